Background: an optimization exercise with open tools, aiming at small area, a short achievable clock period and few clock cycles per item. Do not read the settings as production practice. Where RTL was checked, it was by simulation tests only, not by an equivalence proof against the original. The runs stand in the order in which they began. Some may have run side by side, so a run need not build on the results above it, and the first need not be the original design. The series may have gaps, and a smaller design here may also do less where the tests do not look. Only the layout flow was run in run 1; the RTL was not checked for function there. Power figures rest on the tool's default switching activity, not on a simulated workload.

$ cat config.mk
export PLATFORM = sky130hd
export DESIGN_NAME = bq_engine
export DESIGN_NICKNAME = bq_engine
export VERILOG_FILES = /design/flow/design.v
export SDC_FILE = /design/flow/constraint.sdc
export NUM_CORES = 4
export LEC_CHECK = 0
export CAP_MARGIN = 20
export CORE_MARGIN = 2
export CORE_UTILIZATION = 40
export SLEW_MARGIN = 20
$ cat constraint.sdc
create_clock -name core_clock -period 22.0 [get_ports {clk}]
set_input_delay 4.4000 -clock core_clock [delete_from_list [all_inputs] [get_ports {clk}]]
set_output_delay 4.4000 -clock core_clock [all_outputs]
set_load 0.01 [all_outputs]
$ cat design.v
module fpmul_s1 (
    input  wire [31:0] a,
    input  wire [31:0] b,
    output wire [47:0] prod,
    output wire [6:0]  k,        
    output wire [9:0]  e0,       
    output wire        st0,      
    output wire        st1,      
    output wire        sy,
    output wire        spec,     
    output wire [1:0]  skind     
);
    wire [7:0]  ea = a[30:23];
    wire [7:0]  eb = b[30:23];
    wire a_max = &ea;
    wire b_max = &eb;
    wire a_fz  = ~|a[22:0];
    wire b_fz  = ~|b[22:0];
    wire ah    = |ea;
    wire bh    = |eb;
    wire a_nan = a_max & ~a_fz;
    wire b_nan = b_max & ~b_fz;
    wire a_inf = a_max & a_fz;
    wire b_inf = b_max & b_fz;
    wire a_zero = ~ah & a_fz;
    wire b_zero = ~bh & b_fz;
    assign sy = a[31] ^ b[31];
    assign spec  = a_max | b_max | a_zero | b_zero;
    assign skind = (a_nan | b_nan | (a_inf & b_zero) | (a_zero & b_inf)) ? 2'd2 :
                   (a_inf | b_inf) ? 2'd1 : 2'd0;
    wire [23:0] ma = {ah, a[22:0]};
    wire [23:0] mb = {bh, b[22:0]};
    assign prod = ma * mb;
    reg [4:0] lza, lzb, tza, tzb;
    integer i;
    always @* begin
        lza = 5'd24; lzb = 5'd24; tza = 5'd24; tzb = 5'd24;
        for (i = 0; i < 24; i = i + 1) begin
            if (ma[i]) lza = 5'd23 - i[4:0];
            if (mb[i]) lzb = 5'd23 - i[4:0];
        end
        for (i = 23; i >= 0; i = i - 1) begin
            if (ma[i]) tza = i[4:0];
            if (mb[i]) tzb = i[4:0];
        end
    end
    wire signed [10:0] esum = {3'd0, ea[7:1], ea[0] | ~ah} + {3'd0, eb[7:1], eb[0] | ~bh} - 11'sd127;
    wire        [5:0]  l    = {1'b0, lza} + {1'b0, lzb};
    wire signed [10:0] enrm = esum - {5'd0, l};
    wire        nrm  = (enrm >= 11'sd1);
    wire        pos  = (esum >= 11'sd1);
    wire signed [10:0] rs_s = 11'sd1 - esum;
    wire        [5:0]  lsh = nrm ? l : (pos ? esum[5:0] - 6'd1 : 6'd0);
    wire        [6:0]  rsh = (nrm | pos) ? 7'd0 : ((rs_s > 11'sd63) ? 7'd63 : rs_s[6:0]);
    assign k  = 7'd64 - {1'b0, lsh} + rsh;
    assign e0 = nrm ? enrm[9:0] : 10'd1;
    wire [6:0] tzp = {2'd0, tza} + {2'd0, tzb};
    wire signed [8:0] cut0 = {2'd0, rsh} - {3'd0, lsh} + 9'sd22;
    wire signed [8:0] cut1 = cut0 + 9'sd1;
    assign st0 = $signed({2'b00, tzp}) < cut0;
    assign st1 = $signed({2'b00, tzp}) < cut1;
endmodule
module fpmul_s2 (
    input  wire [47:0] prod,
    input  wire [6:0]  k,
    input  wire [9:0]  e0,
    input  wire        st0,
    input  wire        st1,
    input  wire        sy,
    input  wire        spec,
    input  wire [1:0]  skind,
    output wire [31:0] y
);
    wire [111:0] v = {prod, 64'd0} >> k;
    wire [47:0]  q = v[47:0];
    wire         hi = q[47];
    wire [23:0]  mant = hi ? q[47:24] : q[46:23];
    wire         g    = hi ? q[23] : q[22];
    wire         st   = hi ? st1 : st0;
    wire [9:0]   e    = e0 + {9'd0, hi};
    wire [7:0]   efield = mant[23] ? e[7:0] : 8'd0;
    wire         rnd  = g & (st | mant[0]);
    wire [30:0]  mag  = {efield, mant[22:0]} + {30'd0, rnd};
    wire         ovf  = ~e[9] & (e[8] | (&e[7:0]));
    assign y = spec ? (skind[1] ? 32'h7FC00000 : {sy, skind[0] ? 8'hFF : 8'h00, 23'd0}) :
               ovf  ? {sy, 8'hFF, 23'd0} :
                      {sy, mag};
endmodule
module fpadd_s1 (
    input  wire [31:0] a,
    input  wire [31:0] b,
    input  wire        sub,
    output wire [27:0] sum,      
    output wire [7:0]  el,       
    output wire [26:0] lzmask,   
    output wire        sl,       
    output wire        esub,     
    output wire        spec,     
    output wire        snan,     
    output wire        ssgn      
);
    wire [31:0] bb = {b[31] ^ sub, b[30:0]};
    wire [7:0]  ea = a[30:23];
    wire [7:0]  eb = bb[30:23];
    wire a_max = &ea;
    wire b_max = &eb;
    wire a_fz  = ~|a[22:0];
    wire b_fz  = ~|bb[22:0];
    wire a_nan = a_max & ~a_fz;
    wire b_nan = b_max & ~b_fz;
    wire a_inf = a_max & a_fz;
    wire b_inf = b_max & b_fz;
    assign spec = a_max | b_max;
    assign snan = a_nan | b_nan | (a_inf & b_inf & (a[31] ^ bb[31]));
    assign ssgn = a_inf ? a[31] : bb[31];
    wire        ah = |ea;
    wire        bh = |eb;
    wire [7:0]  ea1 = {ea[7:1], ea[0] | ~ah};
    wire [7:0]  eb1 = {eb[7:1], eb[0] | ~bh};
    wire [23:0] ma = {ah, a[22:0]};
    wire [23:0] mb = {bh, bb[22:0]};
    wire swap = bb[30:0] > a[30:0];
    wire [8:0] dab = {1'b0, ea1} - {1'b0, eb1};
    wire [8:0] dba = {1'b0, eb1} - {1'b0, ea1};
    wire [4:0] sab = (dab[8] | (|dab[7:5])) ? 5'd31 : dab[4:0];
    wire [4:0] sba = (dba[8] | (|dba[7:5])) ? 5'd31 : dba[4:0];
    wire [26:0] ma_al, mb_al;
    fpadd_align u_ala (.m(ma), .d(sba), .y(ma_al));
    fpadd_align u_alb (.m(mb), .d(sab), .y(mb_al));
    wire [26:0] mL  = swap ? {mb, 3'b000} : {ma, 3'b000};
    wire [26:0] mSa = swap ? ma_al : mb_al;
    assign el   = swap ? eb1 : ea1;
    assign sl   = swap ? bb[31] : a[31];
    assign esub = a[31] ^ bb[31];
    assign sum = {1'b0, mL} + ({1'b0, mSa} ^ {28{esub}}) + {27'd0, esub};
    wire [7:0] em1 = el - 8'd1;
    genvar g;
    generate
        for (g = 0; g < 27; g = g + 1) begin : g_mask
            assign lzmask[g] = (em1 == 8'd26 - g);
        end
    endgenerate
endmodule
module fpadd_align (
    input  wire [23:0] m,
    input  wire [4:0]  d,
    output wire [26:0] y
);
    wire [26:0] x  = {m, 3'b000};
    wire [26:0] sh = x >> d;
    reg  [4:0] tz;
    integer i;
    always @* begin
        tz = 5'd31;
        for (i = 23; i >= 0; i = i - 1)
            if (m[i]) tz = i[4:0] + 5'd3;
    end
    wire lost = (d > tz);
    assign y = {sh[26:1], sh[0] | lost};
endmodule
module fpadd_s2 (
    input  wire [27:0] sum,
    input  wire [7:0]  el,
    input  wire [26:0] lzmask,
    input  wire        sl,
    input  wire        esub,
    input  wire        spec,
    input  wire        snan,
    input  wire        ssgn,
    output wire [31:0] y
);
    wire [26:0] v = sum[26:0] | lzmask;
    reg  [4:0] lz;
    integer i;
    always @* begin
        lz = 5'd27;
        for (i = 0; i < 27; i = i + 1)
            if (v[i]) lz = 5'd26 - i[4:0];
    end
    wire [26:0] ml = sum[26:0] << lz;
    wire [26:0] m  = sum[27] ? {sum[27:2], sum[1] | sum[0]} : ml;
    wire [8:0]  e  = sum[27] ? {1'b0, el} + 9'd1 : {1'b0, el} - {4'd0, lz};
    wire [7:0]  efield = m[26] ? e[7:0] : 8'd0;
    wire        rnd    = m[2] & (m[1] | m[0] | m[3]);
    wire [30:0] mag    = {efield, m[25:3]} + {30'd0, rnd};
    wire        zero   = ~|sum;
    wire        ovf    = sum[27] & (&el[7:1]);
    assign y = spec ? (snan ? 32'h7FC00000 : {ssgn, 8'hFF, 23'd0}) :
               zero ? {sl & ~esub, 31'd0} :
               ovf  ? {sl, 8'hFF, 23'd0} :
                      {sl, mag};
endmodule
module bq_engine (
    input  wire        clk,
    input  wire        rst,
    input  wire        cmd_valid,
    output wire        cmd_ready,
    input  wire [2:0]  cmd_op,
    input  wire [1:0]  cmd_idx,
    input  wire [2:0]  cmd_sub,
    input  wire [31:0] cmd_data,
    output reg         res_valid,
    output reg  [31:0] res_data
);
    localparam [2:0] OP_SETCOEF   = 3'd0;
    localparam [2:0] OP_SETTOPO   = 3'd1;
    localparam [2:0] OP_RESET     = 3'd2;
    localparam [2:0] OP_TRANSFORM = 3'd3;
    localparam [2:0] OP_RDCOEF    = 3'd4;
    localparam [2:0] OP_RDSTATE   = 3'd5;
    localparam [2:0] OP_RDTOPO    = 3'd6;
    localparam [2:0] OP_NOP       = 3'd7;
    function [31:0] flush;
        input [31:0] v;
        flush = (v[30:23] == 8'd0 && v[22:0] != 23'd0) ? 32'd0 : v;
    endfunction
    reg        q0v, q1v;
    reg [39:0] q0, q1;
    wire [39:0] cin = {cmd_op, cmd_idx, cmd_sub, cmd_data};
    assign cmd_ready = ~q1v;
    wire push = cmd_valid & ~q1v;
    wire pop;
    wire [2:0]  h_op   = q0[39:37];
    wire [1:0]  h_idx  = q0[36:35];
    wire [2:0]  h_sub  = q0[34:32];
    wire [31:0] h_data = q0[31:0];
    always @(posedge clk) begin
        if (rst) begin
            q0v <= 1'b0;
            q1v <= 1'b0;
        end else begin
            if (pop) begin
                q0v <= q1v | push;
                q1v <= q1v & push;
            end else if (push) begin
                q0v <= 1'b1;
                q1v <= q0v;
            end
        end
    end
    always @(posedge clk) begin
        if (pop | ~q0v) q0 <= q1v ? q1 : cin;
        if (push)       q1 <= cin;
    end
    reg        ph;                  
    reg [1:0]  busy;
    reg [1:0]  inst0, inst1;
    reg [1:0]  ttop0, ttop1;
    reg [2:0]  step0, step1;
    reg [31:0] tx0, tx1, tu0, tu1, tv0, tv1;
    reg        wv;                  
    reg        wq;                  
    reg [1:0]  wt;                  
    reg [2:0]  wk;                  
    wire [32*20-1:0] cf;            
    wire [32*16-1:0] st;            
    wire [2*4-1:0]   tp;
    wire       p      = ph;
    wire [1:0] pinst  = p ? inst1 : inst0;
    wire [1:0] ptop   = p ? ttop1 : ttop0;
    wire [2:0] pk     = p ? step1 : step0;
    wire       pbusy  = busy[p];
    wire       anyb   = |busy;
    wire [1:0] ridx = anyb ? pinst : h_idx;
    reg  [31:0] rc0, rc1, rc2, rc3, rc4, rs0, rs1, rs2, rs3;
    always @* begin
        case (ridx)
            2'd0: begin rc0 = cf[0 +: 32];  rc1 = cf[32 +: 32];  rc2 = cf[64 +: 32];  rc3 = cf[96 +: 32];  rc4 = cf[128 +: 32];
                        rs0 = st[0 +: 32];  rs1 = st[32 +: 32];  rs2 = st[64 +: 32];  rs3 = st[96 +: 32];  end
            2'd1: begin rc0 = cf[160 +: 32];  rc1 = cf[192 +: 32];  rc2 = cf[224 +: 32];  rc3 = cf[256 +: 32];  rc4 = cf[288 +: 32];
                        rs0 = st[128 +: 32];  rs1 = st[160 +: 32];  rs2 = st[192 +: 32];  rs3 = st[224 +: 32];  end
            2'd2: begin rc0 = cf[320 +: 32]; rc1 = cf[352 +: 32]; rc2 = cf[384 +: 32]; rc3 = cf[416 +: 32]; rc4 = cf[448 +: 32];
                        rs0 = st[256 +: 32];  rs1 = st[288 +: 32];  rs2 = st[320 +: 32]; rs3 = st[352 +: 32]; end
            default: begin rc0 = cf[480 +: 32]; rc1 = cf[512 +: 32]; rc2 = cf[544 +: 32]; rc3 = cf[576 +: 32]; rc4 = cf[608 +: 32];
                        rs0 = st[384 +: 32]; rs1 = st[416 +: 32]; rs2 = st[448 +: 32]; rs3 = st[480 +: 32]; end
        endcase
    end
    reg  [31:0] m_acc;             
    reg  [31:0] m_bcc;             
    reg  [31:0] a_acc, a_bcc;      
    reg         a_sub;
    reg  [31:0] rm, ra;            
    wire [31:0] px = p ? tx1 : tx0;
    wire [31:0] pu = p ? tu1 : tu0;
    wire [31:0] pv = p ? tv1 : tv0;
    reg [2:0] csel;
    reg [2:0] mbsel;
    reg [2:0] aasel;
    reg [1:0] absel;
    always @* begin
        csel = 3'd0; mbsel = 3'd0; aasel = 3'd3; absel = 2'd0; a_sub = 1'b0;
        case ({ptop, pk})
            {2'd0, 3'd0}: begin csel = 3'd0; mbsel = 3'd0; end
            {2'd0, 3'd1}: begin csel = 3'd1; mbsel = 3'd1; end
            {2'd0, 3'd2}: begin csel = 3'd2; mbsel = 3'd2; aasel = 3'd1; absel = 2'd0; end
            {2'd0, 3'd3}: begin csel = 3'd3; mbsel = 3'd3; aasel = 3'd3; absel = 2'd0; end
            {2'd0, 3'd4}: begin csel = 3'd4; mbsel = 3'd4; aasel = 3'd3; absel = 2'd0; a_sub = 1'b1; end
            {2'd0, 3'd5}: begin aasel = 3'd3; absel = 2'd0; a_sub = 1'b1; end
            {2'd1, 3'd0}: begin csel = 3'd3; mbsel = 3'd1; end
            {2'd1, 3'd1}: begin csel = 3'd4; mbsel = 3'd2; aasel = 3'd0; absel = 2'd0; a_sub = 1'b1; end
            {2'd1, 3'd2}: begin csel = 3'd1; mbsel = 3'd1; aasel = 3'd3; absel = 2'd0; a_sub = 1'b1; end
            {2'd1, 3'd3}: begin csel = 3'd0; mbsel = 3'd5; end
            {2'd1, 3'd4}: begin csel = 3'd2; mbsel = 3'd2; aasel = 3'd2; absel = 2'd0; end
            {2'd1, 3'd5}: begin aasel = 3'd3; absel = 2'd0; end
            {2'd2, 3'd0}: begin aasel = 3'd0; absel = 2'd3; end
            {2'd2, 3'd1}: begin csel = 3'd0; mbsel = 3'd0; end
            {2'd2, 3'd2}: begin csel = 3'd1; mbsel = 3'd0; aasel = 3'd4; absel = 2'd1; end
            {2'd2, 3'd3}: begin csel = 3'd2; mbsel = 3'd0; aasel = 3'd4; absel = 2'd2; end
            {2'd2, 3'd4}: begin csel = 3'd3; mbsel = 3'd0; end
            {2'd2, 3'd5}: begin csel = 3'd4; mbsel = 3'd0; aasel = 3'd5; absel = 2'd0; a_sub = 1'b1; end
            {2'd3, 3'd0}: begin csel = 3'd0; mbsel = 3'd0; end
            {2'd3, 3'd1}: begin csel = 3'd1; mbsel = 3'd0; aasel = 3'd4; absel = 2'd1; end
            {2'd3, 3'd2}: begin csel = 3'd3; mbsel = 3'd5; end
            {2'd3, 3'd3}: begin csel = 3'd2; mbsel = 3'd0; aasel = 3'd1; absel = 2'd0; a_sub = 1'b1; end
            {2'd3, 3'd4}: begin csel = 3'd4; mbsel = 3'd6; aasel = 3'd3; absel = 2'd2; end
            {2'd3, 3'd5}: begin aasel = 3'd1; absel = 2'd0; a_sub = 1'b1; end
            default: ;
        endcase
    end
    always @* begin
        case (csel)
            3'd0: m_acc = rc0;
            3'd1: m_acc = rc1;
            3'd2: m_acc = rc2;
            3'd3: m_acc = rc3;
            default: m_acc = rc4;
        endcase
        case (mbsel)
            3'd0: m_bcc = px;
            3'd1: m_bcc = rs0;
            3'd2: m_bcc = rs1;
            3'd3: m_bcc = rs2;
            3'd4: m_bcc = rs3;
            3'd5: m_bcc = ra;
            default: m_bcc = pv;
        endcase
        case (aasel)
            3'd0: a_acc = px;
            3'd1: a_acc = pu;
            3'd2: a_acc = pv;
            3'd3: a_acc = ra;
            3'd4: a_acc = rm;
            default: a_acc = rs3;
        endcase
        case (absel)
            2'd0: a_bcc = rm;
            2'd1: a_bcc = rs0;
            2'd2: a_bcc = rs1;
            default: a_bcc = rs2;
        endcase
    end
    wire [47:0] m1_prod; wire [6:0] m1_k; wire [9:0] m1_e0;
    wire m1_st0, m1_st1, m1_sy, m1_spec; wire [1:0] m1_skind;
    fpmul_s1 u_m1 (.a(m_acc), .b(m_bcc), .prod(m1_prod), .k(m1_k), .e0(m1_e0),
                   .st0(m1_st0), .st1(m1_st1), .sy(m1_sy), .spec(m1_spec), .skind(m1_skind));
    reg [47:0] m2_prod; reg [6:0] m2_k; reg [9:0] m2_e0;
    reg m2_st0, m2_st1, m2_sy, m2_spec; reg [1:0] m2_skind;
    always @(posedge clk) begin
        m2_prod <= m1_prod; m2_k <= m1_k; m2_e0 <= m1_e0; m2_st0 <= m1_st0;
        m2_st1 <= m1_st1; m2_sy <= m1_sy; m2_spec <= m1_spec; m2_skind <= m1_skind;
    end
    wire [31:0] mul_y;
    fpmul_s2 u_m2 (.prod(m2_prod), .k(m2_k), .e0(m2_e0), .st0(m2_st0), .st1(m2_st1),
                   .sy(m2_sy), .spec(m2_spec), .skind(m2_skind), .y(mul_y));
    wire [27:0] a1_sum; wire [7:0] a1_el; wire [26:0] a1_lzm;
    wire a1_sl, a1_esub, a1_spec, a1_snan, a1_ssgn;
    fpadd_s1 u_a1 (.a(a_acc), .b(a_bcc), .sub(a_sub), .sum(a1_sum), .el(a1_el), .lzmask(a1_lzm),
                   .sl(a1_sl), .esub(a1_esub), .spec(a1_spec), .snan(a1_snan), .ssgn(a1_ssgn));
    reg [27:0] a2_sum; reg [7:0] a2_el; reg [26:0] a2_lzm;
    reg a2_sl, a2_esub, a2_spec, a2_snan, a2_ssgn;
    always @(posedge clk) begin
        a2_sum <= a1_sum; a2_el <= a1_el; a2_lzm <= a1_lzm; a2_sl <= a1_sl;
        a2_esub <= a1_esub; a2_spec <= a1_spec; a2_snan <= a1_snan; a2_ssgn <= a1_ssgn;
    end
    wire [31:0] add_y;
    fpadd_s2 u_a2 (.sum(a2_sum), .el(a2_el), .lzmask(a2_lzm), .sl(a2_sl), .esub(a2_esub),
                   .spec(a2_spec), .snan(a2_snan), .ssgn(a2_ssgn), .y(add_y));
    wire [31:0] add_f = flush(add_y);
    wire       q    = wq;
    wire [1:0] qinst = q ? inst1 : inst0;
    wire [31:0] qx = q ? tx1 : tx0;
    wire [31:0] qu = q ? tu1 : tu0;
    wire [31:0] qv = q ? tv1 : tv0;
    wire wb_last = wv & (wk == 3'd5);
    reg wr_s0, wr_s1, wr_s2, wr_s3, wr_x, wr_u, wr_v;
    reg [31:0] d_s0, d_s1, d_s2, d_s3, d_x, d_u, d_v;
    always @* begin
        wr_s0 = 1'b0; wr_s1 = 1'b0; wr_s2 = 1'b0; wr_s3 = 1'b0;
        wr_x = 1'b0; wr_u = 1'b0; wr_v = 1'b0;
        d_s0 = add_y; d_s1 = add_y; d_s2 = add_y; d_s3 = {~mul_y[31], mul_y[30:0]};
        d_x = add_y; d_u = mul_y; d_v = add_f;
        case ({wt, wk})
            {2'd0, 3'd0}: begin wr_u = 1'b1; d_u = mul_y; end
            {2'd0, 3'd5}: begin
                wr_s0 = 1'b1; d_s0 = qx;
                wr_s1 = 1'b1; d_s1 = qv;
                wr_s2 = 1'b1; d_s2 = add_f;
                wr_s3 = 1'b1; d_s3 = qu;
            end
            {2'd1, 3'd2}: begin wr_u = 1'b1; d_u = add_y; wr_v = 1'b1; d_v = mul_y; end
            {2'd1, 3'd5}: begin
                wr_s0 = 1'b1; d_s0 = qu;
                wr_s1 = 1'b1; d_s1 = qv;
            end
            {2'd2, 3'd0}: begin wr_x = 1'b1; d_x = add_y; end
            {2'd2, 3'd2}: begin wr_v = 1'b1; d_v = add_f; end
            {2'd2, 3'd3}: begin wr_s0 = 1'b1; d_s0 = add_y; wr_s1 = 1'b1; d_s1 = mul_y; end
            {2'd2, 3'd5}: begin wr_s2 = 1'b1; d_s2 = add_y; wr_s3 = 1'b1; d_s3 = {~mul_y[31], mul_y[30:0]}; end
            {2'd3, 3'd1}: begin wr_v = 1'b1; d_v = add_f; wr_u = 1'b1; d_u = mul_y; end
            {2'd3, 3'd3}: begin wr_u = 1'b1; d_u = mul_y; end
            {2'd3, 3'd4}: begin wr_s0 = 1'b1; d_s0 = add_y; end
            {2'd3, 3'd5}: begin wr_s1 = 1'b1; d_s1 = add_y; end
            default: ;
        endcase
    end
    wire st_v = pbusy & (({ptop, pk} == {2'd0, 3'd1}) | ({ptop, pk} == {2'd1, 3'd4}));
    wire st_u = pbusy & ({ptop, pk} == {2'd0, 3'd3});
    wire       nq     = ~p;         
    wire       nfree  = ~busy[nq] | (wb_last & (wq == nq));
    wire       haz    = pbusy & (pinst == h_idx);
    wire       ibusy  = (busy[0] & (inst0 == h_idx)) | (busy[1] & (inst1 == h_idx));
    wire       is_tr  = (h_op == OP_TRANSFORM);
    wire       launch = q0v & is_tr & nfree & ~haz;
    wire       do_sc  = q0v & (h_op == OP_SETCOEF) & ~ibusy;
    wire       do_clr = q0v & ((h_op == OP_SETTOPO) | (h_op == OP_RESET)) & ~anyb;
    wire       do_rd  = q0v & (h_op[2] & (h_op != OP_NOP)) & ~anyb;
    wire       do_nop = q0v & (h_op == OP_NOP);
    assign pop = launch | do_sc | do_clr | do_rd | do_nop;
    reg [31:0] rd_val;
    always @* begin
        case (h_op)
            OP_RDCOEF: begin
                case (h_sub)
                    3'd0: rd_val = rc0;
                    3'd1: rd_val = rc1;
                    3'd2: rd_val = rc2;
                    3'd3: rd_val = rc3;
                    3'd4: rd_val = rc4;
                    default: rd_val = 32'd0;
                endcase
            end
            OP_RDSTATE: begin
                case (h_sub[1:0])
                    2'd0: rd_val = rs0;
                    2'd1: rd_val = rs1;
                    2'd2: rd_val = rs2;
                    default: rd_val = rs3;
                endcase
            end
            default: rd_val = {30'd0, tp[2*h_idx +: 2]};
        endcase
    end
    always @(posedge clk) begin
        if (rst) begin
            ph        <= 1'b0;
            busy      <= 2'b00;
            wv        <= 1'b0;
            res_valid <= 1'b0;
        end else begin
            ph <= ~ph;
            wv <= pbusy;
            wq <= p;
            wt <= ptop;
            wk <= pk;
            if (pbusy & ~p) step0 <= pk + 3'd1;
            if (pbusy &  p) step1 <= pk + 3'd1;
            if (wb_last) busy[q] <= 1'b0;
            if (launch) begin
                busy[nq] <= 1'b1;
                if (nq) begin step1 <= 3'd0; inst1 <= h_idx; ttop1 <= tp[2*h_idx +: 2]; end
                else    begin step0 <= 3'd0; inst0 <= h_idx; ttop0 <= tp[2*h_idx +: 2]; end
            end
            res_valid <= 1'b0;
            if (wb_last & ((wt == 2'd0) | (wt == 2'd1))) begin
                res_valid <= 1'b1;
                res_data  <= add_f;
            end else if (wb_last) begin
                res_valid <= 1'b1;
                res_data  <= qv;
            end else if (do_rd) begin
                res_valid <= 1'b1;
                res_data  <= rd_val;
            end
        end
    end
    wire wq0 = wv & ~q;
    wire wq1 = wv &  q;
    always @(posedge clk) begin
        if (launch & ~nq)          tx0 <= h_data;
        else if (wq0 & wr_x)       tx0 <= d_x;
        if (launch & nq)           tx1 <= h_data;
        else if (wq1 & wr_x)       tx1 <= d_x;
        if (wq0 & wr_u)            tu0 <= d_u;
        else if (st_u & ~p)        tu0 <= rs2;
        if (wq1 & wr_u)            tu1 <= d_u;
        else if (st_u & p)         tu1 <= rs2;
        if (wq0 & wr_v)            tv0 <= d_v;
        else if (st_v & ~p)        tv0 <= rs0;
        if (wq1 & wr_v)            tv1 <= d_v;
        else if (st_v & p)         tv1 <= rs0;
        rm <= mul_y;
        ra <= ({wt, wk} == {2'd3, 3'd1}) ? add_f : add_y;
    end
    wire        clr = rst | do_clr;
    wire [31:0] b_cf = rst ? 32'd0 : h_data;
    wire [31:0] b_s0 = clr ? 32'd0 : d_s0;
    wire [31:0] b_s1 = clr ? 32'd0 : d_s1;
    wire [31:0] b_s2 = clr ? 32'd0 : d_s2;
    wire [31:0] b_s3 = clr ? 32'd0 : d_s3;
    genvar gi, gk;
    generate
        for (gi = 0; gi < 4; gi = gi + 1) begin : g_inst
            wire wsel = wv & (qinst == gi);
            wire csel_i = rst | (do_clr & (h_idx == gi));
            for (gk = 0; gk < 5; gk = gk + 1) begin : g_cf
                reg [31:0] r;
                always @(posedge clk)
                    if (rst | (do_sc & (h_idx == gi) & (h_sub == gk)))
                        r <= b_cf;
                assign cf[32*(gi*5+gk) +: 32] = r;
            end
            reg [31:0] r0, r1, r2, r3;
            reg [1:0]  rt;
            always @(posedge clk) begin
                if (csel_i | (wsel & wr_s0)) r0 <= b_s0;
                if (csel_i | (wsel & wr_s1)) r1 <= b_s1;
                if (csel_i | (wsel & wr_s2)) r2 <= b_s2;
                if (csel_i | (wsel & wr_s3)) r3 <= b_s3;
                if (rst) rt <= 2'd3;
                else if (do_clr & (h_op == OP_SETTOPO) & (h_idx == gi)) rt <= h_sub[1:0];
            end
            assign st[32*(gi*4) +: 128] = {r3, r2, r1, r0};
            assign tp[2*gi +: 2] = rt;
        end
    endgenerate
endmodule
$ cat run.sh
#!/bin/bash
# synth_recipe.tcl (not shown) runs the flow's synth.tcl, then flattens the netlist and writes it again
# the make line also repeats each setting of config.mk as NAME=value (left out here)
make -C /OpenROAD-flow-scripts/flow DESIGN_CONFIG=/design/flow/config.mk WORK_HOME=/design/flow/orfs CLKGATE_MAP_FILE= SYNTH_SCRIPT=/design/flow/synth_recipe.tcl finish
==> results.cfg, run 1 <==
[status]
status = no timing/DRC/antenna violations

[setup_path]
criticalPathCategory = flip-flop to flip-flop
crit_arrival_ns = 15.47
cp_data_required_time_ns = 22.80
cpMostUsedCell = a21oi_1
cpPeakStageDelay_ns = 0.87
reg2reg_from = ph$_SDFF_PP0_
cp_max_fo = 54
worstSetupStartpointType = flip-flop
r2r-end = m2_st1$_DFF_P_
reg2reg_slack_ns = 7.33
crit_path_end_kind = flip-flop
reg2reg_depth = 50
cpMaxStageDelayCell = mux2i_2

[timing]
fin_crit_sh = 0.667
finalMaxSlewViolations = 0
slew_headroom = 0.0358
rsz0062_at_grt = no
fmax_ghz = 0.0681
worstMarginPinSlew_ns = 1.45
skew_ns = 0.106
period_minus_slack_ns = 14.67
setup_viol = 0
tns_ns = 0
hold_viol = 0

[clocking]
cts_resized = 0
cts_hold_buf = 0
cts_made_buffers = 189
clock-sinks = 1694
post_cts.repair.setup_buffers = 0
clockBufferDepth = 4
cts_tree = built
clk_pin_slew_worst_paths_ns = 0.07
h-tree-depth = 4
cts-root-buf = clkbuf_16
clk_latency_ns = 0.93

[detailed_routing]
viasPerCell = 6.26
drc = 0
finalWirelength_mm = 440
avgRoutedWirePerCell_um = 31.2
drtPass1Iterations = 7
ant_nets = 0
drt-initial-drc-count = 12300
vias = 88100

[global_route]
grt_pass1_vias = 86200
grt_overflow = 0
grt_max_degree = 110
antenna_found_initial = 33
grt_usage = 0.303
grt_pass1_wl_mm = 625

[hold_path]
hp-start = g_inst[0].rt[0]$_SDFFE_PP1P_
holdPathEnd = g_inst[0].rt[0]$_SDFFE_PP1P_
hold_path_depth = 2
hold_path.class = flip-flop to flip-flop

[logic_synthesis]
synthArstFlopShare = 0
synth_edf_count = 1476
ys_warn_count = 4
yosys.area.top_type = edfxtp_1
ys_types = 128
synth_area_leaders = edfxtp_1, fa_1, mux4_2, mux2i_1, nand2_1
synth_nets = 11100
netlist_area_um2 = 112000
synth.avg_cell_area_um2 = 10.9
ys.flop_type = edfxtp_1
yosysTopAreaCellShare = 0.396
ys_ff_latch = 1694
syn_inst = 10300
ys_seq_area_frac = 0.436

[floorplanning]
dieArea_um2 = 284000
num_rows = 194
dieWidth_um = 533
start_util = 0.401
chipHeight_um = 533
io_pins = 77
core_um2 = 279000

[final_layout]
syn_to_final_growth_pct = 11.0
num-fill-cells = 25800
drive_gt1_frac = 0.132
final_cell_area_um2 = 124000
num-nets-final = 11000
fin_util = 0.445

[run]
cap_violations = 0

[placement]
gp_congestion = 0.985
dpl_cell_area_um2 = 118000
io_buffers = 76
dp_hpwl_mm = 304
logic make-up (layout without fill, tap and decap cells):
| group | Yosys count | after routing | share of synthesized area |
|---|---|---|---|
| AOI/OAI and AO/OA | 2116 | 2116 | 0.122 |
| and+or+nand+nor | 2930 | 2930 | 0.118 |
| adders and majority gates | 817 | 817 | 0.125 |
| muxes | 1090 | 1090 | 0.132 |
| buffers and inverters | 1426 | 1474 | 0.0514 |
| xor gates and xnor gates | 208 | 208 | 0.0163 |
| DFF | 1694 | 1694 | 0.436 |
| other | 0 | 16 | 0 |
cell type report:
class	instances	area (µm²)	area share
multi-input cells	7161	58500	0.471
flip-flops and latches	1694	48700	0.393
clock buffers	234	5030	0.0406
well taps	3724	4660	0.0376
repair buffers	367	3020	0.0243
inverters	770	2900	0.0233
clock inverters	103	1240	0.00999
diodes	16	40.0	0.000323
cell usage after synthesis, drive strengths merged (26+ instances only):
library cell     n
o211ai          66
o31a            41
fa             495
nand2         1245
a21oi          559
a31oi           48
clkbuf         422
a211oi         101
nor3           100
and3            63
nand4           56
nor4            48
mux4           290
nor2           831
nor2b          126
mux2           190
a311oi          33
o22ai           83
a21o            91
ha             322
nand2b          90
o21ai          584
mux2i          610
edfxtp        1476
xnor2          155
or2             40
a221oi          77
o21a            58
and2            91
o31ai           37
inv            765
a22oi           72
xor2            53
o21bai          26
dfxtp          218
buf            234
or3             45
nand3          130
worst max-delay path, delay by kind of cell, from the launching register on:
kind                       cells  cell delay (ns)
buffers and inverters          5             2.23
muxes                          2             1.08
and+or+nand+nor                8             1.59
xor gates and xnor gates       4             0.77
adders and majority gates      7             2.19
AOI/OAI and AO/OA             24             5.66
DFF                            1             0.86
how the worst max path moves through the flow:
stage,start,endpoint,slack (ns),depth (start not counted)
6_report,ph$_SDFF_PP0_,m2_st1$_DFF_P_,7.33,50
4_1_cts,ph$_SDFF_PP0_,m2_st1$_DFF_P_,7.81,50
3_5_place_dp,ph$_SDFF_PP0_,m2_st1$_DFF_P_,7.91,50
3_3_place_gp,ph$_SDFF_PP0_,m2_prod[45]$_DFF_P_,7.89,44
2_1_floorplan,ph$_SDFF_PP0_,m2_prod[45]$_DFF_P_,10.11,50
5_1_grt,ph$_SDFF_PP0_,m2_st1$_DFF_P_,6.84,50
stage by stage:
step,hold slack (ns),setup WS [ns],instances
CTS,0.478,7.81,14100
global route,0.490,6.84,14100
floorplan,0.409,10.11,10300
finish,0.478,7.33,14100
global placement,0.452,7.89,13700
detailed placement,0.463,7.91,13700
routing by layer:
metal / up-vias / GRT usage / routed length (µm)
li1: 37000 / - / -
met1: 44100 / 0.390 / 166000
met2: 5679 / 0.455 / 189000
met3: 1296 / 0.0814 / 52300
met4: 18 / 0.185 / 32100
met5: - / 0 / 201
registers in the layout, indices dropped and copies added (netlist names), 7 cells and up:
name and flops:
a2_el 8, a2_lzm 27, a2_sum 28, g_inst.g_cf.r 640, g_inst.r0 128, g_inst.r1 128, g_inst.r2 128, g_inst.r3 128
g_inst.rt 8, m2_e0 10, m2_k 7, m2_prod 48, q0 40, q1 40, ra 32, res_data 32
rm 32, tu0 32, tu1 32, tv0 32, tv1 32, tx0 32, tx1 32
placed cells by master, fill, tap and decap left out, types with 191 or more instances in the layout:
cell type / n
dfxtp_1: 214
a21oi_1: 528
buf_4: 284
clkbuf_16: 191
edfxtp_1: 1476
fa_1: 495
inv_1: 754
mux2i_1: 607
o21ai_0: 485
mux4_2: 290
nor2_1: 806
nand2_1: 1240
ha_1: 322
Power of run 1 is left out: the tool's default activity adds up to more than one toggle a clock period on the data nets, which glitch-free logic cannot reach.
==> inputs of run 2 (changes only) <==
==> design.v (replaced) <==
module fpmul_s1 (
    input  wire [31:0] a,
    input  wire [31:0] b,
    output wire [47:0] ps,       
    output wire [47:0] pc,       
    output wire [6:0]  k,        
    output wire [9:0]  e0,       
    output wire [8:0]  cut0,     
    output wire [5:0]  tzp,      
    output wire        sy,
    output wire        spec,     
    output wire [1:0]  skind     
);
    wire [7:0]  ea = a[30:23];
    wire [7:0]  eb = b[30:23];
    wire a_max = &ea;
    wire b_max = &eb;
    wire a_fz  = ~|a[22:0];
    wire b_fz  = ~|b[22:0];
    wire ah    = |ea;
    wire bh    = |eb;
    wire a_nan = a_max & ~a_fz;
    wire b_nan = b_max & ~b_fz;
    wire a_inf = a_max & a_fz;
    wire b_inf = b_max & b_fz;
    wire a_zero = ~ah & a_fz;
    wire b_zero = ~bh & b_fz;
    assign sy = a[31] ^ b[31];
    assign spec  = a_max | b_max | a_zero | b_zero;
    assign skind = (a_nan | b_nan | (a_inf & b_zero) | (a_zero & b_inf)) ? 2'd2 :
                   (a_inf | b_inf) ? 2'd1 : 2'd0;
    wire [23:0] ma = {ah, a[22:0]};
    wire [23:0] mb = {bh, b[22:0]};
    mul24_csa u_csa (.a(ma), .b(mb), .s(ps), .c(pc));
    wire [4:0] lza, lzb, tza, tzb;
    wire [23:0] ra, rb;
    genvar g;
    generate
        for (g = 0; g < 24; g = g + 1) begin : g_rev
            assign ra[g] = ma[23-g];
            assign rb[g] = mb[23-g];
        end
    endgenerate
    lzc32 u_lza (.v({ma, 8'hFF}), .n(lza));
    lzc32 u_lzb (.v({mb, 8'hFF}), .n(lzb));
    lzc32 u_tza (.v({ra, 8'hFF}), .n(tza));
    lzc32 u_tzb (.v({rb, 8'hFF}), .n(tzb));
    assign tzp = {1'b0, tza} + {1'b0, tzb};
    wire signed [10:0] esum = {3'd0, ea[7:1], ea[0] | ~ah} + {3'd0, eb[7:1], eb[0] | ~bh} - 11'sd127;
    wire        [4:0]  l    = lza | lzb;
    wire signed [10:0] ls   = {6'd0, l};
    wire        nrm  = esum > ls;
    wire signed [10:0] rsc  = 11'sd65 - esum;
    assign k    = nrm ? 7'd64 - {2'd0, l} : ((rsc > 11'sd127) ? 7'd127 : rsc[6:0]);
    assign e0   = nrm ? esum[9:0] - {5'd0, l} : 10'd1;
    assign cut0 = nrm ? 9'd22 - {4'd0, l} : 9'd23 - esum[8:0];
endmodule
module fpmul_s2 (
    input  wire [47:0] ps,
    input  wire [47:0] pc,
    input  wire [6:0]  k,
    input  wire [9:0]  e0,
    input  wire [8:0]  cut0,
    input  wire [5:0]  tzp,
    input  wire        sy,
    input  wire        spec,
    input  wire [1:0]  skind,
    output wire [31:0] y
);
    wire [47:0] prod = ps + pc;
    wire signed [8:0] tzs = {3'b000, tzp};
    wire signed [8:0] cs  = cut0;
    wire st0 = tzs < cs;
    wire st1 = tzs <= cs;
    wire [111:0] v = {prod, 64'd0} >> k;
    wire [47:0]  q = v[47:0];
    wire         hi = q[47];
    wire [23:0]  mant = hi ? q[47:24] : q[46:23];
    wire         g    = hi ? q[23] : q[22];
    wire         st   = hi ? st1 : st0;
    wire [9:0]   e    = e0 + {9'd0, hi};
    wire [7:0]   efield = mant[23] ? e[7:0] : 8'd0;
    wire         rnd  = g & (st | mant[0]);
    wire [30:0]  mag  = {efield, mant[22:0]} + {30'd0, rnd};
    wire         ovf  = ~e[9] & (e[8] | (&e[7:0]));
    assign y = spec ? (skind[1] ? 32'h7FC00000 : {sy, skind[0] ? 8'hFF : 8'h00, 23'd0}) :
               ovf  ? {sy, 8'hFF, 23'd0} :
                      {sy, mag};
endmodule
module lzc32 (
    input  wire [31:0] v,
    output wire [4:0]  n
);
    wire [7:0]  z4;
    wire [15:0] c4;
    genvar g;
    generate
        for (g = 0; g < 8; g = g + 1) begin : g4
            wire [3:0] x = v[4*g +: 4];
            assign z4[g] = ~|x;
            assign c4[2*g +: 2] = x[3] ? 2'd0 : x[2] ? 2'd1 : x[1] ? 2'd2 : 2'd3;
        end
        wire [3:0]  z8;
        wire [11:0] c8;
        for (g = 0; g < 4; g = g + 1) begin : g8
            assign z8[g] = z4[2*g+1] & z4[2*g];
            assign c8[3*g +: 3] = z4[2*g+1] ? {1'b1, c4[4*g +: 2]} : {1'b0, c4[4*g+2 +: 2]};
        end
        wire [1:0] z16;
        wire [7:0] c16;
        for (g = 0; g < 2; g = g + 1) begin : g16
            assign z16[g] = z8[2*g+1] & z8[2*g];
            assign c16[4*g +: 4] = z8[2*g+1] ? {1'b1, c8[6*g +: 3]} : {1'b0, c8[6*g+3 +: 3]};
        end
        assign n = z16[1] ? {1'b1, c16[3:0]} : {1'b0, c16[7:4]};
    endgenerate
endmodule
module mul24_csa (
    input  wire [23:0] a,
    input  wire [23:0] b,
    output wire [47:0] s,
    output wire [47:0] c
);
    wire [575:0] pp;
    assign pp[0 +: 24] = {24{b[0]}} & a;
    assign pp[24 +: 24] = {24{b[1]}} & a;
    assign pp[48 +: 24] = {24{b[2]}} & a;
    assign pp[72 +: 24] = {24{b[3]}} & a;
    assign pp[96 +: 24] = {24{b[4]}} & a;
    assign pp[120 +: 24] = {24{b[5]}} & a;
    assign pp[144 +: 24] = {24{b[6]}} & a;
    assign pp[168 +: 24] = {24{b[7]}} & a;
    assign pp[192 +: 24] = {24{b[8]}} & a;
    assign pp[216 +: 24] = {24{b[9]}} & a;
    assign pp[240 +: 24] = {24{b[10]}} & a;
    assign pp[264 +: 24] = {24{b[11]}} & a;
    assign pp[288 +: 24] = {24{b[12]}} & a;
    assign pp[312 +: 24] = {24{b[13]}} & a;
    assign pp[336 +: 24] = {24{b[14]}} & a;
    assign pp[360 +: 24] = {24{b[15]}} & a;
    assign pp[384 +: 24] = {24{b[16]}} & a;
    assign pp[408 +: 24] = {24{b[17]}} & a;
    assign pp[432 +: 24] = {24{b[18]}} & a;
    assign pp[456 +: 24] = {24{b[19]}} & a;
    assign pp[480 +: 24] = {24{b[20]}} & a;
    assign pp[504 +: 24] = {24{b[21]}} & a;
    assign pp[528 +: 24] = {24{b[22]}} & a;
    assign pp[552 +: 24] = {24{b[23]}} & a;
    wire t1 = pp[19] ^ pp[42];
    wire t2 = pp[19] & pp[42];
    wire t3 = pp[20] ^ pp[43] ^ pp[66];
    wire t4 = (pp[20] & pp[43]) | (pp[20] & pp[66]) | (pp[43] & pp[66]);
    wire t5 = pp[89] ^ pp[112];
    wire t6 = pp[89] & pp[112];
    wire t7 = pp[21] ^ pp[44] ^ pp[67];
    wire t8 = (pp[21] & pp[44]) | (pp[21] & pp[67]) | (pp[44] & pp[67]);
    wire t9 = pp[90] ^ pp[113] ^ pp[136];
    wire t10 = (pp[90] & pp[113]) | (pp[90] & pp[136]) | (pp[113] & pp[136]);
    wire t11 = pp[159] ^ pp[182];
    wire t12 = pp[159] & pp[182];
    wire t13 = pp[22] ^ pp[45] ^ pp[68];
    wire t14 = (pp[22] & pp[45]) | (pp[22] & pp[68]) | (pp[45] & pp[68]);
    wire t15 = pp[91] ^ pp[114] ^ pp[137];
    wire t16 = (pp[91] & pp[114]) | (pp[91] & pp[137]) | (pp[114] & pp[137]);
    wire t17 = pp[160] ^ pp[183] ^ pp[206];
    wire t18 = (pp[160] & pp[183]) | (pp[160] & pp[206]) | (pp[183] & pp[206]);
    wire t19 = pp[229] ^ pp[252];
    wire t20 = pp[229] & pp[252];
    wire t21 = pp[23] ^ pp[46] ^ pp[69];
    wire t22 = (pp[23] & pp[46]) | (pp[23] & pp[69]) | (pp[46] & pp[69]);
    wire t23 = pp[92] ^ pp[115] ^ pp[138];
    wire t24 = (pp[92] & pp[115]) | (pp[92] & pp[138]) | (pp[115] & pp[138]);
    wire t25 = pp[161] ^ pp[184] ^ pp[207];
    wire t26 = (pp[161] & pp[184]) | (pp[161] & pp[207]) | (pp[184] & pp[207]);
    wire t27 = pp[230] ^ pp[253] ^ pp[276];
    wire t28 = (pp[230] & pp[253]) | (pp[230] & pp[276]) | (pp[253] & pp[276]);
    wire t29 = pp[299] ^ pp[322];
    wire t30 = pp[299] & pp[322];
    wire t31 = pp[47] ^ pp[70] ^ pp[93];
    wire t32 = (pp[47] & pp[70]) | (pp[47] & pp[93]) | (pp[70] & pp[93]);
    wire t33 = pp[116] ^ pp[139] ^ pp[162];
    wire t34 = (pp[116] & pp[139]) | (pp[116] & pp[162]) | (pp[139] & pp[162]);
    wire t35 = pp[185] ^ pp[208] ^ pp[231];
    wire t36 = (pp[185] & pp[208]) | (pp[185] & pp[231]) | (pp[208] & pp[231]);
    wire t37 = pp[254] ^ pp[277] ^ pp[300];
    wire t38 = (pp[254] & pp[277]) | (pp[254] & pp[300]) | (pp[277] & pp[300]);
    wire t39 = pp[323] ^ pp[346];
    wire t40 = pp[323] & pp[346];
    wire t41 = pp[71] ^ pp[94] ^ pp[117];
    wire t42 = (pp[71] & pp[94]) | (pp[71] & pp[117]) | (pp[94] & pp[117]);
    wire t43 = pp[140] ^ pp[163] ^ pp[186];
    wire t44 = (pp[140] & pp[163]) | (pp[140] & pp[186]) | (pp[163] & pp[186]);
    wire t45 = pp[209] ^ pp[232] ^ pp[255];
    wire t46 = (pp[209] & pp[232]) | (pp[209] & pp[255]) | (pp[232] & pp[255]);
    wire t47 = pp[278] ^ pp[301] ^ pp[324];
    wire t48 = (pp[278] & pp[301]) | (pp[278] & pp[324]) | (pp[301] & pp[324]);
    wire t49 = pp[95] ^ pp[118] ^ pp[141];
    wire t50 = (pp[95] & pp[118]) | (pp[95] & pp[141]) | (pp[118] & pp[141]);
    wire t51 = pp[164] ^ pp[187] ^ pp[210];
    wire t52 = (pp[164] & pp[187]) | (pp[164] & pp[210]) | (pp[187] & pp[210]);
    wire t53 = pp[233] ^ pp[256] ^ pp[279];
    wire t54 = (pp[233] & pp[256]) | (pp[233] & pp[279]) | (pp[256] & pp[279]);
    wire t55 = pp[119] ^ pp[142] ^ pp[165];
    wire t56 = (pp[119] & pp[142]) | (pp[119] & pp[165]) | (pp[142] & pp[165]);
    wire t57 = pp[188] ^ pp[211] ^ pp[234];
    wire t58 = (pp[188] & pp[211]) | (pp[188] & pp[234]) | (pp[211] & pp[234]);
    wire t59 = pp[143] ^ pp[166] ^ pp[189];
    wire t60 = (pp[143] & pp[166]) | (pp[143] & pp[189]) | (pp[166] & pp[189]);
    wire t61 = pp[13] ^ pp[36];
    wire t62 = pp[13] & pp[36];
    wire t63 = pp[14] ^ pp[37] ^ pp[60];
    wire t64 = (pp[14] & pp[37]) | (pp[14] & pp[60]) | (pp[37] & pp[60]);
    wire t65 = pp[83] ^ pp[106];
    wire t66 = pp[83] & pp[106];
    wire t67 = pp[15] ^ pp[38] ^ pp[61];
    wire t68 = (pp[15] & pp[38]) | (pp[15] & pp[61]) | (pp[38] & pp[61]);
    wire t69 = pp[84] ^ pp[107] ^ pp[130];
    wire t70 = (pp[84] & pp[107]) | (pp[84] & pp[130]) | (pp[107] & pp[130]);
    wire t71 = pp[153] ^ pp[176];
    wire t72 = pp[153] & pp[176];
    wire t73 = pp[16] ^ pp[39] ^ pp[62];
    wire t74 = (pp[16] & pp[39]) | (pp[16] & pp[62]) | (pp[39] & pp[62]);
    wire t75 = pp[85] ^ pp[108] ^ pp[131];
    wire t76 = (pp[85] & pp[108]) | (pp[85] & pp[131]) | (pp[108] & pp[131]);
    wire t77 = pp[154] ^ pp[177] ^ pp[200];
    wire t78 = (pp[154] & pp[177]) | (pp[154] & pp[200]) | (pp[177] & pp[200]);
    wire t79 = pp[223] ^ pp[246];
    wire t80 = pp[223] & pp[246];
    wire t81 = pp[17] ^ pp[40] ^ pp[63];
    wire t82 = (pp[17] & pp[40]) | (pp[17] & pp[63]) | (pp[40] & pp[63]);
    wire t83 = pp[86] ^ pp[109] ^ pp[132];
    wire t84 = (pp[86] & pp[109]) | (pp[86] & pp[132]) | (pp[109] & pp[132]);
    wire t85 = pp[155] ^ pp[178] ^ pp[201];
    wire t86 = (pp[155] & pp[178]) | (pp[155] & pp[201]) | (pp[178] & pp[201]);
    wire t87 = pp[224] ^ pp[247] ^ pp[270];
    wire t88 = (pp[224] & pp[247]) | (pp[224] & pp[270]) | (pp[247] & pp[270]);
    wire t89 = pp[293] ^ pp[316];
    wire t90 = pp[293] & pp[316];
    wire t91 = pp[18] ^ pp[41] ^ pp[64];
    wire t92 = (pp[18] & pp[41]) | (pp[18] & pp[64]) | (pp[41] & pp[64]);
    wire t93 = pp[87] ^ pp[110] ^ pp[133];
    wire t94 = (pp[87] & pp[110]) | (pp[87] & pp[133]) | (pp[110] & pp[133]);
    wire t95 = pp[156] ^ pp[179] ^ pp[202];
    wire t96 = (pp[156] & pp[179]) | (pp[156] & pp[202]) | (pp[179] & pp[202]);
    wire t97 = pp[225] ^ pp[248] ^ pp[271];
    wire t98 = (pp[225] & pp[248]) | (pp[225] & pp[271]) | (pp[248] & pp[271]);
    wire t99 = pp[294] ^ pp[317] ^ pp[340];
    wire t100 = (pp[294] & pp[317]) | (pp[294] & pp[340]) | (pp[317] & pp[340]);
    wire t101 = pp[363] ^ pp[386];
    wire t102 = pp[363] & pp[386];
    wire t103 = pp[65] ^ pp[88] ^ pp[111];
    wire t104 = (pp[65] & pp[88]) | (pp[65] & pp[111]) | (pp[88] & pp[111]);
    wire t105 = pp[134] ^ pp[157] ^ pp[180];
    wire t106 = (pp[134] & pp[157]) | (pp[134] & pp[180]) | (pp[157] & pp[180]);
    wire t107 = pp[203] ^ pp[226] ^ pp[249];
    wire t108 = (pp[203] & pp[226]) | (pp[203] & pp[249]) | (pp[226] & pp[249]);
    wire t109 = pp[272] ^ pp[295] ^ pp[318];
    wire t110 = (pp[272] & pp[295]) | (pp[272] & pp[318]) | (pp[295] & pp[318]);
    wire t111 = pp[341] ^ pp[364] ^ pp[387];
    wire t112 = (pp[341] & pp[364]) | (pp[341] & pp[387]) | (pp[364] & pp[387]);
    wire t113 = pp[410] ^ pp[433] ^ pp[456];
    wire t114 = (pp[410] & pp[433]) | (pp[410] & pp[456]) | (pp[433] & pp[456]);
    wire t115 = pp[135] ^ pp[158] ^ pp[181];
    wire t116 = (pp[135] & pp[158]) | (pp[135] & pp[181]) | (pp[158] & pp[181]);
    wire t117 = pp[204] ^ pp[227] ^ pp[250];
    wire t118 = (pp[204] & pp[227]) | (pp[204] & pp[250]) | (pp[227] & pp[250]);
    wire t119 = pp[273] ^ pp[296] ^ pp[319];
    wire t120 = (pp[273] & pp[296]) | (pp[273] & pp[319]) | (pp[296] & pp[319]);
    wire t121 = pp[342] ^ pp[365] ^ pp[388];
    wire t122 = (pp[342] & pp[365]) | (pp[342] & pp[388]) | (pp[365] & pp[388]);
    wire t123 = pp[411] ^ pp[434] ^ pp[457];
    wire t124 = (pp[411] & pp[434]) | (pp[411] & pp[457]) | (pp[434] & pp[457]);
    wire t125 = pp[480] ^ t2 ^ t3;
    wire t126 = (pp[480] & t2) | (pp[480] & t3) | (t2 & t3);
    wire t127 = pp[205] ^ pp[228] ^ pp[251];
    wire t128 = (pp[205] & pp[228]) | (pp[205] & pp[251]) | (pp[228] & pp[251]);
    wire t129 = pp[274] ^ pp[297] ^ pp[320];
    wire t130 = (pp[274] & pp[297]) | (pp[274] & pp[320]) | (pp[297] & pp[320]);
    wire t131 = pp[343] ^ pp[366] ^ pp[389];
    wire t132 = (pp[343] & pp[366]) | (pp[343] & pp[389]) | (pp[366] & pp[389]);
    wire t133 = pp[412] ^ pp[435] ^ pp[458];
    wire t134 = (pp[412] & pp[435]) | (pp[412] & pp[458]) | (pp[435] & pp[458]);
    wire t135 = pp[481] ^ pp[504] ^ t4;
    wire t136 = (pp[481] & pp[504]) | (pp[481] & t4) | (pp[504] & t4);
    wire t137 = t6 ^ t7 ^ t9;
    wire t138 = (t6 & t7) | (t6 & t9) | (t7 & t9);
    wire t139 = pp[275] ^ pp[298] ^ pp[321];
    wire t140 = (pp[275] & pp[298]) | (pp[275] & pp[321]) | (pp[298] & pp[321]);
    wire t141 = pp[344] ^ pp[367] ^ pp[390];
    wire t142 = (pp[344] & pp[367]) | (pp[344] & pp[390]) | (pp[367] & pp[390]);
    wire t143 = pp[413] ^ pp[436] ^ pp[459];
    wire t144 = (pp[413] & pp[436]) | (pp[413] & pp[459]) | (pp[436] & pp[459]);
    wire t145 = pp[482] ^ pp[505] ^ pp[528];
    wire t146 = (pp[482] & pp[505]) | (pp[482] & pp[528]) | (pp[505] & pp[528]);
    wire t147 = t8 ^ t10 ^ t12;
    wire t148 = (t8 & t10) | (t8 & t12) | (t10 & t12);
    wire t149 = t13 ^ t15 ^ t17;
    wire t150 = (t13 & t15) | (t13 & t17) | (t15 & t17);
    wire t151 = pp[345] ^ pp[368] ^ pp[391];
    wire t152 = (pp[345] & pp[368]) | (pp[345] & pp[391]) | (pp[368] & pp[391]);
    wire t153 = pp[414] ^ pp[437] ^ pp[460];
    wire t154 = (pp[414] & pp[437]) | (pp[414] & pp[460]) | (pp[437] & pp[460]);
    wire t155 = pp[483] ^ pp[506] ^ pp[529];
    wire t156 = (pp[483] & pp[506]) | (pp[483] & pp[529]) | (pp[506] & pp[529]);
    wire t157 = pp[552] ^ t14 ^ t16;
    wire t158 = (pp[552] & t14) | (pp[552] & t16) | (t14 & t16);
    wire t159 = t18 ^ t20 ^ t21;
    wire t160 = (t18 & t20) | (t18 & t21) | (t20 & t21);
    wire t161 = t23 ^ t25 ^ t27;
    wire t162 = (t23 & t25) | (t23 & t27) | (t25 & t27);
    wire t163 = pp[369] ^ pp[392] ^ pp[415];
    wire t164 = (pp[369] & pp[392]) | (pp[369] & pp[415]) | (pp[392] & pp[415]);
    wire t165 = pp[438] ^ pp[461] ^ pp[484];
    wire t166 = (pp[438] & pp[461]) | (pp[438] & pp[484]) | (pp[461] & pp[484]);
    wire t167 = pp[507] ^ pp[530] ^ pp[553];
    wire t168 = (pp[507] & pp[530]) | (pp[507] & pp[553]) | (pp[530] & pp[553]);
    wire t169 = t22 ^ t24 ^ t26;
    wire t170 = (t22 & t24) | (t22 & t26) | (t24 & t26);
    wire t171 = t28 ^ t30 ^ t31;
    wire t172 = (t28 & t30) | (t28 & t31) | (t30 & t31);
    wire t173 = t33 ^ t35 ^ t37;
    wire t174 = (t33 & t35) | (t33 & t37) | (t35 & t37);
    wire t175 = pp[347] ^ pp[370] ^ pp[393];
    wire t176 = (pp[347] & pp[370]) | (pp[347] & pp[393]) | (pp[370] & pp[393]);
    wire t177 = pp[416] ^ pp[439] ^ pp[462];
    wire t178 = (pp[416] & pp[439]) | (pp[416] & pp[462]) | (pp[439] & pp[462]);
    wire t179 = pp[485] ^ pp[508] ^ pp[531];
    wire t180 = (pp[485] & pp[508]) | (pp[485] & pp[531]) | (pp[508] & pp[531]);
    wire t181 = pp[554] ^ t32 ^ t34;
    wire t182 = (pp[554] & t32) | (pp[554] & t34) | (t32 & t34);
    wire t183 = t36 ^ t38 ^ t40;
    wire t184 = (t36 & t38) | (t36 & t40) | (t38 & t40);
    wire t185 = t41 ^ t43 ^ t45;
    wire t186 = (t41 & t43) | (t41 & t45) | (t43 & t45);
    wire t187 = pp[302] ^ pp[325] ^ pp[348];
    wire t188 = (pp[302] & pp[325]) | (pp[302] & pp[348]) | (pp[325] & pp[348]);
    wire t189 = pp[371] ^ pp[394] ^ pp[417];
    wire t190 = (pp[371] & pp[394]) | (pp[371] & pp[417]) | (pp[394] & pp[417]);
    wire t191 = pp[440] ^ pp[463] ^ pp[486];
    wire t192 = (pp[440] & pp[463]) | (pp[440] & pp[486]) | (pp[463] & pp[486]);
    wire t193 = pp[509] ^ pp[532] ^ pp[555];
    wire t194 = (pp[509] & pp[532]) | (pp[509] & pp[555]) | (pp[532] & pp[555]);
    wire t195 = t42 ^ t44 ^ t46;
    wire t196 = (t42 & t44) | (t42 & t46) | (t44 & t46);
    wire t197 = t48 ^ t49 ^ t51;
    wire t198 = (t48 & t49) | (t48 & t51) | (t49 & t51);
    wire t199 = pp[257] ^ pp[280] ^ pp[303];
    wire t200 = (pp[257] & pp[280]) | (pp[257] & pp[303]) | (pp[280] & pp[303]);
    wire t201 = pp[326] ^ pp[349] ^ pp[372];
    wire t202 = (pp[326] & pp[349]) | (pp[326] & pp[372]) | (pp[349] & pp[372]);
    wire t203 = pp[395] ^ pp[418] ^ pp[441];
    wire t204 = (pp[395] & pp[418]) | (pp[395] & pp[441]) | (pp[418] & pp[441]);
    wire t205 = pp[464] ^ pp[487] ^ pp[510];
    wire t206 = (pp[464] & pp[487]) | (pp[464] & pp[510]) | (pp[487] & pp[510]);
    wire t207 = pp[533] ^ pp[556] ^ t50;
    wire t208 = (pp[533] & pp[556]) | (pp[533] & t50) | (pp[556] & t50);
    wire t209 = t52 ^ t54 ^ t55;
    wire t210 = (t52 & t54) | (t52 & t55) | (t54 & t55);
    wire t211 = pp[212] ^ pp[235] ^ pp[258];
    wire t212 = (pp[212] & pp[235]) | (pp[212] & pp[258]) | (pp[235] & pp[258]);
    wire t213 = pp[281] ^ pp[304] ^ pp[327];
    wire t214 = (pp[281] & pp[304]) | (pp[281] & pp[327]) | (pp[304] & pp[327]);
    wire t215 = pp[350] ^ pp[373] ^ pp[396];
    wire t216 = (pp[350] & pp[373]) | (pp[350] & pp[396]) | (pp[373] & pp[396]);
    wire t217 = pp[419] ^ pp[442] ^ pp[465];
    wire t218 = (pp[419] & pp[442]) | (pp[419] & pp[465]) | (pp[442] & pp[465]);
    wire t219 = pp[488] ^ pp[511] ^ pp[534];
    wire t220 = (pp[488] & pp[511]) | (pp[488] & pp[534]) | (pp[511] & pp[534]);
    wire t221 = pp[557] ^ t56 ^ t58;
    wire t222 = (pp[557] & t56) | (pp[557] & t58) | (t56 & t58);
    wire t223 = pp[167] ^ pp[190] ^ pp[213];
    wire t224 = (pp[167] & pp[190]) | (pp[167] & pp[213]) | (pp[190] & pp[213]);
    wire t225 = pp[236] ^ pp[259] ^ pp[282];
    wire t226 = (pp[236] & pp[259]) | (pp[236] & pp[282]) | (pp[259] & pp[282]);
    wire t227 = pp[305] ^ pp[328] ^ pp[351];
    wire t228 = (pp[305] & pp[328]) | (pp[305] & pp[351]) | (pp[328] & pp[351]);
    wire t229 = pp[374] ^ pp[397] ^ pp[420];
    wire t230 = (pp[374] & pp[397]) | (pp[374] & pp[420]) | (pp[397] & pp[420]);
    wire t231 = pp[443] ^ pp[466] ^ pp[489];
    wire t232 = (pp[443] & pp[466]) | (pp[443] & pp[489]) | (pp[466] & pp[489]);
    wire t233 = pp[512] ^ pp[535] ^ pp[558];
    wire t234 = (pp[512] & pp[535]) | (pp[512] & pp[558]) | (pp[535] & pp[558]);
    wire t235 = pp[191] ^ pp[214] ^ pp[237];
    wire t236 = (pp[191] & pp[214]) | (pp[191] & pp[237]) | (pp[214] & pp[237]);
    wire t237 = pp[260] ^ pp[283] ^ pp[306];
    wire t238 = (pp[260] & pp[283]) | (pp[260] & pp[306]) | (pp[283] & pp[306]);
    wire t239 = pp[329] ^ pp[352] ^ pp[375];
    wire t240 = (pp[329] & pp[352]) | (pp[329] & pp[375]) | (pp[352] & pp[375]);
    wire t241 = pp[398] ^ pp[421] ^ pp[444];
    wire t242 = (pp[398] & pp[421]) | (pp[398] & pp[444]) | (pp[421] & pp[444]);
    wire t243 = pp[467] ^ pp[490] ^ pp[513];
    wire t244 = (pp[467] & pp[490]) | (pp[467] & pp[513]) | (pp[490] & pp[513]);
    wire t245 = pp[215] ^ pp[238] ^ pp[261];
    wire t246 = (pp[215] & pp[238]) | (pp[215] & pp[261]) | (pp[238] & pp[261]);
    wire t247 = pp[284] ^ pp[307] ^ pp[330];
    wire t248 = (pp[284] & pp[307]) | (pp[284] & pp[330]) | (pp[307] & pp[330]);
    wire t249 = pp[353] ^ pp[376] ^ pp[399];
    wire t250 = (pp[353] & pp[376]) | (pp[353] & pp[399]) | (pp[376] & pp[399]);
    wire t251 = pp[422] ^ pp[445] ^ pp[468];
    wire t252 = (pp[422] & pp[445]) | (pp[422] & pp[468]) | (pp[445] & pp[468]);
    wire t253 = pp[239] ^ pp[262] ^ pp[285];
    wire t254 = (pp[239] & pp[262]) | (pp[239] & pp[285]) | (pp[262] & pp[285]);
    wire t255 = pp[308] ^ pp[331] ^ pp[354];
    wire t256 = (pp[308] & pp[331]) | (pp[308] & pp[354]) | (pp[331] & pp[354]);
    wire t257 = pp[377] ^ pp[400] ^ pp[423];
    wire t258 = (pp[377] & pp[400]) | (pp[377] & pp[423]) | (pp[400] & pp[423]);
    wire t259 = pp[263] ^ pp[286] ^ pp[309];
    wire t260 = (pp[263] & pp[286]) | (pp[263] & pp[309]) | (pp[286] & pp[309]);
    wire t261 = pp[332] ^ pp[355] ^ pp[378];
    wire t262 = (pp[332] & pp[355]) | (pp[332] & pp[378]) | (pp[355] & pp[378]);
    wire t263 = pp[287] ^ pp[310] ^ pp[333];
    wire t264 = (pp[287] & pp[310]) | (pp[287] & pp[333]) | (pp[310] & pp[333]);
    wire t265 = pp[9] ^ pp[32];
    wire t266 = pp[9] & pp[32];
    wire t267 = pp[10] ^ pp[33] ^ pp[56];
    wire t268 = (pp[10] & pp[33]) | (pp[10] & pp[56]) | (pp[33] & pp[56]);
    wire t269 = pp[79] ^ pp[102];
    wire t270 = pp[79] & pp[102];
    wire t271 = pp[11] ^ pp[34] ^ pp[57];
    wire t272 = (pp[11] & pp[34]) | (pp[11] & pp[57]) | (pp[34] & pp[57]);
    wire t273 = pp[80] ^ pp[103] ^ pp[126];
    wire t274 = (pp[80] & pp[103]) | (pp[80] & pp[126]) | (pp[103] & pp[126]);
    wire t275 = pp[149] ^ pp[172];
    wire t276 = pp[149] & pp[172];
    wire t277 = pp[12] ^ pp[35] ^ pp[58];
    wire t278 = (pp[12] & pp[35]) | (pp[12] & pp[58]) | (pp[35] & pp[58]);
    wire t279 = pp[81] ^ pp[104] ^ pp[127];
    wire t280 = (pp[81] & pp[104]) | (pp[81] & pp[127]) | (pp[104] & pp[127]);
    wire t281 = pp[150] ^ pp[173] ^ pp[196];
    wire t282 = (pp[150] & pp[173]) | (pp[150] & pp[196]) | (pp[173] & pp[196]);
    wire t283 = pp[219] ^ pp[242];
    wire t284 = pp[219] & pp[242];
    wire t285 = pp[59] ^ pp[82] ^ pp[105];
    wire t286 = (pp[59] & pp[82]) | (pp[59] & pp[105]) | (pp[82] & pp[105]);
    wire t287 = pp[128] ^ pp[151] ^ pp[174];
    wire t288 = (pp[128] & pp[151]) | (pp[128] & pp[174]) | (pp[151] & pp[174]);
    wire t289 = pp[197] ^ pp[220] ^ pp[243];
    wire t290 = (pp[197] & pp[220]) | (pp[197] & pp[243]) | (pp[220] & pp[243]);
    wire t291 = pp[266] ^ pp[289] ^ pp[312];
    wire t292 = (pp[266] & pp[289]) | (pp[266] & pp[312]) | (pp[289] & pp[312]);
    wire t293 = pp[129] ^ pp[152] ^ pp[175];
    wire t294 = (pp[129] & pp[152]) | (pp[129] & pp[175]) | (pp[152] & pp[175]);
    wire t295 = pp[198] ^ pp[221] ^ pp[244];
    wire t296 = (pp[198] & pp[221]) | (pp[198] & pp[244]) | (pp[221] & pp[244]);
    wire t297 = pp[267] ^ pp[290] ^ pp[313];
    wire t298 = (pp[267] & pp[290]) | (pp[267] & pp[313]) | (pp[290] & pp[313]);
    wire t299 = pp[336] ^ t62 ^ t63;
    wire t300 = (pp[336] & t62) | (pp[336] & t63) | (t62 & t63);
    wire t301 = pp[199] ^ pp[222] ^ pp[245];
    wire t302 = (pp[199] & pp[222]) | (pp[199] & pp[245]) | (pp[222] & pp[245]);
    wire t303 = pp[268] ^ pp[291] ^ pp[314];
    wire t304 = (pp[268] & pp[291]) | (pp[268] & pp[314]) | (pp[291] & pp[314]);
    wire t305 = pp[337] ^ pp[360] ^ t64;
    wire t306 = (pp[337] & pp[360]) | (pp[337] & t64) | (pp[360] & t64);
    wire t307 = t66 ^ t67 ^ t69;
    wire t308 = (t66 & t67) | (t66 & t69) | (t67 & t69);
    wire t309 = pp[269] ^ pp[292] ^ pp[315];
    wire t310 = (pp[269] & pp[292]) | (pp[269] & pp[315]) | (pp[292] & pp[315]);
    wire t311 = pp[338] ^ pp[361] ^ pp[384];
    wire t312 = (pp[338] & pp[361]) | (pp[338] & pp[384]) | (pp[361] & pp[384]);
    wire t313 = t68 ^ t70 ^ t72;
    wire t314 = (t68 & t70) | (t68 & t72) | (t70 & t72);
    wire t315 = t73 ^ t75 ^ t77;
    wire t316 = (t73 & t75) | (t73 & t77) | (t75 & t77);
    wire t317 = pp[339] ^ pp[362] ^ pp[385];
    wire t318 = (pp[339] & pp[362]) | (pp[339] & pp[385]) | (pp[362] & pp[385]);
    wire t319 = pp[408] ^ t74 ^ t76;
    wire t320 = (pp[408] & t74) | (pp[408] & t76) | (t74 & t76);
    wire t321 = t78 ^ t80 ^ t81;
    wire t322 = (t78 & t80) | (t78 & t81) | (t80 & t81);
    wire t323 = t83 ^ t85 ^ t87;
    wire t324 = (t83 & t85) | (t83 & t87) | (t85 & t87);
    wire t325 = pp[409] ^ pp[432] ^ t82;
    wire t326 = (pp[409] & pp[432]) | (pp[409] & t82) | (pp[432] & t82);
    wire t327 = t84 ^ t86 ^ t88;
    wire t328 = (t84 & t86) | (t84 & t88) | (t86 & t88);
    wire t329 = t90 ^ t91 ^ t93;
    wire t330 = (t90 & t91) | (t90 & t93) | (t91 & t93);
    wire t331 = t95 ^ t97 ^ t99;
    wire t332 = (t95 & t97) | (t95 & t99) | (t97 & t99);
    wire t333 = t1 ^ t92 ^ t94;
    wire t334 = (t1 & t92) | (t1 & t94) | (t92 & t94);
    wire t335 = t96 ^ t98 ^ t100;
    wire t336 = (t96 & t98) | (t96 & t100) | (t98 & t100);
    wire t337 = t102 ^ t103 ^ t105;
    wire t338 = (t102 & t103) | (t102 & t105) | (t103 & t105);
    wire t339 = t107 ^ t109 ^ t111;
    wire t340 = (t107 & t109) | (t107 & t111) | (t109 & t111);
    wire t341 = t5 ^ t104 ^ t106;
    wire t342 = (t5 & t104) | (t5 & t106) | (t104 & t106);
    wire t343 = t108 ^ t110 ^ t112;
    wire t344 = (t108 & t110) | (t108 & t112) | (t110 & t112);
    wire t345 = t114 ^ t115 ^ t117;
    wire t346 = (t114 & t115) | (t114 & t117) | (t115 & t117);
    wire t347 = t119 ^ t121 ^ t123;
    wire t348 = (t119 & t121) | (t119 & t123) | (t121 & t123);
    wire t349 = t11 ^ t116 ^ t118;
    wire t350 = (t11 & t116) | (t11 & t118) | (t116 & t118);
    wire t351 = t120 ^ t122 ^ t124;
    wire t352 = (t120 & t122) | (t120 & t124) | (t122 & t124);
    wire t353 = t126 ^ t127 ^ t129;
    wire t354 = (t126 & t127) | (t126 & t129) | (t127 & t129);
    wire t355 = t131 ^ t133 ^ t135;
    wire t356 = (t131 & t133) | (t131 & t135) | (t133 & t135);
    wire t357 = t19 ^ t128 ^ t130;
    wire t358 = (t19 & t128) | (t19 & t130) | (t128 & t130);
    wire t359 = t132 ^ t134 ^ t136;
    wire t360 = (t132 & t134) | (t132 & t136) | (t134 & t136);
    wire t361 = t138 ^ t139 ^ t141;
    wire t362 = (t138 & t139) | (t138 & t141) | (t139 & t141);
    wire t363 = t143 ^ t145 ^ t147;
    wire t364 = (t143 & t145) | (t143 & t147) | (t145 & t147);
    wire t365 = t29 ^ t140 ^ t142;
    wire t366 = (t29 & t140) | (t29 & t142) | (t140 & t142);
    wire t367 = t144 ^ t146 ^ t148;
    wire t368 = (t144 & t146) | (t144 & t148) | (t146 & t148);
    wire t369 = t150 ^ t151 ^ t153;
    wire t370 = (t150 & t151) | (t150 & t153) | (t151 & t153);
    wire t371 = t155 ^ t157 ^ t159;
    wire t372 = (t155 & t157) | (t155 & t159) | (t157 & t159);
    wire t373 = t39 ^ t152 ^ t154;
    wire t374 = (t39 & t152) | (t39 & t154) | (t152 & t154);
    wire t375 = t156 ^ t158 ^ t160;
    wire t376 = (t156 & t158) | (t156 & t160) | (t158 & t160);
    wire t377 = t162 ^ t163 ^ t165;
    wire t378 = (t162 & t163) | (t162 & t165) | (t163 & t165);
    wire t379 = t167 ^ t169 ^ t171;
    wire t380 = (t167 & t169) | (t167 & t171) | (t169 & t171);
    wire t381 = t47 ^ t164 ^ t166;
    wire t382 = (t47 & t164) | (t47 & t166) | (t164 & t166);
    wire t383 = t168 ^ t170 ^ t172;
    wire t384 = (t168 & t170) | (t168 & t172) | (t170 & t172);
    wire t385 = t174 ^ t175 ^ t177;
    wire t386 = (t174 & t175) | (t174 & t177) | (t175 & t177);
    wire t387 = t179 ^ t181 ^ t183;
    wire t388 = (t179 & t181) | (t179 & t183) | (t181 & t183);
    wire t389 = t53 ^ t176 ^ t178;
    wire t390 = (t53 & t176) | (t53 & t178) | (t176 & t178);
    wire t391 = t180 ^ t182 ^ t184;
    wire t392 = (t180 & t182) | (t180 & t184) | (t182 & t184);
    wire t393 = t186 ^ t187 ^ t189;
    wire t394 = (t186 & t187) | (t186 & t189) | (t187 & t189);
    wire t395 = t191 ^ t193 ^ t195;
    wire t396 = (t191 & t193) | (t191 & t195) | (t193 & t195);
    wire t397 = t57 ^ t188 ^ t190;
    wire t398 = (t57 & t188) | (t57 & t190) | (t188 & t190);
    wire t399 = t192 ^ t194 ^ t196;
    wire t400 = (t192 & t194) | (t192 & t196) | (t194 & t196);
    wire t401 = t198 ^ t199 ^ t201;
    wire t402 = (t198 & t199) | (t198 & t201) | (t199 & t201);
    wire t403 = t203 ^ t205 ^ t207;
    wire t404 = (t203 & t205) | (t203 & t207) | (t205 & t207);
    wire t405 = t59 ^ t200 ^ t202;
    wire t406 = (t59 & t200) | (t59 & t202) | (t200 & t202);
    wire t407 = t204 ^ t206 ^ t208;
    wire t408 = (t204 & t206) | (t204 & t208) | (t206 & t208);
    wire t409 = t210 ^ t211 ^ t213;
    wire t410 = (t210 & t211) | (t210 & t213) | (t211 & t213);
    wire t411 = t215 ^ t217 ^ t219;
    wire t412 = (t215 & t217) | (t215 & t219) | (t217 & t219);
    wire t413 = t60 ^ t212 ^ t214;
    wire t414 = (t60 & t212) | (t60 & t214) | (t212 & t214);
    wire t415 = t216 ^ t218 ^ t220;
    wire t416 = (t216 & t218) | (t216 & t220) | (t218 & t220);
    wire t417 = t222 ^ t223 ^ t225;
    wire t418 = (t222 & t223) | (t222 & t225) | (t223 & t225);
    wire t419 = t227 ^ t229 ^ t231;
    wire t420 = (t227 & t229) | (t227 & t231) | (t229 & t231);
    wire t421 = pp[536] ^ pp[559] ^ t224;
    wire t422 = (pp[536] & pp[559]) | (pp[536] & t224) | (pp[559] & t224);
    wire t423 = t226 ^ t228 ^ t230;
    wire t424 = (t226 & t228) | (t226 & t230) | (t228 & t230);
    wire t425 = t232 ^ t234 ^ t235;
    wire t426 = (t232 & t234) | (t232 & t235) | (t234 & t235);
    wire t427 = t237 ^ t239 ^ t241;
    wire t428 = (t237 & t239) | (t237 & t241) | (t239 & t241);
    wire t429 = pp[491] ^ pp[514] ^ pp[537];
    wire t430 = (pp[491] & pp[514]) | (pp[491] & pp[537]) | (pp[514] & pp[537]);
    wire t431 = pp[560] ^ t236 ^ t238;
    wire t432 = (pp[560] & t236) | (pp[560] & t238) | (t236 & t238);
    wire t433 = t240 ^ t242 ^ t244;
    wire t434 = (t240 & t242) | (t240 & t244) | (t242 & t244);
    wire t435 = t245 ^ t247 ^ t249;
    wire t436 = (t245 & t247) | (t245 & t249) | (t247 & t249);
    wire t437 = pp[446] ^ pp[469] ^ pp[492];
    wire t438 = (pp[446] & pp[469]) | (pp[446] & pp[492]) | (pp[469] & pp[492]);
    wire t439 = pp[515] ^ pp[538] ^ pp[561];
    wire t440 = (pp[515] & pp[538]) | (pp[515] & pp[561]) | (pp[538] & pp[561]);
    wire t441 = t246 ^ t248 ^ t250;
    wire t442 = (t246 & t248) | (t246 & t250) | (t248 & t250);
    wire t443 = t252 ^ t253 ^ t255;
    wire t444 = (t252 & t253) | (t252 & t255) | (t253 & t255);
    wire t445 = pp[401] ^ pp[424] ^ pp[447];
    wire t446 = (pp[401] & pp[424]) | (pp[401] & pp[447]) | (pp[424] & pp[447]);
    wire t447 = pp[470] ^ pp[493] ^ pp[516];
    wire t448 = (pp[470] & pp[493]) | (pp[470] & pp[516]) | (pp[493] & pp[516]);
    wire t449 = pp[539] ^ pp[562] ^ t254;
    wire t450 = (pp[539] & pp[562]) | (pp[539] & t254) | (pp[562] & t254);
    wire t451 = t256 ^ t258 ^ t259;
    wire t452 = (t256 & t258) | (t256 & t259) | (t258 & t259);
    wire t453 = pp[356] ^ pp[379] ^ pp[402];
    wire t454 = (pp[356] & pp[379]) | (pp[356] & pp[402]) | (pp[379] & pp[402]);
    wire t455 = pp[425] ^ pp[448] ^ pp[471];
    wire t456 = (pp[425] & pp[448]) | (pp[425] & pp[471]) | (pp[448] & pp[471]);
    wire t457 = pp[494] ^ pp[517] ^ pp[540];
    wire t458 = (pp[494] & pp[517]) | (pp[494] & pp[540]) | (pp[517] & pp[540]);
    wire t459 = pp[563] ^ t260 ^ t262;
    wire t460 = (pp[563] & t260) | (pp[563] & t262) | (t260 & t262);
    wire t461 = pp[311] ^ pp[334] ^ pp[357];
    wire t462 = (pp[311] & pp[334]) | (pp[311] & pp[357]) | (pp[334] & pp[357]);
    wire t463 = pp[380] ^ pp[403] ^ pp[426];
    wire t464 = (pp[380] & pp[403]) | (pp[380] & pp[426]) | (pp[403] & pp[426]);
    wire t465 = pp[449] ^ pp[472] ^ pp[495];
    wire t466 = (pp[449] & pp[472]) | (pp[449] & pp[495]) | (pp[472] & pp[495]);
    wire t467 = pp[518] ^ pp[541] ^ pp[564];
    wire t468 = (pp[518] & pp[541]) | (pp[518] & pp[564]) | (pp[541] & pp[564]);
    wire t469 = pp[335] ^ pp[358] ^ pp[381];
    wire t470 = (pp[335] & pp[358]) | (pp[335] & pp[381]) | (pp[358] & pp[381]);
    wire t471 = pp[404] ^ pp[427] ^ pp[450];
    wire t472 = (pp[404] & pp[427]) | (pp[404] & pp[450]) | (pp[427] & pp[450]);
    wire t473 = pp[473] ^ pp[496] ^ pp[519];
    wire t474 = (pp[473] & pp[496]) | (pp[473] & pp[519]) | (pp[496] & pp[519]);
    wire t475 = pp[359] ^ pp[382] ^ pp[405];
    wire t476 = (pp[359] & pp[382]) | (pp[359] & pp[405]) | (pp[382] & pp[405]);
    wire t477 = pp[428] ^ pp[451] ^ pp[474];
    wire t478 = (pp[428] & pp[451]) | (pp[428] & pp[474]) | (pp[451] & pp[474]);
    wire t479 = pp[383] ^ pp[406] ^ pp[429];
    wire t480 = (pp[383] & pp[406]) | (pp[383] & pp[429]) | (pp[406] & pp[429]);
    wire t481 = pp[6] ^ pp[29];
    wire t482 = pp[6] & pp[29];
    wire t483 = pp[7] ^ pp[30] ^ pp[53];
    wire t484 = (pp[7] & pp[30]) | (pp[7] & pp[53]) | (pp[30] & pp[53]);
    wire t485 = pp[76] ^ pp[99];
    wire t486 = pp[76] & pp[99];
    wire t487 = pp[8] ^ pp[31] ^ pp[54];
    wire t488 = (pp[8] & pp[31]) | (pp[8] & pp[54]) | (pp[31] & pp[54]);
    wire t489 = pp[77] ^ pp[100] ^ pp[123];
    wire t490 = (pp[77] & pp[100]) | (pp[77] & pp[123]) | (pp[100] & pp[123]);
    wire t491 = pp[146] ^ pp[169];
    wire t492 = pp[146] & pp[169];
    wire t493 = pp[55] ^ pp[78] ^ pp[101];
    wire t494 = (pp[55] & pp[78]) | (pp[55] & pp[101]) | (pp[78] & pp[101]);
    wire t495 = pp[124] ^ pp[147] ^ pp[170];
    wire t496 = (pp[124] & pp[147]) | (pp[124] & pp[170]) | (pp[147] & pp[170]);
    wire t497 = pp[193] ^ pp[216] ^ t265;
    wire t498 = (pp[193] & pp[216]) | (pp[193] & t265) | (pp[216] & t265);
    wire t499 = pp[125] ^ pp[148] ^ pp[171];
    wire t500 = (pp[125] & pp[148]) | (pp[125] & pp[171]) | (pp[148] & pp[171]);
    wire t501 = pp[194] ^ pp[217] ^ pp[240];
    wire t502 = (pp[194] & pp[217]) | (pp[194] & pp[240]) | (pp[217] & pp[240]);
    wire t503 = t266 ^ t267 ^ t269;
    wire t504 = (t266 & t267) | (t266 & t269) | (t267 & t269);
    wire t505 = pp[195] ^ pp[218] ^ pp[241];
    wire t506 = (pp[195] & pp[218]) | (pp[195] & pp[241]) | (pp[218] & pp[241]);
    wire t507 = pp[264] ^ t268 ^ t270;
    wire t508 = (pp[264] & t268) | (pp[264] & t270) | (t268 & t270);
    wire t509 = t271 ^ t273 ^ t275;
    wire t510 = (t271 & t273) | (t271 & t275) | (t273 & t275);
    wire t511 = pp[265] ^ pp[288] ^ t272;
    wire t512 = (pp[265] & pp[288]) | (pp[265] & t272) | (pp[288] & t272);
    wire t513 = t274 ^ t276 ^ t277;
    wire t514 = (t274 & t276) | (t274 & t277) | (t276 & t277);
    wire t515 = t279 ^ t281 ^ t283;
    wire t516 = (t279 & t281) | (t279 & t283) | (t281 & t283);
    wire t517 = t61 ^ t278 ^ t280;
    wire t518 = (t61 & t278) | (t61 & t280) | (t278 & t280);
    wire t519 = t282 ^ t284 ^ t285;
    wire t520 = (t282 & t284) | (t282 & t285) | (t284 & t285);
    wire t521 = t287 ^ t289 ^ t291;
    wire t522 = (t287 & t289) | (t287 & t291) | (t289 & t291);
    wire t523 = t65 ^ t286 ^ t288;
    wire t524 = (t65 & t286) | (t65 & t288) | (t286 & t288);
    wire t525 = t290 ^ t292 ^ t293;
    wire t526 = (t290 & t292) | (t290 & t293) | (t292 & t293);
    wire t527 = t295 ^ t297 ^ t299;
    wire t528 = (t295 & t297) | (t295 & t299) | (t297 & t299);
    wire t529 = t71 ^ t294 ^ t296;
    wire t530 = (t71 & t294) | (t71 & t296) | (t294 & t296);
    wire t531 = t298 ^ t300 ^ t301;
    wire t532 = (t298 & t300) | (t298 & t301) | (t300 & t301);
    wire t533 = t303 ^ t305 ^ t307;
    wire t534 = (t303 & t305) | (t303 & t307) | (t305 & t307);
    wire t535 = t79 ^ t302 ^ t304;
    wire t536 = (t79 & t302) | (t79 & t304) | (t302 & t304);
    wire t537 = t306 ^ t308 ^ t309;
    wire t538 = (t306 & t308) | (t306 & t309) | (t308 & t309);
    wire t539 = t311 ^ t313 ^ t315;
    wire t540 = (t311 & t313) | (t311 & t315) | (t313 & t315);
    wire t541 = t89 ^ t310 ^ t312;
    wire t542 = (t89 & t310) | (t89 & t312) | (t310 & t312);
    wire t543 = t314 ^ t316 ^ t317;
    wire t544 = (t314 & t316) | (t314 & t317) | (t316 & t317);
    wire t545 = t319 ^ t321 ^ t323;
    wire t546 = (t319 & t321) | (t319 & t323) | (t321 & t323);
    wire t547 = t101 ^ t318 ^ t320;
    wire t548 = (t101 & t318) | (t101 & t320) | (t318 & t320);
    wire t549 = t322 ^ t324 ^ t325;
    wire t550 = (t322 & t324) | (t322 & t325) | (t324 & t325);
    wire t551 = t327 ^ t329 ^ t331;
    wire t552 = (t327 & t329) | (t327 & t331) | (t329 & t331);
    wire t553 = t113 ^ t326 ^ t328;
    wire t554 = (t113 & t326) | (t113 & t328) | (t326 & t328);
    wire t555 = t330 ^ t332 ^ t333;
    wire t556 = (t330 & t332) | (t330 & t333) | (t332 & t333);
    wire t557 = t335 ^ t337 ^ t339;
    wire t558 = (t335 & t337) | (t335 & t339) | (t337 & t339);
    wire t559 = t125 ^ t334 ^ t336;
    wire t560 = (t125 & t334) | (t125 & t336) | (t334 & t336);
    wire t561 = t338 ^ t340 ^ t341;
    wire t562 = (t338 & t340) | (t338 & t341) | (t340 & t341);
    wire t563 = t343 ^ t345 ^ t347;
    wire t564 = (t343 & t345) | (t343 & t347) | (t345 & t347);
    wire t565 = t137 ^ t342 ^ t344;
    wire t566 = (t137 & t342) | (t137 & t344) | (t342 & t344);
    wire t567 = t346 ^ t348 ^ t349;
    wire t568 = (t346 & t348) | (t346 & t349) | (t348 & t349);
    wire t569 = t351 ^ t353 ^ t355;
    wire t570 = (t351 & t353) | (t351 & t355) | (t353 & t355);
    wire t571 = t149 ^ t350 ^ t352;
    wire t572 = (t149 & t350) | (t149 & t352) | (t350 & t352);
    wire t573 = t354 ^ t356 ^ t357;
    wire t574 = (t354 & t356) | (t354 & t357) | (t356 & t357);
    wire t575 = t359 ^ t361 ^ t363;
    wire t576 = (t359 & t361) | (t359 & t363) | (t361 & t363);
    wire t577 = t161 ^ t358 ^ t360;
    wire t578 = (t161 & t358) | (t161 & t360) | (t358 & t360);
    wire t579 = t362 ^ t364 ^ t365;
    wire t580 = (t362 & t364) | (t362 & t365) | (t364 & t365);
    wire t581 = t367 ^ t369 ^ t371;
    wire t582 = (t367 & t369) | (t367 & t371) | (t369 & t371);
    wire t583 = t173 ^ t366 ^ t368;
    wire t584 = (t173 & t366) | (t173 & t368) | (t366 & t368);
    wire t585 = t370 ^ t372 ^ t373;
    wire t586 = (t370 & t372) | (t370 & t373) | (t372 & t373);
    wire t587 = t375 ^ t377 ^ t379;
    wire t588 = (t375 & t377) | (t375 & t379) | (t377 & t379);
    wire t589 = t185 ^ t374 ^ t376;
    wire t590 = (t185 & t374) | (t185 & t376) | (t374 & t376);
    wire t591 = t378 ^ t380 ^ t381;
    wire t592 = (t378 & t380) | (t378 & t381) | (t380 & t381);
    wire t593 = t383 ^ t385 ^ t387;
    wire t594 = (t383 & t385) | (t383 & t387) | (t385 & t387);
    wire t595 = t197 ^ t382 ^ t384;
    wire t596 = (t197 & t382) | (t197 & t384) | (t382 & t384);
    wire t597 = t386 ^ t388 ^ t389;
    wire t598 = (t386 & t388) | (t386 & t389) | (t388 & t389);
    wire t599 = t391 ^ t393 ^ t395;
    wire t600 = (t391 & t393) | (t391 & t395) | (t393 & t395);
    wire t601 = t209 ^ t390 ^ t392;
    wire t602 = (t209 & t390) | (t209 & t392) | (t390 & t392);
    wire t603 = t394 ^ t396 ^ t397;
    wire t604 = (t394 & t396) | (t394 & t397) | (t396 & t397);
    wire t605 = t399 ^ t401 ^ t403;
    wire t606 = (t399 & t401) | (t399 & t403) | (t401 & t403);
    wire t607 = t221 ^ t398 ^ t400;
    wire t608 = (t221 & t398) | (t221 & t400) | (t398 & t400);
    wire t609 = t402 ^ t404 ^ t405;
    wire t610 = (t402 & t404) | (t402 & t405) | (t404 & t405);
    wire t611 = t407 ^ t409 ^ t411;
    wire t612 = (t407 & t409) | (t407 & t411) | (t409 & t411);
    wire t613 = t233 ^ t406 ^ t408;
    wire t614 = (t233 & t406) | (t233 & t408) | (t406 & t408);
    wire t615 = t410 ^ t412 ^ t413;
    wire t616 = (t410 & t412) | (t410 & t413) | (t412 & t413);
    wire t617 = t415 ^ t417 ^ t419;
    wire t618 = (t415 & t417) | (t415 & t419) | (t417 & t419);
    wire t619 = t243 ^ t414 ^ t416;
    wire t620 = (t243 & t414) | (t243 & t416) | (t414 & t416);
    wire t621 = t418 ^ t420 ^ t421;
    wire t622 = (t418 & t420) | (t418 & t421) | (t420 & t421);
    wire t623 = t423 ^ t425 ^ t427;
    wire t624 = (t423 & t425) | (t423 & t427) | (t425 & t427);
    wire t625 = t251 ^ t422 ^ t424;
    wire t626 = (t251 & t422) | (t251 & t424) | (t422 & t424);
    wire t627 = t426 ^ t428 ^ t429;
    wire t628 = (t426 & t428) | (t426 & t429) | (t428 & t429);
    wire t629 = t431 ^ t433 ^ t435;
    wire t630 = (t431 & t433) | (t431 & t435) | (t433 & t435);
    wire t631 = t257 ^ t430 ^ t432;
    wire t632 = (t257 & t430) | (t257 & t432) | (t430 & t432);
    wire t633 = t434 ^ t436 ^ t437;
    wire t634 = (t434 & t436) | (t434 & t437) | (t436 & t437);
    wire t635 = t439 ^ t441 ^ t443;
    wire t636 = (t439 & t441) | (t439 & t443) | (t441 & t443);
    wire t637 = t261 ^ t438 ^ t440;
    wire t638 = (t261 & t438) | (t261 & t440) | (t438 & t440);
    wire t639 = t442 ^ t444 ^ t445;
    wire t640 = (t442 & t444) | (t442 & t445) | (t444 & t445);
    wire t641 = t447 ^ t449 ^ t451;
    wire t642 = (t447 & t449) | (t447 & t451) | (t449 & t451);
    wire t643 = t263 ^ t446 ^ t448;
    wire t644 = (t263 & t446) | (t263 & t448) | (t446 & t448);
    wire t645 = t450 ^ t452 ^ t453;
    wire t646 = (t450 & t452) | (t450 & t453) | (t452 & t453);
    wire t647 = t455 ^ t457 ^ t459;
    wire t648 = (t455 & t457) | (t455 & t459) | (t457 & t459);
    wire t649 = t264 ^ t454 ^ t456;
    wire t650 = (t264 & t454) | (t264 & t456) | (t454 & t456);
    wire t651 = t458 ^ t460 ^ t461;
    wire t652 = (t458 & t460) | (t458 & t461) | (t460 & t461);
    wire t653 = t463 ^ t465 ^ t467;
    wire t654 = (t463 & t465) | (t463 & t467) | (t465 & t467);
    wire t655 = pp[542] ^ pp[565] ^ t462;
    wire t656 = (pp[542] & pp[565]) | (pp[542] & t462) | (pp[565] & t462);
    wire t657 = t464 ^ t466 ^ t468;
    wire t658 = (t464 & t466) | (t464 & t468) | (t466 & t468);
    wire t659 = t469 ^ t471 ^ t473;
    wire t660 = (t469 & t471) | (t469 & t473) | (t471 & t473);
    wire t661 = pp[497] ^ pp[520] ^ pp[543];
    wire t662 = (pp[497] & pp[520]) | (pp[497] & pp[543]) | (pp[520] & pp[543]);
    wire t663 = pp[566] ^ t470 ^ t472;
    wire t664 = (pp[566] & t470) | (pp[566] & t472) | (t470 & t472);
    wire t665 = t474 ^ t475 ^ t477;
    wire t666 = (t474 & t475) | (t474 & t477) | (t475 & t477);
    wire t667 = pp[452] ^ pp[475] ^ pp[498];
    wire t668 = (pp[452] & pp[475]) | (pp[452] & pp[498]) | (pp[475] & pp[498]);
    wire t669 = pp[521] ^ pp[544] ^ pp[567];
    wire t670 = (pp[521] & pp[544]) | (pp[521] & pp[567]) | (pp[544] & pp[567]);
    wire t671 = t476 ^ t478 ^ t479;
    wire t672 = (t476 & t478) | (t476 & t479) | (t478 & t479);
    wire t673 = pp[407] ^ pp[430] ^ pp[453];
    wire t674 = (pp[407] & pp[430]) | (pp[407] & pp[453]) | (pp[430] & pp[453]);
    wire t675 = pp[476] ^ pp[499] ^ pp[522];
    wire t676 = (pp[476] & pp[499]) | (pp[476] & pp[522]) | (pp[499] & pp[522]);
    wire t677 = pp[545] ^ pp[568] ^ t480;
    wire t678 = (pp[545] & pp[568]) | (pp[545] & t480) | (pp[568] & t480);
    wire t679 = pp[431] ^ pp[454] ^ pp[477];
    wire t680 = (pp[431] & pp[454]) | (pp[431] & pp[477]) | (pp[454] & pp[477]);
    wire t681 = pp[500] ^ pp[523] ^ pp[546];
    wire t682 = (pp[500] & pp[523]) | (pp[500] & pp[546]) | (pp[523] & pp[546]);
    wire t683 = pp[455] ^ pp[478] ^ pp[501];
    wire t684 = (pp[455] & pp[478]) | (pp[455] & pp[501]) | (pp[478] & pp[501]);
    wire t685 = pp[4] ^ pp[27];
    wire t686 = pp[4] & pp[27];
    wire t687 = pp[5] ^ pp[28] ^ pp[51];
    wire t688 = (pp[5] & pp[28]) | (pp[5] & pp[51]) | (pp[28] & pp[51]);
    wire t689 = pp[74] ^ pp[97];
    wire t690 = pp[74] & pp[97];
    wire t691 = pp[52] ^ pp[75] ^ pp[98];
    wire t692 = (pp[52] & pp[75]) | (pp[52] & pp[98]) | (pp[75] & pp[98]);
    wire t693 = pp[121] ^ pp[144] ^ t481;
    wire t694 = (pp[121] & pp[144]) | (pp[121] & t481) | (pp[144] & t481);
    wire t695 = pp[122] ^ pp[145] ^ pp[168];
    wire t696 = (pp[122] & pp[145]) | (pp[122] & pp[168]) | (pp[145] & pp[168]);
    wire t697 = t482 ^ t483 ^ t485;
    wire t698 = (t482 & t483) | (t482 & t485) | (t483 & t485);
    wire t699 = pp[192] ^ t484 ^ t486;
    wire t700 = (pp[192] & t484) | (pp[192] & t486) | (t484 & t486);
    wire t701 = t487 ^ t489 ^ t491;
    wire t702 = (t487 & t489) | (t487 & t491) | (t489 & t491);
    wire t703 = t488 ^ t490 ^ t492;
    wire t704 = (t488 & t490) | (t488 & t492) | (t490 & t492);
    wire t705 = t493 ^ t495 ^ t497;
    wire t706 = (t493 & t495) | (t493 & t497) | (t495 & t497);
    wire t707 = t494 ^ t496 ^ t498;
    wire t708 = (t494 & t496) | (t494 & t498) | (t496 & t498);
    wire t709 = t499 ^ t501 ^ t503;
    wire t710 = (t499 & t501) | (t499 & t503) | (t501 & t503);
    wire t711 = t500 ^ t502 ^ t504;
    wire t712 = (t500 & t502) | (t500 & t504) | (t502 & t504);
    wire t713 = t505 ^ t507 ^ t509;
    wire t714 = (t505 & t507) | (t505 & t509) | (t507 & t509);
    wire t715 = t506 ^ t508 ^ t510;
    wire t716 = (t506 & t508) | (t506 & t510) | (t508 & t510);
    wire t717 = t511 ^ t513 ^ t515;
    wire t718 = (t511 & t513) | (t511 & t515) | (t513 & t515);
    wire t719 = t512 ^ t514 ^ t516;
    wire t720 = (t512 & t514) | (t512 & t516) | (t514 & t516);
    wire t721 = t517 ^ t519 ^ t521;
    wire t722 = (t517 & t519) | (t517 & t521) | (t519 & t521);
    wire t723 = t518 ^ t520 ^ t522;
    wire t724 = (t518 & t520) | (t518 & t522) | (t520 & t522);
    wire t725 = t523 ^ t525 ^ t527;
    wire t726 = (t523 & t525) | (t523 & t527) | (t525 & t527);
    wire t727 = t524 ^ t526 ^ t528;
    wire t728 = (t524 & t526) | (t524 & t528) | (t526 & t528);
    wire t729 = t529 ^ t531 ^ t533;
    wire t730 = (t529 & t531) | (t529 & t533) | (t531 & t533);
    wire t731 = t530 ^ t532 ^ t534;
    wire t732 = (t530 & t532) | (t530 & t534) | (t532 & t534);
    wire t733 = t535 ^ t537 ^ t539;
    wire t734 = (t535 & t537) | (t535 & t539) | (t537 & t539);
    wire t735 = t536 ^ t538 ^ t540;
    wire t736 = (t536 & t538) | (t536 & t540) | (t538 & t540);
    wire t737 = t541 ^ t543 ^ t545;
    wire t738 = (t541 & t543) | (t541 & t545) | (t543 & t545);
    wire t739 = t542 ^ t544 ^ t546;
    wire t740 = (t542 & t544) | (t542 & t546) | (t544 & t546);
    wire t741 = t547 ^ t549 ^ t551;
    wire t742 = (t547 & t549) | (t547 & t551) | (t549 & t551);
    wire t743 = t548 ^ t550 ^ t552;
    wire t744 = (t548 & t550) | (t548 & t552) | (t550 & t552);
    wire t745 = t553 ^ t555 ^ t557;
    wire t746 = (t553 & t555) | (t553 & t557) | (t555 & t557);
    wire t747 = t554 ^ t556 ^ t558;
    wire t748 = (t554 & t556) | (t554 & t558) | (t556 & t558);
    wire t749 = t559 ^ t561 ^ t563;
    wire t750 = (t559 & t561) | (t559 & t563) | (t561 & t563);
    wire t751 = t560 ^ t562 ^ t564;
    wire t752 = (t560 & t562) | (t560 & t564) | (t562 & t564);
    wire t753 = t565 ^ t567 ^ t569;
    wire t754 = (t565 & t567) | (t565 & t569) | (t567 & t569);
    wire t755 = t566 ^ t568 ^ t570;
    wire t756 = (t566 & t568) | (t566 & t570) | (t568 & t570);
    wire t757 = t571 ^ t573 ^ t575;
    wire t758 = (t571 & t573) | (t571 & t575) | (t573 & t575);
    wire t759 = t572 ^ t574 ^ t576;
    wire t760 = (t572 & t574) | (t572 & t576) | (t574 & t576);
    wire t761 = t577 ^ t579 ^ t581;
    wire t762 = (t577 & t579) | (t577 & t581) | (t579 & t581);
    wire t763 = t578 ^ t580 ^ t582;
    wire t764 = (t578 & t580) | (t578 & t582) | (t580 & t582);
    wire t765 = t583 ^ t585 ^ t587;
    wire t766 = (t583 & t585) | (t583 & t587) | (t585 & t587);
    wire t767 = t584 ^ t586 ^ t588;
    wire t768 = (t584 & t586) | (t584 & t588) | (t586 & t588);
    wire t769 = t589 ^ t591 ^ t593;
    wire t770 = (t589 & t591) | (t589 & t593) | (t591 & t593);
    wire t771 = t590 ^ t592 ^ t594;
    wire t772 = (t590 & t592) | (t590 & t594) | (t592 & t594);
    wire t773 = t595 ^ t597 ^ t599;
    wire t774 = (t595 & t597) | (t595 & t599) | (t597 & t599);
    wire t775 = t596 ^ t598 ^ t600;
    wire t776 = (t596 & t598) | (t596 & t600) | (t598 & t600);
    wire t777 = t601 ^ t603 ^ t605;
    wire t778 = (t601 & t603) | (t601 & t605) | (t603 & t605);
    wire t779 = t602 ^ t604 ^ t606;
    wire t780 = (t602 & t604) | (t602 & t606) | (t604 & t606);
    wire t781 = t607 ^ t609 ^ t611;
    wire t782 = (t607 & t609) | (t607 & t611) | (t609 & t611);
    wire t783 = t608 ^ t610 ^ t612;
    wire t784 = (t608 & t610) | (t608 & t612) | (t610 & t612);
    wire t785 = t613 ^ t615 ^ t617;
    wire t786 = (t613 & t615) | (t613 & t617) | (t615 & t617);
    wire t787 = t614 ^ t616 ^ t618;
    wire t788 = (t614 & t616) | (t614 & t618) | (t616 & t618);
    wire t789 = t619 ^ t621 ^ t623;
    wire t790 = (t619 & t621) | (t619 & t623) | (t621 & t623);
    wire t791 = t620 ^ t622 ^ t624;
    wire t792 = (t620 & t622) | (t620 & t624) | (t622 & t624);
    wire t793 = t625 ^ t627 ^ t629;
    wire t794 = (t625 & t627) | (t625 & t629) | (t627 & t629);
    wire t795 = t626 ^ t628 ^ t630;
    wire t796 = (t626 & t628) | (t626 & t630) | (t628 & t630);
    wire t797 = t631 ^ t633 ^ t635;
    wire t798 = (t631 & t633) | (t631 & t635) | (t633 & t635);
    wire t799 = t632 ^ t634 ^ t636;
    wire t800 = (t632 & t634) | (t632 & t636) | (t634 & t636);
    wire t801 = t637 ^ t639 ^ t641;
    wire t802 = (t637 & t639) | (t637 & t641) | (t639 & t641);
    wire t803 = t638 ^ t640 ^ t642;
    wire t804 = (t638 & t640) | (t638 & t642) | (t640 & t642);
    wire t805 = t643 ^ t645 ^ t647;
    wire t806 = (t643 & t645) | (t643 & t647) | (t645 & t647);
    wire t807 = t644 ^ t646 ^ t648;
    wire t808 = (t644 & t646) | (t644 & t648) | (t646 & t648);
    wire t809 = t649 ^ t651 ^ t653;
    wire t810 = (t649 & t651) | (t649 & t653) | (t651 & t653);
    wire t811 = t650 ^ t652 ^ t654;
    wire t812 = (t650 & t652) | (t650 & t654) | (t652 & t654);
    wire t813 = t655 ^ t657 ^ t659;
    wire t814 = (t655 & t657) | (t655 & t659) | (t657 & t659);
    wire t815 = t656 ^ t658 ^ t660;
    wire t816 = (t656 & t658) | (t656 & t660) | (t658 & t660);
    wire t817 = t661 ^ t663 ^ t665;
    wire t818 = (t661 & t663) | (t661 & t665) | (t663 & t665);
    wire t819 = t662 ^ t664 ^ t666;
    wire t820 = (t662 & t664) | (t662 & t666) | (t664 & t666);
    wire t821 = t667 ^ t669 ^ t671;
    wire t822 = (t667 & t669) | (t667 & t671) | (t669 & t671);
    wire t823 = t668 ^ t670 ^ t672;
    wire t824 = (t668 & t670) | (t668 & t672) | (t670 & t672);
    wire t825 = t673 ^ t675 ^ t677;
    wire t826 = (t673 & t675) | (t673 & t677) | (t675 & t677);
    wire t827 = pp[569] ^ t674 ^ t676;
    wire t828 = (pp[569] & t674) | (pp[569] & t676) | (t674 & t676);
    wire t829 = t678 ^ t679 ^ t681;
    wire t830 = (t678 & t679) | (t678 & t681) | (t679 & t681);
    wire t831 = pp[524] ^ pp[547] ^ pp[570];
    wire t832 = (pp[524] & pp[547]) | (pp[524] & pp[570]) | (pp[547] & pp[570]);
    wire t833 = t680 ^ t682 ^ t683;
    wire t834 = (t680 & t682) | (t680 & t683) | (t682 & t683);
    wire t835 = pp[479] ^ pp[502] ^ pp[525];
    wire t836 = (pp[479] & pp[502]) | (pp[479] & pp[525]) | (pp[502] & pp[525]);
    wire t837 = pp[548] ^ pp[571] ^ t684;
    wire t838 = (pp[548] & pp[571]) | (pp[548] & t684) | (pp[571] & t684);
    wire t839 = pp[503] ^ pp[526] ^ pp[549];
    wire t840 = (pp[503] & pp[526]) | (pp[503] & pp[549]) | (pp[526] & pp[549]);
    wire t841 = pp[3] ^ pp[26];
    wire t842 = pp[3] & pp[26];
    wire t843 = pp[50] ^ pp[73] ^ pp[96];
    wire t844 = (pp[50] & pp[73]) | (pp[50] & pp[96]) | (pp[73] & pp[96]);
    wire t845 = pp[120] ^ t686 ^ t687;
    wire t846 = (pp[120] & t686) | (pp[120] & t687) | (t686 & t687);
    wire t847 = t688 ^ t690 ^ t691;
    wire t848 = (t688 & t690) | (t688 & t691) | (t690 & t691);
    wire t849 = t692 ^ t694 ^ t695;
    wire t850 = (t692 & t694) | (t692 & t695) | (t694 & t695);
    wire t851 = t696 ^ t698 ^ t699;
    wire t852 = (t696 & t698) | (t696 & t699) | (t698 & t699);
    wire t853 = t700 ^ t702 ^ t703;
    wire t854 = (t700 & t702) | (t700 & t703) | (t702 & t703);
    wire t855 = t704 ^ t706 ^ t707;
    wire t856 = (t704 & t706) | (t704 & t707) | (t706 & t707);
    wire t857 = t708 ^ t710 ^ t711;
    wire t858 = (t708 & t710) | (t708 & t711) | (t710 & t711);
    wire t859 = t712 ^ t714 ^ t715;
    wire t860 = (t712 & t714) | (t712 & t715) | (t714 & t715);
    wire t861 = t716 ^ t718 ^ t719;
    wire t862 = (t716 & t718) | (t716 & t719) | (t718 & t719);
    wire t863 = t720 ^ t722 ^ t723;
    wire t864 = (t720 & t722) | (t720 & t723) | (t722 & t723);
    wire t865 = t724 ^ t726 ^ t727;
    wire t866 = (t724 & t726) | (t724 & t727) | (t726 & t727);
    wire t867 = t728 ^ t730 ^ t731;
    wire t868 = (t728 & t730) | (t728 & t731) | (t730 & t731);
    wire t869 = t732 ^ t734 ^ t735;
    wire t870 = (t732 & t734) | (t732 & t735) | (t734 & t735);
    wire t871 = t736 ^ t738 ^ t739;
    wire t872 = (t736 & t738) | (t736 & t739) | (t738 & t739);
    wire t873 = t740 ^ t742 ^ t743;
    wire t874 = (t740 & t742) | (t740 & t743) | (t742 & t743);
    wire t875 = t744 ^ t746 ^ t747;
    wire t876 = (t744 & t746) | (t744 & t747) | (t746 & t747);
    wire t877 = t748 ^ t750 ^ t751;
    wire t878 = (t748 & t750) | (t748 & t751) | (t750 & t751);
    wire t879 = t752 ^ t754 ^ t755;
    wire t880 = (t752 & t754) | (t752 & t755) | (t754 & t755);
    wire t881 = t756 ^ t758 ^ t759;
    wire t882 = (t756 & t758) | (t756 & t759) | (t758 & t759);
    wire t883 = t760 ^ t762 ^ t763;
    wire t884 = (t760 & t762) | (t760 & t763) | (t762 & t763);
    wire t885 = t764 ^ t766 ^ t767;
    wire t886 = (t764 & t766) | (t764 & t767) | (t766 & t767);
    wire t887 = t768 ^ t770 ^ t771;
    wire t888 = (t768 & t770) | (t768 & t771) | (t770 & t771);
    wire t889 = t772 ^ t774 ^ t775;
    wire t890 = (t772 & t774) | (t772 & t775) | (t774 & t775);
    wire t891 = t776 ^ t778 ^ t779;
    wire t892 = (t776 & t778) | (t776 & t779) | (t778 & t779);
    wire t893 = t780 ^ t782 ^ t783;
    wire t894 = (t780 & t782) | (t780 & t783) | (t782 & t783);
    wire t895 = t784 ^ t786 ^ t787;
    wire t896 = (t784 & t786) | (t784 & t787) | (t786 & t787);
    wire t897 = t788 ^ t790 ^ t791;
    wire t898 = (t788 & t790) | (t788 & t791) | (t790 & t791);
    wire t899 = t792 ^ t794 ^ t795;
    wire t900 = (t792 & t794) | (t792 & t795) | (t794 & t795);
    wire t901 = t796 ^ t798 ^ t799;
    wire t902 = (t796 & t798) | (t796 & t799) | (t798 & t799);
    wire t903 = t800 ^ t802 ^ t803;
    wire t904 = (t800 & t802) | (t800 & t803) | (t802 & t803);
    wire t905 = t804 ^ t806 ^ t807;
    wire t906 = (t804 & t806) | (t804 & t807) | (t806 & t807);
    wire t907 = t808 ^ t810 ^ t811;
    wire t908 = (t808 & t810) | (t808 & t811) | (t810 & t811);
    wire t909 = t812 ^ t814 ^ t815;
    wire t910 = (t812 & t814) | (t812 & t815) | (t814 & t815);
    wire t911 = t816 ^ t818 ^ t819;
    wire t912 = (t816 & t818) | (t816 & t819) | (t818 & t819);
    wire t913 = t820 ^ t822 ^ t823;
    wire t914 = (t820 & t822) | (t820 & t823) | (t822 & t823);
    wire t915 = t824 ^ t826 ^ t827;
    wire t916 = (t824 & t826) | (t824 & t827) | (t826 & t827);
    wire t917 = t828 ^ t830 ^ t831;
    wire t918 = (t828 & t830) | (t828 & t831) | (t830 & t831);
    wire t919 = t832 ^ t834 ^ t835;
    wire t920 = (t832 & t834) | (t832 & t835) | (t834 & t835);
    wire t921 = pp[572] ^ t836 ^ t838;
    wire t922 = (pp[572] & t836) | (pp[572] & t838) | (t836 & t838);
    wire t923 = pp[527] ^ pp[550] ^ pp[573];
    wire t924 = (pp[527] & pp[550]) | (pp[527] & pp[573]) | (pp[550] & pp[573]);
    wire t925 = pp[2] ^ pp[25];
    wire t926 = pp[2] & pp[25];
    wire t927 = pp[49] ^ pp[72] ^ t841;
    wire t928 = (pp[49] & pp[72]) | (pp[49] & t841) | (pp[72] & t841);
    wire t929 = t685 ^ t842 ^ t843;
    wire t930 = (t685 & t842) | (t685 & t843) | (t842 & t843);
    wire t931 = t689 ^ t844 ^ t845;
    wire t932 = (t689 & t844) | (t689 & t845) | (t844 & t845);
    wire t933 = t693 ^ t846 ^ t847;
    wire t934 = (t693 & t846) | (t693 & t847) | (t846 & t847);
    wire t935 = t697 ^ t848 ^ t849;
    wire t936 = (t697 & t848) | (t697 & t849) | (t848 & t849);
    wire t937 = t701 ^ t850 ^ t851;
    wire t938 = (t701 & t850) | (t701 & t851) | (t850 & t851);
    wire t939 = t705 ^ t852 ^ t853;
    wire t940 = (t705 & t852) | (t705 & t853) | (t852 & t853);
    wire t941 = t709 ^ t854 ^ t855;
    wire t942 = (t709 & t854) | (t709 & t855) | (t854 & t855);
    wire t943 = t713 ^ t856 ^ t857;
    wire t944 = (t713 & t856) | (t713 & t857) | (t856 & t857);
    wire t945 = t717 ^ t858 ^ t859;
    wire t946 = (t717 & t858) | (t717 & t859) | (t858 & t859);
    wire t947 = t721 ^ t860 ^ t861;
    wire t948 = (t721 & t860) | (t721 & t861) | (t860 & t861);
    wire t949 = t725 ^ t862 ^ t863;
    wire t950 = (t725 & t862) | (t725 & t863) | (t862 & t863);
    wire t951 = t729 ^ t864 ^ t865;
    wire t952 = (t729 & t864) | (t729 & t865) | (t864 & t865);
    wire t953 = t733 ^ t866 ^ t867;
    wire t954 = (t733 & t866) | (t733 & t867) | (t866 & t867);
    wire t955 = t737 ^ t868 ^ t869;
    wire t956 = (t737 & t868) | (t737 & t869) | (t868 & t869);
    wire t957 = t741 ^ t870 ^ t871;
    wire t958 = (t741 & t870) | (t741 & t871) | (t870 & t871);
    wire t959 = t745 ^ t872 ^ t873;
    wire t960 = (t745 & t872) | (t745 & t873) | (t872 & t873);
    wire t961 = t749 ^ t874 ^ t875;
    wire t962 = (t749 & t874) | (t749 & t875) | (t874 & t875);
    wire t963 = t753 ^ t876 ^ t877;
    wire t964 = (t753 & t876) | (t753 & t877) | (t876 & t877);
    wire t965 = t757 ^ t878 ^ t879;
    wire t966 = (t757 & t878) | (t757 & t879) | (t878 & t879);
    wire t967 = t761 ^ t880 ^ t881;
    wire t968 = (t761 & t880) | (t761 & t881) | (t880 & t881);
    wire t969 = t765 ^ t882 ^ t883;
    wire t970 = (t765 & t882) | (t765 & t883) | (t882 & t883);
    wire t971 = t769 ^ t884 ^ t885;
    wire t972 = (t769 & t884) | (t769 & t885) | (t884 & t885);
    wire t973 = t773 ^ t886 ^ t887;
    wire t974 = (t773 & t886) | (t773 & t887) | (t886 & t887);
    wire t975 = t777 ^ t888 ^ t889;
    wire t976 = (t777 & t888) | (t777 & t889) | (t888 & t889);
    wire t977 = t781 ^ t890 ^ t891;
    wire t978 = (t781 & t890) | (t781 & t891) | (t890 & t891);
    wire t979 = t785 ^ t892 ^ t893;
    wire t980 = (t785 & t892) | (t785 & t893) | (t892 & t893);
    wire t981 = t789 ^ t894 ^ t895;
    wire t982 = (t789 & t894) | (t789 & t895) | (t894 & t895);
    wire t983 = t793 ^ t896 ^ t897;
    wire t984 = (t793 & t896) | (t793 & t897) | (t896 & t897);
    wire t985 = t797 ^ t898 ^ t899;
    wire t986 = (t797 & t898) | (t797 & t899) | (t898 & t899);
    wire t987 = t801 ^ t900 ^ t901;
    wire t988 = (t801 & t900) | (t801 & t901) | (t900 & t901);
    wire t989 = t805 ^ t902 ^ t903;
    wire t990 = (t805 & t902) | (t805 & t903) | (t902 & t903);
    wire t991 = t809 ^ t904 ^ t905;
    wire t992 = (t809 & t904) | (t809 & t905) | (t904 & t905);
    wire t993 = t813 ^ t906 ^ t907;
    wire t994 = (t813 & t906) | (t813 & t907) | (t906 & t907);
    wire t995 = t817 ^ t908 ^ t909;
    wire t996 = (t817 & t908) | (t817 & t909) | (t908 & t909);
    wire t997 = t821 ^ t910 ^ t911;
    wire t998 = (t821 & t910) | (t821 & t911) | (t910 & t911);
    wire t999 = t825 ^ t912 ^ t913;
    wire t1000 = (t825 & t912) | (t825 & t913) | (t912 & t913);
    wire t1001 = t829 ^ t914 ^ t915;
    wire t1002 = (t829 & t914) | (t829 & t915) | (t914 & t915);
    wire t1003 = t833 ^ t916 ^ t917;
    wire t1004 = (t833 & t916) | (t833 & t917) | (t916 & t917);
    wire t1005 = t837 ^ t918 ^ t919;
    wire t1006 = (t837 & t918) | (t837 & t919) | (t918 & t919);
    wire t1007 = t839 ^ t920 ^ t921;
    wire t1008 = (t839 & t920) | (t839 & t921) | (t920 & t921);
    wire t1009 = t840 ^ t922 ^ t923;
    wire t1010 = (t840 & t922) | (t840 & t923) | (t922 & t923);
    wire t1011 = pp[551] ^ pp[574] ^ t924;
    wire t1012 = (pp[551] & pp[574]) | (pp[551] & t924) | (pp[574] & t924);
    assign s[0] = pp[0];
    assign c[0] = 1'b0;
    assign s[1] = pp[1];
    assign c[1] = pp[24];
    assign s[2] = pp[48];
    assign c[2] = t925;
    assign s[3] = t926;
    assign c[3] = t927;
    assign s[4] = t928;
    assign c[4] = t929;
    assign s[5] = t930;
    assign c[5] = t931;
    assign s[6] = t932;
    assign c[6] = t933;
    assign s[7] = t934;
    assign c[7] = t935;
    assign s[8] = t936;
    assign c[8] = t937;
    assign s[9] = t938;
    assign c[9] = t939;
    assign s[10] = t940;
    assign c[10] = t941;
    assign s[11] = t942;
    assign c[11] = t943;
    assign s[12] = t944;
    assign c[12] = t945;
    assign s[13] = t946;
    assign c[13] = t947;
    assign s[14] = t948;
    assign c[14] = t949;
    assign s[15] = t950;
    assign c[15] = t951;
    assign s[16] = t952;
    assign c[16] = t953;
    assign s[17] = t954;
    assign c[17] = t955;
    assign s[18] = t956;
    assign c[18] = t957;
    assign s[19] = t958;
    assign c[19] = t959;
    assign s[20] = t960;
    assign c[20] = t961;
    assign s[21] = t962;
    assign c[21] = t963;
    assign s[22] = t964;
    assign c[22] = t965;
    assign s[23] = t966;
    assign c[23] = t967;
    assign s[24] = t968;
    assign c[24] = t969;
    assign s[25] = t970;
    assign c[25] = t971;
    assign s[26] = t972;
    assign c[26] = t973;
    assign s[27] = t974;
    assign c[27] = t975;
    assign s[28] = t976;
    assign c[28] = t977;
    assign s[29] = t978;
    assign c[29] = t979;
    assign s[30] = t980;
    assign c[30] = t981;
    assign s[31] = t982;
    assign c[31] = t983;
    assign s[32] = t984;
    assign c[32] = t985;
    assign s[33] = t986;
    assign c[33] = t987;
    assign s[34] = t988;
    assign c[34] = t989;
    assign s[35] = t990;
    assign c[35] = t991;
    assign s[36] = t992;
    assign c[36] = t993;
    assign s[37] = t994;
    assign c[37] = t995;
    assign s[38] = t996;
    assign c[38] = t997;
    assign s[39] = t998;
    assign c[39] = t999;
    assign s[40] = t1000;
    assign c[40] = t1001;
    assign s[41] = t1002;
    assign c[41] = t1003;
    assign s[42] = t1004;
    assign c[42] = t1005;
    assign s[43] = t1006;
    assign c[43] = t1007;
    assign s[44] = t1008;
    assign c[44] = t1009;
    assign s[45] = t1010;
    assign c[45] = t1011;
    assign s[46] = pp[575];
    assign c[46] = t1012;
    assign s[47] = 1'b0;
    assign c[47] = 1'b0;
endmodule
module fpadd_s1 (
    input  wire [31:0] a,
    input  wire [31:0] b,
    input  wire        sub,
    output wire [27:0] sum,      
    output wire [7:0]  el,       
    output wire [26:0] lzmask,   
    output wire        sl,       
    output wire        esub,     
    output wire        spec,     
    output wire        snan,     
    output wire        ssgn      
);
    wire [31:0] bb = {b[31] ^ sub, b[30:0]};
    wire [7:0]  ea = a[30:23];
    wire [7:0]  eb = bb[30:23];
    wire a_max = &ea;
    wire b_max = &eb;
    wire a_fz  = ~|a[22:0];
    wire b_fz  = ~|bb[22:0];
    wire a_nan = a_max & ~a_fz;
    wire b_nan = b_max & ~b_fz;
    wire a_inf = a_max & a_fz;
    wire b_inf = b_max & b_fz;
    assign spec = a_max | b_max;
    assign snan = a_nan | b_nan | (a_inf & b_inf & (a[31] ^ bb[31]));
    assign ssgn = a_inf ? a[31] : bb[31];
    wire        ah = |ea;
    wire        bh = |eb;
    wire [7:0]  ea1 = {ea[7:1], ea[0] | ~ah};
    wire [7:0]  eb1 = {eb[7:1], eb[0] | ~bh};
    wire [23:0] ma = {ah, a[22:0]};
    wire [23:0] mb = {bh, bb[22:0]};
    wire swap = bb[30:0] > a[30:0];
    wire [8:0] dab = {1'b0, ea1} - {1'b0, eb1};
    wire [8:0] dba = {1'b0, eb1} - {1'b0, ea1};
    wire [26:0] ma_al, mb_al;
    fpadd_align u_ala (.m(ma), .d(dba[7:0]), .y(ma_al));
    fpadd_align u_alb (.m(mb), .d(dab[7:0]), .y(mb_al));
    wire [26:0] mL  = swap ? {mb, 3'b000} : {ma, 3'b000};
    wire [26:0] mSa = swap ? ma_al : mb_al;
    assign el   = swap ? eb1 : ea1;
    assign sl   = swap ? bb[31] : a[31];
    assign esub = a[31] ^ bb[31];
    assign sum = {1'b0, mL} + ({1'b0, mSa} ^ {28{esub}}) + {27'd0, esub};
    wire [7:0] em1 = el - 8'd1;
    genvar g;
    generate
        for (g = 0; g < 27; g = g + 1) begin : g_mask
            assign lzmask[g] = (em1 == 8'd26 - g);
        end
    endgenerate
endmodule
module fpadd_align (
    input  wire [23:0] m,
    input  wire [7:0]  d,
    output wire [26:0] y
);
    wire [26:0] x  = {m, 3'b000};
    wire [26:0] sh = x >> d[4:0];
    wire        big = |d[7:5];
    wire [23:0] rm;
    genvar g;
    generate
        for (g = 0; g < 24; g = g + 1) begin : g_rev
            assign rm[g] = m[23-g];
        end
    endgenerate
    wire [4:0] tz;
    lzc32 u_tz (.v({rm, 8'hFF}), .n(tz));
    wire nz   = |m;
    wire lost = nz & (big | ({1'b0, d[4:0]} > {1'b0, tz} + 6'd3));
    assign y = {sh[26:1] & {26{~big}}, (sh[0] & ~big) | lost};
endmodule
module fpadd_s2 (
    input  wire [27:0] sum,
    input  wire [7:0]  el,
    input  wire [26:0] lzmask,
    input  wire        sl,
    input  wire        esub,
    input  wire        spec,
    input  wire        snan,
    input  wire        ssgn,
    output wire [31:0] y
);
    wire [26:0] v = sum[26:0] | lzmask;
    wire [4:0]  lz;
    lzc32 u_lz (.v({v, 5'b11111}), .n(lz));
    wire [26:0] ml = sum[26:0] << lz;
    wire [26:0] m  = sum[27] ? {sum[27:2], sum[1] | sum[0]} : ml;
    wire [8:0]  e  = sum[27] ? {1'b0, el} + 9'd1 : {1'b0, el} - {4'd0, lz};
    wire [7:0]  efield = m[26] ? e[7:0] : 8'd0;
    wire        rnd    = m[2] & (m[1] | m[0] | m[3]);
    wire [30:0] mag    = {efield, m[25:3]} + {30'd0, rnd};
    wire        zero   = ~|sum;
    wire        ovf    = sum[27] & (&el[7:1]);
    assign y = spec ? (snan ? 32'h7FC00000 : {ssgn, 8'hFF, 23'd0}) :
               zero ? {sl & ~esub, 31'd0} :
               ovf  ? {sl, 8'hFF, 23'd0} :
                      {sl, mag};
endmodule
module bq_engine (
    input  wire        clk,
    input  wire        rst,
    input  wire        cmd_valid,
    output wire        cmd_ready,
    input  wire [2:0]  cmd_op,
    input  wire [1:0]  cmd_idx,
    input  wire [2:0]  cmd_sub,
    input  wire [31:0] cmd_data,
    output reg         res_valid,
    output reg  [31:0] res_data
);
    localparam [2:0] OP_SETCOEF   = 3'd0;
    localparam [2:0] OP_SETTOPO   = 3'd1;
    localparam [2:0] OP_RESET     = 3'd2;
    localparam [2:0] OP_TRANSFORM = 3'd3;
    localparam [2:0] OP_RDCOEF    = 3'd4;
    localparam [2:0] OP_RDSTATE   = 3'd5;
    localparam [2:0] OP_RDTOPO    = 3'd6;
    localparam [2:0] OP_NOP       = 3'd7;
    function [31:0] flush;
        input [31:0] v;
        flush = (v[30:23] == 8'd0 && v[22:0] != 23'd0) ? 32'd0 : v;
    endfunction
    reg        q0v, q1v;
    reg [39:0] q0, q1;
    wire [39:0] cin = {cmd_op, cmd_idx, cmd_sub, cmd_data};
    assign cmd_ready = ~q1v;
    wire push = cmd_valid & ~q1v;
    wire pop;
    wire q0ld = pop | ~q0v;
    wire [39:0] q0nx = q1v ? q1 : cin;
    wire [2:0]  h_op   = q0[39:37];
    wire [1:0]  h_idx  = q0[36:35];
    wire [2:0]  h_sub  = q0[34:32];
    wire [31:0] h_data = q0[31:0];
    always @(posedge clk) begin
        if (rst) begin
            q0v <= 1'b0;
            q1v <= 1'b0;
        end else begin
            if (pop) begin
                q0v <= q1v | push;
                q1v <= q1v & push;
            end else if (push) begin
                q0v <= 1'b1;
                q1v <= q0v;
            end
        end
    end
    always @(posedge clk) begin
        if (q0ld) q0 <= q0nx;
        if (push) q1 <= cin;
    end
    reg        bI, bO;              
    reg [1:0]  tI, tO;              
    reg [2:0]  kI, kO;              
    reg [1:0]  iI, iO;              
    reg [31:0] xI, xO, uI, uO, vI, vO;
    reg        wv;
    reg [2:0]  wk;
    wire wb_last = wv & (wk == 3'd5);
    wire anyb = bI | bO;
    wire [32*20-1:0] cf;            
    wire [32*16-1:0] st;            
    reg  [19:0]      cfv;           
    reg  [15:0]      stv;
    wire [19:0]      cfv_n;         
    wire [15:0]      stv_n;
    wire [2*4-1:0]   tp;
    reg [19:0] s_c;
    reg [15:0] s_ms;
    reg [2:0]  s_mr;                
    reg [3:0]  s_as3;
    reg [4:0]  s_ar;                
    reg [11:0] s_abs;               
    reg        s_abm;
    reg        s_sub;
    reg [31:0] rm, ra;              
    reg [31:0] m_acc, m_bcc, a_acc, a_bcc;
    integer n;
    always @* begin
        m_acc = 32'd0;
        for (n = 0; n < 20; n = n + 1)
            m_acc = m_acc | ({32{s_c[n]}} & cf[32*n +: 32]);
        m_bcc = ({32{s_mr[0]}} & xI) | ({32{s_mr[1]}} & vI) | ({32{s_mr[2]}} & ra);
        for (n = 0; n < 16; n = n + 1)
            m_bcc = m_bcc | ({32{s_ms[n]}} & st[32*n +: 32]);
        a_acc = ({32{s_ar[0]}} & xI) | ({32{s_ar[1]}} & uI) | ({32{s_ar[2]}} & vI) |
                ({32{s_ar[3]}} & ra) | ({32{s_ar[4]}} & rm);
        for (n = 0; n < 4; n = n + 1)
            a_acc = a_acc | ({32{s_as3[n]}} & st[32*(4*n+3) +: 32]);
        a_bcc = {32{s_abm}} & rm;
        for (n = 0; n < 4; n = n + 1)
            a_bcc = a_bcc | ({32{s_abs[3*n+0]}} & st[32*(4*n+0) +: 32]) |
                            ({32{s_abs[3*n+1]}} & st[32*(4*n+1) +: 32]) |
                            ({32{s_abs[3*n+2]}} & st[32*(4*n+2) +: 32]);
    end
    wire [47:0] m1_ps, m1_pc; wire [6:0] m1_k; wire [9:0] m1_e0; wire [8:0] m1_cut;
    wire [5:0] m1_tz; wire m1_sy, m1_spec; wire [1:0] m1_skind;
    fpmul_s1 u_m1 (.a(m_acc), .b(m_bcc), .ps(m1_ps), .pc(m1_pc), .k(m1_k), .e0(m1_e0),
                   .cut0(m1_cut), .tzp(m1_tz), .sy(m1_sy), .spec(m1_spec), .skind(m1_skind));
    reg [47:0] m2_ps, m2_pc; reg [6:0] m2_k; reg [9:0] m2_e0; reg [8:0] m2_cut;
    reg [5:0] m2_tz; reg m2_sy, m2_spec; reg [1:0] m2_skind;
    always @(posedge clk) begin
        m2_ps <= m1_ps; m2_pc <= m1_pc; m2_k <= m1_k; m2_e0 <= m1_e0; m2_cut <= m1_cut;
        m2_tz <= m1_tz; m2_sy <= m1_sy; m2_spec <= m1_spec; m2_skind <= m1_skind;
    end
    wire [31:0] mul_y;
    fpmul_s2 u_m2 (.ps(m2_ps), .pc(m2_pc), .k(m2_k), .e0(m2_e0), .cut0(m2_cut), .tzp(m2_tz),
                   .sy(m2_sy), .spec(m2_spec), .skind(m2_skind), .y(mul_y));
    wire [27:0] a1_sum; wire [7:0] a1_el; wire [26:0] a1_lzm;
    wire a1_sl, a1_esub, a1_spec, a1_snan, a1_ssgn;
    fpadd_s1 u_a1 (.a(a_acc), .b(a_bcc), .sub(s_sub), .sum(a1_sum), .el(a1_el), .lzmask(a1_lzm),
                   .sl(a1_sl), .esub(a1_esub), .spec(a1_spec), .snan(a1_snan), .ssgn(a1_ssgn));
    reg [27:0] a2_sum; reg [7:0] a2_el; reg [26:0] a2_lzm;
    reg a2_sl, a2_esub, a2_spec, a2_snan, a2_ssgn;
    always @(posedge clk) begin
        a2_sum <= a1_sum; a2_el <= a1_el; a2_lzm <= a1_lzm; a2_sl <= a1_sl;
        a2_esub <= a1_esub; a2_spec <= a1_spec; a2_snan <= a1_snan; a2_ssgn <= a1_ssgn;
    end
    wire [31:0] add_y;
    fpadd_s2 u_a2 (.sum(a2_sum), .el(a2_el), .lzmask(a2_lzm), .sl(a2_sl), .esub(a2_esub),
                   .spec(a2_spec), .snan(a2_snan), .ssgn(a2_ssgn), .y(add_y));
    wire [31:0] add_f = flush(add_y);
    wire [31:0] mul_n = {~mul_y[31], mul_y[30:0]};
    wire early  = ((tI == 2'd3) & (kI >= 3'd4)) | ((tI == 2'd0) & (kI == 3'd5));
    wire freeO  = ~bO | wb_last;
    wire haz    = bI & (iI == h_idx) & ~early;
    wire ibusy  = (bI & (iI == h_idx)) | (bO & (iO == h_idx));
    wire launch = q0v & (h_op == OP_TRANSFORM) & freeO & ~haz;
    wire do_sc  = q0v & (h_op == OP_SETCOEF) & ~ibusy;
    wire do_clr = q0v & ((h_op == OP_SETTOPO) | (h_op == OP_RESET)) & ~anyb;
    wire do_rd  = q0v & h_op[2] & (h_op != OP_NOP) & ~anyb;
    wire do_nop = q0v & (h_op == OP_NOP);
    assign pop = launch | do_sc | do_clr | do_rd | do_nop;
    wire [31:0] rd_val = (h_op == OP_RDCOEF)  ? m_acc :
                         (h_op == OP_RDSTATE) ? m_bcc : {30'd0, tp[2*h_idx +: 2]};
    wire       nb = launch | (bO & ~wb_last);
    wire [1:0] nt = launch ? tp[2*h_idx +: 2] : tO;
    wire [2:0] nk = launch ? 3'd0 : kO;
    wire [1:0] ni = launch ? h_idx : iO;
    wire [39:0] nq = q0ld ? q0nx : q0;
    wire        nrd = ~nb & nq[39] & (nq[39:37] != OP_NOP);
    reg [4:0] d_c;
    reg [6:0] d_mb;
    reg [5:0] d_aa;
    reg [3:0] d_ab;
    reg       d_sub;
    always @* begin
        d_c = 5'd0; d_mb = 7'd0; d_aa = 6'd0; d_ab = 4'd0; d_sub = 1'b0;
        case ({nt, nk})
            {2'd0, 3'd0}: begin d_c = 5'b00001; d_mb = 7'b0000001; end
            {2'd0, 3'd1}: begin d_c = 5'b00010; d_mb = 7'b0000010; end
            {2'd0, 3'd2}: begin d_c = 5'b00100; d_mb = 7'b0000100; d_aa = 6'b000010; d_ab = 4'b0001; end
            {2'd0, 3'd3}: begin d_c = 5'b01000; d_mb = 7'b0001000; d_aa = 6'b001000; d_ab = 4'b0001; end
            {2'd0, 3'd4}: begin d_c = 5'b10000; d_mb = 7'b0010000; d_aa = 6'b001000; d_ab = 4'b0001; d_sub = 1'b1; end
            {2'd0, 3'd5}: begin d_aa = 6'b001000; d_ab = 4'b0001; d_sub = 1'b1; end
            {2'd1, 3'd0}: begin d_c = 5'b01000; d_mb = 7'b0000010; end
            {2'd1, 3'd1}: begin d_c = 5'b10000; d_mb = 7'b0000100; d_aa = 6'b000001; d_ab = 4'b0001; d_sub = 1'b1; end
            {2'd1, 3'd2}: begin d_c = 5'b00010; d_mb = 7'b0000010; d_aa = 6'b001000; d_ab = 4'b0001; d_sub = 1'b1; end
            {2'd1, 3'd3}: begin d_c = 5'b00001; d_mb = 7'b0100000; end
            {2'd1, 3'd4}: begin d_c = 5'b00100; d_mb = 7'b0000100; d_aa = 6'b000100; d_ab = 4'b0001; end
            {2'd1, 3'd5}: begin d_aa = 6'b001000; d_ab = 4'b0001; end
            {2'd2, 3'd0}: begin d_aa = 6'b000001; d_ab = 4'b1000; end
            {2'd2, 3'd1}: begin d_c = 5'b00001; d_mb = 7'b0000001; end
            {2'd2, 3'd2}: begin d_c = 5'b00010; d_mb = 7'b0000001; d_aa = 6'b010000; d_ab = 4'b0010; end
            {2'd2, 3'd3}: begin d_c = 5'b00100; d_mb = 7'b0000001; d_aa = 6'b010000; d_ab = 4'b0100; end
            {2'd2, 3'd4}: begin d_c = 5'b01000; d_mb = 7'b0000001; end
            {2'd2, 3'd5}: begin d_c = 5'b10000; d_mb = 7'b0000001; d_aa = 6'b100000; d_ab = 4'b0001; d_sub = 1'b1; end
            {2'd3, 3'd0}: begin d_c = 5'b00001; d_mb = 7'b0000001; end
            {2'd3, 3'd1}: begin d_c = 5'b00010; d_mb = 7'b0000001; d_aa = 6'b010000; d_ab = 4'b0010; end
            {2'd3, 3'd2}: begin d_c = 5'b01000; d_mb = 7'b0100000; end
            {2'd3, 3'd3}: begin d_c = 5'b00100; d_mb = 7'b0000001; d_aa = 6'b000010; d_ab = 4'b0001; d_sub = 1'b1; end
            {2'd3, 3'd4}: begin d_c = 5'b10000; d_mb = 7'b1000000; d_aa = 6'b001000; d_ab = 4'b0100; end
            {2'd3, 3'd5}: begin d_aa = 6'b000010; d_ab = 4'b0001; d_sub = 1'b1; end
            default: ;
        endcase
    end
    reg [19:0] n_c;
    reg [15:0] n_ms;
    reg [3:0]  n_as3;
    reg [11:0] n_abs;
    integer ii, kk;
    always @* begin
        for (ii = 0; ii < 4; ii = ii + 1) begin
            for (kk = 0; kk < 5; kk = kk + 1)
                n_c[ii*5+kk] = cfv_n[ii*5+kk] &
                    ((nb & (ni == ii) & d_c[kk]) |
                     (nrd & (nq[36:35] == ii) & (nq[39:37] == OP_RDCOEF) & (nq[34:32] == kk)));
            for (kk = 0; kk < 4; kk = kk + 1)
                n_ms[ii*4+kk] = stv_n[ii*4+kk] &
                    ((nb & (ni == ii) & d_mb[kk+1]) |
                     (nrd & (nq[36:35] == ii) & (nq[39:37] == OP_RDSTATE) & (nq[33:32] == kk)));
            n_as3[ii] = stv_n[ii*4+3] & nb & (ni == ii) & d_aa[5];
            for (kk = 0; kk < 3; kk = kk + 1)
                n_abs[ii*3+kk] = stv_n[ii*4+kk] & nb & (ni == ii) & d_ab[kk+1];
        end
    end
    reg       e_um, e_ua, e_vm, e_va, e_x;
    reg       e_s0x, e_s0u, e_s0a, e_s1v, e_s1x, e_s1m, e_s1a, e_s2f, e_s2a, e_s3u, e_s3m, e_af;
    always @* begin
        {e_um, e_ua, e_vm, e_va, e_x} = 5'd0;
        {e_s0x, e_s0u, e_s0a, e_s1v, e_s1x, e_s1m, e_s1a, e_s2f, e_s2a, e_s3u, e_s3m, e_af} = 12'd0;
        case ({tI, kI})
            {2'd0, 3'd0}: e_um = 1'b1;                                     
            {2'd0, 3'd5}: begin e_s0x = 1'b1; e_s1v = 1'b1; e_s2f = 1'b1; e_s3u = 1'b1; end
            {2'd1, 3'd2}: begin e_ua = 1'b1; e_vm = 1'b1; end              
            {2'd1, 3'd5}: begin e_s0u = 1'b1; e_s1x = 1'b1; end
            {2'd2, 3'd0}: e_x = 1'b1;                                      
            {2'd2, 3'd2}: e_va = 1'b1;                                     
            {2'd2, 3'd3}: begin e_s0a = 1'b1; e_s1m = 1'b1; end
            {2'd2, 3'd5}: begin e_s2a = 1'b1; e_s3m = 1'b1; end
            {2'd3, 3'd1}: begin e_va = 1'b1; e_um = 1'b1; e_af = 1'b1; end  
            {2'd3, 3'd3}: e_um = 1'b1;                                     
            {2'd3, 3'd4}: e_s0a = 1'b1;
            {2'd3, 3'd5}: e_s1a = 1'b1;
            default: ;
        endcase
    end
    wire st_v = bI & ({tI, kI} == {2'd0, 3'd1});
    wire st_u = bI & ({tI, kI} == {2'd0, 3'd3});
    wire st_x = bI & ({tI, kI} == {2'd1, 3'd2});
    reg       w_um, w_ua, w_vm, w_va, w_x;
    reg       w_s0x, w_s0u, w_s0a, w_s1v, w_s1x, w_s1m, w_s1a, w_s2f, w_s2a, w_s3u, w_s3m, w_af, w_oadd;
    reg [3:0] w_ioh;                
    always @(posedge clk) begin
        s_c <= n_c; s_ms <= n_ms; s_as3 <= n_as3; s_abs <= n_abs;
        s_mr <= {d_mb[5], d_mb[6], d_mb[0]} & {3{nb}};
        s_ar <= {d_aa[4], d_aa[3], d_aa[2], d_aa[1], d_aa[0]} & {5{nb}};
        s_abm <= d_ab[0] & nb;
        s_sub <= d_sub;
        {w_um, w_ua, w_vm, w_va, w_x} <= {e_um, e_ua, e_vm, e_va, e_x} & {5{bI}};
        {w_s0x, w_s0u, w_s0a, w_s1v, w_s1x, w_s1m, w_s1a, w_s2f, w_s2a, w_s3u, w_s3m} <=
            {e_s0x, e_s0u, e_s0a, e_s1v, e_s1x, e_s1m, e_s1a, e_s2f, e_s2a, e_s3u, e_s3m} & {11{bI}};
        w_af <= e_af;
        w_oadd <= ~tI[1];
        w_ioh <= 4'b0001 << iI;
    end
    wire [31:0] d_s0 = ({32{w_s0x}} & xO) | ({32{w_s0u}} & uO) | ({32{w_s0a}} & add_y);
    wire [31:0] d_s1 = ({32{w_s1v}} & vO) | ({32{w_s1x}} & xO) | ({32{w_s1m}} & mul_y) |
                       ({32{w_s1a}} & add_y);
    wire [31:0] d_s2 = w_s2f ? add_f : add_y;
    wire [31:0] d_s3 = w_s3u ? uO : mul_n;
    wire wr_s0 = w_s0x | w_s0u | w_s0a;
    wire wr_s1 = w_s1v | w_s1x | w_s1m | w_s1a;
    wire wr_s2 = w_s2f | w_s2a;
    wire wr_s3 = w_s3u | w_s3m;
    always @(posedge clk) begin
        if (rst) begin
            bI        <= 1'b0;
            bO        <= 1'b0;
            wv        <= 1'b0;
            res_valid <= 1'b0;
        end else begin
            bO <= bI;
            bI <= nb;
            wv <= bI;
            res_valid <= 1'b0;
            if (wb_last) begin
                res_valid <= 1'b1;
                res_data  <= w_oadd ? add_f : vO;
            end else if (do_rd) begin
                res_valid <= 1'b1;
                res_data  <= rd_val;
            end
        end
    end
    always @(posedge clk) begin
        tO <= tI; kO <= kI + 3'd1; iO <= iI;
        tI <= nt; kI <= nk; iI <= ni;
        wk <= kI;
        xO <= st_x ? m_bcc : xI;
        uO <= st_u ? m_bcc : uI;
        vO <= st_v ? m_bcc : vI;
        xI <= launch ? h_data : (w_x ? add_y : xO);
        uI <= w_um ? mul_y : (w_ua ? add_y : uO);
        vI <= w_vm ? mul_y : (w_va ? add_f : vO);
        rm <= mul_y;
        ra <= w_af ? add_f : add_y;
    end
    genvar gi, gk;
    generate
        for (gi = 0; gi < 4; gi = gi + 1) begin : g_inst
            wire wsel = wv & w_ioh[gi];
            wire clri = do_clr & (h_idx == gi);
            for (gk = 0; gk < 5; gk = gk + 1) begin : g_cf
                reg [31:0] r;
                wire we = do_sc & (h_idx == gi) & (h_sub == gk);
                assign cfv_n[gi*5+gk] = ~rst & (cfv[gi*5+gk] | we);
                always @(posedge clk) begin
                    if (we) r <= h_data;
                    cfv[gi*5+gk] <= cfv_n[gi*5+gk];
                end
                assign cf[32*(gi*5+gk) +: 32] = r;
            end
            reg [31:0] r0, r1, r2, r3;
            reg [1:0]  rt;
            wire w0 = wsel & wr_s0;
            wire w1 = wsel & wr_s1;
            wire w2 = wsel & wr_s2;
            wire w3 = wsel & wr_s3;
            assign stv_n[gi*4 +: 4] = (rst | clri) ? 4'd0 : (stv[gi*4 +: 4] | {w3, w2, w1, w0});
            always @(posedge clk) begin
                if (w0) r0 <= d_s0;
                if (w1) r1 <= d_s1;
                if (w2) r2 <= d_s2;
                if (w3) r3 <= d_s3;
                stv[gi*4 +: 4] <= stv_n[gi*4 +: 4];
                if (rst) rt <= 2'd3;
                else if (clri & (h_op == OP_SETTOPO)) rt <= h_sub[1:0];
            end
            assign st[32*(gi*4) +: 128] = {r3, r2, r1, r0};
            assign tp[2*gi +: 2] = rt;
        end
    endgenerate
endmodule
==> results.cfg, run 2 <==
[status]
status = no timing/DRC/antenna violations

[final_layout]
syn_to_final_growth_pct = 11.4
regMostFlops = g_inst.g_cf.r
final_common_cell = edfxtp_1
final-seq-area_um2 = 50100
multi_input_area_um2 = 52300
largest_reg_flops = 640
drive_gt1_frac = 0.103
mostFrequentLayoutCells = edfxtp_1, nor2_1, inv_1
num-nets-final = 11000
num-fill-cells = 25000

[logic_synthesis]
synth-compound-area-share = 0.189
synth.avg_cell_area_um2 = 10.4
netlist_area_um2 = 107000
synth_xor_area_frac = 0.0152
synth_common_cells = edfxtp_1, nor2_1, inv_1
synth_area_leaders = edfxtp_1, dfxtp_1, fa_1, nor2_1, a22oi_1
synthArstFlopShare = 0
post_synth_mux_area_share = 0.0300
yosys.area.top_type = edfxtp_1
synth_simple_gate_area_frac = 0.133
synthAdderAreaFrac = 0.115
yosysMostFrequentCell = edfxtp_1
syn_inst = 10400
ys_seq_area_frac = 0.466
synth_nets = 11100
ys.flop_type = edfxtp_1
ys_warn_count = 1
ys_types = 114
synth_edf_count = 1256
synth_comb_area_leader = compound AO/OA/AOI/OAI gates
ys_ff_latch = 1872
yosysTopAreaCellShare = 0.351

[placement]
dp_hpwl_mm = 316
io_buffers = 76
pre_cts_slack_ns = 12.65
gp_congestion = 1.02

[clocking]
cts_resized = 0
clock-sinks = 1872
cts_made_buffers = 195
clk_latency_ns = 0.94
clockBufferDepth = 3
cts-root-buf = clkbuf_16
post_cts.repair.setup_buffers = 0
cts_tree = built
h-tree-depth = 4
cts_hold_buf = 0
clk_pin_slew_worst_paths_ns = 0.06

[setup_path]
cp_num_cells = 26
reg2reg_depth = 26
crit_arrival_ns = 10.14
reg2reg_slack_ns = 12.33
cp-startpoint = m2_ps[1]$_DFF_P_
worstSetupStartpointType = flip-flop
criticalPathCategory = flip-flop to flip-flop
r2r-end = g_inst[2].r1[28]$_DFFE_PP_
cp_max_fo = 23
path_buf_inv = 3
reg2reg_from = m2_ps[1]$_DFF_P_
crit_path_end_kind = flip-flop
crit_family = compound AO/OA/AOI/OAI gates
cp_data_required_time_ns = 22.47
cpPeakStageDelay_ns = 1.02
worstSetupEndpoint = g_inst[2].r1[28]$_DFFE_PP_
cpMaxStageDelayCell = xor2_1

[floorplanning]
dieWidth_um = 522
start_util = 0.401
core_um2 = 267000
dieArea_um2 = 273000
num_rows = 190
io_pins = 77
chipHeight_um = 522

[detailed_routing]
avgRoutedWirePerCell_um = 34.6
drc = 0
drtPass1Iterations = 15
drt-initial-drc-count = 15900
ant_nets = 0
viasPerCell = 6.71
finalWirelength_mm = 484
vias = 94000

[timing]
finalMaxSlewViolations = 0
setup_ws_ns = 12.33
fin_crit_sh = 0.440
skew_ns = 0.107
tns_ns = 0
period_minus_slack_ns = 9.67
worstMarginPinSlew_ns = 1.34
setup_viol = 0
hold_viol = 0
slew_headroom = 0.107
rsz0062_at_grt = no
fmax_ghz = 0.103

[global_route]
grt_pass1_vias = 90600
grt_overflow = 0
grt_usage = 0.346
grt_max_degree = 65
antenna_found_initial = 29
grt_pass1_wl_mm = 679

[hold_path]
hold_path_depth = 0
hold_path.class = flip-flop to flip-flop

[run]
cap_violations = 0

[power_and_ir_drop]
power_density_nw_per_um2 = 93.4
irDropWorstVdd_uv = 129
p_leak_uw = 0.0434
## run 2: cell type report
type,instances,area share
multi-input cells,7026,0.437
inverters,793,0.0249
clock buffers,268,0.0455
clock inverters,99,0.0103
repair buffers,379,0.0255
diodes,14,0.000293
flip-flops and latches,1872,0.419
well taps,3552,0.0371
## run 2: report_power, final
group | leakage, µW | switching [µW] | total, µW | internal (µW)
sequential | 0.0162 | 332 | 4440 | 4100
clock | 0.00320 | 1500 | 3420 | 1920
combinational | 0.0240 | 2360 | 3310 | 951
## run 2: metrics by stage
stage / instances / total power (µW) / utilization / hold slack, ns / instance area, µm²
floorplan: 10400 / 6300 / - / 0.310 / 107000
global placement: 13600 / 7600 / 0.422 / 0.319 / 113000
detailed placement: 13600 / 7620 / 0.422 / 0.322 / 113000
CTS: 14000 / 11000 / 0.447 / 0.337 / 120000
global route: 14000 / 11500 / 0.447 / 0.353 / 120000
finish: 14000 / 11200 / 0.447 / 0.335 / 120000
## run 2: worst min-delay path by stage
| stage | to | startpoint |
|---|---|---|
| after CTS | w_af$_DFF_P_ | e_af$_SDFF_PN0_ |
| after detailed placement | w_af$_DFF_P_ | e_af$_SDFF_PN0_ |
| after floorplan | w_af$_DFF_P_ | e_af$_SDFF_PN0_ |
| final | w_af$_DFF_P_ | e_af$_SDFF_PN0_ |
| after global placement | w_af$_DFF_P_ | e_af$_SDFF_PN0_ |
| after global routing | w_af$_DFF_P_ | e_af$_SDFF_PN0_ |
## run 2: kinds of logic (layout without fill, tap and decap cells)
kind of cell               Yosys count  in the layout
adders and majority gates          691            691
other                                0             14
and+or+nand+nor                   3052           3052
muxes                              282            282
DFF                               1872           1872
xor gates and xnor gates           185            185
buffers and inverters             1464           1539
AOI/OAI and AO/OA                 2816           2816
## run 2: per-layer routing
metal | GRT usage | routed length (µm) | up-vias
met1 | 0.444 | 180000 | 46400
met5 | 0.00211 | 230 | -
li1 | - | - | 38200
met2 | 0.510 | 203000 | 7501
met4 | 0.190 | 33700 | 30
met3 | 0.120 | 67100 | 1837
Testbench counts for the RTL of run 2, summed over its fixed seeds: cycles 33,548, items 4,783.
==> inputs of run 3 (changes only) <==
--- a/design.v
+++ b/design.v
@@ -76,15 +76,15 @@
     wire [47:0]  q = v[47:0];
     wire         hi = q[47];
-    wire [23:0]  mant = hi ? q[47:24] : q[46:23];
-    wire         g    = hi ? q[23] : q[22];
-    wire         st   = hi ? st1 : st0;
-    wire [9:0]   e    = e0 + {9'd0, hi};
-    wire [7:0]   efield = mant[23] ? e[7:0] : 8'd0;
-    wire         rnd  = g & (st | mant[0]);
-    wire [30:0]  mag  = {efield, mant[22:0]} + {30'd0, rnd};
-    wire         ovf  = ~e[9] & (e[8] | (&e[7:0]));
+    wire [9:0]   e1   = e0 + 10'd1;
+    wire         rnd1 = q[23] & (st1 | q[24]);
+    wire         rnd0 = q[22] & (st0 | q[23]);
+    wire [30:0]  mag1 = {e1[7:0], q[46:24]} + {30'd0, rnd1};
+    wire [30:0]  mag0 = {q[46] ? e0[7:0] : 8'd0, q[45:23]} + {30'd0, rnd0};
+    wire         ovf1 = ~e1[9] & (e1[8] | (&e1[7:0]));
+    wire         ovf0 = ~e0[9] & (e0[8] | (&e0[7:0]));
+    wire [31:0]  r1   = ovf1 ? {sy, 8'hFF, 23'd0} : {sy, mag1};
+    wire [31:0]  r0   = ovf0 ? {sy, 8'hFF, 23'd0} : {sy, mag0};
     assign y = spec ? (skind[1] ? 32'h7FC00000 : {sy, skind[0] ? 8'hFF : 8'h00, 23'd0}) :
-               ovf  ? {sy, 8'hFF, 23'd0} :
-                      {sy, mag};
+               hi ? r1 : r0;
 endmodule
 module lzc32 (
@@ -1260,9 +1260,12 @@
     input  wire [31:0] b,
     input  wire        sub,
-    output wire [27:0] sum,      
+    output wire [23:0] ml,       
+    output wire [26:0] ms,       
+    output wire [24:0] nd,       
     output wire [7:0]  el,       
-    output wire [26:0] lzmask,   
+    output wire [24:0] lzmask,   
     output wire        sl,       
     output wire        esub,     
+    output wire        near,     
     output wire        spec,     
     output wire        snan,     
@@ -1295,15 +1298,22 @@
     fpadd_align u_ala (.m(ma), .d(dba[7:0]), .y(ma_al));
     fpadd_align u_alb (.m(mb), .d(dab[7:0]), .y(mb_al));
-    wire [26:0] mL  = swap ? {mb, 3'b000} : {ma, 3'b000};
-    wire [26:0] mSa = swap ? ma_al : mb_al;
+    assign ml   = swap ? mb : ma;
+    assign ms   = (swap ? ma_al : mb_al) ^ {27{esub}};
     assign el   = swap ? eb1 : ea1;
     assign sl   = swap ? bb[31] : a[31];
     assign esub = a[31] ^ bb[31];
-    assign sum = {1'b0, mL} + ({1'b0, mSa} ^ {28{esub}}) + {27'd0, esub};
+    wire d0 = (ea1 == eb1);
+    wire d1 = (dab == 9'd1) | (dba == 9'd1);
+    assign near = esub & (d0 | d1);
+    wire [23:0] na0 = ma - mb;
+    wire [23:0] nb0 = mb - ma;
+    wire [24:0] na1 = {ma, 1'b0} - {1'b0, mb};
+    wire [24:0] nb1 = {mb, 1'b0} - {1'b0, ma};
+    assign nd = d1 ? (swap ? nb1 : na1) : {swap ? nb0 : na0, 1'b0};
     wire [7:0] em1 = el - 8'd1;
     genvar g;
     generate
-        for (g = 0; g < 27; g = g + 1) begin : g_mask
-            assign lzmask[g] = (em1 == 8'd26 - g);
+        for (g = 0; g < 25; g = g + 1) begin : g_mask
+            assign lzmask[g] = (em1 == 8'd24 - g);
         end
     endgenerate
@@ -1331,9 +1341,12 @@
 endmodule
 module fpadd_s2 (
-    input  wire [27:0] sum,
+    input  wire [23:0] ml,
+    input  wire [26:0] ms,
+    input  wire [24:0] nd,
     input  wire [7:0]  el,
-    input  wire [26:0] lzmask,
+    input  wire [24:0] lzmask,
     input  wire        sl,
     input  wire        esub,
+    input  wire        near,
     input  wire        spec,
     input  wire        snan,
@@ -1341,15 +1354,23 @@
     output wire [31:0] y
 );
-    wire [26:0] v = sum[26:0] | lzmask;
+    wire [28:0] sum2 = {1'b0, ml, 3'b000, 1'b1} + {esub, ms, esub};
+    wire [27:0] sum  = sum2[28:1];
+    wire [26:0] mf   = sum[27] ? {sum[27:2], sum[1] | sum[0]} :
+                       (sum[26] | ~esub) ? sum[26:0] : {sum[25:0], 1'b0};
+    wire [8:0]  ef   = sum[27] ? {1'b0, el} + 9'd1 :
+                       (sum[26] | ~esub) ? {1'b0, el} : {1'b0, el} - 9'd1;
+    wire [24:0] v = nd | lzmask;
     wire [4:0]  lz;
-    lzc32 u_lz (.v({v, 5'b11111}), .n(lz));
-    wire [26:0] ml = sum[26:0] << lz;
-    wire [26:0] m  = sum[27] ? {sum[27:2], sum[1] | sum[0]} : ml;
-    wire [8:0]  e  = sum[27] ? {1'b0, el} + 9'd1 : {1'b0, el} - {4'd0, lz};
+    lzc32 u_lz (.v({v, 7'b1111111}), .n(lz));
+    wire [24:0] nl = nd << lz;
+    wire [26:0] mn = {nl, 2'b00};
+    wire [8:0]  en = {1'b0, el} - {4'd0, lz};
+    wire [26:0] m = near ? mn : mf;
+    wire [8:0]  e = near ? en : ef;
     wire [7:0]  efield = m[26] ? e[7:0] : 8'd0;
     wire        rnd    = m[2] & (m[1] | m[0] | m[3]);
     wire [30:0] mag    = {efield, m[25:3]} + {30'd0, rnd};
-    wire        zero   = ~|sum;
-    wire        ovf    = sum[27] & (&el[7:1]);
+    wire        zero   = near ? ~|nd : ~|sum;
+    wire        ovf    = ~near & sum[27] & (&el[7:1]);
     assign y = spec ? (snan ? 32'h7FC00000 : {ssgn, 8'hFF, 23'd0}) :
                zero ? {sl & ~esub, 31'd0} :
@@ -1409,5 +1430,5 @@
     always @(posedge clk) begin
         if (q0ld) q0 <= q0nx;
-        if (push) q1 <= cin;
+        if (~q1v) q1 <= cin;
     end
     reg        bI, bO;              
@@ -1415,8 +1436,13 @@
     reg [2:0]  kI, kO;              
     reg [1:0]  iI, iO;              
+    reg        pI, pO;              
+    reg [1:0]  qI, qO;              
+    reg [1:0]  jI, jO;              
     reg [31:0] xI, xO, uI, uO, vI, vO;
     reg        wv;
     reg [2:0]  wk;
-    wire wb_last = wv & (wk == 3'd5);
+    reg        wp;
+    wire wb_end  = wv & (wk == 3'd5);      
+    wire wb_last = wb_end | (wv & wp);     
     wire anyb = bI | bO;
     wire [32*20-1:0] cf;            
@@ -1426,4 +1452,6 @@
     wire [19:0]      cfv_n;         
     wire [15:0]      stv_n;
+    wire [19:0]      cfv_s;         
+    wire [15:0]      stv_s;
     wire [2*4-1:0]   tp;
     reg [19:0] s_c;
@@ -1468,24 +1496,29 @@
     fpmul_s2 u_m2 (.ps(m2_ps), .pc(m2_pc), .k(m2_k), .e0(m2_e0), .cut0(m2_cut), .tzp(m2_tz),
                    .sy(m2_sy), .spec(m2_spec), .skind(m2_skind), .y(mul_y));
-    wire [27:0] a1_sum; wire [7:0] a1_el; wire [26:0] a1_lzm;
-    wire a1_sl, a1_esub, a1_spec, a1_snan, a1_ssgn;
-    fpadd_s1 u_a1 (.a(a_acc), .b(a_bcc), .sub(s_sub), .sum(a1_sum), .el(a1_el), .lzmask(a1_lzm),
-                   .sl(a1_sl), .esub(a1_esub), .spec(a1_spec), .snan(a1_snan), .ssgn(a1_ssgn));
-    reg [27:0] a2_sum; reg [7:0] a2_el; reg [26:0] a2_lzm;
-    reg a2_sl, a2_esub, a2_spec, a2_snan, a2_ssgn;
+    wire [23:0] a1_ml; wire [26:0] a1_ms; wire [24:0] a1_nd; wire [7:0] a1_el; wire [24:0] a1_lzm;
+    wire a1_sl, a1_esub, a1_near, a1_spec, a1_snan, a1_ssgn;
+    fpadd_s1 u_a1 (.a(a_acc), .b(a_bcc), .sub(s_sub), .ml(a1_ml), .ms(a1_ms), .nd(a1_nd),
+                   .el(a1_el), .lzmask(a1_lzm), .sl(a1_sl), .esub(a1_esub), .near(a1_near),
+                   .spec(a1_spec), .snan(a1_snan), .ssgn(a1_ssgn));
+    reg [23:0] a2_ml; reg [26:0] a2_ms; reg [24:0] a2_nd; reg [7:0] a2_el; reg [24:0] a2_lzm;
+    reg a2_sl, a2_esub, a2_near, a2_spec, a2_snan, a2_ssgn;
     always @(posedge clk) begin
-        a2_sum <= a1_sum; a2_el <= a1_el; a2_lzm <= a1_lzm; a2_sl <= a1_sl;
-        a2_esub <= a1_esub; a2_spec <= a1_spec; a2_snan <= a1_snan; a2_ssgn <= a1_ssgn;
+        a2_ml <= a1_ml; a2_ms <= a1_ms; a2_nd <= a1_nd; a2_el <= a1_el; a2_lzm <= a1_lzm;
+        a2_sl <= a1_sl; a2_esub <= a1_esub; a2_near <= a1_near;
+        a2_spec <= a1_spec; a2_snan <= a1_snan; a2_ssgn <= a1_ssgn;
     end
     wire [31:0] add_y;
-    fpadd_s2 u_a2 (.sum(a2_sum), .el(a2_el), .lzmask(a2_lzm), .sl(a2_sl), .esub(a2_esub),
-                   .spec(a2_spec), .snan(a2_snan), .ssgn(a2_ssgn), .y(add_y));
+    fpadd_s2 u_a2 (.ml(a2_ml), .ms(a2_ms), .nd(a2_nd), .el(a2_el), .lzmask(a2_lzm), .sl(a2_sl),
+                   .esub(a2_esub), .near(a2_near), .spec(a2_spec), .snan(a2_snan), .ssgn(a2_ssgn),
+                   .y(add_y));
     wire [31:0] add_f = flush(add_y);
     wire [31:0] mul_n = {~mul_y[31], mul_y[30:0]};
-    wire early  = ((tI == 2'd3) & (kI >= 3'd4)) | ((tI == 2'd0) & (kI == 3'd5));
-    wire freeO  = ~bO | wb_last;
+    wire early  = ((tI == 2'd3) & (kI >= 3'd4)) | (~tI[1] & (kI == 3'd5));
+    wire freeO  = ~bO | wb_end;
     wire haz    = bI & (iI == h_idx) & ~early;
     wire ibusy  = (bI & (iI == h_idx)) | (bO & (iO == h_idx));
-    wire launch = q0v & (h_op == OP_TRANSFORM) & freeO & ~haz;
+    wire [1:0] h_top = tp[2*h_idx +: 2];
+    wire mergeO = bO & (kO == 3'd5) & (tO != 2'd2) & (h_top != 2'd2);
+    wire launch = q0v & (h_op == OP_TRANSFORM) & (freeO | mergeO) & ~haz;
     wire do_sc  = q0v & (h_op == OP_SETCOEF) & ~ibusy;
     wire do_clr = q0v & ((h_op == OP_SETTOPO) | (h_op == OP_RESET)) & ~anyb;
@@ -1495,8 +1528,10 @@
     wire [31:0] rd_val = (h_op == OP_RDCOEF)  ? m_acc :
                          (h_op == OP_RDSTATE) ? m_bcc : {30'd0, tp[2*h_idx +: 2]};
-    wire       nb = launch | (bO & ~wb_last);
-    wire [1:0] nt = launch ? tp[2*h_idx +: 2] : tO;
+    wire       nb = launch | (bO & ~wb_end);
+    wire [1:0] nt = launch ? h_top : tO;
     wire [2:0] nk = launch ? 3'd0 : kO;
     wire [1:0] ni = launch ? h_idx : iO;
+    wire       np = launch & mergeO;
+    wire [1:0] nq_t = tO;
     wire [39:0] nq = q0ld ? q0nx : q0;
     wire        nrd = ~nb & nq[39] & (nq[39:37] != OP_NOP);
@@ -1535,4 +1570,9 @@
             default: ;
         endcase
+        if (np) begin
+            d_aa = (nq_t == 2'd3) ? 6'b000010 : 6'b001000;
+            d_ab = 4'b0001;
+            d_sub = (nq_t != 2'd1);
+        end
     end
     reg [19:0] n_c;
@@ -1544,14 +1584,14 @@
         for (ii = 0; ii < 4; ii = ii + 1) begin
             for (kk = 0; kk < 5; kk = kk + 1)
-                n_c[ii*5+kk] = cfv_n[ii*5+kk] &
+                n_c[ii*5+kk] = cfv_s[ii*5+kk] &
                     ((nb & (ni == ii) & d_c[kk]) |
                      (nrd & (nq[36:35] == ii) & (nq[39:37] == OP_RDCOEF) & (nq[34:32] == kk)));
             for (kk = 0; kk < 4; kk = kk + 1)
-                n_ms[ii*4+kk] = stv_n[ii*4+kk] &
+                n_ms[ii*4+kk] = stv_s[ii*4+kk] &
                     ((nb & (ni == ii) & d_mb[kk+1]) |
                      (nrd & (nq[36:35] == ii) & (nq[39:37] == OP_RDSTATE) & (nq[33:32] == kk)));
-            n_as3[ii] = stv_n[ii*4+3] & nb & (ni == ii) & d_aa[5];
+            n_as3[ii] = stv_s[ii*4+3] & nb & (ni == ii) & d_aa[5];
             for (kk = 0; kk < 3; kk = kk + 1)
-                n_abs[ii*3+kk] = stv_n[ii*4+kk] & nb & (ni == ii) & d_ab[kk+1];
+                n_abs[ii*3+kk] = stv_s[ii*4+kk] & nb & (ni == ii) & d_ab[kk+1];
         end
     end
@@ -1563,7 +1603,11 @@
         case ({tI, kI})
             {2'd0, 3'd0}: e_um = 1'b1;                                     
-            {2'd0, 3'd5}: begin e_s0x = 1'b1; e_s1v = 1'b1; e_s2f = 1'b1; e_s3u = 1'b1; end
+            {2'd0, 3'd1}: e_s0x = 1'b1;
+            {2'd0, 3'd2}: e_s1v = 1'b1;
+            {2'd0, 3'd4}: e_s3u = 1'b1;
+            {2'd0, 3'd5}: e_s2f = 1'b1;
             {2'd1, 3'd2}: begin e_ua = 1'b1; e_vm = 1'b1; end              
-            {2'd1, 3'd5}: begin e_s0u = 1'b1; e_s1x = 1'b1; end
+            {2'd1, 3'd3}: e_s0u = 1'b1;
+            {2'd1, 3'd4}: e_s1x = 1'b1;
             {2'd2, 3'd0}: e_x = 1'b1;                                      
             {2'd2, 3'd2}: e_va = 1'b1;                                     
@@ -1576,4 +1620,8 @@
             default: ;
         endcase
+        if (pI) begin
+            if (qI == 2'd0) e_s2f = 1'b1;
+            if (qI == 2'd3) e_s1a = 1'b1;
+        end
     end
     wire st_v = bI & ({tI, kI} == {2'd0, 3'd1});
@@ -1593,6 +1641,6 @@
             {e_s0x, e_s0u, e_s0a, e_s1v, e_s1x, e_s1m, e_s1a, e_s2f, e_s2a, e_s3u, e_s3m} & {11{bI}};
         w_af <= e_af;
-        w_oadd <= ~tI[1];
-        w_ioh <= 4'b0001 << iI;
+        w_oadd <= pI ? ~qI[1] : ~tI[1];
+        w_ioh <= 4'b0001 << (pI ? jI : iI);
     end
     wire [31:0] d_s0 = ({32{w_s0x}} & xO) | ({32{w_s0u}} & uO) | ({32{w_s0a}} & add_y);
@@ -1615,18 +1663,16 @@
             bI <= nb;
             wv <= bI;
-            res_valid <= 1'b0;
-            if (wb_last) begin
-                res_valid <= 1'b1;
-                res_data  <= w_oadd ? add_f : vO;
-            end else if (do_rd) begin
-                res_valid <= 1'b1;
-                res_data  <= rd_val;
-            end
+            res_valid <= wb_last | do_rd;
         end
+        if (wb_last)    res_data <= w_oadd ? add_f : vO;
+        else if (do_rd) res_data <= rd_val;
     end
     always @(posedge clk) begin
         tO <= tI; kO <= kI + 3'd1; iO <= iI;
         tI <= nt; kI <= nk; iI <= ni;
+        pO <= pI; qO <= qI; jO <= jI;
+        pI <= np; qI <= tO; jI <= iO;
         wk <= kI;
+        wp <= pI;
         xO <= st_x ? m_bcc : xI;
         uO <= st_u ? m_bcc : uI;
@@ -1646,5 +1692,6 @@
                 reg [31:0] r;
                 wire we = do_sc & (h_idx == gi) & (h_sub == gk);
-                assign cfv_n[gi*5+gk] = ~rst & (cfv[gi*5+gk] | we);
+                assign cfv_s[gi*5+gk] = cfv[gi*5+gk] | we;
+                assign cfv_n[gi*5+gk] = ~rst & cfv_s[gi*5+gk];
                 always @(posedge clk) begin
                     if (we) r <= h_data;
@@ -1659,5 +1706,6 @@
             wire w2 = wsel & wr_s2;
             wire w3 = wsel & wr_s3;
-            assign stv_n[gi*4 +: 4] = (rst | clri) ? 4'd0 : (stv[gi*4 +: 4] | {w3, w2, w1, w0});
+            assign stv_s[gi*4 +: 4] = clri ? 4'd0 : (stv[gi*4 +: 4] | {w3, w2, w1, w0});
+            assign stv_n[gi*4 +: 4] = rst ? 4'd0 : stv_s[gi*4 +: 4];
             always @(posedge clk) begin
                 if (w0) r0 <= d_s0;
==> results.cfg, run 3 <==
[timing]
fin_crit_sh = 0.419
worstMarginPinSlew_ns = 1.35
hold_viol = 0
skew_ns = 0.130
finalMaxSlewViolations = 0
setup_viol = 0
tns_ns = 0
hold_ws_ns = 0.390
fmax_ghz = 0.109
period_minus_slack_ns = 9.21
slew_headroom = 0.0979
rsz0062_at_grt = no

[logic_synthesis]
syn_inst = 11100
synth_edf_count = 1216
ys_types = 118
ys_seq_area_frac = 0.452
synth.avg_cell_area_um2 = 10.1
yosysMostFrequentCell = nor2_1
synth_area_leaders = edfxtp_1, dfxtp_1, fa_1, nor2_1, a22oi_1
ys.flop_type = edfxtp_1
synth_common_cells = nor2_1, edfxtp_1, inv_1
ys_warn_count = 1
synth_nets = 11900
yosys.area.top_type = edfxtp_1
netlist_area_um2 = 113000
yosysTopAreaCellShare = 0.324
ys_ff_latch = 1933
synthArstFlopShare = 0

[clocking]
clockBufferDepth = 4
cts-root-buf = clkbuf_16
cts_made_buffers = 205
post_cts.repair.setup_buffers = 0
cts_hold_buf = 0
cts_tree = built
clk_pin_slew_worst_paths_ns = 0.06
clock-sinks = 1933
clk_latency_ns = 0.96
cts_resized = 0
h-tree-depth = 4

[floorplanning]
chipHeight_um = 535
dieArea_um2 = 286000
core_um2 = 280000
num_rows = 194
dieWidth_um = 535
io_pins = 77
start_util = 0.403

[final_layout]
final_common_cell = edfxtp_1
regMostFlops = g_inst.g_cf.r
fin_cells = 14900
syn_to_final_growth_pct = 11.3
largest_reg_flops = 640
drive_gt1_frac = 0.0981
num-nets-final = 11800
final_cell_area_um2 = 125000
mostFrequentLayoutCells = edfxtp_1, nor2_1, inv_1

[setup_path]
crit_arrival_ns = 9.68
cp_data_required_time_ns = 22.47
criticalPathCategory = flip-flop to flip-flop
cpPeakStageDelay_ns = 0.83
cpMostUsedCell = nand4_1
cpMaxStageDelayCell = nor2_1
path_cells = nor4_1, nand4_1, nor2_2, inv_2, o221a_2, inv_1, nand2_1, o211ai_1, o211ai_1, a31oi_1, or3b_2, nor4b_1, nand4_1, xnor2_1, nor2_1, nand4_1, buf_4, nor2_4, buf_4, a21boi_0
crit_family = simple AND/OR/NAND/NOR gates
crit_path_end_kind = flip-flop
path_buf_inv = 4
worstSetupStartpointType = flip-flop
cp_max_fo = 49

[power_and_ir_drop]
p_leak_uw = 0.0457
power_density_nw_per_um2 = 96.6
irDropWorstVdd_uv = 169

[detailed_routing]
drc = 0
drt-initial-drc-count = 16700
viasPerCell = 6.73
avgRoutedWirePerCell_um = 34.9
vias = 100000
ant_nets = 0
finalWirelength_mm = 520
drtPass1Iterations = 10

[placement]
dp_hpwl_mm = 343
gp_congestion = 1.00
io_buffers = 76
placed_cells = 14500
dpl_cell_area_um2 = 118000

[status]
status = no timing/DRC/antenna violations

[global_route]
grt_overflow = 0
grt_max_degree = 80
grt_pass1_wl_mm = 722
antenna_found_initial = 42
grt_pass1_vias = 95800
grt_usage = 0.352

[hold_path]
hold_path.class = flip-flop to flip-flop

[run]
cap_violations = 0
-- run 3: area by class of cell --
cell class | instances | area (µm²)
Sequential cell | 1933 | 50900
Inverter | 811 | 3040
Multi-Input combinational cell | 7665 | 56600
Fill cell | 26300 | 154000
Clock buffer | 264 | 5600
Clock inverter | 112 | 1150
Tap cell | 3724 | 4660
Antenna cell | 24 | 60.1
Timing Repair Buffer | 399 | 3180
-- run 3: final timing paths --
path,start,slack (ns),endpoint,depth (start not counted)
worst max-delay path,a2_nd[15]$_DFF_P_,12.79,g_inst[1].r2[5]$_DFFE_PP_,20
worst min-delay path,tI[0]$_DFF_P_,0.39,tO[0]$_DFF_P_,0
worst max register to register,a2_nd[15]$_DFF_P_,12.79,g_inst[1].r2[5]$_DFFE_PP_,20
worst min register to register,tI[0]$_DFF_P_,0.39,tO[0]$_DFF_P_,0
-- run 3: routing by layer --
metal,vias up,wire [µm],global-route usage
li1,41000,-,-
met5,-,179,0
met1,49400,183000,0.427
met4,24,46100,0.247
met2,7849,225000,0.535
met3,2194,65800,0.107
-- run 3: metrics by stage --
step / total power (µW) / utilization / worst slack [ns]
floorplan: 6780 / - / 15.88
global placement: 8450 / 0.424 / 13.18
detailed placement: 8460 / 0.424 / 13.08
CTS: 11900 / 0.448 / 13.06
global route: 12400 / 0.448 / 12.34
finish: 12100 / 0.448 / 12.79
-- run 3: logic make-up (layout without fill, tap and decap cells) --
| group | count (synthesis) | in the layout | synth area share |
|---|---|---|---|
| flops | 1933 | 1933 | 0.452 |
| buf+inv | 1510 | 1586 | 0.0509 |
| simple gates | 3210 | 3210 | 0.132 |
| xor+xnor | 259 | 259 | 0.0203 |
| other cells | 0 | 24 | 0 |
| mux | 300 | 300 | 0.0292 |
| fa+ha+maj | 765 | 765 | 0.118 |
| compound gates | 3131 | 3131 | 0.198 |
-- run 3: power by group --
group          switching, µW  internal [µW]  leakage, µW
Clock                   1520           2010      0.00329
Sequential               287           4230       0.0162
Combinational           2940           1100       0.0262
Total                   4750           7340       0.0457
Testbench counts for the RTL of run 3, summed over its fixed seeds: cycles 30,043, items 4,783.
==> inputs of run 4 (changes only) <==
--- a/design.v
+++ b/design.v
@@ -1352,29 +1352,32 @@
     input  wire        snan,
     input  wire        ssgn,
-    output wire [31:0] y
+    output wire [31:0] y,        
+    output wire [31:0] yf        
 );
     wire [28:0] sum2 = {1'b0, ml, 3'b000, 1'b1} + {esub, ms, esub};
     wire [27:0] sum  = sum2[28:1];
-    wire [26:0] mf   = sum[27] ? {sum[27:2], sum[1] | sum[0]} :
-                       (sum[26] | ~esub) ? sum[26:0] : {sum[25:0], 1'b0};
-    wire [8:0]  ef   = sum[27] ? {1'b0, el} + 9'd1 :
-                       (sum[26] | ~esub) ? {1'b0, el} : {1'b0, el} - 9'd1;
+    wire [7:0]  elp = el + 8'd1;
+    wire [7:0]  elm = el - 8'd1;
+    wire        rc  = sum[3] & (sum[2] | sum[1] | sum[0] | sum[4]);
+    wire        rn  = sum[2] & (sum[1] | sum[0] | sum[3]);
+    wire        rl  = sum[1] & (sum[0] | sum[2]);
+    wire [30:0] magc = (&el[7:1]) ? {8'hFF, 23'd0} : ({elp, sum[26:4]} + {30'd0, rc});
+    wire [30:0] magn = {sum[26] ? el : 8'd0, sum[25:3]} + {30'd0, rn};
+    wire [30:0] magl = {elm, sum[24:2]} + {30'd0, rl};
+    wire        left = esub & ~sum[26];
+    wire [30:0] magf = sum[27] ? magc : left ? magl : magn;
     wire [24:0] v = nd | lzmask;
     wire [4:0]  lz;
     lzc32 u_lz (.v({v, 7'b1111111}), .n(lz));
     wire [24:0] nl = nd << lz;
-    wire [26:0] mn = {nl, 2'b00};
-    wire [8:0]  en = {1'b0, el} - {4'd0, lz};
-    wire [26:0] m = near ? mn : mf;
-    wire [8:0]  e = near ? en : ef;
-    wire [7:0]  efield = m[26] ? e[7:0] : 8'd0;
-    wire        rnd    = m[2] & (m[1] | m[0] | m[3]);
-    wire [30:0] mag    = {efield, m[25:3]} + {30'd0, rnd};
-    wire        zero   = near ? ~|nd : ~|sum;
-    wire        ovf    = ~near & sum[27] & (&el[7:1]);
-    assign y = spec ? (snan ? 32'h7FC00000 : {ssgn, 8'hFF, 23'd0}) :
-               zero ? {sl & ~esub, 31'd0} :
-               ovf  ? {sl, 8'hFF, 23'd0} :
-                      {sl, mag};
+    wire [7:0]  en = el - {3'd0, lz};
+    wire [30:0] magr = {nl[24] ? en : 8'd0, nl[23:1]} + {30'd0, nl[0] & nl[1]};
+    wire [30:0] mag  = near ? magr : magf;
+    wire        zero = near ? ~|nd : ~|ml;
+    wire        sub_r = near ? ~nl[24] : (~sum[27] & ~sum[26] & ~esub);
+    wire [31:0] yz   = {sl & ~esub, 31'd0};
+    wire [31:0] ys   = snan ? 32'h7FC00000 : {ssgn, 8'hFF, 23'd0};
+    assign y  = spec ? ys : zero ? yz : {sl, mag};
+    assign yf = spec ? ys : zero ? yz : sub_r ? 32'd0 : {sl, mag};
 endmodule
 module bq_engine (
@@ -1408,4 +1411,5 @@
     wire push = cmd_valid & ~q1v;
     wire pop;
+    wire byp;                       
     wire q0ld = pop | ~q0v;
     wire [39:0] q0nx = q1v ? q1 : cin;
@@ -1425,4 +1429,6 @@
                 q0v <= 1'b1;
                 q1v <= q0v;
+            end else if (byp) begin
+                q1v <= 1'b0;
             end
         end
@@ -1436,4 +1442,8 @@
     reg [2:0]  kI, kO;              
     reg [1:0]  iI, iO;              
+    reg        hI, hO;              
+    reg        rI, rO;              
+    reg        fI, fO;              
+    reg        gI, gO;
     reg        pI, pO;              
     reg [1:0]  qI, qO;              
@@ -1443,4 +1453,5 @@
     reg [2:0]  wk;
     reg        wp;
+    reg        w_h, w_r;            
     wire wb_end  = wv & (wk == 3'd5);      
     wire wb_last = wb_end | (wv & wp);     
@@ -1508,9 +1519,8 @@
         a2_spec <= a1_spec; a2_snan <= a1_snan; a2_ssgn <= a1_ssgn;
     end
-    wire [31:0] add_y;
+    wire [31:0] add_y, add_f;
     fpadd_s2 u_a2 (.ml(a2_ml), .ms(a2_ms), .nd(a2_nd), .el(a2_el), .lzmask(a2_lzm), .sl(a2_sl),
                    .esub(a2_esub), .near(a2_near), .spec(a2_spec), .snan(a2_snan), .ssgn(a2_ssgn),
-                   .y(add_y));
-    wire [31:0] add_f = flush(add_y);
+                   .y(add_y), .yf(add_f));
     wire [31:0] mul_n = {~mul_y[31], mul_y[30:0]};
     wire early  = ((tI == 2'd3) & (kI >= 3'd4)) | (~tI[1] & (kI == 3'd5));
@@ -1520,17 +1530,34 @@
     wire [1:0] h_top = tp[2*h_idx +: 2];
     wire mergeO = bO & (kO == 3'd5) & (tO != 2'd2) & (h_top != 2'd2);
-    wire launch = q0v & (h_op == OP_TRANSFORM) & (freeO | mergeO) & ~haz;
+    reg  byo;                       
+    reg  blk;                       
+    reg  hv, rel;                   
+    reg  [31:0] hreg;
+    wire launch0 = q0v & (h_op == OP_TRANSFORM) & (freeO | mergeO) & ~haz & ~blk;
+    wire [2:0]  b_op   = q1[39:37];
+    wire [1:0]  b_idx  = q1[36:35];
+    wire [31:0] b_data = q1[31:0];
+    wire [1:0]  b_top  = tp[2*b_idx +: 2];
+    wire mergeOb = bO & (kO == 3'd5) & (tO != 2'd2) & (b_top != 2'd2);
+    assign byp  = q0v & (h_op == OP_TRANSFORM) & haz & q1v & (b_op == OP_TRANSFORM) &
+                  (b_idx != iI) & (freeO | mergeOb) & ~byo & ~blk;
+    wire launch = launch0 | byp;
+    wire [1:0]  l_top  = byp ? b_top : h_top;
+    wire [1:0]  l_idx  = byp ? b_idx : h_idx;
+    wire [31:0] l_data = byp ? b_data : h_data;
+    wire        l_mrg  = byp ? mergeOb : mergeO;
+    wire quiet  = ~anyb & ~hv & ~rel;
     wire do_sc  = q0v & (h_op == OP_SETCOEF) & ~ibusy;
-    wire do_clr = q0v & ((h_op == OP_SETTOPO) | (h_op == OP_RESET)) & ~anyb;
-    wire do_rd  = q0v & h_op[2] & (h_op != OP_NOP) & ~anyb;
+    wire do_clr = q0v & ((h_op == OP_SETTOPO) | (h_op == OP_RESET)) & quiet;
+    wire do_rd  = q0v & h_op[2] & (h_op != OP_NOP) & quiet;
     wire do_nop = q0v & (h_op == OP_NOP);
-    assign pop = launch | do_sc | do_clr | do_rd | do_nop;
+    assign pop = launch0 | do_sc | do_clr | do_rd | do_nop;
     wire [31:0] rd_val = (h_op == OP_RDCOEF)  ? m_acc :
                          (h_op == OP_RDSTATE) ? m_bcc : {30'd0, tp[2*h_idx +: 2]};
     wire       nb = launch | (bO & ~wb_end);
-    wire [1:0] nt = launch ? h_top : tO;
+    wire [1:0] nt = launch ? l_top : tO;
     wire [2:0] nk = launch ? 3'd0 : kO;
-    wire [1:0] ni = launch ? h_idx : iO;
-    wire       np = launch & mergeO;
+    wire [1:0] ni = launch ? l_idx : iO;
+    wire       np = launch & l_mrg;
     wire [1:0] nq_t = tO;
     wire [39:0] nq = q0ld ? q0nx : q0;
@@ -1659,12 +1686,24 @@
             wv        <= 1'b0;
             res_valid <= 1'b0;
+            byo       <= 1'b0;
+            blk       <= 1'b0;
+            hv        <= 1'b0;
+            rel       <= 1'b0;
         end else begin
             bO <= bI;
             bI <= nb;
             wv <= bI;
-            res_valid <= wb_last | do_rd;
+            res_valid <= (wb_last & ~w_h) | rel | do_rd;
+            if (byp) byo <= 1'b1;
+            else if (launch0) byo <= 1'b0;
+            blk <= launch0 & byo;
+            if (wb_last & w_h) hv <= 1'b1;
+            else if (rel) hv <= 1'b0;
+            rel <= wb_last & w_r;
         end
-        if (wb_last)    res_data <= w_oadd ? add_f : vO;
-        else if (do_rd) res_data <= rd_val;
+        if (wb_last & w_h) hreg <= w_oadd ? add_f : vO;
+        if (wb_last & ~w_h) res_data <= w_oadd ? add_f : vO;
+        else if (rel)       res_data <= hreg;
+        else if (do_rd)     res_data <= rd_val;
     end
     always @(posedge clk) begin
@@ -1675,8 +1714,14 @@
         wk <= kI;
         wp <= pI;
+        w_h <= pI ? fI : hI;
+        w_r <= pI ? gI : rI;
+        hO <= hI; rO <= rI; fO <= fI; gO <= gI;
+        hI <= launch ? byp : hO;
+        rI <= launch ? (launch0 & byo) : rO;
+        fI <= hO; gI <= rO;
         xO <= st_x ? m_bcc : xI;
         uO <= st_u ? m_bcc : uI;
         vO <= st_v ? m_bcc : vI;
-        xI <= launch ? h_data : (w_x ? add_y : xO);
+        xI <= launch ? l_data : (w_x ? add_y : xO);
         uI <= w_um ? mul_y : (w_ua ? add_y : uO);
         vI <= w_vm ? mul_y : (w_va ? add_f : vO);
--- a/config.mk
+++ b/config.mk
@@ -7,4 +7,6 @@
 export LEC_CHECK = 0
 export CAP_MARGIN = 20
+export CELL_PAD_IN_SITES_DETAIL_PLACEMENT = 1
+export CELL_PAD_IN_SITES_GLOBAL_PLACEMENT = 1
 export CORE_MARGIN = 2
 export CORE_UTILIZATION = 40
==> results.cfg, run 4 <==
[hold_path]
hp-start = e_af$_SDFF_PN0_
hold_path.class = flip-flop to flip-flop

[detailed_routing]
viasPerCell = 6.73
drc = 0
avgRoutedWirePerCell_um = 38.0
drtPass1Iterations = 7
ant_nets = 0
drt-initial-drc-count = 14100
vias = 106000
finalWirelength_mm = 597

[logic_synthesis]
ys_types = 126
yosysTopAreaCellShare = 0.319
ys_seq_area_frac = 0.443
synth_common_cells = nor2_1, edfxtp_1, inv_1
yosysMostFrequentCell = nor2_1
synthArstFlopShare = 0
synth_edf_count = 1248
ys.flop_type = edfxtp_1
yosys.area.top_type = edfxtp_1
netlist_area_um2 = 118000
syn_inst = 11600
ys_ff_latch = 1977
ys_warn_count = 1
synth.avg_cell_area_um2 = 10.1
synth_nets = 12500
synth_area_leaders = edfxtp_1, dfxtp_1, fa_1, nor2_1, a22oi_1

[clocking]
clk_latency_ns = 0.95
cts-root-buf = clkbuf_16
clock-sinks = 1977
h-tree-depth = 4
cts_resized = 0
post_cts.repair.setup_buffers = 0
cts_tree = built
cts_hold_buf = 0
clk_pin_slew_worst_paths_ns = 0.06
cts_made_buffers = 218
clockBufferDepth = 4

[placement]
dpl_cell_area_um2 = 124000
dp_hpwl_mm = 404
gp_congestion = 0.981
io_buffers = 76
placed_cells = 15300

[final_layout]
largest_reg_flops = 640
final_common_cell = edfxtp_1
fin_cells = 15700
regMostFlops = g_inst.g_cf.r
drive_gt1_frac = 0.108
mostFrequentLayoutCells = edfxtp_1, nor2_1, inv_1
final_cell_area_um2 = 131000
syn_to_final_growth_pct = 11.8
num-nets-final = 12400

[run]
cap_violations = 0

[floorplanning]
io_pins = 77
core_um2 = 293000
dieWidth_um = 546
dieArea_um2 = 298000
start_util = 0.401
num_rows = 199
chipHeight_um = 546

[global_route]
use_met1 = 0.504
grt_overflow = 0
use_met3 = 0.110
top_usage_layer = met2
grt_pass1_wl_mm = 825
grtUsageMet2 = 0.584
antenna_found_initial = 40
grt_pass1_vias = 106000
grt_max_degree = 59
grt_usage = 0.387

[timing]
slew_headroom = 0.0874
fin_crit_sh = 0.361
finalMaxSlewViolations = 0
hold_viol = 0
setup_viol = 0
period_minus_slack_ns = 7.94
tns_ns = 0
rsz0062_at_grt = no
worstMarginPinSlew_ns = 1.37
skew_ns = 0.159
fmax_ghz = 0.126

[setup_path]
worstSetupStartpointType = flip-flop
cp-startpoint = s_ar[3]$_DFF_P_
cpMaxStageDelayCell = a221oi_2
path_buf_inv = 4
cp_data_required_time_ns = 22.76
crit_family = simple AND/OR/NAND/NOR gates
cp_max_fo = 32
reg2reg_from = s_ar[3]$_DFF_P_
crit_path_end_kind = flip-flop
crit_arrival_ns = 8.70
cpPeakStageDelay_ns = 0.76
reg2reg_slack_ns = 14.06
cpMostUsedCell = buf_4
criticalPathCategory = flip-flop to flip-flop

[power_and_ir_drop]
p_leak_uw = 0.0485
irDropWorstVdd_uv = 79.7
power_density_nw_per_um2 = 96.5

[status]
status = no timing/DRC/antenna violations
[run 4: report_power, final]
part,internal [µW],switching [µW]
registers,4340,348
clock network,2110,1620
logic,1250,3010
total,7700,4980
[run 4: worst register-to-register path, delay by kind of cell (launching register included)]
family,cells,cell delay [ns]
adder cells (fa/ha/maj),2,0.76
flip-flops,1,0.59
AND/OR/NAND/NOR,10,2.65
AO/OA/AOI/OAI,9,2.55
buffers and inverters,4,1.22
[run 4: cell type report]
type,count,area [µm²]
clock inverter,94,1060
sequential,1977,52200
antenna,40,100
clock buffer,311,6090
tap,3919,4900
fill,32100,162000
inverter,820,3080
timing repair buffer,447,3560
multi-input combinational,8115,60400
[run 4: per-stage QoR]
| stage | setup WS, ns | hold slack, ns | total power [µW] | util |
|---|---|---|---|---|
| floorplan | 16.08 | 0.310 | 6940 | - |
| global placement | 14.15 | 0.314 | 8760 | 0.423 |
| detailed placement | 14.15 | 0.337 | 8820 | 0.423 |
| CTS | 14.09 | 0.349 | 12500 | 0.448 |
| global route | 13.76 | 0.362 | 13000 | 0.448 |
| finish | 14.06 | 0.345 | 12700 | 0.448 |
[run 4: cells by family (layout without fill, tap and decap cells)]
family,after synthesis,in the layout,synth area share
simple gates,3464,3464,0.139
compound gates,3190,3190,0.196
flops,1977,1977,0.443
buf+inv,1555,1672,0.0502
fa+ha+maj,770,770,0.113
mux,352,352,0.0325
xor+xnor,339,339,0.0253
other cells,0,40,0
[run 4: routing by layer]
layer	wire [µm]	vias up
met5	402	-
li1	-	43000
met4	36500	20
met1	236000	54600
met3	65600	1622
met2	259000	6573
[run 4: path summary, 6_finish.rpt]
check                            to  depth (start not counted)
hold reg to reg        w_af$_DFF_P_                          0
setup reg to reg  a2_nd[12]$_DFF_P_                         25
setup / recovery  a2_nd[12]$_DFF_P_                         25
hold / removal         w_af$_DFF_P_                          0
Testbench counts for the RTL of run 4, summed over its fixed seeds: cycles 27,766, items 4,783.
==> inputs of run 5 (changes only) <==
--- a/design.v
+++ b/design.v
@@ -1311,11 +1311,13 @@
     wire [24:0] nb1 = {mb, 1'b0} - {1'b0, ma};
     assign nd = d1 ? (swap ? nb1 : na1) : {swap ? nb0 : na0, 1'b0};
-    wire [7:0] em1 = el - 8'd1;
+    wire [24:0] mska, mskb;
     genvar g;
     generate
         for (g = 0; g < 25; g = g + 1) begin : g_mask
-            assign lzmask[g] = (em1 == 8'd24 - g);
+            assign mska[g] = (ea1 == 8'd25 - g);
+            assign mskb[g] = (eb1 == 8'd25 - g);
         end
     endgenerate
+    assign lzmask = swap ? mskb : mska;
 endmodule
 module fpadd_align (
@@ -1468,5 +1470,5 @@
     reg [19:0] s_c;
     reg [15:0] s_ms;
-    reg [2:0]  s_mr;                
+    reg [3:0]  s_mr;                
     reg [3:0]  s_as3;
     reg [4:0]  s_ar;                
@@ -1481,5 +1483,6 @@
         for (n = 0; n < 20; n = n + 1)
             m_acc = m_acc | ({32{s_c[n]}} & cf[32*n +: 32]);
-        m_bcc = ({32{s_mr[0]}} & xI) | ({32{s_mr[1]}} & vI) | ({32{s_mr[2]}} & ra);
+        m_bcc = ({32{s_mr[0]}} & xI) | ({32{s_mr[1]}} & vI) | ({32{s_mr[2]}} & ra) |
+                ({32{s_mr[3]}} & uI);
         for (n = 0; n < 16; n = n + 1)
             m_bcc = m_bcc | ({32{s_ms[n]}} & st[32*n +: 32]);
@@ -1524,10 +1527,10 @@
                    .y(add_y), .yf(add_f));
     wire [31:0] mul_n = {~mul_y[31], mul_y[30:0]};
-    wire early  = ((tI == 2'd3) & (kI >= 3'd4)) | (~tI[1] & (kI == 3'd5));
+    wire early  = ((tI == 2'd3) & (kI >= 3'd4)) | (kI == 3'd5);
     wire freeO  = ~bO | wb_end;
     wire haz    = bI & (iI == h_idx) & ~early;
     wire ibusy  = (bI & (iI == h_idx)) | (bO & (iO == h_idx));
     wire [1:0] h_top = tp[2*h_idx +: 2];
-    wire mergeO = bO & (kO == 3'd5) & (tO != 2'd2) & (h_top != 2'd2);
+    wire mergeO = bO & (kO == 3'd5) & ((tO == 2'd2) == (h_top == 2'd2));
     reg  byo;                       
     reg  blk;                       
@@ -1539,5 +1542,5 @@
     wire [31:0] b_data = q1[31:0];
     wire [1:0]  b_top  = tp[2*b_idx +: 2];
-    wire mergeOb = bO & (kO == 3'd5) & (tO != 2'd2) & (b_top != 2'd2);
+    wire mergeOb = bO & (kO == 3'd5) & ((tO == 2'd2) == (b_top == 2'd2));
     assign byp  = q0v & (h_op == OP_TRANSFORM) & haz & q1v & (b_op == OP_TRANSFORM) &
                   (b_idx != iI) & (freeO | mergeOb) & ~byo & ~blk;
@@ -1564,43 +1567,48 @@
     wire        nrd = ~nb & nq[39] & (nq[39:37] != OP_NOP);
     reg [4:0] d_c;
-    reg [6:0] d_mb;
+    reg [7:0] d_mb;
     reg [5:0] d_aa;
     reg [3:0] d_ab;
     reg       d_sub;
     always @* begin
-        d_c = 5'd0; d_mb = 7'd0; d_aa = 6'd0; d_ab = 4'd0; d_sub = 1'b0;
+        d_c = 5'd0; d_mb = 8'd0; d_aa = 6'd0; d_ab = 4'd0; d_sub = 1'b0;
         case ({nt, nk})
-            {2'd0, 3'd0}: begin d_c = 5'b00001; d_mb = 7'b0000001; end
-            {2'd0, 3'd1}: begin d_c = 5'b00010; d_mb = 7'b0000010; end
-            {2'd0, 3'd2}: begin d_c = 5'b00100; d_mb = 7'b0000100; d_aa = 6'b000010; d_ab = 4'b0001; end
-            {2'd0, 3'd3}: begin d_c = 5'b01000; d_mb = 7'b0001000; d_aa = 6'b001000; d_ab = 4'b0001; end
-            {2'd0, 3'd4}: begin d_c = 5'b10000; d_mb = 7'b0010000; d_aa = 6'b001000; d_ab = 4'b0001; d_sub = 1'b1; end
+            {2'd0, 3'd0}: begin d_c = 5'b00001; d_mb = 8'b00000001; end
+            {2'd0, 3'd1}: begin d_c = 5'b00010; d_mb = 8'b00000010; end
+            {2'd0, 3'd2}: begin d_c = 5'b00100; d_mb = 8'b00000100; d_aa = 6'b000010; d_ab = 4'b0001; end
+            {2'd0, 3'd3}: begin d_c = 5'b01000; d_mb = 8'b00001000; d_aa = 6'b001000; d_ab = 4'b0001; end
+            {2'd0, 3'd4}: begin d_c = 5'b10000; d_mb = 8'b00010000; d_aa = 6'b001000; d_ab = 4'b0001; d_sub = 1'b1; end
             {2'd0, 3'd5}: begin d_aa = 6'b001000; d_ab = 4'b0001; d_sub = 1'b1; end
-            {2'd1, 3'd0}: begin d_c = 5'b01000; d_mb = 7'b0000010; end
-            {2'd1, 3'd1}: begin d_c = 5'b10000; d_mb = 7'b0000100; d_aa = 6'b000001; d_ab = 4'b0001; d_sub = 1'b1; end
-            {2'd1, 3'd2}: begin d_c = 5'b00010; d_mb = 7'b0000010; d_aa = 6'b001000; d_ab = 4'b0001; d_sub = 1'b1; end
-            {2'd1, 3'd3}: begin d_c = 5'b00001; d_mb = 7'b0100000; end
-            {2'd1, 3'd4}: begin d_c = 5'b00100; d_mb = 7'b0000100; d_aa = 6'b000100; d_ab = 4'b0001; end
+            {2'd1, 3'd0}: begin d_c = 5'b01000; d_mb = 8'b00000010; end
+            {2'd1, 3'd1}: begin d_c = 5'b10000; d_mb = 8'b00000100; d_aa = 6'b000001; d_ab = 4'b0001; d_sub = 1'b1; end
+            {2'd1, 3'd2}: begin d_c = 5'b00010; d_mb = 8'b00000010; d_aa = 6'b001000; d_ab = 4'b0001; d_sub = 1'b1; end
+            {2'd1, 3'd3}: begin d_c = 5'b00001; d_mb = 8'b00100000; end
+            {2'd1, 3'd4}: begin d_c = 5'b00100; d_mb = 8'b00000100; d_aa = 6'b000100; d_ab = 4'b0001; end
             {2'd1, 3'd5}: begin d_aa = 6'b001000; d_ab = 4'b0001; end
             {2'd2, 3'd0}: begin d_aa = 6'b000001; d_ab = 4'b1000; end
-            {2'd2, 3'd1}: begin d_c = 5'b00001; d_mb = 7'b0000001; end
-            {2'd2, 3'd2}: begin d_c = 5'b00010; d_mb = 7'b0000001; d_aa = 6'b010000; d_ab = 4'b0010; end
-            {2'd2, 3'd3}: begin d_c = 5'b00100; d_mb = 7'b0000001; d_aa = 6'b010000; d_ab = 4'b0100; end
-            {2'd2, 3'd4}: begin d_c = 5'b01000; d_mb = 7'b0000001; end
-            {2'd2, 3'd5}: begin d_c = 5'b10000; d_mb = 7'b0000001; d_aa = 6'b100000; d_ab = 4'b0001; d_sub = 1'b1; end
-            {2'd3, 3'd0}: begin d_c = 5'b00001; d_mb = 7'b0000001; end
-            {2'd3, 3'd1}: begin d_c = 5'b00010; d_mb = 7'b0000001; d_aa = 6'b010000; d_ab = 4'b0010; end
-            {2'd3, 3'd2}: begin d_c = 5'b01000; d_mb = 7'b0100000; end
-            {2'd3, 3'd3}: begin d_c = 5'b00100; d_mb = 7'b0000001; d_aa = 6'b000010; d_ab = 4'b0001; d_sub = 1'b1; end
-            {2'd3, 3'd4}: begin d_c = 5'b10000; d_mb = 7'b1000000; d_aa = 6'b001000; d_ab = 4'b0100; end
+            {2'd2, 3'd1}: begin d_c = 5'b00001; d_mb = 8'b10000000; end
+            {2'd2, 3'd2}: begin d_c = 5'b01000; d_mb = 8'b10000000; d_aa = 6'b010000; d_ab = 4'b0010; end
+            {2'd2, 3'd3}: begin d_c = 5'b00010; d_mb = 8'b10000000; d_aa = 6'b100000; d_ab = 4'b0001; d_sub = 1'b1; end
+            {2'd2, 3'd4}: begin d_c = 5'b00100; d_mb = 8'b10000000; d_aa = 6'b010000; d_ab = 4'b0100; end
+            {2'd2, 3'd5}: begin d_c = 5'b10000; d_mb = 8'b10000000; end
+            {2'd3, 3'd0}: begin d_c = 5'b00001; d_mb = 8'b00000001; end
+            {2'd3, 3'd1}: begin d_c = 5'b00010; d_mb = 8'b00000001; d_aa = 6'b010000; d_ab = 4'b0010; end
+            {2'd3, 3'd2}: begin d_c = 5'b01000; d_mb = 8'b00100000; end
+            {2'd3, 3'd3}: begin d_c = 5'b00100; d_mb = 8'b00000001; d_aa = 6'b000010; d_ab = 4'b0001; d_sub = 1'b1; end
+            {2'd3, 3'd4}: begin d_c = 5'b10000; d_mb = 8'b01000000; d_aa = 6'b001000; d_ab = 4'b0100; end
             {2'd3, 3'd5}: begin d_aa = 6'b000010; d_ab = 4'b0001; d_sub = 1'b1; end
             default: ;
         endcase
-        if (np) begin
+        if (np & (nq_t != 2'd2)) begin
             d_aa = (nq_t == 2'd3) ? 6'b000010 : 6'b001000;
             d_ab = 4'b0001;
             d_sub = (nq_t != 2'd1);
         end
+        if (np & (nq_t == 2'd2)) begin
+            d_c = 5'b10000;
+            d_mb = 8'b10000000;
+        end
     end
+    wire [1:0] nci = (np & (nq_t == 2'd2)) ? iO : ni;
     reg [19:0] n_c;
     reg [15:0] n_ms;
@@ -1612,5 +1620,5 @@
             for (kk = 0; kk < 5; kk = kk + 1)
                 n_c[ii*5+kk] = cfv_s[ii*5+kk] &
-                    ((nb & (ni == ii) & d_c[kk]) |
+                    ((nb & (nci == ii) & d_c[kk]) |
                      (nrd & (nq[36:35] == ii) & (nq[39:37] == OP_RDCOEF) & (nq[34:32] == kk)));
             for (kk = 0; kk < 4; kk = kk + 1)
@@ -1637,8 +1645,9 @@
             {2'd1, 3'd3}: e_s0u = 1'b1;
             {2'd1, 3'd4}: e_s1x = 1'b1;
-            {2'd2, 3'd0}: e_x = 1'b1;                                      
+            {2'd2, 3'd0}: e_ua = 1'b1;                                     
             {2'd2, 3'd2}: e_va = 1'b1;                                     
-            {2'd2, 3'd3}: begin e_s0a = 1'b1; e_s1m = 1'b1; end
-            {2'd2, 3'd5}: begin e_s2a = 1'b1; e_s3m = 1'b1; end
+            {2'd2, 3'd3}: e_s2a = 1'b1;
+            {2'd2, 3'd4}: begin e_s0a = 1'b1; e_s1m = 1'b1; end
+            {2'd2, 3'd5}: e_s3m = 1'b1;
             {2'd3, 3'd1}: begin e_va = 1'b1; e_um = 1'b1; e_af = 1'b1; end  
             {2'd3, 3'd3}: e_um = 1'b1;                                     
@@ -1649,4 +1658,5 @@
         if (pI) begin
             if (qI == 2'd0) e_s2f = 1'b1;
+            if (qI == 2'd2) e_s3m = 1'b1;
             if (qI == 2'd3) e_s1a = 1'b1;
         end
@@ -1660,5 +1670,5 @@
     always @(posedge clk) begin
         s_c <= n_c; s_ms <= n_ms; s_as3 <= n_as3; s_abs <= n_abs;
-        s_mr <= {d_mb[5], d_mb[6], d_mb[0]} & {3{nb}};
+        s_mr <= {d_mb[7], d_mb[5], d_mb[6], d_mb[0]} & {4{nb}};
         s_ar <= {d_aa[4], d_aa[3], d_aa[2], d_aa[1], d_aa[0]} & {5{nb}};
         s_abm <= d_ab[0] & nb;
@@ -1723,5 +1733,5 @@
         uO <= st_u ? m_bcc : uI;
         vO <= st_v ? m_bcc : vI;
-        xI <= launch ? l_data : (w_x ? add_y : xO);
+        xI <= launch ? l_data : xO;
         uI <= w_um ? mul_y : (w_ua ? add_y : uO);
         vI <= w_vm ? mul_y : (w_va ? add_f : vO);
==> results.cfg, run 5 <==
[status]
status = no timing/DRC/antenna violations

[logic_synthesis]
synth_edf_count = 1248
post_synth_mux_area_share = 0.0324
ys_seq_area_frac = 0.446
synth_common_cells = nor2_1, edfxtp_1, inv_1
synthArstFlopShare = 0
ys.flop_type = edfxtp_1
yosys.area.top_type = edfxtp_1
synth.avg_cell_area_um2 = 10.1
ys_warn_count = 1
yosysTopAreaCellShare = 0.321
synth-compound-area-share = 0.193
synth_area_leaders = edfxtp_1, dfxtp_1, fa_1, nor2_1, a22oi_1
ys_ff_latch = 1980
synth_nets = 12400
ys_types = 121
synth_simple_gate_area_frac = 0.138
syn_inst = 11600
netlist_area_um2 = 117000
synth_xor_area_frac = 0.0266
yosysMostFrequentCell = nor2_1
synthAdderAreaFrac = 0.114
synth_comb_area_leader = compound AO/OA/AOI/OAI gates

[clocking]
h-tree-depth = 4
cts_resized = 0
cts_tree = built
cts_hold_buf = 0
clk_latency_ns = 0.96
post_cts.repair.setup_buffers = 0
clockBufferDepth = 4
cts-root-buf = clkbuf_16
clk_pin_slew_worst_paths_ns = 0.06
clock-sinks = 1980
cts_made_buffers = 216

[detailed_routing]
drt-initial-drc-count = 14400
drtPass1Iterations = 8
finalWirelength_mm = 609
drc = 0
ant_nets = 0
vias = 105000
viasPerCell = 6.69
avgRoutedWirePerCell_um = 39.0

[power_and_ir_drop]
irDropWorstVdd_uv = 130
p_leak_uw = 0.0485
power_density_nw_per_um2 = 90.0

[global_route]
antenna_found_initial = 48
grt_pass1_wl_mm = 835
grt_max_degree = 57
grt_usage = 0.401
grt_pass1_vias = 104000
grt_overflow = 0

[final_layout]
num-fill-cells = 31700
fin_cells = 15600
syn_to_final_growth_pct = 11.8
regMostFlops = g_inst.g_cf.r
final_common_cell = edfxtp_1
final-seq-area_um2 = 52200
multi_input_area_um2 = 59800
largest_reg_flops = 640
mostFrequentLayoutCells = edfxtp_1, nor2_1, inv_1
num-nets-final = 12300
drive_gt1_frac = 0.110

[placement]
io_buffers = 76
gp_congestion = 0.990
placed_cells = 15200
pre_cts_slack_ns = 13.67
dp_hpwl_mm = 423

[timing]
hold_viol = 0
skew_ns = 0.155
setup_viol = 0
tns_ns = 0
fmax_ghz = 0.117
finalMaxSlewViolations = 0
slew_headroom = 0.0798
period_minus_slack_ns = 8.58
worstMarginPinSlew_ns = 1.37
setup_ws_ns = 13.42
rsz0062_at_grt = no
fin_crit_sh = 0.390

[setup_path]
cp_max_fo = 13
crit_path_end_kind = flip-flop
worstSetupStartpointType = flip-flop
cp_data_required_time_ns = 22.76
crit_arrival_ns = 9.35
criticalPathCategory = flip-flop to flip-flop

[floorplanning]
start_util = 0.402
core_um2 = 291000
dieWidth_um = 544
dieArea_um2 = 296000
io_pins = 77
chipHeight_um = 544
num_rows = 198

[run]
cap_violations = 0

[hold_path]
hold_path.class = flip-flop to flip-flop
-- run 5: cell count changes in the layout (fill, tap and decap cells not counted), sizes merged, moves of 23 or more --
cell / change
a22o: +38
a222oi: -27
mux2i: -31
nand2: +126
nand3: -33
mux2: +26
a211oi: -28
a22oi: -58
o21ai: +34
a221oi: +60
a21oi: -36
and3: -24
nand4: -23
-- run 5: final cells by class --
type,count,area share
clock inverters,100,0.00700
well taps,3900,0.0374
inverters,803,0.0231
flip-flops and latches,1980,0.400
multi-input cells,8080,0.458
repair buffers,447,0.0272
diodes,19,0.000364
clock buffers,301,0.0467
-- run 5: per-layer routing --
| layer | wire length, µm | global-route usage | up-vias |
|---|---|---|---|
| li1 | - | - | 42500 |
| met1 | 241000 | 0.528 | 53900 |
| met2 | 262000 | 0.604 | 6684 |
| met3 | 71200 | 0.117 | 1517 |
| met4 | 35200 | 0.189 | 32 |
| met5 | 220 | 0 | - |
-- run 5: worst max-delay path, cell delays in order, from the launching register on --
cell and delay [ns]:
dfxtp_1 0.31, ha_1 0.60, a21oi_2 0.21, o21ai_1 0.49
a21boi_1 0.26, or3_1 0.57, a2111oi_2 0.41, nor3_1 0.14
o311ai_4 0.41, o221ai_1 0.36, o32ai_1 0.39, a211oi_1 0.20
nor2b_1 0.25, ha_1 0.21, inv_1 0.06, a31oi_1 0.51
o211ai_1 0.37, or4_1 0.70, nor4_4 0.34, mux2_4 0.35
o41ai_4 0.96, a221o_1 0.36
-- run 5: through the flow --
stage               area [µm²]  utilization  hold WS (ns)  power (µW)
floorplan               117000            -         0.310        6450
global placement        123000        0.425         0.321        7960
detailed placement      123000        0.425         0.318        8010
CTS                     130000        0.449         0.333       11600
global route            131000        0.449         0.342       12100
finish                  131000        0.449         0.333       11800
-- run 5: worst paths after layout --
check,from,end,slack [ns],depth (start not counted)
hold / removal,e_af$_SDFF_PN0_,w_af$_DFF_P_,0.33,0
setup / recovery,m2_pc[15]$_DFF_P_,g_inst[1].r1[28]$_DFFE_PP_,13.42,21
hold reg to reg,e_af$_SDFF_PN0_,w_af$_DFF_P_,0.33,0
setup reg to reg,m2_pc[15]$_DFF_P_,g_inst[1].r1[28]$_DFFE_PP_,13.42,21
-- run 5: kinds of logic after synthesis --
| group | count (synthesis) |
|---|---|
| DFF | 1980 |
| muxes | 346 |
| AOI/OAI and AO/OA | 3126 |
| buffers and inverters | 1509 |
| and+or+nand+nor | 3484 |
| xor gates and xnor gates | 354 |
| adders and majority gates | 770 |
-- run 5: where the power goes --
group / total, µW / internal [µW] / switching, µW
sequential: 4660 / 4330 / 329
clock: 3650 / 2030 / 1620
combinational: 3450 / 977 / 2480
Testbench counts for the RTL of run 5, summed over its fixed seeds: cycles 27,374, items 4,783.
==> inputs of run 6 (changes only) <==
--- a/config.mk
+++ b/config.mk
@@ -11,3 +11,5 @@
 export CORE_MARGIN = 2
 export CORE_UTILIZATION = 40
+export CTS_CLUSTER_DIAMETER = 60
+export CTS_CLUSTER_SIZE = 20
 export SLEW_MARGIN = 20
==> results.cfg, run 6 <==
[placement]
gp_congestion = 0.990
io_buffers = 76
pre_cts_slack_ns = 13.67
dp_hpwl_mm = 423
dpl_cell_area_um2 = 123000

[timing]
tns_ns = 0
fmax_ghz = 0.118
setup_viol = 0
fin_crit_sh = 0.386
hold_ws_ns = 0.334
period_minus_slack_ns = 8.49
worstMarginPinSlew_ns = 1.40
hold_viol = 0
finalMaxSlewViolations = 0
skew_ns = 0.178
slew_headroom = 0.0638
rsz0062_at_grt = no
setup_ws_ns = 13.51

[logic_synthesis]
yosysTopAreaCellShare = 0.321
yosys.area.top_type = edfxtp_1
netlist_area_um2 = 117000
synth_nets = 12400
ys_ff_latch = 1980
yosysMostFrequentCell = nor2_1
ys_warn_count = 1
synthArstFlopShare = 0
synth_area_leaders = edfxtp_1, dfxtp_1, fa_1, nor2_1, a22oi_1
ys.flop_type = edfxtp_1
synth_common_cells = nor2_1, edfxtp_1, inv_1
synth_edf_count = 1248
synth.avg_cell_area_um2 = 10.1
syn_inst = 11600
ys_seq_area_frac = 0.446
ys_types = 121

[power_and_ir_drop]
pwr-share-clk = 0.295
power.switching_uw = 4480
p_seq_frac = 0.405
comb_power_share = 0.300
power_density_nw_per_um2 = 88.5
irDropWorstVdd_uv = 127
p_leak_uw = 0.0480
internal-power_uw = 7000
switching_share = 0.391

[final_layout]
regMostFlops = g_inst.g_cf.r
mostFrequentLayoutCells = edfxtp_1, nor2_1, inv_1
final_cell_area_um2 = 130000
syn_to_final_growth_pct = 11.0
final_common_cell = edfxtp_1
largest_reg_flops = 640
drive_gt1_frac = 0.109
num-nets-final = 12300

[clocking]
clockBufferDepth = 4
h-tree-depth = 4
cts_tree = built
post_cts.repair.setup_buffers = 0
cts-root-buf = clkbuf_16
cts_made_buffers = 178
cts_hold_buf = 0
clock-sinks = 1980
cts_resized = 0
clk_latency_ns = 0.98
clk_pin_slew_worst_paths_ns = 0.08

[detailed_routing]
drc = 0
finalWirelength_mm = 609
drtPass1Iterations = 9
vias = 105000
viasPerCell = 6.72
avgRoutedWirePerCell_um = 39.2
drt-initial-drc-count = 14800
ant_nets = 0

[floorplanning]
chipHeight_um = 544
core_um2 = 291000
start_util = 0.402
io_pins = 77
num_rows = 198
dieWidth_um = 544
dieArea_um2 = 296000

[setup_path]
crit_arrival_ns = 9.08
cp-startpoint = m2_pc[15]$_DFF_P_
crit_path_end_kind = flip-flop
cp_max_fo = 13
cpMaxStageDelayCell = a2bb2oi_1
cp_data_required_time_ns = 22.59
path_buf_inv = 1
path_cells = ha_1, a21oi_2, o21ai_1, a21boi_1, or3_1, a2111oi_2, nor3_1, o311ai_4, o221ai_1, o32ai_1, a211oi_1, nor2b_1, ha_1, inv_1, a31oi_1, o211ai_1, nor4_1, nand2_1, xnor2_1, a2bb2oi_1, o21ai_0
criticalPathCategory = flip-flop to flip-flop
crit_family = compound AO/OA/AOI/OAI gates
worstSetupStartpointType = flip-flop
reg2reg_from = m2_pc[15]$_DFF_P_
reg2reg_slack_ns = 13.51
cpPeakStageDelay_ns = 0.87
cpMostUsedCell = ha_1

[hold_path]
hold_path.class = flip-flop to flip-flop
hp-start = e_af$_SDFF_PN0_

[global_route]
grt_usage = 0.401
grt_overflow = 0
antenna_found_initial = 47
grt_pass1_vias = 104000
grt_max_degree = 57
grt_pass1_wl_mm = 835

[run]
cap_violations = 0

[status]
status = no timing/DRC/antenna violations
-- run 6: cell families after synthesis --
logic type | Yosys count | share of synthesized area
AOI/OAI and AO/OA | 3126 | 0.193
xor gates and xnor gates | 354 | 0.0266
adders and majority gates | 770 | 0.114
buffers and inverters | 1509 | 0.0491
DFF | 1980 | 0.446
muxes | 346 | 0.0324
and+or+nand+nor | 3484 | 0.138
-- run 6: power by group through the flow --
stage,clock [µW],combinational [µW],sequential [µW]
2_1_floorplan,0,1910,4540
3_3_place_gp,0,3250,4710
3_5_place_dp,0,3290,4720
4_1_cts,3400,3320,4640
5_1_grt,3530,3590,4660
6_report,3380,3450,4650
-- run 6: worst paths after layout --
check                           cells past startpoint                    endpoint
worst max-delay path                               21  g_inst[2].r3[18]$_DFFE_PP_
worst min register to register                      0                w_af$_DFF_P_
worst max register to register                     21  g_inst[2].r3[18]$_DFFE_PP_
worst min-delay path                                0                w_af$_DFF_P_
-- run 6: layer usage --
layer,up-vias,global-route usage,part of all wire
li1,42500,-,-
met1,53900,0.529,0.40
met2,6586,0.602,0.43
met3,1525,0.114,0.12
met4,32,0.195,0.059
met5,-,0,0.00036
-- run 6: through the flow --
stage                     std cells  utilization  total power, µW
after floorplan               11600            -             6450
after global placement        15200        0.425             7960
after detailed placement      15200        0.425             8010
after CTS                     15500        0.446            11400
after global routing          15500        0.446            11800
final                         15500        0.446            11500
-- run 6: layout make-up --
class	instances	area, µm²
repair buffers	446	3540
fillers	31700	161000
diodes	15	37.5
multi-input cells	8080	59800
clock buffers	194	4590
clock inverters	125	1570
inverters	803	3010
flip-flops and latches	1980	52200
well taps	3900	4880
==> inputs of run 7 (changes only) <==
==> design.v: back to that of run 4 <==
==> results.cfg, run 7 <==
[floorplanning]
dieWidth_um = 546
io_pins = 77
start_util = 0.401
core_um2 = 293000
dieArea_um2 = 298000
num_rows = 199
chipHeight_um = 546

[logic_synthesis]
yosysTopAreaCellShare = 0.319
synthArstFlopShare = 0
yosys.area.top_type = edfxtp_1
yosysMostFrequentCell = nor2_1
ys_ff_latch = 1977
synth_area_leaders = edfxtp_1, dfxtp_1, fa_1, nor2_1, a22oi_1
synth_edf_count = 1248
synth.avg_cell_area_um2 = 10.1
ys_warn_count = 1
synth_nets = 12500
ys_seq_area_frac = 0.443
netlist_area_um2 = 118000
ys_types = 126
syn_inst = 11600
ys.flop_type = edfxtp_1
synth_common_cells = nor2_1, edfxtp_1, inv_1

[clocking]
cts_hold_buf = 0
clockBufferDepth = 4
cts_tree = built
post_cts.repair.setup_buffers = 0
cts-root-buf = clkbuf_16
clk_latency_ns = 0.93
cts_resized = 0
cts_made_buffers = 177
clock-sinks = 1977
h-tree-depth = 4
clk_pin_slew_worst_paths_ns = 0.08

[hold_path]
hp-start = e_af$_SDFF_PN0_
hold_path_depth = 0
holdPathEnd = w_af$_DFF_P_
hold_path.class = flip-flop to flip-flop

[final_layout]
largest_reg_flops = 640
drive_gt1_frac = 0.106
syn_to_final_growth_pct = 11.0
regMostFlops = g_inst.g_cf.r
final_common_cell = edfxtp_1
mostFrequentLayoutCells = edfxtp_1, nor2_1, inv_1
final_cell_area_um2 = 131000
num-nets-final = 12400

[power_and_ir_drop]
p_leak_uw = 0.0480
power_density_nw_per_um2 = 94.8
power.total_uw = 12400
irDropWorstVdd_uv = 79.1

[timing]
fmax_ghz = 0.125
rsz0062_at_grt = no
slew_headroom = 0.113
fin_crit_sh = 0.362
hold_viol = 0
period_minus_slack_ns = 7.97
setup_viol = 0
skew_ns = 0.136
finalMaxSlewViolations = 0
tns_ns = 0
worstMarginPinSlew_ns = 1.33

[detailed_routing]
viasPerCell = 6.73
drc = 0
drtPass1Iterations = 10
vias = 105000
avgRoutedWirePerCell_um = 38.1
finalWirelength_mm = 596
ant_nets = 0
drt-initial-drc-count = 14900

[setup_path]
criticalPathCategory = flip-flop to flip-flop
worstSetupStartpointType = flip-flop
cp-startpoint = m2_ps[1]$_DFF_P_
reg2reg_from = m2_ps[1]$_DFF_P_
reg2reg_slack_ns = 14.03
crit_path_end_kind = flip-flop
crit_arrival_ns = 8.62
reg2reg_depth = 18
cp_data_required_time_ns = 22.65
r2r-end = g_inst[3].r1[25]$_DFFE_PP_
cp_max_fo = 7

[global_route]
grt_overflow = 0
grt_max_degree = 59
grt_pass1_wl_mm = 823
antenna_found_initial = 46
top_usage_layer = met2
use_met1 = 0.506
grt_pass1_vias = 105000
grtUsageMet2 = 0.583
grt_usage = 0.387
use_met3 = 0.104

[placement]
dpl_cell_area_um2 = 124000
dp_hpwl_mm = 404
io_buffers = 76
gp_congestion = 0.981

[run]
cap_violations = 0

[status]
status = no timing/DRC/antenna violations
==> run 7: cell types whose count changed after synthesis, moves of 32 or more <==
cell,change
o21ai_0,-56
a22oi_1,+56
a221oi_1,-57
nand3_1,+32
a22o_1,-38
a21oi_1,+33
nand2_1,-125
==> run 7: worst max-delay path, stage by stage, from the launching register on <==
cell	delay, ns
dfxtp_1	0.30
ha_1	0.25
fa_1	0.45
a211oi_2	0.35
o21ai_1	0.27
a211oi_1	0.52
o21ai_0	0.15
and3b_1	0.28
a221oi_1	0.30
o32ai_1	0.18
a211oi_1	0.80
a2111oi_0	0.40
a31oi_2	0.58
nand4_1	0.33
nor4b_1	0.71
nand4_1	0.40
mux2i_1	0.74
o21bai_1	0.32
o211ai_1	0.42
==> run 7: cell type report <==
type                            instances  area (µm²)
Clock buffer                          201        4600
Tap cell                             3919        4900
Multi-Input combinational cell       8115       60500
Sequential cell                      1977       52200
Timing Repair Buffer                  446        3550
Inverter                              820        3080
Clock inverter                        119        1710
Antenna cell                           23        57.6
Fill cell                           32000      163000
==> run 7: routing by layer <==
metal	wire, µm	share of wire
met5	244	0.00041
met4	36900	0.062
met3	64700	0.11
met2	257000	0.43
met1	237000	0.40
==> run 7: power breakdown <==
part	switching (µW)	internal, µW
clock	1650	1790
sequential	349	4340
combinational	3000	1250
total	5000	7380
==> run 7: worst max path at each step <==
| stage | slack (ns) | end |
|---|---|---|
| final | 14.03 | g_inst[3].r1[25]$_DFFE_PP_ |
| after global routing | 13.73 | g_inst[1].r3[24]$_DFFE_PP_ |
| after CTS | 14.11 | m2_k[5]$_DFF_P_ |
| after detailed placement | 14.15 | a2_nd[12]$_DFF_P_ |
| after global placement | 14.15 | a2_nd[12]$_DFF_P_ |
| after floorplan | 16.08 | a2_lzm[5]$_DFF_P_ |
==> run 7: per-stage QoR <==
stage	hold slack (ns)	instances	setup slack [ns]	util
final	0.349	15600	14.03	0.445
after global routing	0.364	15600	13.73	0.445
after floorplan	0.310	11600	16.08	-
after CTS	0.352	15600	14.11	0.445
after detailed placement	0.337	15300	14.15	0.423
after global placement	0.314	15300	14.15	0.423
==> run 7: kinds of logic after synthesis <==
group / Yosys count / share of synthesized area
buf+inv: 1555 / 0.0502
fa+ha+maj: 770 / 0.113
compound gates: 3190 / 0.196
xor+xnor: 339 / 0.0253
simple gates: 3464 / 0.139
mux: 352 / 0.0325
flops: 1977 / 0.443
Testbench counts for the RTL of run 7, summed over its fixed seeds: cycles 27,766, items 4,783.
==> inputs of run 8 (changes only) <==
--- a/config.mk
+++ b/config.mk
@@ -13,3 +13,4 @@
 export CTS_CLUSTER_DIAMETER = 60
 export CTS_CLUSTER_SIZE = 20
+export PLACE_DENSITY = 0.7
 export SLEW_MARGIN = 20
==> results.cfg, run 8 <==
[floorplanning]
start_util = 0.401
core_um2 = 293000
dieArea_um2 = 298000
io_pins = 77
dieWidth_um = 546
chipHeight_um = 546
num_rows = 199

[detailed_routing]
drc = 0
vias = 107000
drtPass1Iterations = 14
viasPerCell = 6.87
finalWirelength_mm = 575
avgRoutedWirePerCell_um = 36.9
drt-initial-drc-count = 17100
ant_nets = 0

[final_layout]
final_common_cell = edfxtp_1
syn_to_final_growth_pct = 10.1
fin_cells = 15600
num-fill-cells = 32300
final_cell_area_um2 = 129000
drive_gt1_frac = 0.101
largest_reg_flops = 640
regMostFlops = g_inst.g_cf.r
mostFrequentLayoutCells = edfxtp_1, nor2_1, inv_1
fin_util = 0.442
num-nets-final = 12300

[power_and_ir_drop]
power.switching_uw = 4970
pwr-share-clk = 0.255
switching_share = 0.411
comb_power_share = 0.349
irDropWorstVdd_uv = 101
p_seq_frac = 0.396
p_leak_uw = 0.0475
power_density_nw_per_um2 = 93.4
internal-power_uw = 7120

[global_route]
grt_pass1_wl_mm = 802
grt_overflow = 0
grt_usage = 0.372
grt_pass1_vias = 107000
grt_max_degree = 81
antenna_found_initial = 43

[logic_synthesis]
synth_edf_count = 1248
ys_types = 126
ys_ff_latch = 1977
synth_nets = 12500
ys.flop_type = edfxtp_1
synth.avg_cell_area_um2 = 10.1
synth_area_leaders = edfxtp_1, dfxtp_1, fa_1, nor2_1, a22oi_1
synthArstFlopShare = 0
synth_simple_gate_area_frac = 0.139
yosys.area.top_type = edfxtp_1
yosysTopAreaCellShare = 0.319
synth_common_cells = nor2_1, edfxtp_1, inv_1
synthAdderAreaFrac = 0.113
post_synth_mux_area_share = 0.0325
synth-compound-area-share = 0.196
netlist_area_um2 = 118000
ys_warn_count = 1
yosysMostFrequentCell = nor2_1
syn_inst = 11600
ys_seq_area_frac = 0.443
synth_comb_area_leader = compound AO/OA/AOI/OAI gates
synth_xor_area_frac = 0.0253

[timing]
skew_ns = 0.101
finalMaxSlewViolations = 0
fin_crit_sh = 0.357
tns_ns = 0
hold_viol = 0
rsz0062_at_grt = no
setup_viol = 0
worstMarginPinSlew_ns = 1.34
slew_headroom = 0.102
period_minus_slack_ns = 7.84
fmax_ghz = 0.127

[setup_path]
cp_max_fo = 26
cp_data_required_time_ns = 22.56
crit_arrival_ns = 8.40
crit_path_end_kind = flip-flop
worstSetupStartpointType = flip-flop
criticalPathCategory = flip-flop to flip-flop

[clocking]
cts_hold_buf = 0
clockBufferDepth = 4
cts_resized = 0
cts_tree = built
post_cts.repair.setup_buffers = 0
clock-sinks = 1977
clk_pin_slew_worst_paths_ns = 0.08
cts_made_buffers = 162
h-tree-depth = 4
clk_latency_ns = 0.91
cts-root-buf = clkbuf_16

[run]
cap_violations = 0

[placement]
gp_congestion = 1.03
dp_hpwl_mm = 395
io_buffers = 76
placed_cells = 15300
dpl_cell_area_um2 = 124000

[hold_path]
hold_path.class = flip-flop to flip-flop

[status]
status = no timing/DRC/antenna violations
==> run 8: layout make-up <==
class / count / area (µm²) / area share
multi-input cells: 8115 / 60400 / 0.466
flip-flops and latches: 1977 / 52200 / 0.403
well taps: 3919 / 4900 / 0.0379
clock buffers: 191 / 4350 / 0.0336
repair buffers: 435 / 3470 / 0.0268
inverters: 820 / 3080 / 0.0238
clock inverters: 84 / 1020 / 0.00785
diodes: 33 / 82.6 / 0.000638
==> run 8: final timing paths <==
kind / slack, ns / endpoint / startpoint / cells past startpoint
worst max-delay path: 14.16 / g_inst[3].r0[27]$_DFFE_PP_ / a2_nd[21]$_DFF_P_ / 19
worst min-delay path: 0.33 / w_af$_DFF_P_ / e_af$_SDFF_PN0_ / 0
worst max register to register: 14.16 / g_inst[3].r0[27]$_DFFE_PP_ / a2_nd[21]$_DFF_P_ / 19
worst min register to register: 0.33 / w_af$_DFF_P_ / e_af$_SDFF_PN0_ / 0
==> run 8: per-layer routing <==
layer	wire length, µm	GRT usage	vias up
li1	-	-	42800
met1	218000	0.483	54200
met2	238000	0.537	8045
met3	82900	0.140	1963
met4	34900	0.185	58
met5	1010	0.0226	-
==> run 8: through the flow <==
step                setup WS (ns)  hold WS (ns)  power [µW]
floorplan                   16.08         0.310        6940
global placement            14.40         0.315        8690
detailed placement          14.40         0.315        8780
CTS                         14.32         0.332       11800
global route                13.76         0.345       12400
finish                      14.16         0.329       12100
==> run 8: critical path, cell delays in order, from the launching register on <==
cell and delay [ns]:
dfxtp_1 0.52, nor4_2 0.52, nand4_2 0.47, nor2_4 0.45, inv_2 0.16, o22ai_4 0.19
buf_4 0.34, inv_2 0.34, mux2_2 0.37, a211oi_1 0.08, a211oi_1 0.53, a221oi_1 0.13
a311oi_2 0.57, nand3_1 0.23, nor4_1 1.01, nand4_1 0.21, xnor2_1 0.24, a221o_1 0.55
a222oi_1 0.41, inv_1 0.18
==> run 8: logic make-up (layout without fill, tap and decap cells) <==
kind of cell	Yosys count	count (layout)
other cells	0	33
compound gates	3190	3190
simple gates	3464	3464
mux	352	352
fa+ha+maj	770	770
flops	1977	1977
xor+xnor	339	339
buf+inv	1555	1530
==> run 8: power by group through the flow <==
stage               Sequential (µW)  Combinational [µW]  Clock [µW]
floorplan                      4560                2380           0
global placement               4800                3890           0
detailed placement             4810                3960           0
CTS                            4730                3990        3090
global route                   4770                4360        3220
finish                         4780                4220        3090

[what the ideal ports hide]
In the flow no input, the clock included, has a driving cell. The finished layouts below were timed again as built, in two steps.
Step 1 sets driving cells, clkbuf_16 on the clock port and buf_2 on the other inputs (assumed; they add their load-dependent delay and slew).
Step 2 moves the port delays by t, midway between the first and last clock arrival at a register: inputs arrive t later, outputs are due t later. That takes back most of the time a late clock gives input paths.
a / b / c = ideal / step 1 / step 2; a / b = the first two.
| run | t (ns) | setup WS [ns] | pins driven straight from the clock port |
|---|---|---|---|
| run 1 | 0.964 | 7.326 / 7.326 / 7.326 | 1 |
| run 2 | 0.972 | 12.325 / 12.325 / 12.325 | 1 |
| run 3 | 0.986 | 12.790 / 12.790 / 12.790 | 1 |
| run 4 | 0.980 | 14.063 / 14.063 / 14.063 | 1 |
| run 5 | 0.989 | 13.417 / 13.417 / 13.417 | 1 |
| run 6 | 1.003 | 13.510 / 13.510 / 13.510 | 1 |
| run 7 | 0.971 | 14.026 / 14.026 / 14.026 | 1 |
| run 8 | 0.974 | 14.155 / 14.155 / 14.155 | 1 |
After both steps setup and hold are still met in every run listed.
